From an optimization exercise on the open Yosys and OpenROAD flow, aimed at small area; shortcuts taken in it are not production practice.
At most, simulation tests tie the RTL to the original design; equivalence was not proved.
Runs are listed by start time; runs that overlapped did not see each other's results, and the first one shown may already differ from the original design.
Not every run is shown, and edits may drop behaviour that the tests do not exercise.
Function not checked in run 1: the RTL went through the layout flow alone.

### flow/design.v
module servo_xcvr (
    input  wire         clk,
    input  wire         rst,           
    input  wire         host_we,
    input  wire [5:0]   host_addr,
    input  wire [7:0]   host_wdata,
    output reg  [7:0]   host_rdata,
    output wire         tp_req,
    output wire         tp_op,         
    output reg  [4:0]   tp_len,        
    output wire [127:0] tp_wdata,      
    input  wire         tp_ack,
    input  wire         tp_err,
    input  wire [4:0]   tp_cnt,        
    input  wire [95:0]  tp_rdata,      
    input  wire [15:0]  now_ms
);
    localparam [15:0] T_HEADER_MS = 16'd50;
    localparam [15:0] T_BODY_MS   = 16'd60;
    localparam [2:0] S_IDLE   = 3'd0;
    localparam [2:0] S_SEND   = 3'd1;
    localparam [2:0] S_ECHO   = 3'd2;
    localparam [2:0] S_HEADER = 3'd3;
    localparam [2:0] S_BODY   = 3'd4;
    localparam [3:0] C_OK        = 4'd0;
    localparam [3:0] C_TRANSPORT = 4'd1;
    localparam [3:0] C_TO_HEADER = 4'd2;
    localparam [3:0] C_TO_BODY   = 4'd3;
    localparam [3:0] C_CHECKSUM  = 4'd4;
    localparam [3:0] C_MALFORMED = 4'd5;
    localparam [3:0] C_OVERSIZE  = 4'd6;
    localparam [3:0] C_INVALID   = 4'd7;
    reg         busy, done, rejected, reply_exp;
    reg  [7:0]  result;
    reg  [2:0]  state;
    reg  [7:0]  req_id, req_cmd, req_nparam;
    reg  [79:0] req_param;      
    reg  [7:0]  txlen;
    reg  [127:0] txbuf;         
    reg  [7:0]  rxcnt;
    reg  [127:0] rxbuf;         
    reg  [7:0]  echo_rem;
    reg  [7:0]  exp_len;
    reg  [15:0] deadline;
    reg  [127:0] enc_frame;
    reg  [7:0]   enc_len;
    reg          enc_fail;
    reg  [3:0]   enc_detail;
    reg  [7:0]   enc_sum;
    integer      ei;
    always @* begin
        enc_frame  = 128'd0;
        enc_len    = 8'd0;
        enc_fail   = 1'b0;
        enc_detail = 4'd0;
        enc_sum    = 8'd0;
        if (req_nparam > 8'd10) begin
            enc_fail   = 1'b1;
            enc_detail = 4'd1;
        end else if (req_id == 8'd255) begin
            enc_fail   = 1'b1;
            enc_detail = 4'd2;
        end else begin
            enc_sum = req_id + (req_nparam + 8'd3) + req_cmd;
            for (ei = 0; ei < 10; ei = ei + 1)
                if (ei < req_nparam)
                    enc_sum = enc_sum + req_param[8*ei +: 8];
            enc_frame[7:0]   = 8'h55;
            enc_frame[15:8]  = 8'h55;
            enc_frame[23:16] = req_id;
            enc_frame[31:24] = req_nparam + 8'd3;
            enc_frame[39:32] = req_cmd;
            for (ei = 0; ei < 10; ei = ei + 1)
                if (ei < req_nparam)
                    enc_frame[8*(5+ei) +: 8] = req_param[8*ei +: 8];
            for (ei = 5; ei < 16; ei = ei + 1)
                if (ei == req_nparam + 5)
                    enc_frame[8*ei +: 8] = ~enc_sum;
            enc_len = req_nparam + 8'd6;
        end
    end
    reg  [3:0]  dec_code, dec_detail;
    reg  [7:0]  dec_explen;
    reg  [7:0]  dec_L;
    reg  [7:0]  dec_sum, dec_cks;
    integer     di;
    always @* begin
        dec_code   = C_OK;
        dec_detail = 4'd0;
        dec_explen = 8'd0;
        dec_L      = rxbuf[31:24];
        dec_sum    = 8'd0;
        dec_cks    = 8'd0;
        for (di = 2; di < 15; di = di + 1)
            if (di <= dec_L + 1)
                dec_sum = dec_sum + rxbuf[8*di +: 8];
        for (di = 5; di < 16; di = di + 1)
            if (di == dec_L + 2)
                dec_cks = rxbuf[8*di +: 8];
        if (rxcnt > 8'd16) begin
            dec_code = C_INVALID;  dec_detail = 4'd3;
        end else if (rxcnt < 8'd2) begin
            dec_code = C_MALFORMED; dec_detail = 4'd2;
        end else if (rxbuf[7:0] != 8'h55 || rxbuf[15:8] != 8'h55) begin
            dec_code = C_MALFORMED; dec_detail = 4'd1;
        end else if (rxcnt < 8'd4) begin
            dec_code = C_MALFORMED; dec_detail = 4'd2;
        end else if (dec_L < 8'd3) begin
            dec_code = C_MALFORMED; dec_detail = 4'd3;
        end else if (dec_L > 8'd13) begin
            dec_code = C_OVERSIZE;
        end else begin
            dec_explen = dec_L + 8'd3;
            if (rxcnt < dec_L + 8'd3) begin
                dec_code = C_MALFORMED; dec_detail = 4'd4;
            end else if (~dec_sum != dec_cks) begin
                dec_code = C_CHECKSUM;
            end
        end
    end
    reg  [127:0] app_buf;       
    reg  [7:0]   app_cnt;
    reg  [127:0] rs_buf;        
    reg  [7:0]   rs_cnt;
    reg  [7:0]   hdr_L;
    reg  [7:0]   body_L;
    reg  [7:0]   body_sum, body_cks;
    reg  [4:0]   app_idx;
    reg  [7:0]   echo_left;
    reg  [15:0]  now_minus_dl;
    reg          expired;
    integer      ai;
    always @* begin
        app_buf = rxbuf;
        for (ai = 0; ai < 16; ai = ai + 1) begin
            app_idx = ai - rxcnt[4:0];
            if (ai >= rxcnt && app_idx < tp_cnt && app_idx < 5'd12)
                app_buf[8*ai +: 8] = tp_rdata[8*app_idx +: 8];
        end
        app_cnt = rxcnt + tp_cnt;
        rs_buf = app_buf;
        rs_cnt = app_cnt;
        if (app_cnt >= 8'd2 && !(app_buf[7:0] == 8'h55 && app_buf[15:8] == 8'h55)) begin
            for (ai = 0; ai < 15; ai = ai + 1) begin
                if (ai + 1 < app_cnt)
                    rs_buf[8*ai +: 8] = app_buf[8*(ai+1) +: 8];
                else if (ai + 1 == app_cnt)
                    rs_buf[8*ai +: 8] = 8'h00;
            end
            if (app_cnt == 8'd16)
                rs_buf[127:120] = 8'h00;
            rs_cnt = app_cnt - 8'd1;
        end
        hdr_L = rs_buf[31:24];
        body_L   = app_buf[31:24];
        body_sum = 8'd0;
        body_cks = 8'd0;
        for (ai = 2; ai < 15; ai = ai + 1)
            if (ai <= body_L + 1)
                body_sum = body_sum + app_buf[8*ai +: 8];
        for (ai = 5; ai < 16; ai = ai + 1)
            if (ai == body_L + 2)
                body_cks = app_buf[8*ai +: 8];
        echo_left    = echo_rem - tp_cnt;
        now_minus_dl = now_ms - deadline;
        expired      = ~now_minus_dl[15];
    end
    assign tp_req   = busy;
    assign tp_op    = (state != S_SEND);
    assign tp_wdata = txbuf;
    always @* begin
        case (state)
            S_SEND:   tp_len = txlen[4:0];
            S_ECHO:   tp_len = echo_rem[4:0];
            S_HEADER: tp_len = 5'd4 - rxcnt[4:0];
            S_BODY:   tp_len = exp_len[4:0] - rxcnt[4:0];
            default:  tp_len = 5'd0;
        endcase
    end
    always @* begin
        host_rdata = 8'h00;
        case (host_addr)
            6'h01: host_rdata = {4'b0000, reply_exp, rejected, done, busy};
            6'h02: host_rdata = result;
            6'h03: host_rdata = {5'b00000, state};
            6'h04: host_rdata = req_id;
            6'h05: host_rdata = req_cmd;
            6'h06: host_rdata = req_nparam;
            6'h07: host_rdata = txlen;
            6'h08: host_rdata = rxcnt;
            6'h09: host_rdata = echo_rem;
            6'h0A: host_rdata = exp_len;
            default: begin
                if (host_addr >= 6'h10 && host_addr <= 6'h19)
                    host_rdata = req_param[8*(host_addr - 6'h10) +: 8];
                else if (host_addr >= 6'h20 && host_addr <= 6'h2F)
                    host_rdata = txbuf[8*host_addr[3:0] +: 8];
                else if (host_addr >= 6'h30)
                    host_rdata = rxbuf[8*host_addr[3:0] +: 8];
            end
        endcase
    end
    wire [1:0] ctrl_op = host_wdata[1:0];
    wire       ctrl_w  = host_wdata[2];
    task complete(input [3:0] code, input [3:0] detail);
        begin
            result <= {detail, code};
            done   <= 1'b1;
            busy   <= 1'b0;
            state  <= S_IDLE;
        end
    endtask
    always @(posedge clk) begin
        if (rst) begin
            busy       <= 1'b0;
            done       <= 1'b0;
            rejected   <= 1'b0;
            reply_exp  <= 1'b0;
            result     <= 8'd0;
            state      <= S_IDLE;
            req_id     <= 8'd0;
            req_cmd    <= 8'd0;
            req_nparam <= 8'd0;
            req_param  <= 80'd0;
            txlen      <= 8'd0;
            txbuf      <= 128'd0;
            rxcnt      <= 8'd0;
            rxbuf      <= 128'd0;
            echo_rem   <= 8'd0;
            exp_len    <= 8'd0;
            deadline   <= 16'd0;
        end else begin
            if (host_we) begin
                case (host_addr)
                    6'h00: begin
                        if (ctrl_op != 2'd0) begin
                            if (busy) begin
                                rejected <= 1'b1;
                            end else begin
                                done      <= 1'b0;
                                rejected  <= 1'b0;
                                reply_exp <= 1'b0;
                                result    <= 8'd0;
                                case (ctrl_op)
                                    2'd1: begin  
                                        txbuf <= enc_frame;
                                        txlen <= enc_len;
                                        if (enc_fail) complete(C_INVALID, enc_detail);
                                        else          complete(C_OK, 4'd0);
                                    end
                                    2'd2: begin  
                                        exp_len <= dec_explen;
                                        complete(dec_code, dec_detail);
                                    end
                                    default: begin  
                                        txbuf    <= enc_frame;
                                        txlen    <= enc_len;
                                        rxbuf    <= 128'd0;
                                        rxcnt    <= 8'd0;
                                        echo_rem <= 8'd0;
                                        exp_len  <= 8'd0;
                                        deadline <= 16'd0;
                                        if (enc_fail) begin
                                            complete(C_INVALID, enc_detail);
                                        end else begin
                                            reply_exp <= ctrl_w && (req_id != 8'd254);
                                            busy      <= 1'b1;
                                            state     <= S_SEND;
                                        end
                                    end
                                endcase
                            end
                        end
                    end
                    6'h04: req_id     <= host_wdata;
                    6'h05: req_cmd    <= host_wdata;
                    6'h06: req_nparam <= host_wdata;
                    6'h08: if (!busy) rxcnt <= host_wdata;
                    default: begin
                        if (host_addr >= 6'h10 && host_addr <= 6'h19)
                            req_param[8*(host_addr - 6'h10) +: 8] <= host_wdata;
                        else if (host_addr >= 6'h30 && !busy)
                            rxbuf[8*host_addr[3:0] +: 8] <= host_wdata;
                    end
                endcase
            end
            if (busy && tp_ack) begin
                case (state)
                    S_SEND: begin
                        if (tp_err)
                            complete(C_TRANSPORT, 4'd1);
                        else if ({3'b000, tp_cnt} != txlen)
                            complete(C_TRANSPORT, 4'd2);
                        else if (!reply_exp)
                            complete(C_OK, 4'd0);
                        else begin
                            echo_rem <= txlen;
                            state    <= S_ECHO;
                        end
                    end
                    S_ECHO: begin
                        if (tp_err)
                            complete(C_TRANSPORT, 4'd3);
                        else begin
                            echo_rem <= echo_left;
                            if (echo_left == 8'd0 || tp_cnt == 5'd0) begin
                                deadline <= now_ms + T_HEADER_MS;
                                state    <= S_HEADER;
                            end
                        end
                    end
                    S_HEADER: begin
                        if (tp_err)
                            complete(C_TRANSPORT, 4'd4);
                        else begin
                            rxbuf <= rs_buf;
                            rxcnt <= rs_cnt;
                            if (rs_cnt == 8'd4) begin
                                if (hdr_L < 8'd3)
                                    complete(C_MALFORMED, 4'd3);
                                else if (hdr_L > 8'd13)
                                    complete(C_OVERSIZE, 4'd0);
                                else begin
                                    exp_len  <= hdr_L + 8'd3;
                                    deadline <= now_ms + T_BODY_MS;
                                    state    <= S_BODY;
                                end
                            end else if (expired)
                                complete(C_TO_HEADER, 4'd0);
                        end
                    end
                    S_BODY: begin
                        if (tp_err)
                            complete(C_TRANSPORT, 4'd5);
                        else begin
                            rxbuf <= app_buf;
                            rxcnt <= app_cnt;
                            if (app_cnt == exp_len) begin
                                if (~body_sum == body_cks)
                                    complete(C_OK, 4'd0);
                                else
                                    complete(C_CHECKSUM, 4'd0);
                            end else if (expired)
                                complete(C_TO_BODY, 4'd0);
                        end
                    end
                    default: ;
                endcase
            end
        end
    end
endmodule
### flow/run.sh
#!/bin/bash
# synth_recipe.tcl (not shown) runs the flow's synth.tcl, then flattens the netlist and writes it again
# the make line also repeats each setting of config.mk as NAME=value (left out here)
make -C /OpenROAD-flow-scripts/flow DESIGN_CONFIG=/design/flow/config.mk WORK_HOME=/design/flow/orfs CLKGATE_MAP_FILE= SYNTH_SCRIPT=/design/flow/synth_recipe.tcl finish
### flow/config.mk
export PLATFORM = sky130hd
export DESIGN_NAME = servo_xcvr
export DESIGN_NICKNAME = servo_xcvr
export VERILOG_FILES = /design/flow/design.v
export SDC_FILE = /design/flow/constraint.sdc
export NUM_CORES = 4
export LEC_CHECK = 0
export CAP_MARGIN = 20
export CORE_MARGIN = 2
export CORE_UTILIZATION = 25
export SLEW_MARGIN = 20
### flow/constraint.sdc
create_clock -name core_clock -period 30.0 [get_ports {clk}]
set_input_delay 6.0000 -clock core_clock [delete_from_list [all_inputs] [get_ports {clk}]]
set_output_delay 6.0000 -clock core_clock [all_outputs]
set_load 0.01 [all_outputs]
==> run notes, run 1 <==
- 15.5% — fraction of synthesized cell area taken by the top area cell type
- 21 — largest fanout of any net on the critical path
- sky130_fd_sc_hd__dfxtp_1 — predominant post-synthesis flop cell
- 11.1% — fraction of layout cells with a size suffix above 1
- sky130_fd_sc_hd__nor2_1 — most repeated cell in the gate-level netlist after synthesis
- sky130_fd_sc_hd__clkbuf_16 — CTS root buf
- 56,300 — number of global-route vias before repair
- 112 — synth unique cells
- 0 — Resize count post-CTS
- 52,700 um^2 — Post-Syn Area
- 210,000 um^2 — core region area
- 0 — number of synthesized flops with an enable pin
- 0.0684 ns — Setup Skew
- 0 ns — TNS Setup
- 0 — number of buffers inserted to repair setup after CTS
- 9,912 — final instance count without filler cells
- primary input — type of element launching the critical path
- primary input to flop — Setup CP Type
- 15.8% — Synth-to-Final Area Change
- 463 um — x dimension of the die
- 26.08 ns — arrival time of data at the critical path endpoint
- 53 — number of clock buffers inserted by TritonCTS
- 0.06 ns — Clock transition at path regs
- 0 — number of buffers added to fix hold violations after cts
- false — setup repair after global routing missed its margin
- 77 — worst r2r path cells
- 9.09 ns — setup slack of the most critical reg-to-reg path
- 182 — maximum number of pins on one net before global-route repair
- 0.486 ns — Min Hold Slack
- 13.9% — relative slew slack
- 279 — num ports
- 0.71 ns — Worst-Skew Late Latency
- result[2] — Crit Reg-Reg Endpoint
- 0 — GR Overflow Total
- flop — element type at the critical path end
- 1 — count of synthesis-stage warnings from yosys
- 61,500 — count of vias placed by the detailed router
- 463 um — Chip Height
- 451,000 um — global-route wire length before repair
- 1.11 — weighted congestion at the end of routability-driven global placement
- 85.2% — share of the cycle needed by the critical path after routing
- 168 — num rows
- 12 — CP bufs+invs
- flop to flop — worst hold path class
- 7.60 um^2 — Avg Inst Size Synth
- 39.1 MHz — fmax
- 74 — critical path depth in cells
- 256,000 um — DP Wirelength
- 29.1% — overall routing resource usage
- 215,000 um^2 — Die Area
- 6.20 — Avg Vias per Cell
- 0% — fraction of registers with async set/reset
- sky130_fd_sc_hd__inv_1 — Critical Path Most Common Cell
- 0 — drt drc
- 9,794 — number of cells after detailed placement
- built — clock tree from TritonCTS
- 408 — synthesized flop and latch total
- sky130_fd_sc_hd__dfxtp_1 — cell accounting for the most synthesized area
- no timing/DRC/antenna violations — result of the run
- 0.75 ns — max incr delay on CP
- 15.5% — sequential area share after synthesis
- rxcnt[3] — Crit Reg-Reg Startpoint
- 6,936 — synthesized instance count
- 7,623 — nets@finish
- tp_cnt[2] — start point of the critical path
- adder cells — kind of cell with the highest combined delay on the critical path
- 0 — total of endpoints with negative setup slack in the final report
- 0 — Max Transition Viols Final
- 30.53 ns — critical path required time
- 33.2 um — routed wire length per instance
- 0 — number of nets still failing antenna checks after routing
- 25.55 ns — clock period minus worst slack
- 34 — antenna violations before repair
- 2 — Max H-tree Level
- 408 — Num Clock Sinks
- 0 — Max Cap Viol
- sky130_fd_sc_hd__dfxtp_1 (15%), sky130_fd_sc_hd__ha_1 (9.4%), sky130_fd_sc_hd__mux4_2 (7.3%) — top post-synthesis cells by area
- sky130_fd_sc_hd__nor2_1 (738), sky130_fd_sc_hd__nand2_1 (628), sky130_fd_sc_hd__a21oi_1 (599), sky130_fd_sc_hd__o21ai_0 (477), sky130_fd_sc_hd__dfxtp_1 (408) — leading cell types by count after synthesis
- 1.26 ns — transition at the pin with the smallest max-transition slack
- 9,517 — DR iter-0 viols
- 270 — count of buffers inserted at the top-level ports
- 25.2% — initial cell density of the core
- result[2] — Critical Path End
- 3 — buffer levels on the longest clock path
- 0 — number of hold-slack violations in the final timing report
- 14 — first-pass iteration count of the detailed router
- sky130_fd_sc_hd__nor3_4 — library cell contributing the largest single delay on the critical path
- 329,000 um — sum of routed wire length over all layers
==> layout by cell type, fill, tap and decap left out, types with 27 or more instances in the layout <==
cell type                           n
sky130_fd_sc_hd__nand4_1           33
sky130_fd_sc_hd__o221ai_1          27
sky130_fd_sc_hd__ha_1             395
sky130_fd_sc_hd__a22o_1            89
sky130_fd_sc_hd__o21a_1            40
sky130_fd_sc_hd__nor2b_1           57
sky130_fd_sc_hd__a21o_1            83
sky130_fd_sc_hd__a22oi_1          169
sky130_fd_sc_hd__mux2_2           139
sky130_fd_sc_hd__a221oi_1         122
sky130_fd_sc_hd__buf_4            248
sky130_fd_sc_hd__o21bai_1          73
sky130_fd_sc_hd__fa_1              46
sky130_fd_sc_hd__xor2_1           105
sky130_fd_sc_hd__o31ai_1           31
sky130_fd_sc_hd__nor3_1           139
sky130_fd_sc_hd__clkdlybuf4s50_1  264
sky130_fd_sc_hd__o22ai_1           68
sky130_fd_sc_hd__xnor2_1          233
sky130_fd_sc_hd__a21oi_1          591
sky130_fd_sc_hd__nand2_1          626
sky130_fd_sc_hd__o21ai_1           28
sky130_fd_sc_hd__and2_1            62
sky130_fd_sc_hd__a222oi_1          30
sky130_fd_sc_hd__nor4_1            29
sky130_fd_sc_hd__a31oi_1           87
sky130_fd_sc_hd__mux2i_1          228
sky130_fd_sc_hd__and3_1            53
sky130_fd_sc_hd__inv_1            290
sky130_fd_sc_hd__o21ai_0          462
sky130_fd_sc_hd__or3_1             30
sky130_fd_sc_hd__dfxtp_1          404
sky130_fd_sc_hd__o211ai_1          38
sky130_fd_sc_hd__clkbuf_16         54
sky130_fd_sc_hd__nor2_1           735
sky130_fd_sc_hd__nand3_1          223
sky130_fd_sc_hd__nand2b_1          52
sky130_fd_sc_hd__a211oi_1          91
sky130_fd_sc_hd__mux4_2           171
==> cell type report <==
class                           instances  area [um^2]
Antenna cell                           18         45.0
Clock buffer                           68         1500
Clock inverter                         31          362
Fill cell                           22600       148000
Inverter                              303         1140
Multi-Input combinational cell       5761        41800
Sequential cell                       408         8180
Tap cell                             2805         3510
Timing Repair Buffer                  518         4570
==> cells by family after synthesis <==
kind of cell,after synthesis,synth area share [%]
AO/OA/AOI/OAI,2263,28.1
XOR/XNOR,350,5.99
adder cells (fa/ha/maj),442,11.1
buffers and inverters,774,5.87
flip-flops,408,15.5
multiplexers,549,14.9
other,1,0.00711
AND/OR/NAND/NOR,2149,18.5
==> stage by stage <==
step / setup slack, ns / cell area, um^2 / utilization (%)
floorplan: 7.83 / 52800 / -
global placement: 4.20 / 59100 / 28.2
detailed placement: 4.07 / 59100 / 28.2
CTS: 4.65 / 61000 / 29.1
global route: 3.24 / 61000 / 29.1
finish: 4.45 / 61100 / 29.1
==> worst min path at each step <==
stage               start    endpoint  slack (ns)  depth (start not counted)
5_1_grt          txlen[6]    txlen[6]        0.50                          1
3_5_place_dp    result[3]   result[3]        0.47                          1
2_1_floorplan   result[3]   result[3]        0.45                          1
6_report        result[3]   result[3]        0.49                          1
4_1_cts         result[3]   result[3]        0.49                          1
3_3_place_gp   txbuf[126]  txbuf[126]        0.47                          2
==> state kept, by name, summed over array words and instances, names as in the netlist <==
name	flops
rxbuf	128
txbuf	113
req_param	80
deadline	16
echo_rem	8
exp_len	8
req_cmd	8
req_id	8
req_nparam	8
result	8
rxcnt	8
txlen	8
state	3
busy	1
done	1
rejected	1
reply_exp	1
==> worst reg2reg max path: cells and delay by family (launching register included) <==
family	cells	cell delay (ns)
fa+ha+maj	16	6.51
compound gates	23	5.31
simple gates	12	2.90
buf+inv	14	2.77
mux	5	1.82
xor+xnor	7	1.19
flops	1	0.31
==> metal layers <==
layer  wire, um  vias to the layer above  part of all wire (%)  global-route usage [%]
met2     133000                     4358                    40                    42.0
met3      42000                      971                    13                    10.2
li1           -                    26100                     -                       -
met4      24400                       50                   7.4                    17.4
met5        398                        -                  0.12                       0
met1     129000                    30000                    39                    37.0
Power of run 1 is not shown: the default activity estimate is doubtful for this run.
==> inputs of run 2 (changes only) <==
==> flow/design.v (replaced) <==
module servo_xcvr (
    input  wire         clk,
    input  wire         rst,           
    input  wire         host_we,
    input  wire [5:0]   host_addr,
    input  wire [7:0]   host_wdata,
    output reg  [7:0]   host_rdata,
    output wire         tp_req,
    output wire         tp_op,         
    output reg  [4:0]   tp_len,        
    output wire [127:0] tp_wdata,      
    input  wire         tp_ack,
    input  wire         tp_err,
    input  wire [4:0]   tp_cnt,        
    input  wire [95:0]  tp_rdata,      
    input  wire [15:0]  now_ms
);
    localparam [2:0] S_IDLE   = 3'd0;
    localparam [2:0] S_SEND   = 3'd1;
    localparam [2:0] S_ECHO   = 3'd2;
    localparam [2:0] S_HEADER = 3'd3;
    localparam [2:0] S_BODY   = 3'd4;
    reg  [2:0]   state;
    reg          done, rejected, reply_exp;
    reg  [7:0]   result;
    reg  [7:0]   req_id, req_cmd, req_np;
    reg  [79:0]  req_p;
    reg  [3:0]   tx_L;           
    reg  [7:0]   tx_id, tx_cmd;  
    reg  [87:0]  tx_b;           
    reg  [7:0]   rxcnt;
    reg  [127:0] rxbuf;
    reg  [4:0]   echo_rem;
    reg  [4:0]   exp_len;
    reg  [15:0]  deadline;
    wire busy     = |state;
    wire tx_valid = |tx_L;
    wire [4:0] txlen = tx_valid ? {1'b0, tx_L} + 5'd3 : 5'd0;
    wire hw_ctrl   = host_we && host_addr == 6'h00;
    wire [1:0] op  = host_wdata[1:0];
    wire start     = hw_ctrl && op != 2'd0 && !busy;
    wire st_enc    = start && op[0];             
    wire st_dec    = start && op == 2'd2;
    wire st_tra    = start && op == 2'd3;
    wire step      = busy && tp_ack;
    wire in_send   = state == S_SEND;
    wire in_echo   = state == S_ECHO;
    wire in_hdr    = state == S_HEADER;
    wire in_body   = state == S_BODY;
    wire clr_rx = rst || st_tra;
    wire [95:0] sh_in = clr_rx ? 96'd0 :
                        busy   ? tp_rdata : {88'd0, host_wdata};
    wire [3:0]  sh_amt = busy ? rxcnt[3:0] : host_addr[3:0];
    wire [127:0] sh_out = {32'd0, sh_in} << {sh_amt, 3'b000};
    wire [4:0] app_cnt = rxcnt[4:0] + tp_cnt;
    wire rd_step = step && !tp_err && (in_hdr || in_body);
    wire hw_rx   = host_we && host_addr[5:4] == 2'b11 && !busy;
    reg  [15:0] en_b;           
    integer i;
    always @* begin
        for (i = 0; i < 16; i = i + 1)
            en_b[i] = clr_rx ||
                      (hw_rx && host_addr[3:0] == i) ||
                      (rd_step && i >= rxcnt[4:0] && i < app_cnt);
    end
    reg  [127:0] app;           
    always @* begin
        for (i = 0; i < 16; i = i + 1)
            app[8*i +: 8] = en_b[i] ? sh_out[8*i +: 8] : rxbuf[8*i +: 8];
    end
    wire resync = rd_step && in_hdr && app_cnt >= 5'd2 &&
                  !(app[7:0] == 8'h55 && app[15:8] == 8'h55);
    wire [31:0]  rs_lo   = resync ? {8'd0, app[31:8]} : app[31:0];
    wire [4:0]   rs_cnt  = resync ? app_cnt - 5'd1 : app_cnt;
    wire [127:0] rx_next = {app[127:32], rs_lo};
    wire [3:0] enc_n  = req_np[3:0];
    wire [3:0] enc_L  = enc_n + 4'd3;
    wire       enc_fail = req_np > 8'd10 || req_id == 8'd255;
    wire [7:0] rx_L   = rxbuf[31:24];
    wire       use_enc = !busy && host_wdata[0];
    reg  [7:0] csum;
    reg  [7:0] opnd;
    always @* begin
        csum = 8'd0;
        for (i = 2; i < 16; i = i + 1) begin
            if (use_enc) begin
                case (i)
                    2: opnd = req_id;
                    3: opnd = {4'd0, enc_L};
                    4: opnd = req_cmd;
                    15: opnd = 8'd0;
                    default: opnd = (i - 5 < enc_n) ? req_p[8*(i-5) +: 8] : 8'd0;
                endcase
            end else begin
                opnd = (i <= rx_L + 2) ? app[8*i +: 8] : 8'd0;
            end
            csum = csum + opnd;
        end
    end
    wire [7:0] enc_cks = ~csum;
    wire       sum_ok  = csum == 8'hFF;
    reg  [7:0] dec_res;
    reg  [4:0] dec_explen;
    always @* begin
        dec_explen = 5'd0;
        if (rxcnt > 8'd16)                                   dec_res = 8'h37;
        else if (rxcnt < 8'd2)                               dec_res = 8'h25;
        else if (rxbuf[7:0] != 8'h55 || rxbuf[15:8] != 8'h55) dec_res = 8'h15;
        else if (rxcnt < 8'd4)                               dec_res = 8'h25;
        else if (rx_L < 8'd3)                                dec_res = 8'h35;
        else if (rx_L > 8'd13)                               dec_res = 8'h06;
        else begin
            dec_explen = rx_L[4:0] + 5'd3;
            if (rxcnt[4:0] < rx_L[4:0] + 5'd3)               dec_res = 8'h45;
            else if (!sum_ok)                                dec_res = 8'h04;
            else                                             dec_res = 8'h00;
        end
    end
    wire [15:0] now_minus_dl = now_ms - deadline;
    wire        expired      = ~now_minus_dl[15];
    wire [4:0]  echo_left    = echo_rem - tp_cnt;
    wire [7:0]  hdr_L        = rs_lo[31:24];
    assign tp_req   = busy;
    assign tp_op    = !in_send;
    assign tp_wdata = {tx_b, tx_cmd, 4'd0, tx_L, tx_id, 16'h5555};
    always @* begin
        case (state)
            S_SEND:   tp_len = txlen;
            S_ECHO:   tp_len = echo_rem;
            S_HEADER: tp_len = 5'd4 - rxcnt[4:0];
            default:  tp_len = exp_len - rxcnt[4:0];
        endcase
    end
    reg [7:0] tx_rd;
    always @* begin
        case (host_addr[3:0])
            4'd0, 4'd1: tx_rd = 8'h55;
            4'd2:       tx_rd = tx_id;
            4'd3:       tx_rd = {4'd0, tx_L};
            4'd4:       tx_rd = tx_cmd;
            default:    tx_rd = tx_b[8*(host_addr[3:0] - 4'd5) +: 8];
        endcase
        if (!tx_valid) tx_rd = 8'h00;
    end
    always @* begin
        host_rdata = 8'h00;
        case (host_addr[5:4])
            2'd0: case (host_addr[3:0])
                4'h1: host_rdata = {4'b0000, reply_exp, rejected, done, busy};
                4'h2: host_rdata = result;
                4'h3: host_rdata = {5'b00000, state};
                4'h4: host_rdata = req_id;
                4'h5: host_rdata = req_cmd;
                4'h6: host_rdata = req_np;
                4'h7: host_rdata = {3'd0, txlen};
                4'h8: host_rdata = rxcnt;
                4'h9: host_rdata = {3'd0, echo_rem};
                4'hA: host_rdata = {3'd0, exp_len};
                default: host_rdata = 8'h00;
            endcase
            2'd1: if (host_addr[3:0] <= 4'd9)
                      host_rdata = req_p[8*host_addr[3:0] +: 8];
            2'd2: host_rdata = tx_rd;
            2'd3: host_rdata = rxbuf[8*host_addr[3:0] +: 8];
        endcase
    end
    reg [87:0] tx_frame;
    always @* begin
        for (i = 5; i < 16; i = i + 1)
            if (i - 5 < enc_n)
                tx_frame[8*(i-5) +: 8] = req_p[8*(i-5) +: 8];
            else if (i - 5 == enc_n)
                tx_frame[8*(i-5) +: 8] = enc_cks;
            else
                tx_frame[8*(i-5) +: 8] = 8'd0;
    end
    always @(posedge clk) begin
        if (st_enc) begin
            tx_id  <= req_id;
            tx_cmd <= req_cmd;
        end
        if (st_enc)
            tx_b <= tx_frame;
    end
    always @(posedge clk)
        rxbuf <= rx_next;
    always @(posedge clk) begin
        if (step && in_echo && !tp_err && (echo_left == 5'd0 || tp_cnt == 5'd0))
            deadline <= now_ms + 16'd50;
        else if (step && in_hdr && !tp_err && rs_cnt == 5'd4)
            deadline <= now_ms + 16'd60;
    end
    task complete(input [7:0] res);
        begin
            result <= res;
            done   <= 1'b1;
            state  <= S_IDLE;
        end
    endtask
    always @(posedge clk) begin
        if (rst) begin
            state     <= S_IDLE;
            done      <= 1'b0;
            rejected  <= 1'b0;
            reply_exp <= 1'b0;
            result    <= 8'd0;
            req_id    <= 8'd0;
            req_cmd   <= 8'd0;
            req_np    <= 8'd0;
            req_p     <= 80'd0;
            tx_L      <= 4'd0;
            rxcnt     <= 8'd0;
            echo_rem  <= 5'd0;
            exp_len   <= 5'd0;
        end else begin
            if (host_we) begin
                case (host_addr)
                    6'h00: if (op != 2'd0 && busy) rejected <= 1'b1;
                    6'h04: req_id  <= host_wdata;
                    6'h05: req_cmd <= host_wdata;
                    6'h06: req_np  <= host_wdata;
                    6'h08: if (!busy) rxcnt <= host_wdata;
                    default:
                        if (host_addr[5:4] == 2'd1 && host_addr[3:0] <= 4'd9)
                            req_p[8*host_addr[3:0] +: 8] <= host_wdata;
                endcase
            end
            if (start) begin
                done      <= 1'b0;
                rejected  <= 1'b0;
                reply_exp <= 1'b0;
                result    <= 8'd0;
                if (op[0]) begin
                    tx_L <= enc_fail ? 4'd0 : enc_L;
                end
                if (op == 2'd2) begin
                    exp_len <= dec_explen;
                    complete(dec_res);
                end else if (enc_fail) begin
                    if (op == 2'd3) begin
                        rxcnt    <= 8'd0;
                        echo_rem <= 5'd0;
                        exp_len  <= 5'd0;
                    end
                    complete({req_np > 8'd10 ? 4'd1 : 4'd2, 4'd7});
                end else if (op == 2'd1) begin
                    complete(8'h00);
                end else begin
                    rxcnt     <= 8'd0;
                    echo_rem  <= 5'd0;
                    exp_len   <= 5'd0;
                    reply_exp <= host_wdata[2] && req_id != 8'd254;
                    state     <= S_SEND;
                end
            end
            if (step) begin
                case (state)
                    S_SEND: begin
                        if (tp_err)
                            complete(8'h11);
                        else if (tp_cnt != txlen)
                            complete(8'h21);
                        else if (!reply_exp)
                            complete(8'h00);
                        else begin
                            echo_rem <= txlen;
                            state    <= S_ECHO;
                        end
                    end
                    S_ECHO: begin
                        if (tp_err)
                            complete(8'h31);
                        else begin
                            echo_rem <= echo_left;
                            if (echo_left == 5'd0 || tp_cnt == 5'd0)
                                state <= S_HEADER;
                        end
                    end
                    S_HEADER: begin
                        if (tp_err)
                            complete(8'h41);
                        else begin
                            rxcnt <= {3'd0, rs_cnt};
                            if (rs_cnt == 5'd4) begin
                                if (hdr_L < 8'd3)
                                    complete(8'h35);
                                else if (hdr_L > 8'd13)
                                    complete(8'h06);
                                else begin
                                    exp_len <= hdr_L[4:0] + 5'd3;
                                    state   <= S_BODY;
                                end
                            end else if (expired)
                                complete(8'h02);
                        end
                    end
                    S_BODY: begin
                        if (tp_err)
                            complete(8'h51);
                        else begin
                            rxcnt <= {3'd0, app_cnt};
                            if (app_cnt == exp_len)
                                complete(sum_ok ? 8'h00 : 8'h04);
                            else if (expired)
                                complete(8'h03);
                        end
                    end
                    default: ;
                endcase
            end
        end
    end
endmodule
==> run 2 against run 1 <==
Effect of this change:
- clock skew is 0.040 ns lower
- non-clock buffer count is 171 lower
- critical path type unchanged
- core utilization is 0.84 points higher
- still clean
- global-route usage is 5.3 points lower
- final area is 42% lower
- worst hold slack worse by 0.0094 ns
- fmax is 50% higher
- count of clock-buffer cells in the layout is 11 lower
- critical path depth is 39 lower
- die area is 43% lower
==> run notes, run 2 <==
- no timing/DRC/antenna violations — result of the run
- 0 — number of buffers added to fix hold violations after cts, unchanged
- 0 — Resize count post-CTS, unchanged
- 2 — count of synthesis-stage warnings from yosys, +1
- 25.2% — initial cell density of the core, about the same
- 8.87% — fraction of layout cells with a size suffix above 1, -2.2 points
- tx_b[47] — Critical Path End
- 18.39 ns — setup slack of the most critical reg-to-reg path, +9.30 ns
- 18.8% — relative slew slack, +4.9 points
- 3 — buffer levels on the longest clock path, unchanged
- 0 — drt drc, unchanged
- rxbuf (128), tx_b (88), req_p (80) — largest registers ranked by flip-flop count
- 0.94 ns — max incr delay on CP, +0.19 ns
- 30.36 ns — critical path required time, -0.17 ns
- 388 — Num Clock Sinks, -4.9%
- rxcnt[2] — Crit Reg-Reg Startpoint
- 0% — fraction of registers with async set/reset, unchanged
- 121,000 um^2 — Die Area, -43%
- 28.7 um — routed wire length per instance, -13%
- sky130_fd_sc_hd__nand2_1 — most repeated cell in the gate-level netlist after synthesis
- 126 — num rows, -25%
- 23.8% — overall routing resource usage, -5.3 points
- 19 — antenna violations before repair, -44%
- 0 — number of buffers inserted to repair setup after CTS, unchanged
- false — setup repair after global routing missed its margin
- 388 — synthesized flop and latch total, -4.9%
- 5.84 — Avg Vias per Cell, -5.8%
- 348 um — Chip Height, -25%
- primary input to flop — Setup CP Type
- sky130_fd_sc_hd__dfxtp_1 — predominant post-synthesis flop cell
- 4,519 — DR iter-0 viols, -53%
- 0.62 ns — Worst-Skew Late Latency, -0.09 ns
- sky130_fd_sc_hd__clkbuf_16 — CTS root buf
- 17.02 ns — clock period minus worst slack, -8.53 ns
- 120 — number of synthesized flops with an enable pin, +120
- 258 — count of buffers inserted at the top-level ports, -4.4%
- 150,000 um — sum of routed wire length over all layers, -54%
- 5,218 — final instance count without filler cells, -47%
- sky130_fd_sc_hd__dfxtp_1 (18%), sky130_fd_sc_hd__edfxtp_1 (12%), sky130_fd_sc_hd__mux2i_1 (7.1%) — top post-synthesis cells by area
- 118,000 um^2 — core region area, -44%
- 12.98 ns — final setup margin, +8.53 ns
- 19.2% — Synth-to-Final Area Change
- 0.0281 ns — Setup Skew, -0.0403 ns
- 128 — number of flip-flops under the largest register name, unchanged
- 30.2% — sequential area share after synthesis, +15 points
- 99 — synth unique cells, -12%
- 0.06 ns — Clock transition at path regs, about the same
- 8.48 um^2 — Avg Inst Size Synth, +12%
- host_addr[1] — start point of the critical path
- 43 — number of clock buffers inserted by TritonCTS, -19%
- 0 — Max Transition Viols Final, unchanged
- built — clock tree from TritonCTS
- 279 — num ports, unchanged
- sky130_fd_sc_hd__xor2_1 — library cell contributing the largest single delay on the critical path
- 29,000 — number of global-route vias before repair, -49%
- sky130_fd_sc_hd__nand2_1 — most frequent standard cell in the layout excluding fill and tap cells
- 58.8 MHz — fmax, +50%
- primary input — type of element launching the critical path
- 1.03 — weighted congestion at the end of routability-driven global placement, -6.8%
- rxbuf — Most flops, register
- 44 — largest fanout of any net on the critical path, +110%
- 212,000 um — global-route wire length before repair, -53%
- 0 — Max Cap Viol, unchanged
- sky130_fd_sc_hd__nand2_1 (466), sky130_fd_sc_hd__nor2_1 (343), sky130_fd_sc_hd__dfxtp_1 (267) — commonest non-fill, non-tap cells in the layout
- 0 ns — TNS Setup, unchanged
- 1.22 ns — transition at the pin with the smallest max-transition slack, -0.0390 ns
- 2 — Max H-tree Level, unchanged
- 5,132 — number of cells after detailed placement, -48%
- flop to flop — worst hold path class
- 100 — maximum number of pins on one net before global-route repair, -45%
- 3,496 — synthesized instance count, -50%
- 17.38 ns — arrival time of data at the critical path endpoint, -8.70 ns
- 9 — first-pass iteration count of the detailed router, -5
- 18.1% — fraction of synthesized cell area taken by the top area cell type, +2.6 points
- 116,000 um — DP Wirelength, -55%
- 0 — number of hold-slack violations in the final timing report, unchanged
- 0 — GR Overflow Total, unchanged
- 29,700 um^2 — Post-Syn Area, -44%
- flop — element type at the critical path end
- 56.7% — share of the cycle needed by the critical path after routing, -28 points
- 30,500 — count of vias placed by the detailed router, -50%
- sky130_fd_sc_hd__dfxtp_1 — cell accounting for the most synthesized area
- sky130_fd_sc_hd__fa_1 — Critical Path Most Common Cell
- 30 — worst r2r path cells, -61%
- 12,400 — number of filler instances in the final layout, -45%
- 0 — total of endpoints with negative setup slack in the final report, unchanged
- 3,927 — nets@finish, -48%
- sky130_fd_sc_hd__nand2_1 (468), sky130_fd_sc_hd__nor2_1 (347), sky130_fd_sc_hd__dfxtp_1 (268), sky130_fd_sc_hd__a21oi_1 (256), sky130_fd_sc_hd__mux2i_1 (211) — leading cell types by count after synthesis
- 0 — number of nets still failing antenna checks after routing, unchanged
- tx_b[47] — Crit Reg-Reg Endpoint
- 12.80 ns — DP Worst Slack, +8.73 ns
- 348 um — x dimension of the die, -25%
[run 2: cell count changes after synthesis, sizes merged, moves of 173 or more]
cell and change:
clkbuf -173, xnor2 -184, a21oi -343, ha -323, o21ai -311, nor2 -393
[run 2: area by class of cell]
cell class / instances / area, um^2 / share of cell area [%]
Timing Repair Buffer: 347 / 3240 / 9.15
Clock buffer: 57 / 1180 / 3.33
Clock inverter: 21 / 223 / 0.630
Inverter: 144 / 543 / 1.54
Sequential cell: 388 / 8970 / 25.4
Tap cell: 1536 / 1920 / 5.44
Multi-Input combinational cell: 2717 / 19300 / 54.5
Antenna cell: 8 / 20.0 / 0.0566
[run 2: how the worst min path moves through the flow]
stage / to / cells after the start / startpoint / slack (ns)
final: req_np[5] / 2 / req_np[5] / 0.48
after global routing: result[3] / 1 / result[3] / 0.49
after CTS: req_np[5] / 2 / req_np[5] / 0.48
after detailed placement: req_np[6] / 2 / req_np[6] / 0.47
after global placement: req_np[5] / 2 / req_np[5] / 0.46
after floorplan: rxbuf[94] / 2 / rxbuf[94] / 0.44
[run 2: stage by stage]
stage	hold WS, ns	utilization, %	area (um^2)
after global routing	0.494	30.0	35300
final	0.477	30.0	35400
after global placement	0.460	28.8	33900
after floorplan	0.441	-	29700
after CTS	0.480	29.9	35300
after detailed placement	0.469	28.8	33900
[run 2: worst max-delay path, delay by kind of cell]
kind,cells,cell delay (ns)
AO/OA/AOI/OAI,12,3.53
AND/OR/NAND/NOR,3,0.92
buffers and inverters,7,0.87
adder cells (fa/ha/maj),8,4.22
XOR/XNOR,5,1.80
[run 2: cells by family after synthesis]
kind of cell	count (synthesis)	synth area share, %
DFF	388	30.2
buffers and inverters	409	5.50
muxes	321	14.1
xor gates and xnor gates	82	2.51
adders and majority gates	150	8.28
and+or+nand+nor	1172	17.6
AOI/OAI and AO/OA	972	21.8
other	2	0.0253
[run 2: layer usage]
metal  track usage [%]  up-vias  share of wire [%]
li1                  -    13100                  -
met1              28.9    14900                 37
met2              39.1     2019                 46
met3              5.04      479                9.8
met4              13.4       22                6.7
met5                 0        -               0.10
Power of run 2 is not shown: the default activity estimate is doubtful for this run.
==> inputs of run 3 (changes only) <==
--- a/flow/design.v
+++ b/flow/design.v
@@ -33,6 +33,7 @@
     reg  [4:0]   echo_rem;
     reg  [4:0]   exp_len;
     reg  [15:0]  deadline;
+    integer i;
     wire busy     = |state;
     wire tx_valid = |tx_L;
     wire [4:0] txlen = tx_valid ? {1'b0, tx_L} + 5'd3 : 5'd0;
@@ -48,15 +49,31 @@
     wire in_hdr    = state == S_HEADER;
     wire in_body   = state == S_BODY;
     wire clr_rx = rst || st_tra;
-    wire [95:0] sh_in = clr_rx ? 96'd0 :
-                        busy   ? tp_rdata : {88'd0, host_wdata};
-    wire [3:0]  sh_amt = busy ? rxcnt[3:0] : host_addr[3:0];
-    wire [127:0] sh_out = {32'd0, sh_in} << {sh_amt, 3'b000};
+    wire [3:0]  sh_x  = busy ? rxcnt[3:0] : host_addr[3:0];
+    wire [1:0]  sh_hi = sh_x[3:2] - 2'd1;
+    wire [95:0] sh_in = {tp_rdata[95:8], busy ? tp_rdata[7:0] : host_wdata};
+    wire        s0z   = sh_x[0] && !clr_rx;
+    wire        ns0z  = !sh_x[0] && !clr_rx;
+    reg  [95:0] sb, sc, sd, se;
+    always @* begin
+        sb[7:0] = sh_in[7:0] & {8{ns0z}};
+        for (i = 1; i < 12; i = i + 1)
+            sb[8*i +: 8] = (sh_in[8*(i-1) +: 8] & {8{s0z}}) | (sh_in[8*i +: 8] & {8{ns0z}});
+        sc = sb;
+        for (i = 2; i < 12; i = i + 1)
+            if (sh_x[1]) sc[8*i +: 8] = sb[8*(i-2) +: 8];
+        sd = sc;
+        for (i = 4; i < 12; i = i + 1)
+            if (sh_hi[0]) sd[8*i +: 8] = sc[8*(i-4) +: 8];
+        se = sd;
+        for (i = 8; i < 12; i = i + 1)
+            if (sh_hi[1]) se[8*i +: 8] = sd[8*(i-8) +: 8];
+    end
+    wire [127:0] sh_out = {se, sc[31:0]};
     wire [4:0] app_cnt = rxcnt[4:0] + tp_cnt;
     wire rd_step = step && !tp_err && (in_hdr || in_body);
     wire hw_rx   = host_we && host_addr[5:4] == 2'b11 && !busy;
     reg  [15:0] en_b;           
-    integer i;
     always @* begin
         for (i = 0; i < 16; i = i + 1)
             en_b[i] = clr_rx ||
@@ -182,6 +199,15 @@
         if (st_enc)
             tx_b <= tx_frame;
     end
+    wire [7:0] wd_r = host_wdata & {8{~rst}};
+    wire       hw_r = host_we || rst;
+    always @(posedge clk) begin
+        if (hw_r && (rst || host_addr == 6'h04)) req_id  <= wd_r;
+        if (hw_r && (rst || host_addr == 6'h05)) req_cmd <= wd_r;
+        if (hw_r && (rst || host_addr == 6'h06)) req_np  <= wd_r;
+        for (i = 0; i < 10; i = i + 1)
+            if (hw_r && (rst || host_addr == 6'h10 + i)) req_p[8*i +: 8] <= wd_r;
+    end
     always @(posedge clk)
         rxbuf <= rx_next;
     always @(posedge clk) begin
@@ -204,10 +230,6 @@
             rejected  <= 1'b0;
             reply_exp <= 1'b0;
             result    <= 8'd0;
-            req_id    <= 8'd0;
-            req_cmd   <= 8'd0;
-            req_np    <= 8'd0;
-            req_p     <= 80'd0;
             tx_L      <= 4'd0;
             rxcnt     <= 8'd0;
             echo_rem  <= 5'd0;
@@ -216,13 +238,8 @@
             if (host_we) begin
                 case (host_addr)
                     6'h00: if (op != 2'd0 && busy) rejected <= 1'b1;
-                    6'h04: req_id  <= host_wdata;
-                    6'h05: req_cmd <= host_wdata;
-                    6'h06: req_np  <= host_wdata;
                     6'h08: if (!busy) rxcnt <= host_wdata;
-                    default:
-                        if (host_addr[5:4] == 2'd1 && host_addr[3:0] <= 4'd9)
-                            req_p[8*host_addr[3:0] +: 8] <= host_wdata;
+                    default: ;
                 endcase
             end
             if (start) begin
--- a/flow/config.mk
+++ b/flow/config.mk
@@ -7,5 +7,6 @@
 export LEC_CHECK = 0
 export CAP_MARGIN = 20
 export CORE_MARGIN = 2
-export CORE_UTILIZATION = 25
+export CORE_UTILIZATION = 40
+export CTS_BUF_LIST = sky130_fd_sc_hd__clkbuf_4
 export SLEW_MARGIN = 20
==> run 3 against run 2 <==
Effect of this change:
- highest routed layer unchanged
- global-route usage up 12 points
- critical endpoint is now host_rdata[1]
- sequential cell count unchanged
- critical path depth down 25
- sequential share of layout area up 4.7 points
==> run notes, run 3 <==
- 0.0818 ns — Setup Skew, +0.0537 ns
- 17.2% — Synth-to-Final Area Change
- 388 — Num Clock Sinks, unchanged
- 0 — Max Cap Viol, unchanged
- 0 — number of buffers inserted to repair setup after CTS, unchanged
- 62.4 MHz — fmax, +6.2%
- 26,900 — number of global-route vias before repair, -7.4%
- sky130_fd_sc_hd__buf_4 — library cell contributing the largest single delay on the critical path
- 6.43 — Avg Vias per Cell, +10%
- 271 um — x dimension of the die, -22%
- 97 — num rows, -23%
- 0 — total of endpoints with negative setup slack in the final report, unchanged
- 107,000 um — DP Wirelength, -8.2%
- 27,800 — count of vias placed by the detailed router, -8.9%
- sky130_fd_sc_hd__edfxtp_1 — predominant post-synthesis flop cell
- 128 — number of flip-flops under the largest register name, unchanged
- 0.06 ns — Clock transition at path regs, about the same
- flop to flop — worst hold path class
- false — setup repair after global routing missed its margin
- 19.19 ns — setup slack of the most critical reg-to-reg path, +0.80 ns
- 15.3% — post-synthesis share of cell area spent on and, or, nand and nor gates, -2.3 points
- 0% — fraction of registers with async set/reset, unchanged
- 0.93 ns — Worst-Skew Late Latency, +0.31 ns
- 7 — antenna violations before repair, -12
- 40.5% — initial cell density of the core, +15 points
- 28,400 um^2 — Post-Syn Area, -4.1%
- 279 — num ports, unchanged
- 193,000 um — global-route wire length before repair, -9.0%
- output pin — element type at the critical path end
- rxcnt[0] — Crit Reg-Reg Startpoint
- 136,000 um — sum of routed wire length over all layers, -9.3%
- rxbuf — Most flops, register
- 10.02 ns — arrival time of data at the critical path endpoint, -7.36 ns
- 3,912 — DR iter-0 viols, -13%
- buf_6 > buf_4 > ha_1 > and2_1 > a222oi_1 > and3_1 > a31oi_1 > a211oi_1 > o21ai_0 > clkdlybuf4s50_1 — sequence of cells on the critical path
- no timing/DRC/antenna violations — result of the run
- 1.01 — weighted congestion at the end of routability-driven global placement, -2.4%
- 9.34 um^2 — Avg Inst Size Synth, +10%
- 31.5 um — routed wire length per instance, +9.6%
- 24.00 ns — critical path required time, -6.36 ns
- 224 — number of synthesized flops with an enable pin, +87%
- 20.0% — area fraction in compound gates after synthesis, -1.7 points
- 18.8% — relative slew slack, about the same
- 16.02 ns — clock period minus worst slack, -1.00 ns
- rxbuf (128), tx_b (88), req_p (80) — largest registers ranked by flip-flop count
- sky130_fd_sc_hd__edfxtp_1 (24%), sky130_fd_sc_hd__dfxtp_1 (12%), sky130_fd_sc_hd__mux2i_1 (5.7%) — top post-synthesis cells by area
- 0 — GR Overflow Total, unchanged
- sky130_fd_sc_hd__nand2_1 — most repeated cell in the gate-level netlist after synthesis
- 117 — synth unique cells, +18%
- 23.7% — fraction of synthesized cell area taken by the top area cell type, +5.6 points
- sky130_fd_sc_hd__nand2_1 (365), sky130_fd_sc_hd__nor2_1 (236), sky130_fd_sc_hd__edfxtp_1 (224), sky130_fd_sc_hd__a21oi_1 (209), sky130_fd_sc_hd__o21ai_0 (167) — leading cell types by count after synthesis
- 271 um — Chip Height, -22%
- 6 — first-pass iteration count of the detailed router, -3
- built — clock tree from TritonCTS
- 73,200 um^2 — Die Area, -40%
- 89 — maximum number of pins on one net before global-route repair, -11%
- 70,300 um^2 — core region area, -40%
- 30 — worst r2r path cells, unchanged
- 0.82 ns — max incr delay on CP, -0.12 ns
- 258 — count of buffers inserted at the top-level ports, unchanged
- 0 — Resize count post-CTS, unchanged
- 8.63% — Adder-Cell Fraction of Synth Area, +0.36 points
- 0 ns — TNS Setup, unchanged
- 36.2% — overall routing resource usage, +12 points
- 0 — number of buffers added to fix hold violations after cts, unchanged
- primary input to output pin — Setup CP Type
- 33,300 um^2 — finished layout cell area, -5.7%
- 13.2% — fraction of layout cells with a size suffix above 1, +4.3 points
- 3 — Max H-tree Level, +1
- host_addr[0] — start point of the critical path
- 31,900 um^2 — Placement Cell Area, -5.8%
- 2 — count of synthesis-stage warnings from yosys, unchanged
- 0 — number of nets still failing antenna checks after routing, unchanged
- 12.5% — fraction of synthesized area in multiplexers, -1.6 points
- 0 — number of hold-slack violations in the final timing report, unchanged
- 35.2% — sequential area share after synthesis, +5.0 points
- 108 — number of clock buffers inserted by TritonCTS, +150%
- 3,044 — synthesized instance count, -13%
- compound AO/OA/AOI/OAI gates — largest family of logic cells by synthesized area
- sky130_fd_sc_hd__clkbuf_4 — CTS root buf
- sky130_fd_sc_hd__edfxtp_1 — cell accounting for the most synthesized area
- sky130_fd_sc_hd__nand2_1 — most frequent standard cell in the layout excluding fill and tap cells
- 53.4% — share of the cycle needed by the critical path after routing, -3.3 points
- 6,688 — number of filler instances in the final layout, -46%
- 1.21 ns — transition at the pin with the smallest max-transition slack, -0.00587 ns
- 0 — Max Transition Viols Final, unchanged
- host_rdata[1] — Critical Path End
- sky130_fd_sc_hd__nand2_1 (365), sky130_fd_sc_hd__clkdlybuf4s50_1 (256), sky130_fd_sc_hd__nor2_1 (236) — commonest non-fill, non-tap cells in the layout
- result[2] — Crit Reg-Reg Endpoint
- 3 — buffer levels on the longest clock path, unchanged
- primary input — type of element launching the critical path
- 2.77% — post-synthesis xor/xnor area fraction, +0.26 points
- 0 — drt drc, unchanged
- 3,581 — nets@finish, -8.8%
- 49 — largest fanout of any net on the critical path, +11%
- 388 — synthesized flop and latch total, unchanged
-- run 3: layout make-up --
class / instances / area [um^2] / share of cell area [%]
multi-input combinational: 2302 / 17000 / 50.9
sequential: 388 / 10000 / 30.0
timing repair buffer: 338 / 3180 / 9.55
tap: 940 / 1180 / 3.53
clock buffer: 156 / 1170 / 3.51
inverter: 157 / 594 / 1.78
clock inverter: 34 / 204 / 0.612
antenna: 6 / 15.0 / 0.0450
-- run 3: critical path, delay by kind of cell --
family	cells	cell delay [ns]
AOI/OAI and AO/OA	4	0.79
buffers and inverters	3	1.88
adders and majority gates	1	0.50
and+or+nand+nor	2	0.78
-- run 3: logic make-up after synthesis --
kind of cell             Yosys count
multiplexers                     275
AND/OR/NAND/NOR                  928
XOR/XNOR                          86
AO/OA/AOI/OAI                    843
other                              2
adder cells (fa/ha/maj)          150
flip-flops                       388
buffers and inverters            372
-- run 3: how the worst min path moves through the flow --
stage	slack, ns	end	start	cells past startpoint
floorplan	0.43	rxbuf[126]	rxbuf[126]	2
finish	0.49	result[7]	result[7]	1
detailed placement	0.47	result[7]	result[7]	1
global placement	0.47	rxbuf[83]	rxbuf[83]	1
global route	0.52	result[7]	result[7]	1
CTS	0.49	result[7]	result[7]	1
-- run 3: through the flow --
step	worst slack [ns]	utilization (%)	hold WS, ns	std cells
2_1_floorplan	15.29	-	0.433	3062
3_3_place_gp	13.70	45.4	0.466	4124
3_5_place_dp	13.53	45.4	0.474	4125
4_1_cts	13.99	47.4	0.486	4315
5_1_grt	13.75	47.4	0.517	4318
6_report	13.98	47.4	0.494	4321
-- run 3: per-layer routing --
layer	up-vias	wire [um]	GRT usage [%]	share of wire [%]
li1	11800	-	-	-
met3	403	13500	7.45	9.9
met4	2	7520	16.8	5.5
met2	1874	62500	58.3	46
met1	13700	52600	46.5	39
met5	-	13	0	0.0096
Power of run 3 is not shown: the default activity estimate is doubtful for this run.
==> inputs of run 4 (changes only) <==
==> flow/flow/run.sh (new file) <==
#!/bin/bash
# Layout flow: the standard synthesis, then an area-oriented re-mapping of
# its combinational logic (registers kept as they are: same instances, names
# and cells), then the standard ORFS steps from floorplan to finish.
# Port buffers use the smallest buffer cell; CTS uses clkbuf_4 without
# dummy loads.
set -euo pipefail
export BUFFER_PORTS_ARGS="-buffer_cell sky130_fd_sc_hd__buf_1"
export CTS_ARGS="-sink_clustering_enable -repair_clock_nets -buf_list sky130_fd_sc_hd__clkbuf_4 -dont_use_dummy_load"

R=$PWD/orfs/results/$FLOW_PLATFORM/servo_xcvr/base
LIB=$FLOW_HOME/platforms/$FLOW_PLATFORM/lib/sky130_fd_sc_hd__tt_025C_1v80.lib

bash standard.sh synth > standard_synth.log 2>&1
cp $R/1_2_yosys.v $PWD/std_synth.v

sed -e "s#@LIB@#$LIB#g" -e "s#@IN@#$PWD/std_synth.v#g" -e "s#@OUT@#$PWD/remap.v#g" \
    flow/remap.ys.in > remap.ys
yosys -l remap.log -q remap.ys > remap.stdout 2>&1

cp $PWD/remap.v $R/1_2_yosys.v
rm -f $R/1_synth.odb $R/1_synth.sdc
bash standard.sh synth > standard_synth2.log 2>&1
bash standard.sh > standard.log 2>&1
==> flow/flow/remap.ys.in (new file) <==
# Re-map the combinational logic of the standard synthesis for area.
# Flip-flop cells are kept as instances (keep_hierarchy), so every
# register keeps its instance name and cell type.
read_liberty -ignore_miss_func @LIB@
read_verilog @IN@
hierarchy -top servo_xcvr
setattr -mod -set keep_hierarchy 1 sky130_fd_sc_hd__*df*
flatten
opt_clean
tee -o remap_stat_before.txt stat -liberty @LIB@
abc -liberty @LIB@ -dont_use *probe* -dont_use *lpflow* -script +strash;dch,-f;amap;mfs2;strash;dch,-f;amap
opt_clean -purge
setundef -zero
hilomap -singleton -hicell sky130_fd_sc_hd__conb_1 HI -locell sky130_fd_sc_hd__conb_1 LO
insbuf -buf sky130_fd_sc_hd__buf_4 A X
splitnets
opt_clean -purge
tee -o remap_stat_after.txt stat -liberty @LIB@
select servo_xcvr
write_verilog -noattr -nohex -nodec -selected @OUT@
==> flow/standard.sh (new file) <==
#!/bin/bash
# synth_recipe.tcl (not shown) runs the flow's synth.tcl, then flattens the netlist and writes it again
# the make line also repeats each setting of config.mk as NAME=value (left out here)
make -C /OpenROAD-flow-scripts/flow DESIGN_CONFIG=/design/flow/config.mk WORK_HOME=/design/flow/orfs CLKGATE_MAP_FILE= SYNTH_SCRIPT=/design/flow/synth_recipe.tcl "${@:-finish}"
removed: flow/run.sh
==> run 4 against run 3 <==
Effect of this change:
- count of clock-buffer cells in the layout fell by 48
- register-to-register slack got worse by 0.50 ns
- fmax fell by 7.0%
- global-route usage rose by 4.1 points
- clock skew fell by 0.0013 ns
- critical path depth rose by 4
- core utilization fell by 2.7 points
- first-iteration DRC count rose by 21%
==> run notes, run 4 <==
- 1.25 ns — transition at the pin with the smallest max-transition slack, +0.0432 ns
- 5 — antenna violations before repair, -2
- 0 — number of buffers added to fix hold violations after cts, unchanged
- 25,600 um^2 — Post-Syn Area, -9.9%
- tx_b[79] — Crit Reg-Reg Endpoint
- rxbuf — Most flops, register
- sky130_fd_sc_hd__nor2_1 (685), sky130_fd_sc_hd__clkinv_1 (389), sky130_fd_sc_hd__o22ai_1 (324) — commonest non-fill, non-tap cells in the layout
- 0 — total of endpoints with negative setup slack in the final report, unchanged
- 2 — count of synthesis-stage warnings from yosys, unchanged
- rxcnt[1] — Crit Reg-Reg Startpoint
- 128 — number of flip-flops under the largest register name, unchanged
- 17.22 ns — clock period minus worst slack, +1.20 ns
- 66,100 um^2 — Die Area, -9.7%
- 279 — num ports, unchanged
- 46 — worst r2r path cells, +53%
- 3 — buffer levels on the longest clock path, unchanged
- rejected — terminating pin of the worst hold path
- sky130_fd_sc_hd__nor2_1 — most frequent standard cell in the layout excluding fill and tap cells
- 5 — CP bufs+invs, +2
- 40.3% — overall routing resource usage, +4.1 points
- 92 — num rows, -5.2%
- 108 — number of clock buffers inserted by TritonCTS, unchanged
- primary input to output pin — Setup CP Type
- 4,399 — number of cells after detailed placement, +6.6%
- 6,640 — number of filler instances in the final layout, -0.72%
- 108,000 um — DP Wirelength, +1.5%
- 30.4 um — routed wire length per instance, -3.5%
- 63,200 um^2 — core region area, -10%
- false — setup repair after global routing missed its margin
- 257 um — x dimension of the die, -5.0%
- 5.63% — fraction of layout cells with a size suffix above 1, -7.5 points
- buf_1 > buf_4 > nor2_4 > nor2_2 > buf_4 > nor2_1 > a21oi_1 > clkinv_1 > a221o_1 > a221oi_1 > o32a_1 > o32ai_1 > or3_1 > buf_1 — sequence of cells on the critical path
- built — clock tree from TritonCTS
- 11.22 ns — arrival time of data at the critical path endpoint, +1.20 ns
- 40.6% — initial cell density of the core, +0.098 points
- 3,326 — synthesized instance count, +9.3%
- 18.69 ns — setup slack of the most critical reg-to-reg path, -0.50 ns
- 94 — maximum number of pins on one net before global-route repair, +5.6%
- 57.4% — share of the cycle needed by the critical path after routing, +4.0 points
- 0 — number of hold-slack violations in the final timing report, unchanged
- 0 — GR Overflow Total, unchanged
- 10.3% — Synth-to-Final Area Change
- no timing/DRC/antenna violations — result of the run
- 7.71 um^2 — Avg Inst Size Synth, -17%
- 29,700 — count of vias placed by the detailed router, +6.8%
- flop to flop — worst hold path class
- 388 — Num Clock Sinks, unchanged
- 137,000 um — sum of routed wire length over all layers, +0.86%
- 3,799 — nets@finish, +6.1%
- 13.13 ns — DP Worst Slack, -0.402 ns
- 4,718 — DR iter-0 viols, +21%
- output pin — element type at the critical path end
- 15.9% — relative slew slack, -3.0 points
- 28,300 um^2 — finished layout cell area, -15%
- 3 — Max H-tree Level, unchanged
- rxbuf (128), tx_b (88), req_p (80) — largest registers ranked by flip-flop count
- rejected — launch point of the worst hold path
- 0.0805 ns — Setup Skew, -0.00126 ns
- 1.09 — weighted congestion at the end of routability-driven global placement, +7.6%
- 0 — Max Cap Viol, unchanged
- 0 — drt drc, unchanged
- 14 — critical path depth in cells, +4
- 58.1 MHz — fmax, -7.0%
- 0 ns — TNS Setup, unchanged
- 0 — Resize count post-CTS, unchanged
- 258 — count of buffers inserted at the top-level ports, unchanged
- primary input — type of element launching the critical path
- sky130_fd_sc_hd__clkbuf_4 — CTS root buf
- 257 um — Chip Height, -5.0%
- 0 — number of buffers inserted to repair setup after CTS, unchanged
- 0 — Max Transition Viols Final, unchanged
- 0.91 ns — Worst-Skew Late Latency, -0.02 ns
- 0 — number of nets still failing antenna checks after routing, unchanged
- 0.67 ns — max incr delay on CP, -0.15 ns
- 12.78 ns — final setup margin, -1.20 ns
- 24.00 ns — critical path required time, about the same
- 0.05 ns — Clock transition at path regs, about the same
- 27,200 — number of global-route vias before repair, +1.2%
- sky130_fd_sc_hd__a21oi_1 — library cell contributing the largest single delay on the critical path
- 2 — Hold Crit Depth, +1
- 10,000 um^2 — register area, unchanged
- 27,400 um^2 — Placement Cell Area, -14%
- 6.57 — Avg Vias per Cell, +2.3%
- 13,300 um^2 — area of the multi-input gates, -21%
- 35 — largest fanout of any net on the critical path, -29%
- 9 — first-pass iteration count of the detailed router, +3
- 193,000 um — global-route wire length before repair, about the same
- compound AO/OA/AOI/OAI gates — kind of cell with the highest combined delay on the critical path
- 4,515 — final instance count without filler cells, +4.5%
-- run 4: area by class of cell --
cell class | count | share of cell area, %
antenna | 8 | 0.0708
clock buffer | 108 | 2.87
inverter | 392 | 5.21
multi-input combinational | 2436 | 47.2
sequential | 388 | 35.4
tap | 846 | 3.74
timing repair buffer | 337 | 5.53
-- run 4: per-stage QoR --
| step | hold slack (ns) | utilization, % |
|---|---|---|
| detailed placement | 0.447 | 43.4 |
| CTS | 0.460 | 44.7 |
| floorplan | 0.417 | - |
| global placement | 0.451 | 43.4 |
| global route | 0.475 | 44.7 |
| finish | 0.462 | 44.8 |
-- run 4: per-layer routing --
layer | global-route usage, % | vias up | share of wire, %
met1 | 52.6 | 14000 | 38
met2 | 59.6 | 2245 | 42
met4 | 25.4 | 4 | 7.4
li1 | - | 13000 | -
met3 | 9.69 | 454 | 12
met5 | 0 | - | 0.020
-- run 4: tightest hold or removal path: cells and delay by family (launching register included) --
kind	cells	cell delay, ns
flops	1	0.30
compound gates	1	0.06
buf+inv	1	0.06
-- run 4: how the worst max path moves through the flow --
stage	start	to	slack (ns)
floorplan	host_addr[1]	tx_b[71]	11.61
global placement	host_addr[0]	host_rdata[3]	12.72
detailed placement	host_addr[0]	host_rdata[4]	13.13
CTS	host_addr[0]	host_rdata[4]	13.13
global route	host_addr[0]	host_rdata[4]	12.88
finish	host_addr[0]	host_rdata[4]	12.78
Power of run 4 is not shown: the default activity estimate is doubtful for this run.
==> inputs of run 5 (changes only) <==
==> flow/flow/run.sh (replaced) <==
#!/bin/bash
# Layout flow: the standard synthesis, then an area-oriented re-mapping of
# its combinational logic (registers kept as they are: same instances, names
# and cells), then the standard ORFS steps from floorplan to finish.
# Port buffers use the smallest buffer cell; CTS uses clkbuf_2 without
# dummy loads.
set -euo pipefail
export BUFFER_PORTS_ARGS="-buffer_cell sky130_fd_sc_hd__buf_1"
export CTS_ARGS="-sink_clustering_enable -repair_clock_nets -buf_list sky130_fd_sc_hd__clkbuf_2 -dont_use_dummy_load"

R=$PWD/orfs/results/$FLOW_PLATFORM/servo_xcvr/base
LIB=$FLOW_HOME/platforms/$FLOW_PLATFORM/lib/sky130_fd_sc_hd__tt_025C_1v80.lib

bash standard.sh synth > standard_synth.log 2>&1
cp $R/1_2_yosys.v $PWD/std_synth.v

sed -e "s#@LIB@#$LIB#g" -e "s#@IN@#$PWD/std_synth.v#g" -e "s#@OUT@#$PWD/remap.v#g" -e "s#@ABC@#$PWD/flow/abc_area.script#g" \
    flow/remap.ys.in > remap.ys
yosys -l remap.log -q remap.ys > remap.stdout 2>&1

cp $PWD/remap.v $R/1_2_yosys.v
rm -f $R/1_synth.odb $R/1_synth.sdc
bash standard.sh synth > standard_synth2.log 2>&1
bash standard.sh > standard.log 2>&1
==> flow/flow/abc_area.script (new file) <==
strash; &get -n; &deepsyn -T 60; &put; dch -f; amap; mfs2; strash; dc2; dch -f; amap
--- a/flow/flow/remap.ys.in
+++ b/flow/flow/remap.ys.in
@@ -8,7 +8,7 @@
 flatten
 opt_clean
 tee -o remap_stat_before.txt stat -liberty @LIB@
-abc -liberty @LIB@ -dont_use *probe* -dont_use *lpflow* -script +strash;dch,-f;amap;mfs2;strash;dch,-f;amap
+abc -liberty @LIB@ -dont_use *probe* -dont_use *lpflow* -script @ABC@
 opt_clean -purge
 setundef -zero
 hilomap -singleton -hicell sky130_fd_sc_hd__conb_1 HI -locell sky130_fd_sc_hd__conb_1 LO
==> flow/config.mk (replaced) <==
export PLATFORM = sky130hd
export DESIGN_NAME = servo_xcvr
export DESIGN_NICKNAME = servo_xcvr
export VERILOG_FILES = /design/flow/design.v
export SDC_FILE = /design/flow/constraint.sdc
export NUM_CORES = 4
export LEC_CHECK = 0
export CAP_MARGIN = 5
export CORE_MARGIN = 2
export CORE_UTILIZATION = 40
export SLEW_MARGIN = 5
==> run 5 against run 4 <==
Effect of this change:
- sequential cell count is the same
- sequential share of layout area rose by 1.3 points
- non-clock buffer count rose by 9
- register-to-register slack worse by 1.1 ns
- fmax rose by 2.3%
- area after synthesis fell by 2.7%
- first-iteration DRC count is 8.6% higher
- global-route usage is 0.55 points higher
==> run notes, run 5 <==
- primary input — type of element launching the critical path
- output pin — element type at the critical path end
- 24.00 ns — critical path required time, about the same
- 258 — count of buffers inserted at the top-level ports, unchanged
- 7.78 um^2 — Avg Inst Size Synth, +0.94%
- 16.83 ns — clock period minus worst slack, -0.382 ns
- buf_1 > nor2_4 > buf_4 > clkinv_1 > nor2_1 > clkinv_1 > o32a_1 > a221oi_1 > or3_1 > a31oi_1 > or4_1 > buf_1 — sequence of cells on the critical path
- 104 — number of clock buffers inserted by TritonCTS, -3.7%
- sky130_fd_sc_hd__nor2_1 — most frequent standard cell in the layout excluding fill and tap cells
- 10 — first-pass iteration count of the detailed router, +1
- 106,000 um — DP Wirelength, -2.2%
- 0 — Resize count post-CTS, unchanged
- 13.39 ns — DP Worst Slack, +0.263 ns
- 91 — num rows, -1.1%
- state[0] — Crit Reg-Reg Startpoint
- false — setup repair after global routing missed its margin
- 128 — number of flip-flops under the largest register name, unchanged
- 0 — Max Cap Viol, unchanged
- rxbuf — Most flops, register
- 10.83 ns — arrival time of data at the critical path endpoint, -0.39 ns
- 6.63 — Avg Vias per Cell, +0.90%
- 0 — number of buffers added to fix hold violations after cts, unchanged
- 0.161 ns — Setup Skew, +0.0800 ns
- 0 ns — TNS Setup, unchanged
- 9.53% — Synth-to-Final Area Change
- 0 — Max Transition Viols Final, unchanged
- 59.4 MHz — fmax, +2.3%
- flop to flop — worst hold path class
- 3 — buffer levels on the longest clock path, unchanged
- 0 — number of hold-slack violations in the final timing report, unchanged
- result[7] — launch point of the worst hold path
- 0 — number of buffers inserted to repair setup after CTS, unchanged
- 26,200 — number of global-route vias before repair, -3.6%
- 64 — maximum number of pins on one net before global-route repair, -32%
- sky130_fd_sc_hd__nor2_1 (568), sky130_fd_sc_hd__clkinv_1 (417), sky130_fd_sc_hd__o22ai_1 (341) — commonest non-fill, non-tap cells in the layout
- 135,000 um — sum of routed wire length over all layers, -1.5%
- 13.17 ns — final setup margin, +0.382 ns
- 1.43 ns — transition at the pin with the smallest max-transition slack, +0.174 ns
- 254 um — Chip Height, -1.4%
- 0 — total of endpoints with negative setup slack in the final report, unchanged
- 3 — Max H-tree Level, unchanged
- 254 um — x dimension of the die, -1.4%
- 1.08 — weighted congestion at the end of routability-driven global placement, -0.35%
- 0 — GR Overflow Total, unchanged
- 2 — count of synthesis-stage warnings from yosys, unchanged
- 388 — Num Clock Sinks, unchanged
- 30 — largest fanout of any net on the critical path, -14%
- 5,125 — DR iter-0 viols, +8.6%
- 12,500 um^2 — area of the multi-input gates, -6.1%
- 6,537 — number of filler instances in the final layout, -1.6%
- 40.8% — overall routing resource usage, +0.55 points
- host_addr[0] — start point of the critical path
- 40.4% — initial cell density of the core, -0.16 points
- sky130_fd_sc_hd__clkinv_1 — library cell contributing the largest single delay on the critical path
- 0 — drt drc, unchanged
- 3,683 — nets@finish, -3.1%
- 61,700 um^2 — core region area, -2.3%
- 0.431 ns — Min Hold Slack, -0.0305 ns
- 29,100 — count of vias placed by the detailed router, -2.0%
- 56.1% — share of the cycle needed by the critical path after routing, -1.3 points
- 279 — num ports, unchanged
- 4,386 — final instance count without filler cells, -2.9%
- no timing/DRC/antenna violations — result of the run
- 24,900 um^2 — Post-Syn Area, -2.7%
- 5.75% — fraction of layout cells with a size suffix above 1, +0.13 points
- 10,000 um^2 — register area, unchanged
- primary input to output pin — Setup CP Type
- 4,278 — number of cells after detailed placement, -2.8%
- 64,400 um^2 — Die Area, -2.7%
- 187,000 um — global-route wire length before repair, -3.0%
- rxbuf (128), tx_b (88), req_p (80) — largest registers ranked by flip-flop count
- 1.19 ns — Worst-Skew Late Latency, +0.28 ns
- sky130_fd_sc_hd__clkbuf_2 — CTS root buf
- 0.09 ns — Clock transition at path regs, +0.04 ns
- 30.8 um — routed wire length per instance, +1.4%
- 4.86% — relative slew slack, -11 points
- 0 — number of nets still failing antenna checks after routing, unchanged
- built — clock tree from TritonCTS
- 11 — antenna violations before repair, +6
- 3,205 — synthesized instance count, -3.6%
- 0.83 ns — max incr delay on CP, +0.16 ns
-- run 5: worst max-delay path: cells and delay by family --
kind | cells | cell delay, ns
buffers and inverters | 5 | 2.00
AOI/OAI and AO/OA | 3 | 1.04
and+or+nand+nor | 4 | 1.79
-- run 5: per-layer routing --
metal,up-vias,share of wire (%),GRT usage [%]
li1,12600,-,-
met1,13500,37,52.5
met2,2478,41,59.4
met3,580,14,13.4
met4,14,7.4,24.5
met5,-,0.078,0
-- run 5: path summary, 6_finish.rpt --
path                        end  slack (ns)  depth (start not counted)
setup reg to reg       tx_b[55]       17.55                         48
setup / recovery  host_rdata[5]       13.17                         12
hold / removal        result[7]        0.43                          2
hold reg to reg       result[7]        0.43                          2
-- run 5: final cells by class --
| cell class | count | share of cell area, % |
|---|---|---|
| multi-input cells | 2289 | 45.9 |
| flip-flops and latches | 388 | 36.6 |
| repair buffers | 346 | 5.96 |
| inverters | 418 | 5.74 |
| well taps | 837 | 3.83 |
| clock buffers | 104 | 1.91 |
| diodes | 4 | 0.0366 |
-- run 5: per-stage QoR --
step | util (%) | area [um^2]
floorplan | - | 25000
global placement | 43.4 | 26800
detailed placement | 43.4 | 26800
CTS | 44.2 | 27300
global route | 44.3 | 27300
finish | 44.3 | 27300
Power of run 5 is not shown: the default activity estimate is doubtful for this run.
==> inputs of run 6 (changes only) <==
--- a/flow/design.v
+++ b/flow/design.v
@@ -95,25 +95,199 @@
     wire       enc_fail = req_np > 8'd10 || req_id == 8'd255;
     wire [7:0] rx_L   = rxbuf[31:24];
     wire       use_enc = !busy && host_wdata[0];
-    reg  [7:0] csum;
-    reg  [7:0] opnd;
+    reg  [111:0] ck;            
     always @* begin
-        csum = 8'd0;
         for (i = 2; i < 16; i = i + 1) begin
             if (use_enc) begin
                 case (i)
-                    2: opnd = req_id;
-                    3: opnd = {4'd0, enc_L};
-                    4: opnd = req_cmd;
-                    15: opnd = 8'd0;
-                    default: opnd = (i - 5 < enc_n) ? req_p[8*(i-5) +: 8] : 8'd0;
+                    2: ck[8*(i-2) +: 8] = req_id;
+                    3: ck[8*(i-2) +: 8] = {4'd0, enc_L};
+                    4: ck[8*(i-2) +: 8] = req_cmd;
+                    15: ck[8*(i-2) +: 8] = 8'd0;
+                    default: ck[8*(i-2) +: 8] = (i - 5 < enc_n) ? req_p[8*(i-5) +: 8] : 8'd0;
                 endcase
             end else begin
-                opnd = (i <= rx_L + 2) ? app[8*i +: 8] : 8'd0;
+                ck[8*(i-2) +: 8] = (i <= rx_L + 2) ? app[8*i +: 8] : 8'd0;
             end
-            csum = csum + opnd;
         end
     end
+    wire [7:0] csum;
+    wire t1 = ck[0] ^ ck[8] ^ ck[16];
+    wire t2 = (ck[0] & ck[8]) | (ck[0] & ck[16]) | (ck[8] & ck[16]);
+    wire t3 = ck[24] ^ ck[32] ^ ck[40];
+    wire t4 = (ck[24] & ck[32]) | (ck[24] & ck[40]) | (ck[32] & ck[40]);
+    wire t5 = ck[48] ^ ck[56] ^ ck[64];
+    wire t6 = (ck[48] & ck[56]) | (ck[48] & ck[64]) | (ck[56] & ck[64]);
+    wire t7 = ck[72] ^ ck[80] ^ ck[88];
+    wire t8 = (ck[72] & ck[80]) | (ck[72] & ck[88]) | (ck[80] & ck[88]);
+    wire t9 = ck[1] ^ ck[9] ^ ck[17];
+    wire t10 = (ck[1] & ck[9]) | (ck[1] & ck[17]) | (ck[9] & ck[17]);
+    wire t11 = ck[25] ^ ck[33] ^ ck[41];
+    wire t12 = (ck[25] & ck[33]) | (ck[25] & ck[41]) | (ck[33] & ck[41]);
+    wire t13 = ck[49] ^ ck[57] ^ ck[65];
+    wire t14 = (ck[49] & ck[57]) | (ck[49] & ck[65]) | (ck[57] & ck[65]);
+    wire t15 = ck[73] ^ ck[81] ^ ck[89];
+    wire t16 = (ck[73] & ck[81]) | (ck[73] & ck[89]) | (ck[81] & ck[89]);
+    wire t17 = ck[2] ^ ck[10] ^ ck[18];
+    wire t18 = (ck[2] & ck[10]) | (ck[2] & ck[18]) | (ck[10] & ck[18]);
+    wire t19 = ck[26] ^ ck[34] ^ ck[42];
+    wire t20 = (ck[26] & ck[34]) | (ck[26] & ck[42]) | (ck[34] & ck[42]);
+    wire t21 = ck[50] ^ ck[58] ^ ck[66];
+    wire t22 = (ck[50] & ck[58]) | (ck[50] & ck[66]) | (ck[58] & ck[66]);
+    wire t23 = ck[74] ^ ck[82] ^ ck[90];
+    wire t24 = (ck[74] & ck[82]) | (ck[74] & ck[90]) | (ck[82] & ck[90]);
+    wire t25 = ck[3] ^ ck[11] ^ ck[19];
+    wire t26 = (ck[3] & ck[11]) | (ck[3] & ck[19]) | (ck[11] & ck[19]);
+    wire t27 = ck[27] ^ ck[35] ^ ck[43];
+    wire t28 = (ck[27] & ck[35]) | (ck[27] & ck[43]) | (ck[35] & ck[43]);
+    wire t29 = ck[51] ^ ck[59] ^ ck[67];
+    wire t30 = (ck[51] & ck[59]) | (ck[51] & ck[67]) | (ck[59] & ck[67]);
+    wire t31 = ck[75] ^ ck[83] ^ ck[91];
+    wire t32 = (ck[75] & ck[83]) | (ck[75] & ck[91]) | (ck[83] & ck[91]);
+    wire t33 = ck[4] ^ ck[12] ^ ck[20];
+    wire t34 = (ck[4] & ck[12]) | (ck[4] & ck[20]) | (ck[12] & ck[20]);
+    wire t35 = ck[28] ^ ck[36] ^ ck[44];
+    wire t36 = (ck[28] & ck[36]) | (ck[28] & ck[44]) | (ck[36] & ck[44]);
+    wire t37 = ck[52] ^ ck[60] ^ ck[68];
+    wire t38 = (ck[52] & ck[60]) | (ck[52] & ck[68]) | (ck[60] & ck[68]);
+    wire t39 = ck[76] ^ ck[84] ^ ck[92];
+    wire t40 = (ck[76] & ck[84]) | (ck[76] & ck[92]) | (ck[84] & ck[92]);
+    wire t41 = ck[5] ^ ck[13] ^ ck[21];
+    wire t42 = (ck[5] & ck[13]) | (ck[5] & ck[21]) | (ck[13] & ck[21]);
+    wire t43 = ck[29] ^ ck[37] ^ ck[45];
+    wire t44 = (ck[29] & ck[37]) | (ck[29] & ck[45]) | (ck[37] & ck[45]);
+    wire t45 = ck[53] ^ ck[61] ^ ck[69];
+    wire t46 = (ck[53] & ck[61]) | (ck[53] & ck[69]) | (ck[61] & ck[69]);
+    wire t47 = ck[77] ^ ck[85] ^ ck[93];
+    wire t48 = (ck[77] & ck[85]) | (ck[77] & ck[93]) | (ck[85] & ck[93]);
+    wire t49 = ck[6] ^ ck[14] ^ ck[22];
+    wire t50 = (ck[6] & ck[14]) | (ck[6] & ck[22]) | (ck[14] & ck[22]);
+    wire t51 = ck[30] ^ ck[38] ^ ck[46];
+    wire t52 = (ck[30] & ck[38]) | (ck[30] & ck[46]) | (ck[38] & ck[46]);
+    wire t53 = ck[54] ^ ck[62] ^ ck[70];
+    wire t54 = (ck[54] & ck[62]) | (ck[54] & ck[70]) | (ck[62] & ck[70]);
+    wire t55 = ck[78] ^ ck[86] ^ ck[94];
+    wire t56 = (ck[78] & ck[86]) | (ck[78] & ck[94]) | (ck[86] & ck[94]);
+    wire t57 = ck[7] ^ ck[15] ^ ck[23];
+    wire t58 = ck[31] ^ ck[39] ^ ck[47];
+    wire t59 = ck[55] ^ ck[63] ^ ck[71];
+    wire t60 = ck[79] ^ ck[87] ^ ck[95];
+    wire t61 = t1 ^ t3 ^ t5;
+    wire t62 = (t1 & t3) | (t1 & t5) | (t3 & t5);
+    wire t63 = t7 ^ ck[96] ^ ck[104];
+    wire t64 = (t7 & ck[96]) | (t7 & ck[104]) | (ck[96] & ck[104]);
+    wire t65 = t2 ^ t4 ^ t6;
+    wire t66 = (t2 & t4) | (t2 & t6) | (t4 & t6);
+    wire t67 = t8 ^ t9 ^ t11;
+    wire t68 = (t8 & t9) | (t8 & t11) | (t9 & t11);
+    wire t69 = t13 ^ t15 ^ ck[97];
+    wire t70 = (t13 & t15) | (t13 & ck[97]) | (t15 & ck[97]);
+    wire t71 = t10 ^ t12 ^ t14;
+    wire t72 = (t10 & t12) | (t10 & t14) | (t12 & t14);
+    wire t73 = t16 ^ t17 ^ t19;
+    wire t74 = (t16 & t17) | (t16 & t19) | (t17 & t19);
+    wire t75 = t21 ^ t23 ^ ck[98];
+    wire t76 = (t21 & t23) | (t21 & ck[98]) | (t23 & ck[98]);
+    wire t77 = t18 ^ t20 ^ t22;
+    wire t78 = (t18 & t20) | (t18 & t22) | (t20 & t22);
+    wire t79 = t24 ^ t25 ^ t27;
+    wire t80 = (t24 & t25) | (t24 & t27) | (t25 & t27);
+    wire t81 = t29 ^ t31 ^ ck[99];
+    wire t82 = (t29 & t31) | (t29 & ck[99]) | (t31 & ck[99]);
+    wire t83 = t26 ^ t28 ^ t30;
+    wire t84 = (t26 & t28) | (t26 & t30) | (t28 & t30);
+    wire t85 = t32 ^ t33 ^ t35;
+    wire t86 = (t32 & t33) | (t32 & t35) | (t33 & t35);
+    wire t87 = t37 ^ t39 ^ ck[100];
+    wire t88 = (t37 & t39) | (t37 & ck[100]) | (t39 & ck[100]);
+    wire t89 = t34 ^ t36 ^ t38;
+    wire t90 = (t34 & t36) | (t34 & t38) | (t36 & t38);
+    wire t91 = t40 ^ t41 ^ t43;
+    wire t92 = (t40 & t41) | (t40 & t43) | (t41 & t43);
+    wire t93 = t45 ^ t47 ^ ck[101];
+    wire t94 = (t45 & t47) | (t45 & ck[101]) | (t47 & ck[101]);
+    wire t95 = t42 ^ t44 ^ t46;
+    wire t96 = (t42 & t44) | (t42 & t46) | (t44 & t46);
+    wire t97 = t48 ^ t49 ^ t51;
+    wire t98 = (t48 & t49) | (t48 & t51) | (t49 & t51);
+    wire t99 = t53 ^ t55 ^ ck[102];
+    wire t100 = (t53 & t55) | (t53 & ck[102]) | (t55 & ck[102]);
+    wire t101 = t50 ^ t52 ^ t54;
+    wire t102 = t56 ^ t57 ^ t58;
+    wire t103 = t59 ^ t60 ^ ck[103];
+    wire t104 = t62 ^ t64 ^ t65;
+    wire t105 = (t62 & t64) | (t62 & t65) | (t64 & t65);
+    wire t106 = t67 ^ t69 ^ ck[105];
+    wire t107 = (t67 & t69) | (t67 & ck[105]) | (t69 & ck[105]);
+    wire t108 = t66 ^ t68 ^ t70;
+    wire t109 = (t66 & t68) | (t66 & t70) | (t68 & t70);
+    wire t110 = t71 ^ t73 ^ t75;
+    wire t111 = (t71 & t73) | (t71 & t75) | (t73 & t75);
+    wire t112 = t72 ^ t74 ^ t76;
+    wire t113 = (t72 & t74) | (t72 & t76) | (t74 & t76);
+    wire t114 = t77 ^ t79 ^ t81;
+    wire t115 = (t77 & t79) | (t77 & t81) | (t79 & t81);
+    wire t116 = t78 ^ t80 ^ t82;
+    wire t117 = (t78 & t80) | (t78 & t82) | (t80 & t82);
+    wire t118 = t83 ^ t85 ^ t87;
+    wire t119 = (t83 & t85) | (t83 & t87) | (t85 & t87);
+    wire t120 = t84 ^ t86 ^ t88;
+    wire t121 = (t84 & t86) | (t84 & t88) | (t86 & t88);
+    wire t122 = t89 ^ t91 ^ t93;
+    wire t123 = (t89 & t91) | (t89 & t93) | (t91 & t93);
+    wire t124 = t90 ^ t92 ^ t94;
+    wire t125 = (t90 & t92) | (t90 & t94) | (t92 & t94);
+    wire t126 = t95 ^ t97 ^ t99;
+    wire t127 = (t95 & t97) | (t95 & t99) | (t97 & t99);
+    wire t128 = t96 ^ t98 ^ t100;
+    wire t129 = t101 ^ t102 ^ t103;
+    wire t130 = t105 ^ t107 ^ t108;
+    wire t131 = (t105 & t107) | (t105 & t108) | (t107 & t108);
+    wire t132 = t109 ^ t111 ^ t112;
+    wire t133 = (t109 & t111) | (t109 & t112) | (t111 & t112);
+    wire t134 = t113 ^ t115 ^ t116;
+    wire t135 = (t113 & t115) | (t113 & t116) | (t115 & t116);
+    wire t136 = t117 ^ t119 ^ t120;
+    wire t137 = (t117 & t119) | (t117 & t120) | (t119 & t120);
+    wire t138 = t121 ^ t123 ^ t124;
+    wire t139 = (t121 & t123) | (t121 & t124) | (t123 & t124);
+    wire t140 = t125 ^ t127 ^ t128;
+    wire t141 = t130 ^ t110 ^ ck[106];
+    wire t142 = (t130 & t110) | (t130 & ck[106]) | (t110 & ck[106]);
+    wire t143 = t131 ^ t132 ^ t114;
+    wire t144 = (t131 & t132) | (t131 & t114) | (t132 & t114);
+    wire t145 = t133 ^ t134 ^ t118;
+    wire t146 = (t133 & t134) | (t133 & t118) | (t134 & t118);
+    wire t147 = t135 ^ t136 ^ t122;
+    wire t148 = (t135 & t136) | (t135 & t122) | (t136 & t122);
+    wire t149 = t137 ^ t138 ^ t126;
+    wire t150 = (t137 & t138) | (t137 & t126) | (t138 & t126);
+    wire t151 = t139 ^ t140 ^ t129;
+    wire t152 = t142 ^ t143 ^ ck[107];
+    wire t153 = (t142 & t143) | (t142 & ck[107]) | (t143 & ck[107]);
+    wire t154 = t144 ^ t145 ^ ck[108];
+    wire t155 = (t144 & t145) | (t144 & ck[108]) | (t145 & ck[108]);
+    wire t156 = t146 ^ t147 ^ ck[109];
+    wire t157 = (t146 & t147) | (t146 & ck[109]) | (t147 & ck[109]);
+    wire t158 = t148 ^ t149 ^ ck[110];
+    wire t159 = (t148 & t149) | (t148 & ck[110]) | (t149 & ck[110]);
+    wire t160 = t150 ^ t151 ^ ck[111];
+    wire t161 = t61 ^ t63;
+    wire t162 = t61 & t63;
+    wire t163 = t104 ^ t106 ^ t162;
+    wire t164 = (t104 & t106) | (t104 & t162) | (t106 & t162);
+    wire t165 = t141 ^ t164;
+    wire t166 = t141 & t164;
+    wire t167 = t152 ^ t166;
+    wire t168 = t152 & t166;
+    wire t169 = t153 ^ t154 ^ t168;
+    wire t170 = (t153 & t154) | (t153 & t168) | (t154 & t168);
+    wire t171 = t155 ^ t156 ^ t170;
+    wire t172 = (t155 & t156) | (t155 & t170) | (t156 & t170);
+    wire t173 = t157 ^ t158 ^ t172;
+    wire t174 = (t157 & t158) | (t157 & t172) | (t158 & t172);
+    wire t175 = t159 ^ t160 ^ t174;
+    assign csum = {t175, t173, t171, t169, t167, t165, t163, t161};
     wire [7:0] enc_cks = ~csum;
     wire       sum_ok  = csum == 8'hFF;
     reg  [7:0] dec_res;
--- a/flow/flow/run.sh
+++ b/flow/flow/run.sh
@@ -2,11 +2,11 @@
 # Layout flow: the standard synthesis, then an area-oriented re-mapping of
 # its combinational logic (registers kept as they are: same instances, names
 # and cells), then the standard ORFS steps from floorplan to finish.
-# Port buffers use the smallest buffer cell; CTS uses clkbuf_2 without
+# Port buffers use the smallest buffer cell; CTS uses clkbuf_4 in clusters of at most 7 sinks, without
 # dummy loads.
 set -euo pipefail
 export BUFFER_PORTS_ARGS="-buffer_cell sky130_fd_sc_hd__buf_1"
-export CTS_ARGS="-sink_clustering_enable -repair_clock_nets -buf_list sky130_fd_sc_hd__clkbuf_2 -dont_use_dummy_load"
+export CTS_ARGS="-sink_clustering_enable -repair_clock_nets -buf_list sky130_fd_sc_hd__clkbuf_4 -sink_clustering_size 7 -sink_clustering_max_diameter 40 -dont_use_dummy_load"
 
 R=$PWD/orfs/results/$FLOW_PLATFORM/servo_xcvr/base
 LIB=$FLOW_HOME/platforms/$FLOW_PLATFORM/lib/sky130_fd_sc_hd__tt_025C_1v80.lib
--- a/flow/flow/remap.ys.in
+++ b/flow/flow/remap.ys.in
@@ -1,10 +1,10 @@
 # Re-map the combinational logic of the standard synthesis for area.
-# Flip-flop cells are kept as instances (keep_hierarchy), so every
+# Flip-flop and full-adder cells are kept as instances (keep_hierarchy), so every
 # register keeps its instance name and cell type.
 read_liberty -ignore_miss_func @LIB@
 read_verilog @IN@
 hierarchy -top servo_xcvr
-setattr -mod -set keep_hierarchy 1 sky130_fd_sc_hd__*df*
+setattr -mod -set keep_hierarchy 1 sky130_fd_sc_hd__*df* sky130_fd_sc_hd__fa_*
 flatten
 opt_clean
 tee -o remap_stat_before.txt stat -liberty @LIB@
--- a/flow/config.mk
+++ b/flow/config.mk
@@ -5,7 +5,7 @@
 export SDC_FILE = /design/flow/constraint.sdc
 export NUM_CORES = 4
 export LEC_CHECK = 0
-export CAP_MARGIN = 5
+export CAP_MARGIN = 20
 export CORE_MARGIN = 2
 export CORE_UTILIZATION = 40
-export SLEW_MARGIN = 5
+export SLEW_MARGIN = 20
==> run 6 against run 5 <==
Effect of this change:
- final area decreased by 1.1%
- area after synthesis decreased by 1.6%
- critical path depth increased by 28
- count of clock-buffer cells in the layout decreased by 26
- routed wire length increased by 11%
- core utilization increased by 0.40 points
- worst setup slack got worse by 0.82 ns
- critical endpoint is now result[2]
- largest cell class unchanged
==> run notes, run 6 <==
- no timing/DRC/antenna violations — result of the run
- 78 — number of clock buffers inserted by TritonCTS, -25%
- 63,300 um^2 — Die Area, -1.6%
- built — clock tree from TritonCTS
- 0.91 ns — Worst-Skew Late Latency, -0.28 ns
- 18.39 ns — arrival time of data at the critical path endpoint, +7.56 ns
- 8.50 um^2 — Avg Inst Size Synth, +9.3%
- 0 — GR Overflow Total, unchanged
- 27,000 um^2 — finished layout cell area, -1.1%
- 258 — count of buffers inserted at the top-level ports, unchanged
- 37.4 um — routed wire length per instance, +21%
- 4,718 — DR iter-0 viols, -7.9%
- 252 um — x dimension of the die, -0.80%
- 203,000 um — global-route wire length before repair, +8.7%
- rxbuf — Most flops, register
- 3 — Max H-tree Level, unchanged
- 40.6% — initial cell density of the core, +0.17 points
- 0 — number of buffers inserted to repair setup after CTS, unchanged
- 0 — Resize count post-CTS, unchanged
- 0 — total of endpoints with negative setup slack in the final report, unchanged
- 2,885 — synthesized instance count, -10%
- false — setup repair after global routing missed its margin
- 12 — largest fanout of any net on the critical path, -60%
- 149,000 um — sum of routed wire length over all layers, +11%
- 56 — maximum number of pins on one net before global-route repair, -13%
- 0 ns — TNS Setup, unchanged
- flop — element type at the critical path end
- 17.65 ns — clock period minus worst slack, +0.817 ns
- sky130_fd_sc_hd__clkbuf_4 — CTS root buf
- 24,500 um^2 — Post-Syn Area, -1.6%
- sky130_fd_sc_hd__o221ai_1 — library cell contributing the largest single delay on the critical path
- 0.428 ns — Min Hold Slack, -0.00294 ns
- 0 — number of buffers added to fix hold violations after cts, unchanged
- 6.01% — fraction of layout cells with a size suffix above 1, +0.25 points
- rxbuf (128), tx_b (88), req_p (80) — largest registers ranked by flip-flop count
- 3,431 — nets@finish, -6.8%
- 0 — drt drc, unchanged
- 90 — num rows, -1.1%
- primary input — type of element launching the critical path
- 252 um — Chip Height, -0.80%
- 26,400 um^2 — Placement Cell Area, -1.4%
- 1.13 ns — max incr delay on CP, +0.30 ns
- 1.08 — weighted congestion at the end of routability-driven global placement, +0.28%
- 6.89 — Avg Vias per Cell, +3.9%
- 0.147 ns — Setup Skew, -0.0139 ns
- 0 — Max Transition Viols Final, unchanged
- 46.0% — overall routing resource usage, +5.2 points
- 30.74 ns — critical path required time, +6.74 ns
- 6 — antenna violations before repair, -5
- 0.07 ns — Clock transition at path regs, -0.02 ns
- 41 — worst r2r path cells, -15%
- sky130_fd_sc_hd__clkinv_1 — most frequent standard cell in the layout excluding fill and tap cells
- sky130_fd_sc_hd__clkinv_1 (481), sky130_fd_sc_hd__nor2_1 (386), sky130_fd_sc_hd__o22ai_1 (286) — commonest non-fill, non-tap cells in the layout
- 0 — number of hold-slack violations in the final timing report, unchanged
- 0 — number of nets still failing antenna checks after routing, unchanged
- 25,900 — number of global-route vias before repair, -1.1%
- 27,500 — count of vias placed by the detailed router, -5.4%
- 388 — Num Clock Sinks, unchanged
- 10.1% — Synth-to-Final Area Change
- 58.8% — share of the cycle needed by the critical path after routing, +2.7 points
- 9 — first-pass iteration count of the detailed router, -1
- 279 — num ports, unchanged
- flop to flop — worst hold path class
- 2 — Hold Crit Depth, unchanged
- 119,000 um — DP Wirelength, +13%
- 3 — buffer levels on the longest clock path, unchanged
- 2 — count of synthesis-stage warnings from yosys, unchanged
- 0 — Max Cap Viol, unchanged
- 12.2% — relative slew slack, +7.3 points
- 1.30 ns — transition at the pin with the smallest max-transition slack, -0.124 ns
- primary input to flop — Setup CP Type
- 56.7 MHz — fmax, -4.6%
- 60,500 um^2 — core region area, -2.0%
- 128 — number of flip-flops under the largest register name, unchanged
- 44.7% — final design utilization, +0.40 points
## run 6: routing by layer
layer	track usage [%]	share of wire, %	up-vias
met4	28.1	7.6	6
met3	13.5	13	569
met1	60.1	38	13200
met2	67.1	41	2544
li1	-	-	11200
met5	0	0.039	-
## run 6: metrics by stage
step	setup WS, ns	instances
finish	12.35	3995
global route	12.11	3995
CTS	12.87	3994
detailed placement	11.98	3916
global placement	12.02	3915
floorplan	12.27	2903
## run 6: worst paths after layout
check               start        end  slack [ns]
max          host_addr[3]  result[2]       12.35
min             result[3]  result[3]        0.43
max reg2reg      state[0]  result[2]       17.01
min reg2reg     result[3]  result[3]        0.43
## run 6: layout make-up
type / count / area [um^2]
fillers: 6132 / 33500
multi-input cells: 1906 / 11900
flip-flops and latches: 388 / 10000
inverters: 481 / 1810
repair buffers: 359 / 1730
well taps: 782 / 978
clock buffers: 78 / 586
diodes: 1 / 2.50
## run 6: critical path: cells and delay by family
kind | cells | cell delay [ns]
fa+ha+maj | 9 | 4.25
buf+inv | 8 | 2.83
compound gates | 12 | 2.82
simple gates | 9 | 2.04
xor+xnor | 2 | 0.42
Power of run 6 is not shown: the default activity estimate is doubtful for this run.
==> inputs of run 7 (changes only) <==
--- a/flow/flow/run.sh
+++ b/flow/flow/run.sh
@@ -2,11 +2,11 @@
 # Layout flow: the standard synthesis, then an area-oriented re-mapping of
 # its combinational logic (registers kept as they are: same instances, names
 # and cells), then the standard ORFS steps from floorplan to finish.
-# Port buffers use the smallest buffer cell; CTS uses clkbuf_4 in clusters of at most 7 sinks, without
+# Port buffers use the smallest buffer cell; CTS uses clkbuf_4 without
 # dummy loads.
 set -euo pipefail
 export BUFFER_PORTS_ARGS="-buffer_cell sky130_fd_sc_hd__buf_1"
-export CTS_ARGS="-sink_clustering_enable -repair_clock_nets -buf_list sky130_fd_sc_hd__clkbuf_4 -sink_clustering_size 7 -sink_clustering_max_diameter 40 -dont_use_dummy_load"
+export CTS_ARGS="-sink_clustering_enable -repair_clock_nets -buf_list sky130_fd_sc_hd__clkbuf_4 -dont_use_dummy_load"
 
 R=$PWD/orfs/results/$FLOW_PLATFORM/servo_xcvr/base
 LIB=$FLOW_HOME/platforms/$FLOW_PLATFORM/lib/sky130_fd_sc_hd__tt_025C_1v80.lib
==> run 7 against run 6 <==
Effect of this change:
- non-clock buffer count is 1 higher
- fmax is 0.59% lower
- register-to-register slack better by 0.08 ns
- routed wire length grew 0.11%
- sequential share of layout area down 0.31 points
- area after synthesis stayed put
- via count up 0.40%
==> run notes, run 7 <==
- 8 — antenna violations before repair, +2
- 6 — first-pass iteration count of the detailed router, -3
- 11,900 um^2 — area of the multi-input gates, unchanged
- 27,600 — count of vias placed by the detailed router, +0.40%
- 258 — count of buffers inserted at the top-level ports, unchanged
- 1.42 ns — transition at the pin with the smallest max-transition slack, +0.118 ns
- 18.56 ns — arrival time of data at the critical path endpoint, +0.17 ns
- 0 — drt drc, unchanged
- 67.2% — met2 Resource Use GR, about the same
- 63,300 um^2 — Die Area, unchanged
- host_addr[3] — start point of the critical path
- 0 — Resize count post-CTS, unchanged
- rxbuf — Most flops, register
- 2 — count of synthesis-stage warnings from yosys, unchanged
- 6,135 — number of filler instances in the final layout, +0.049%
- 0 — GR Overflow Total, unchanged
- 3,916 — number of cells after detailed placement, unchanged
- 56 — maximum number of pins on one net before global-route repair, unchanged
- 0 — number of buffers inserted to repair setup after CTS, unchanged
- 128 — number of flip-flops under the largest register name, unchanged
- 252 um — x dimension of the die, unchanged
- sky130_fd_sc_hd__clkinv_1 — most frequent standard cell in the layout excluding fill and tap cells
- 17.09 ns — setup slack of the most critical reg-to-reg path, +0.08 ns
- 12 — largest fanout of any net on the critical path, unchanged
- 0.94 ns — Worst-Skew Late Latency, +0.03 ns
- 2,885 — synthesized instance count, unchanged
- sky130_fd_sc_hd__clkinv_1 (481), sky130_fd_sc_hd__nor2_1 (386), sky130_fd_sc_hd__o22ai_1 (286) — commonest non-fill, non-tap cells in the layout
- 0 — Max Transition Viols Final, unchanged
- 119,000 um — DP Wirelength, unchanged
- 1.17 ns — max incr delay on CP, +0.04 ns
- 6.86 — Avg Vias per Cell, -0.40%
- 17.76 ns — clock period minus worst slack, +0.104 ns
- 4.58% — relative slew slack, -7.6 points
- 0.143 ns — Setup Skew, -0.00373 ns
- 107 — number of clock buffers inserted by TritonCTS, +37%
- 24,500 um^2 — Post-Syn Area, unchanged
- 2 — Hold Crit Depth, unchanged
- result[2] — Critical Path End
- 60.2% — met1 Resource Use GR, +0.073 points
- 41 — worst r2r path cells, unchanged
- primary input — type of element launching the critical path
- false — setup repair after global routing missed its margin
- 0 — number of hold-slack violations in the final timing report, unchanged
- 10,000 um^2 — register area, unchanged
- 90 — num rows, unchanged
- 12.24 ns — final setup margin, -0.104 ns
- sky130_fd_sc_hd__o221ai_1 — library cell contributing the largest single delay on the critical path
- 0 — number of buffers added to fix hold violations after cts, unchanged
- 45.0% — final design utilization, +0.38 points
- 3,461 — nets@finish, +0.87%
- 56.3 MHz — fmax, -0.59%
- result[2] — Crit Reg-Reg Endpoint
- state[0] — Crit Reg-Reg Startpoint
- 6.88% — fraction of layout cells with a size suffix above 1, +0.87 points
- 204,000 um — global-route wire length before repair, +0.37%
- 0 ns — TNS Setup, unchanged
- 30.80 ns — critical path required time, +0.06 ns
- 26,100 — number of global-route vias before repair, +0.72%
- 0.06 ns — Clock transition at path regs, about the same
- 0 — total of endpoints with negative setup slack in the final report, unchanged
- 0 — Max Cap Viol, unchanged
- 279 — num ports, unchanged
- 1.08 — weighted congestion at the end of routability-driven global placement, unchanged
- flop to flop — worst hold path class
- built — clock tree from TritonCTS
- rxbuf (128), tx_b (88), req_p (80) — largest registers ranked by flip-flop count
- 60,500 um^2 — core region area, unchanged
- 59.2% — share of the cycle needed by the critical path after routing, +0.35 points
- 4,027 — final instance count without filler cells, +0.80%
- 4,896 — DR iter-0 viols, +3.8%
- 37.2 um — routed wire length per instance, -0.68%
- 8.50 um^2 — Avg Inst Size Synth, unchanged
- 40.6% — initial cell density of the core, unchanged
- 252 um — Chip Height, unchanged
- 11.0% — Synth-to-Final Area Change
- flop — element type at the critical path end
- 388 — Num Clock Sinks, unchanged
- 11.98 ns — DP Worst Slack, unchanged
- met2 — most used routing layer in global routing
- 13.2% — fraction of met3 tracks used by global routing, -0.21 points
- 3 — Max H-tree Level, unchanged
- sky130_fd_sc_hd__clkbuf_4 — CTS root buf
- primary input to flop — Setup CP Type
- no timing/DRC/antenna violations — result of the run
- 3 — buffer levels on the longest clock path, unchanged
- 150,000 um — sum of routed wire length over all layers, +0.11%
- 0 — number of nets still failing antenna checks after routing, unchanged
- 46.1% — overall routing resource usage, +0.10 points
## run 7: cell types whose count changed in the layout (fill, tap and decap cells not counted), sizes merged
cell,before,now
buf,359,360
clkbuf,78,107
diode,1,3
## run 7: worst min-delay path by stage
stage / start / endpoint / slack [ns]
after detailed placement: result[3] / result[3] / 0.42
after CTS: result[3] / result[3] / 0.43
after global routing: result[7] / result[7] / 0.44
after floorplan: result[7] / result[7] / 0.40
after global placement: result[3] / result[3] / 0.41
final: result[3] / result[3] / 0.43
## run 7: area by class of cell
type / count / area share, %
tap: 782 / 3.59
timing repair buffer: 360 / 6.37
clock buffer: 107 / 2.95
multi-input combinational: 1906 / 43.7
sequential: 388 / 36.7
inverter: 481 / 6.63
antenna: 3 / 0.0276
## run 7: metal layers
layer / share of wire (%) / vias up
met5: 0.0087 / -
met3: 13 / 592
li1: - / 11200
met1: 38 / 13300
met4: 7.9 / 2
met2: 41 / 2521
## run 7: per-stage QoR
stage	hold WS, ns	area [um^2]
after floorplan	0.403	24600
after global placement	0.411	26400
after detailed placement	0.418	26400
after CTS	0.428	27200
after global routing	0.444	27200
final	0.427	27200
## run 7: critical path: cells and delay by family
family | cells | cell delay, ns
AOI/OAI and AO/OA | 12 | 2.89
buffers and inverters | 8 | 2.91
xor gates and xnor gates | 2 | 0.42
adders and majority gates | 9 | 4.24
and+or+nand+nor | 9 | 2.07
Power of run 7 is not shown: the default activity estimate is doubtful for this run.
==> inputs of run 8 (changes only) <==
--- a/flow/flow/run.sh
+++ b/flow/flow/run.sh
@@ -2,11 +2,11 @@
 # Layout flow: the standard synthesis, then an area-oriented re-mapping of
 # its combinational logic (registers kept as they are: same instances, names
 # and cells), then the standard ORFS steps from floorplan to finish.
-# Port buffers use the smallest buffer cell; CTS uses clkbuf_4 without
+# Port buffers use the smallest buffer cell; CTS uses clkbuf_4 in clusters of at most 7 sinks, without
 # dummy loads.
 set -euo pipefail
 export BUFFER_PORTS_ARGS="-buffer_cell sky130_fd_sc_hd__buf_1"
-export CTS_ARGS="-sink_clustering_enable -repair_clock_nets -buf_list sky130_fd_sc_hd__clkbuf_4 -dont_use_dummy_load"
+export CTS_ARGS="-sink_clustering_enable -repair_clock_nets -buf_list sky130_fd_sc_hd__clkbuf_4 -sink_clustering_size 7 -sink_clustering_max_diameter 40 -dont_use_dummy_load"
 
 R=$PWD/orfs/results/$FLOW_PLATFORM/servo_xcvr/base
 LIB=$FLOW_HOME/platforms/$FLOW_PLATFORM/lib/sky130_fd_sc_hd__tt_025C_1v80.lib
==> flow/flow/abc_area.script (replaced) <==
strash; dc2; &get -n; &deepsyn -T 60; &put; dch -f; amap; mfs2; strash; dc2; dch -f; amap; mfs2; strash; dc2; dch -f; amap
--- a/flow/config.mk
+++ b/flow/config.mk
@@ -7,5 +7,5 @@
 export LEC_CHECK = 0
 export CAP_MARGIN = 20
 export CORE_MARGIN = 2
-export CORE_UTILIZATION = 40
+export CORE_UTILIZATION = 50
 export SLEW_MARGIN = 20
==> run 8 against run 7 <==
Effect of this change:
- count of clock-buffer cells in the layout is 31 lower
- worst hold slack better by 0.021 ns
- via count is 2.8% higher
- sequential cell count stayed put
- critical endpoint unchanged
==> run notes, run 8 <==
- 9.44% — Synth-to-Final Area Change
- flop — element type at the critical path end
- 36.9 um — routed wire length per instance, -0.65%
- false — setup repair after global routing missed its margin
- 3 — buffer levels on the longest clock path, unchanged
- 388 — Num Clock Sinks, unchanged
- 1.13 — weighted congestion at the end of routability-driven global placement, +4.3%
- 0 — number of buffers inserted to repair setup after CTS, unchanged
- 28,400 — count of vias placed by the detailed router, +2.8%
- 26,000 — number of global-route vias before repair, -0.37%
- 0 — Max Transition Viols Final, unchanged
- 3.48% — relative slew slack, -1.1 points
- flop to flop — worst hold path class
- primary input to flop — Setup CP Type
- 50.8% — initial cell density of the core, +10 points
- 24,300 um^2 — Post-Syn Area, -0.78%
- 140,000 um — sum of routed wire length over all layers, -6.7%
- 0 — Resize count post-CTS, unchanged
- 8.60 um^2 — Avg Inst Size Synth, +1.2%
- 0 — total of endpoints with negative setup slack in the final report, unchanged
- 50,500 um^2 — Die Area, -20%
- 18.74 ns — clock period minus worst slack, +0.980 ns
- 225 um — x dimension of the die, -11%
- sky130_fd_sc_hd__clkbuf_4 — CTS root buf
- rxbuf — Most flops, register
- 53.4 MHz — fmax, -5.2%
- 107,000 um — DP Wirelength, -10%
- 0 — number of hold-slack violations in the final timing report, unchanged
- 2 — count of synthesis-stage warnings from yosys, unchanged
- 279 — num ports, unchanged
- 28 — largest fanout of any net on the critical path, +16
- 0 — GR Overflow Total, unchanged
- 30.74 ns — critical path required time, -0.06 ns
- 0 ns — TNS Setup, unchanged
- 128 — number of flip-flops under the largest register name, unchanged
- 1.05 ns — max incr delay on CP, -0.12 ns
- sky130_fd_sc_hd__nor2_1 — library cell contributing the largest single delay on the critical path
- 7.52 — Avg Vias per Cell, +9.5%
- 62.5% — share of the cycle needed by the critical path after routing, +3.3 points
- 0 — number of nets still failing antenna checks after routing, unchanged
- 0 — Max Cap Viol, unchanged
- 0.92 ns — Worst-Skew Late Latency, -0.02 ns
- no timing/DRC/antenna violations — result of the run
- primary input — type of element launching the critical path
- 0.120 ns — Setup Skew, -0.0225 ns
- 0.08 ns — Clock transition at path regs, +0.02 ns
- 0 — drt drc, unchanged
- rxbuf (128), tx_b (88), req_p (80) — largest registers ranked by flip-flop count
- 225 um — Chip Height, -11%
- 47,900 um^2 — core region area, -21%
- sky130_fd_sc_hd__clkinv_1 — most frequent standard cell in the layout excluding fill and tap cells
- 6,092 — DR iter-0 viols, +24%
- 0 — number of buffers added to fix hold violations after cts, unchanged
- 2,829 — synthesized instance count, -1.9%
- 1.43 ns — transition at the pin with the smallest max-transition slack, +0.00791 ns
- 258 — count of buffers inserted at the top-level ports, unchanged
- 10 — antenna violations before repair, +2
- 19.48 ns — arrival time of data at the critical path endpoint, +0.92 ns
- 191,000 um — global-route wire length before repair, -6.6%
- built — clock tree from TritonCTS
- 53.9% — overall routing resource usage, +7.8 points
- sky130_fd_sc_hd__clkinv_1 (462), sky130_fd_sc_hd__nor2_1 (380), sky130_fd_sc_hd__o22ai_1 (266) — commonest non-fill, non-tap cells in the layout
- 6.21% — fraction of layout cells with a size suffix above 1, -0.66 points
- 4,481 — number of filler instances in the final layout, -27%
- 80 — num rows, -11%
- 71 — maximum number of pins on one net before global-route repair, +27%
- 10 — first-pass iteration count of the detailed router, +4
- 3 — Max H-tree Level, unchanged
- 76 — number of clock buffers inserted by TritonCTS, -29%
- sky130_fd_sc_hd__fa_1 — Critical Path Most Common Cell
- 3,373 — nets@finish, -2.5%
run 8: path summary, 6_finish.rpt:
kind	start	end	slack, ns	cells after the start
setup reg to reg	state[0]	result[2]	15.94	50
hold reg to reg	result[3]	result[3]	0.45	2
setup / recovery	host_addr[0]	result[2]	11.26	44
hold / removal	result[3]	result[3]	0.45	2
run 8: final cells by class:
type                       instances  area (um^2)  area share (%)
antenna                           11         27.5           0.103
clock buffer                      76          571            2.14
inverter                         462         1730            6.51
multi-input combinational       1869        11800            44.3
sequential                       388        10000            37.6
tap                              615          769            2.89
timing repair buffer             359         1730            6.48
run 8: critical path, delay by kind of cell:
family / cells / cell delay (ns)
buf+inv: 10 / 3.44
fa+ha+maj: 9 / 3.89
simple gates: 13 / 2.97
compound gates: 12 / 3.10
run 8: through the flow:
step                      hold WS (ns)  cells  setup slack [ns]  util [%]  area (um^2)
final                            0.448   3780             11.26      55.6        26600
after global routing             0.466   3771             11.18      55.5        26600
after CTS                        0.447   3767             12.03      55.4        26600
after detailed placement         0.436   3691             11.18      54.2        26000
after global placement           0.434   3691             11.19      54.2        26000
after floorplan                  0.402   2847              7.77         -        24400
run 8: metal layers:
metal | vias up | GRT usage (%) | share of wire, %
li1 | 11100 | - | -
met1 | 13100 | 66.6 | 34
met2 | 3279 | 73.0 | 38
met3 | 907 | 22.4 | 17
met4 | 6 | 44.9 | 11
met5 | - | 0 | 0.029
Power of run 8 is not shown: the default activity estimate is doubtful for this run.
==> inputs of run 9 (changes only) <==
--- a/flow/flow/run.sh
+++ b/flow/flow/run.sh
@@ -6,6 +6,7 @@
 # dummy loads.
 set -euo pipefail
 export BUFFER_PORTS_ARGS="-buffer_cell sky130_fd_sc_hd__buf_1"
+export REMOVE_ABC_BUFFERS=1
 export CTS_ARGS="-sink_clustering_enable -repair_clock_nets -buf_list sky130_fd_sc_hd__clkbuf_4 -sink_clustering_size 7 -sink_clustering_max_diameter 40 -dont_use_dummy_load"
 
 R=$PWD/orfs/results/$FLOW_PLATFORM/servo_xcvr/base
--- a/flow/config.mk
+++ b/flow/config.mk
@@ -8,4 +8,5 @@
 export CAP_MARGIN = 20
 export CORE_MARGIN = 2
 export CORE_UTILIZATION = 50
+export GPL_TIMING_DRIVEN = 0
 export SLEW_MARGIN = 20
==> run 9 against run 8 <==
Effect of this change:
- count of clock-buffer cells in the layout stayed put
- area after synthesis unchanged
- worst hold slack got worse by 0.030 ns
- fmax fell by 8.5%
- non-clock buffer count down 61
- sequential cell count is the same
- final area down 0.21%
- synthesized cell count unchanged
- routed wire length is 5.2% lower
- core utilization shrank 0.12 points
- critical path type unchanged
- highest routed layer unchanged
==> run notes, run 9 <==
- no timing/DRC/antenna violations — result of the run
- 10 — first-pass iteration count of the detailed router, unchanged
- 279 — num ports, unchanged
- 0.08 ns — Clock transition at path regs, about the same
- 225 um — x dimension of the die, unchanged
- 0 — number of nets still failing antenna checks after routing, unchanged
- 51.5% — overall routing resource usage, -2.4 points
- 0 — number of hold-slack violations in the final timing report, unchanged
- 0 — drt drc, unchanged
- sky130_fd_sc_hd__clkbuf_4 — CTS root buf
- 76 — number of clock buffers inserted by TritonCTS, unchanged
- compound AO/OA/AOI/OAI gates — kind of cell with the highest combined delay on the critical path
- 0 — Max Transition Viols Final, unchanged
- 0.89 ns — Worst-Skew Late Latency, -0.03 ns
- 30.75 ns — critical path required time, about the same
- 0 — GR Overflow Total, unchanged
- 3 — buffer levels on the longest clock path, unchanged
- 0 — total of endpoints with negative setup slack in the final report, unchanged
- 8.60 um^2 — Avg Inst Size Synth, unchanged
- 50.8% — initial cell density of the core, unchanged
- false — setup repair after global routing missed its margin
- 0 — Max Cap Viol, unchanged
- 0.122 ns — Setup Skew, +0.00125 ns
- flop to flop — worst hold path class
- built — clock tree from TritonCTS
- 46 — worst r2r path cells, -8.0%
- 26,000 um^2 — Placement Cell Area, about the same
- 3 — Max H-tree Level, unchanged
- 9.81% — relative slew slack, +6.3 points
- 2,829 — synthesized instance count, unchanged
- rxbuf (128), tx_b (88), req_p (80) — largest registers ranked by flip-flop count
- 3,312 — nets@finish, -1.8%
- 0.94 ns — max incr delay on CP, -0.11 ns
- primary input to flop — Setup CP Type
- 0 — Resize count post-CTS, unchanged
- result[2] — Crit Reg-Reg Endpoint
- 68.2% — share of the cycle needed by the critical path after routing, +5.8 points
- flop — element type at the critical path end
- 27,300 — count of vias placed by the detailed router, -3.9%
- 258 — count of buffers inserted at the top-level ports, unchanged
- rxbuf — Most flops, register
- 183,000 um — global-route wire length before repair, -3.8%
- 25,200 — number of global-route vias before repair, -3.1%
- 0 — Hold Crit Depth, -2
- 10 — CP bufs+invs, unchanged
- 21.21 ns — arrival time of data at the critical path endpoint, +1.73 ns
- 103,000 um — DP Wirelength, -4.1%
- primary input — type of element launching the critical path
- 128 — number of flip-flops under the largest register name, unchanged
- sky130_fd_sc_hd__clkinv_1 — library cell contributing the largest single delay on the critical path
- 26,600 um^2 — finished layout cell area, -0.21%
- 4,540 — number of filler instances in the final layout, +1.3%
- 24,300 um^2 — Post-Syn Area, unchanged
- 0.418 ns — Min Hold Slack, -0.0303 ns
- 5,194 — DR iter-0 viols, -15%
- 80 — num rows, unchanged
- req_cmd[0] — launch point of the worst hold path
- sky130_fd_sc_hd__fa_1 — Critical Path Most Common Cell
- 225 um — Chip Height, unchanged
- 1.35 ns — transition at the pin with the smallest max-transition slack, -0.0768 ns
- 48.9 MHz — fmax, -8.5%
- sky130_fd_sc_hd__clkinv_1 — most frequent standard cell in the layout excluding fill and tap cells
- tx_cmd[0] — terminating pin of the worst hold path
- 388 — Num Clock Sinks, unchanged
- 0 — number of buffers inserted to repair setup after CTS, unchanged
- 7.36 — Avg Vias per Cell, -2.1%
- state[0] — Crit Reg-Reg Startpoint
- 20.46 ns — clock period minus worst slack, +1.73 ns
- 4 — antenna violations before repair, -6
- 50,500 um^2 — Die Area, unchanged
- 132,000 um — sum of routed wire length over all layers, -5.2%
- 38 — maximum number of pins on one net before global-route repair, -46%
- 13.76 ns — setup slack of the most critical reg-to-reg path, -2.18 ns
- sky130_fd_sc_hd__clkinv_1 (457), sky130_fd_sc_hd__nor2_1 (362), sky130_fd_sc_hd__o22ai_1 (265) — commonest non-fill, non-tap cells in the layout
- 26 — largest fanout of any net on the critical path, -7.1%
- 0 — number of buffers added to fix hold violations after cts, unchanged
- 5.43% — fraction of layout cells with a size suffix above 1, -0.78 points
- 47,900 um^2 — core region area, unchanged
- 2 — count of synthesis-stage warnings from yosys, unchanged
- 1.12 — weighted congestion at the end of routability-driven global placement, -0.80%
- 35.6 um — routed wire length per instance, -3.5%
- 9.21% — Synth-to-Final Area Change
run 9: changes by cell type in the layout (fill, tap and decap cells not counted), sizes merged:
cell / before / now
clkbuf: 77 / 76
diode: 11 / 4
buf: 358 / 298
run 9: worst max-delay path by stage:
| stage | slack (ns) | from | cells after the start | to |
|---|---|---|---|---|
| 6_report | 9.54 | host_addr[0] | 45 | result[2] |
| 5_1_grt | 9.47 | host_addr[0] | 45 | result[2] |
| 4_1_cts | 10.54 | host_addr[0] | 45 | result[2] |
| 3_5_place_dp | 9.61 | host_addr[0] | 45 | result[2] |
| 3_3_place_gp | -1.85 | host_addr[1] | 42 | result[2] |
| 2_1_floorplan | 7.77 | host_wdata[0] | 42 | result[2] |
run 9: area by class of cell:
cell class	count	area, um^2	share of cell area [%]
Antenna cell	4	10.0	0.0377
Clock buffer	76	571	2.15
Inverter	462	1740	6.55
Multi-Input combinational cell	1869	11900	44.9
Sequential cell	388	10000	37.7
Tap cell	615	769	2.89
Timing Repair Buffer	298	1560	5.85
run 9: routing by layer:
metal	global-route usage [%]	part of all wire (%)
met1	65.0	35
met2	72.6	40
met3	18.8	16
met4	37.4	9.5
met5	0	0.0068
run 9: worst register-to-register path, delay by kind of cell (launching register included):
| kind | cells | cell delay, ns |
|---|---|---|
| DFF | 1 | 0.41 |
| and+or+nand+nor | 14 | 3.86 |
| buffers and inverters | 10 | 3.76 |
| adders and majority gates | 9 | 4.15 |
| AOI/OAI and AO/OA | 13 | 4.01 |
run 9: stage by stage:
stage	worst slack (ns)	std cells	utilization, %	setup TNS [ns]
floorplan	7.77	2719	-	0
finish	9.54	3712	55.4	0
global placement	-1.85	3592	52.5	-18.69
global route	9.47	3709	55.4	0
CTS	10.54	3708	55.4	0
detailed placement	9.61	3632	54.2	0
Power of run 9 is not shown: the default activity estimate is doubtful for this run.
==> inputs of run 10 (changes only) <==
--- a/flow/design.v
+++ b/flow/design.v
@@ -85,15 +85,15 @@
         for (i = 0; i < 16; i = i + 1)
             app[8*i +: 8] = en_b[i] ? sh_out[8*i +: 8] : rxbuf[8*i +: 8];
     end
-    wire resync = rd_step && in_hdr && app_cnt >= 5'd2 &&
-                  !(app[7:0] == 8'h55 && app[15:8] == 8'h55);
+    wire hdr_ok = app[7:0] == 8'h55 && app[15:8] == 8'h55;
+    wire resync = rd_step && in_hdr && app_cnt >= 5'd2 && !hdr_ok;
     wire [31:0]  rs_lo   = resync ? {8'd0, app[31:8]} : app[31:0];
     wire [4:0]   rs_cnt  = resync ? app_cnt - 5'd1 : app_cnt;
     wire [127:0] rx_next = {app[127:32], rs_lo};
     wire [3:0] enc_n  = req_np[3:0];
     wire [3:0] enc_L  = enc_n + 4'd3;
     wire       enc_fail = req_np > 8'd10 || req_id == 8'd255;
-    wire [7:0] rx_L   = rxbuf[31:24];
+    wire [7:0] rx_L   = app[31:24];    
     wire       use_enc = !busy && host_wdata[0];
     reg  [111:0] ck;            
     always @* begin
@@ -290,19 +290,22 @@
     assign csum = {t175, t173, t171, t169, t167, t165, t163, t161};
     wire [7:0] enc_cks = ~csum;
     wire       sum_ok  = csum == 8'hFF;
+    wire       L_lo = rx_L < 8'd3;
+    wire       L_hi = rx_L > 8'd13;
+    wire [4:0] explen_L = rx_L[4:0] + 5'd3;
     reg  [7:0] dec_res;
     reg  [4:0] dec_explen;
     always @* begin
         dec_explen = 5'd0;
         if (rxcnt > 8'd16)                                   dec_res = 8'h37;
         else if (rxcnt < 8'd2)                               dec_res = 8'h25;
-        else if (rxbuf[7:0] != 8'h55 || rxbuf[15:8] != 8'h55) dec_res = 8'h15;
+        else if (!hdr_ok)                                    dec_res = 8'h15;
         else if (rxcnt < 8'd4)                               dec_res = 8'h25;
-        else if (rx_L < 8'd3)                                dec_res = 8'h35;
-        else if (rx_L > 8'd13)                               dec_res = 8'h06;
+        else if (L_lo)                                       dec_res = 8'h35;
+        else if (L_hi)                                       dec_res = 8'h06;
         else begin
-            dec_explen = rx_L[4:0] + 5'd3;
-            if (rxcnt[4:0] < rx_L[4:0] + 5'd3)               dec_res = 8'h45;
+            dec_explen = explen_L;
+            if (rxcnt[4:0] < explen_L)                       dec_res = 8'h45;
             else if (!sum_ok)                                dec_res = 8'h04;
             else                                             dec_res = 8'h00;
         end
@@ -310,7 +313,7 @@
     wire [15:0] now_minus_dl = now_ms - deadline;
     wire        expired      = ~now_minus_dl[15];
     wire [4:0]  echo_left    = echo_rem - tp_cnt;
-    wire [7:0]  hdr_L        = rs_lo[31:24];
+    wire [7:0]  hdr_L        = rx_L;
     assign tp_req   = busy;
     assign tp_op    = !in_send;
     assign tp_wdata = {tx_b, tx_cmd, 4'd0, tx_L, tx_id, 16'h5555};
@@ -473,12 +476,12 @@
                         else begin
                             rxcnt <= {3'd0, rs_cnt};
                             if (rs_cnt == 5'd4) begin
-                                if (hdr_L < 8'd3)
+                                if (L_lo)
                                     complete(8'h35);
-                                else if (hdr_L > 8'd13)
+                                else if (L_hi)
                                     complete(8'h06);
                                 else begin
-                                    exp_len <= hdr_L[4:0] + 5'd3;
+                                    exp_len <= explen_L;
                                     state   <= S_BODY;
                                 end
                             end else if (expired)
==> run 10 against run 9 <==
Effect of this change:
- clock skew increased by 0.012 ns
- count of clock-buffer cells in the layout increased by 1
- cell count decreased by 0.19%
- highest routed layer unchanged
- die area decreased by 1.1%
- sequential share of layout area increased by 0.39 points
- core utilization decreased by 0.23 points
- area after synthesis decreased by 1.1%
- critical path depth unchanged
- non-clock buffer count increased by 13
- still clean on timing, DRC and antenna
- worst setup slack got worse by 1.8 ns
- worst hold slack improved by 0.0083 ns
- via count about the same
==> run notes, run 10 <==
- primary input to flop — Setup CP Type
- 7.37 — Avg Vias per Cell, +0.22%
- no timing/DRC/antenna violations — result of the run
- 0.133 ns — Setup Skew, +0.0117 ns
- 24,100 um^2 — Post-Syn Area, -1.1%
- 1.08 — weighted congestion at the end of routability-driven global placement, -4.0%
- 0 — number of nets still failing antenna checks after routing, unchanged
- 47,600 um^2 — core region area, -0.63%
- false — setup repair after global routing missed its margin
- 0 — number of buffers inserted to repair setup after CTS, unchanged
- 0 — Resize count post-CTS, unchanged
- sky130_fd_sc_hd__clkbuf_4 — CTS root buf
- 0 — number of hold-slack violations in the final timing report, unchanged
- 93 — largest fanout of any net on the critical path, +260%
- 74.3% — share of the cycle needed by the critical path after routing, +6.1 points
- 0 — Max Transition Viols Final, unchanged
- 50.5% — initial cell density of the core, -0.24 points
- 134,000 um — sum of routed wire length over all layers, +1.4%
- rxbuf — Most flops, register
- sky130_fd_sc_hd__nor2_1 — most frequent standard cell in the layout excluding fill and tap cells
- 0 ns — TNS Setup, unchanged
- 30.78 ns — critical path required time, +0.03 ns
- 36.2 um — routed wire length per instance, +1.6%
- 5.84% — fraction of layout cells with a size suffix above 1, +0.40 points
- 80 — num rows, unchanged
- 5,659 — DR iter-0 viols, +9.0%
- 388 — Num Clock Sinks, unchanged
- 44.8 MHz — fmax, -8.2%
- 9 — first-pass iteration count of the detailed router, -1
- 9.29% — Synth-to-Final Area Change, about the same
- 8.58 um^2 — Avg Inst Size Synth, -0.29%
- 104,000 um — DP Wirelength, +1.8%
- 10,000 um^2 — register area, unchanged
- 4,528 — number of filler instances in the final layout, -0.26%
- 6.94% — relative slew slack, -2.9 points
- 25,600 — number of global-route vias before repair, +1.4%
- 22.30 ns — clock period minus worst slack, +1.84 ns
- primary input — type of element launching the critical path
- rxbuf (128), tx_b (88), req_p (80) — largest registers ranked by flip-flop count
- 49,900 um^2 — Die Area, -1.1%
- sky130_fd_sc_hd__fa_1 — Critical Path Most Common Cell
- 23.08 ns — arrival time of data at the critical path endpoint, +1.87 ns
- 279 — num ports, unchanged
- built — clock tree from TritonCTS
- 223 um — Chip Height, -0.54%
- 1.38 ns — transition at the pin with the smallest max-transition slack, +0.0284 ns
- flop to flop — worst hold path class
- flop — element type at the critical path end
- 3,303 — nets@finish, -0.27%
- 0.95 ns — Worst-Skew Late Latency, +0.06 ns
- 2 — count of synthesis-stage warnings from yosys, unchanged
- 1.04 ns — max incr delay on CP, +0.10 ns
- 0 — total of endpoints with negative setup slack in the final report, unchanged
- 3 — buffer levels on the longest clock path, unchanged
- 55.2% — final design utilization, -0.23 points
- 2,806 — synthesized instance count, -0.81%
- 0 — GR Overflow Total, unchanged
- 3 — Max H-tree Level, unchanged
- 12,000 um^2 — area of the multi-input gates, +0.28%
- 258 — count of buffers inserted at the top-level ports, unchanged
- 223 um — x dimension of the die, -0.54%
- 0.07 ns — Clock transition at path regs, about the same
- 94 — maximum number of pins on one net before global-route repair, +150%
- 14 — antenna violations before repair, +10
- sky130_fd_sc_hd__o21ai_0 — library cell contributing the largest single delay on the critical path
- sky130_fd_sc_hd__nor2_1 (397), sky130_fd_sc_hd__clkinv_1 (372), sky130_fd_sc_hd__buf_1 (258) — commonest non-fill, non-tap cells in the layout
- 77 — number of clock buffers inserted by TritonCTS, +1.3%
- 0 — number of buffers added to fix hold violations after cts, unchanged
- 185,000 um — global-route wire length before repair, +0.70%
- 128 — number of flip-flops under the largest register name, unchanged
- 27,300 — count of vias placed by the detailed router, +0.029%
- 0 — Max Cap Viol, unchanged
- 52.5% — overall routing resource usage, +0.93 points
- 0 — drt drc, unchanged
## run 10: cell type report
type                       count  area share, %
multi-input combinational   1930           45.5
sequential                   388           38.0
timing repair buffer         311           5.88
inverter                     378           5.44
tap                          615           2.92
clock buffer                  77           2.20
antenna                        6         0.0571
## run 10: metal layers
metal  track usage, %  wire length [um]
met4             34.9             11700
met5                0                51
met1             64.9             45800
met3             22.7             22800
met2             74.2             53800
## run 10: final timing paths
| path | startpoint | end | slack (ns) | cells after the start |
|---|---|---|---|---|
| setup reg to reg | state[0] | result[2] | 11.45 | 48 |
| hold reg to reg | result[7] | result[7] | 0.43 | 2 |
| hold / removal | result[7] | result[7] | 0.43 | 2 |
| setup / recovery | host_wdata[0] | result[2] | 7.70 | 45 |
## run 10: per-stage QoR
step / instances / cell area, um^2 / hold slack (ns) / setup WS, ns
after floorplan: 2696 / 23200 / 0.400 / 2.32
after global placement: 3569 / 24900 / 0.415 / -10.29
final: 3705 / 26300 / 0.426 / 7.70
after CTS: 3698 / 26300 / 0.422 / 8.13
after detailed placement: 3621 / 25700 / 0.417 / 7.28
after global routing: 3702 / 26300 / 0.438 / 7.47
## run 10: critical path, delay by kind of cell
kind,cells,cell delay [ns]
adder cells (fa/ha/maj),9,4.35
AO/OA/AOI/OAI,9,3.68
buffers and inverters,9,3.45
AND/OR/NAND/NOR,16,5.04
XOR/XNOR,2,0.40
Power of run 10 is not shown: the default activity estimate is doubtful for this run.
==> inputs of run 11 (changes only) <==
--- a/flow/design.v
+++ b/flow/design.v
@@ -107,7 +107,7 @@
                     default: ck[8*(i-2) +: 8] = (i - 5 < enc_n) ? req_p[8*(i-5) +: 8] : 8'd0;
                 endcase
             end else begin
-                ck[8*(i-2) +: 8] = (i <= rx_L + 2) ? app[8*i +: 8] : 8'd0;
+                ck[8*(i-2) +: 8] = (i < 5 || i <= rx_L[3:0] + 5'd2) ? app[8*i +: 8] : 8'd0;
             end
         end
     end
--- a/flow/flow/remap.ys.in
+++ b/flow/flow/remap.ys.in
@@ -8,7 +8,7 @@
 flatten
 opt_clean
 tee -o remap_stat_before.txt stat -liberty @LIB@
-abc -liberty @LIB@ -dont_use *probe* -dont_use *lpflow* -script @ABC@
+abc -liberty @LIB@ -dont_use *probe* -dont_use *lpflow* -script @ABC@ servo_xcvr
 opt_clean -purge
 setundef -zero
 hilomap -singleton -hicell sky130_fd_sc_hd__conb_1 HI -locell sky130_fd_sc_hd__conb_1 LO
==> run 11 against run 10 <==
Effect of this change:
- first-iteration DRC count is 0.57% lower
- critical path depth shrank 2
- via count down 1.6%
- core utilization decreased by 0.13 points
- area after synthesis increased by 0.47%
- worst hold slack better by 0.064 ns
==> run notes, run 11 <==
- primary input — type of element launching the critical path
- 50.3 MHz — fmax, +12%
- 80 — num rows, unchanged
- 5,627 — DR iter-0 viols, -0.57%
- 20.55 ns — arrival time of data at the critical path endpoint, -2.53 ns
- sky130_fd_sc_hd__clkinv_1 (427), sky130_fd_sc_hd__nor2_1 (361), sky130_fd_sc_hd__buf_1 (257) — commonest non-fill, non-tap cells in the layout
- 3 — buffer levels on the longest clock path, unchanged
- 0.83 ns — max incr delay on CP, -0.21 ns
- 279 — num ports, unchanged
- 388 — Num Clock Sinks, unchanged
- 7.31 — Avg Vias per Cell, -0.83%
- rxbuf (128), tx_b (88), req_p (80) — largest registers ranked by flip-flop count
- flop — element type at the critical path end
- 41 — largest fanout of any net on the critical path, -56%
- 74 — number of clock buffers inserted by TritonCTS, -3.9%
- 0 — Resize count post-CTS, unchanged
- 8.74% — Synth-to-Final Area Change
- flop to flop — worst hold path class
- sky130_fd_sc_hd__o21ai_1 — library cell contributing the largest single delay on the critical path
- no timing/DRC/antenna violations — result of the run
- 0 — number of buffers added to fix hold violations after cts, unchanged
- 50.7% — initial cell density of the core, +0.13 points
- 9 — antenna violations before repair, -5
- 224 um — x dimension of the die, +0.23%
- 0 — number of nets still failing antenna checks after routing, unchanged
- 19.87 ns — clock period minus worst slack, -2.43 ns
- 24,200 um^2 — Post-Syn Area, +0.47%
- 26,900 — count of vias placed by the detailed router, -1.6%
- 2 — count of synthesis-stage warnings from yosys, unchanged
- 0 — total of endpoints with negative setup slack in the final report, unchanged
- sky130_fd_sc_hd__clkbuf_4 — CTS root buf
- 0 — drt drc, unchanged
- 1.33 ns — transition at the pin with the smallest max-transition slack, -0.0543 ns
- 0 — GR Overflow Total, unchanged
- host_addr[1] — start point of the critical path
- 3 — Max H-tree Level, unchanged
- 0 — Max Transition Viols Final, unchanged
- rxbuf — Most flops, register
- 47,700 um^2 — core region area, +0.21%
- 7 — CP bufs+invs, -2
- 10 — first-pass iteration count of the detailed router, +1
- 5.39% — fraction of layout cells with a size suffix above 1, -0.44 points
- 24,800 — number of global-route vias before repair, -2.8%
- sky130_fd_sc_hd__clkinv_1 — most frequent standard cell in the layout excluding fill and tap cells
- 8.63 um^2 — Avg Inst Size Synth, +0.62%
- 258 — count of buffers inserted at the top-level ports, unchanged
- 10,000 um^2 — register area, unchanged
- 0 — number of buffers inserted to repair setup after CTS, unchanged
- 50.0% — overall routing resource usage, -2.4 points
- 99,700 um — DP Wirelength, -4.5%
- 0.87 ns — Worst-Skew Late Latency, -0.08 ns
- sky130_fd_sc_hd__nor2_1 — Critical Path Most Common Cell
- primary input to flop — Setup CP Type
- 1.09 — weighted congestion at the end of routability-driven global placement, +1.1%
- 66.2% — share of the cycle needed by the critical path after routing, -8.1 points
- 128 — number of flip-flops under the largest register name, unchanged
- state[0] — Crit Reg-Reg Startpoint
- false — setup repair after global routing missed its margin
- 50,200 um^2 — Die Area, +0.46%
- rejected — launch point of the worst hold path
- 30.68 ns — critical path required time, -0.10 ns
- 0.129 ns — Setup Skew, -0.00449 ns
- 66 — maximum number of pins on one net before global-route repair, -30%
- 0 ns — TNS Setup, unchanged
- 35.0 um — routed wire length per instance, -3.3%
- 2,802 — synthesized instance count, -0.14%
- 0.08 ns — Clock transition at path regs, about the same
- 0 — number of hold-slack violations in the final timing report, unchanged
- 11.2% — relative slew slack, +4.3 points
- 224 um — Chip Height, +0.23%
- 178,000 um — global-route wire length before repair, -3.8%
- simple AND/OR/NAND/NOR gates — kind of cell with the highest combined delay on the critical path
- 0 — Max Cap Viol, unchanged
- 11,900 um^2 — area of the multi-input gates, -0.61%
- 3,278 — nets@finish, -0.76%
- 4,593 — number of filler instances in the final layout, +1.4%
- 129,000 um — sum of routed wire length over all layers, -4.0%
- built — clock tree from TritonCTS
-- run 11: layout make-up --
class	instances	area share [%]
multi-input cells	1870	45.2
flip-flops and latches	388	38.1
inverters	434	6.24
repair buffers	293	5.42
well taps	615	2.93
clock buffers	74	2.11
diodes	4	0.0381
-- run 11: routing by layer --
metal | track usage [%] | part of all wire, % | vias up
met3 | 19.1 | 17 | 691
met1 | 62.7 | 35 | 12500
met2 | 70.1 | 39 | 2811
li1 | - | - | 10900
met4 | 36.9 | 9.4 | 8
met5 | 0 | 0.040 | -
-- run 11: path summary, 6_finish.rpt --
check / to / slack [ns] / depth (start not counted)
worst max-delay path: result[2] / 10.13 / 43
worst max register to register: result[2] / 13.68 / 37
worst min register to register: rejected / 0.49 / 2
worst min-delay path: rejected / 0.49 / 2
-- run 11: per-stage QoR --
| stage | area, um^2 | cells | setup WS [ns] | hold WS [ns] | utilization [%] |
|---|---|---|---|---|---|
| 5_1_grt | 26300 | 3675 | 10.08 | 0.506 | 55.1 |
| 4_1_cts | 26300 | 3673 | 10.74 | 0.483 | 55.0 |
| 3_5_place_dp | 25700 | 3599 | 9.89 | 0.471 | 53.8 |
| 3_3_place_gp | 25000 | 3565 | 1.01 | 0.448 | 52.4 |
| 2_1_floorplan | 23300 | 2692 | 10.61 | 0.417 | - |
| 6_report | 26300 | 3678 | 10.13 | 0.490 | 55.1 |
-- run 11: worst reg2reg max path: cells and delay by family (launching register included) --
kind	cells	cell delay (ns)
buffers and inverters	7	3.22
adders and majority gates	9	4.39
AOI/OAI and AO/OA	11	3.74
and+or+nand+nor	10	4.48
DFF	1	0.36
Power of run 11 is not shown: the default activity estimate is doubtful for this run.
==> inputs of run 12 (changes only) <==
--- a/flow/design.v
+++ b/flow/design.v
@@ -341,7 +341,7 @@
         case (host_addr[5:4])
             2'd0: case (host_addr[3:0])
                 4'h1: host_rdata = {4'b0000, reply_exp, rejected, done, busy};
-                4'h2: host_rdata = result;
+                4'h2: host_rdata = {1'b0, result[6:4], 1'b0, result[2:0]};   
                 4'h3: host_rdata = {5'b00000, state};
                 4'h4: host_rdata = req_id;
                 4'h5: host_rdata = req_cmd;
--- a/flow/flow/run.sh
+++ b/flow/flow/run.sh
@@ -1,9 +1,13 @@
 #!/bin/bash
-# Layout flow: the standard synthesis, then an area-oriented re-mapping of
-# its combinational logic (registers kept as they are: same instances, names
-# and cells), then the standard ORFS steps from floorplan to finish.
-# Port buffers use the smallest buffer cell; CTS uses clkbuf_4 in clusters of at most 7 sinks, without
-# dummy loads.
+# Layout flow: the standard synthesis (bash standard.sh synth), then an
+# area-oriented re-mapping of its combinational logic with Yosys/ABC
+# (flow/remap.ys.in, flow/abc_area.script). Flip-flop and full-adder cells
+# are kept as they are (same instances, names and cells). Then the standard
+# ORFS steps from floorplan to finish, with:
+#  - port buffers made of the smallest buffer cell (buf_1),
+#  - the synthesis buffers removed at floorplan (REMOVE_ABC_BUFFERS),
+#  - CTS with clkbuf_4 in clusters of at most 7 sinks, without dummy loads.
+# Each tool's output goes to its own log file in this folder.
 set -euo pipefail
 export BUFFER_PORTS_ARGS="-buffer_cell sky130_fd_sc_hd__buf_1"
 export REMOVE_ABC_BUFFERS=1
==> flow/flow/abc_area.script (replaced) <==
strash; dc2; &get -n; &deepsyn -T 120; &put; dch -f; amap; mfs2; strash; dc2; dch -f; amap; mfs2; strash; dc2; dch -f; amap
==> run 12 against run 11 <==
Effect of this change:
- sequential share of layout area down 0.21 points
- core utilization up 0.084 points
- fmax is 3.6% lower
- count of clock-buffer cells in the layout up 1
- highest routed layer unchanged
- largest cell class unchanged
- die area about the same
- final area grew 0.15%
- sequential cell count decreased by 2
- routed wire length increased by 3.1%
- worst setup slack got worse by 0.75 ns
- clock skew up 0.019 ns
- critical path type unchanged
==> run notes, run 12 <==
- no timing/DRC/antenna violations — result of the run
- 50.6% — initial cell density of the core, about the same
- 279 — num ports, unchanged
- sky130_fd_sc_hd__nor2_1 — most frequent standard cell in the layout excluding fill and tap cells
- 7.35 — Avg Vias per Cell, +0.56%
- 26,300 um^2 — finished layout cell area, +0.15%
- 16 — largest fanout of any net on the critical path, -61%
- 133,000 um — sum of routed wire length over all layers, +3.1%
- 0.92 ns — Worst-Skew Late Latency, +0.05 ns
- sky130_fd_sc_hd__clkinv_1 — library cell contributing the largest single delay on the critical path
- 35.8 um — routed wire length per instance, +2.3%
- flop to flop — worst hold path class
- sky130_fd_sc_hd__nor2_1 (388), sky130_fd_sc_hd__clkinv_1 (380), sky130_fd_sc_hd__buf_1 (257) — commonest non-fill, non-tap cells in the layout
- 68.7% — share of the cycle needed by the critical path after routing, +2.5 points
- 27,300 — count of vias placed by the detailed router, +1.4%
- 0.08 ns — Clock transition at path regs, about the same
- built — clock tree from TritonCTS
- 100 — maximum number of pins on one net before global-route repair, +52%
- 0 — number of buffers added to fix hold violations after cts, unchanged
- 3,707 — final instance count without filler cells, +0.79%
- 0 ns — TNS Setup, unchanged
- 0 — Resize count post-CTS, unchanged
- 24,700 — number of global-route vias before repair, -0.60%
- 224 um — x dimension of the die, about the same
- 3 — Max H-tree Level, unchanged
- 0 — total of endpoints with negative setup slack in the final report, unchanged
- 5,786 — DR iter-0 viols, +2.8%
- 2 — count of synthesis-stage warnings from yosys, unchanged
- 8.55 um^2 — Avg Inst Size Synth, -0.91%
- flop — element type at the critical path end
- 3,625 — number of cells after detailed placement, +0.72%
- 48.5 MHz — fmax, -3.6%
- 47,700 um^2 — core region area, unchanged
- 50,100 um^2 — Die Area, about the same
- false — setup repair after global routing missed its margin
- 5 — antenna violations before repair, -4
- 51.8% — overall routing resource usage, +1.7 points
- 5.58% — fraction of layout cells with a size suffix above 1, +0.18 points
- 8.97% — Synth-to-Final Area Change
- 258 — count of buffers inserted at the top-level ports, unchanged
- 20.62 ns — clock period minus worst slack, +0.747 ns
- 25,700 um^2 — Placement Cell Area, +0.16%
- 0 — GR Overflow Total, unchanged
- 102,000 um — DP Wirelength, +2.1%
- 11 — first-pass iteration count of the detailed router, +1
- 24,200 um^2 — Post-Syn Area, about the same
- 2,826 — synthesized instance count, +0.86%
- 21.35 ns — arrival time of data at the critical path endpoint, +0.80 ns
- 1.42 ns — transition at the pin with the smallest max-transition slack, +0.0887 ns
- primary input — type of element launching the critical path
- 5.28% — relative slew slack, -5.9 points
- 3,304 — nets@finish, +0.79%
- 0 — Max Transition Viols Final, unchanged
- 0 — number of buffers inserted to repair setup after CTS, unchanged
- 1.20 ns — max incr delay on CP, +0.37 ns
- sky130_fd_sc_hd__fa_1 — Critical Path Most Common Cell
- 128 — number of flip-flops under the largest register name, unchanged
- 30.74 ns — critical path required time, +0.06 ns
- 0.148 ns — Setup Skew, +0.0193 ns
- 75 — number of clock buffers inserted by TritonCTS, +1.4%
- primary input to flop — Setup CP Type
- 0 — drt drc, unchanged
- 386 — Num Clock Sinks, -0.52%
- sky130_fd_sc_hd__clkbuf_4 — CTS root buf
- rxbuf (128), tx_b (88), req_p (80) — largest registers ranked by flip-flop count
- 0 — number of nets still failing antenna checks after routing, unchanged
- 0 — Max Cap Viol, unchanged
- 80 — num rows, unchanged
- 3 — buffer levels on the longest clock path, unchanged
- rxbuf — Most flops, register
- 224 um — Chip Height, about the same
- 1.13 — weighted congestion at the end of routability-driven global placement, +3.8%
- 0 — number of hold-slack violations in the final timing report, unchanged
- 182,000 um — global-route wire length before repair, +2.6%
run 12: area by class of cell:
type | instances | area (um^2)
clock buffers | 75 | 563
flip-flops and latches | 386 | 9970
inverters | 388 | 1470
diodes | 7 | 17.5
multi-input cells | 1942 | 12100
fillers | 4526 | 21400
well taps | 615 | 769
repair buffers | 294 | 1440
run 12: worst paths after layout:
kind	cells past startpoint	slack (ns)	to	start
setup / recovery	37	9.38	result[2]	host_addr[2]
setup reg to reg	46	13.14	result[2]	state[1]
hold reg to reg	2	0.47	rejected	rejected
hold / removal	2	0.47	rejected	rejected
run 12: stage by stage:
| stage | util, % | setup slack [ns] | hold WS, ns |
|---|---|---|---|
| after floorplan | - | 10.87 | 0.421 |
| after global placement | 52.4 | 1.25 | 0.438 |
| after detailed placement | 53.9 | 9.10 | 0.451 |
| after CTS | 55.1 | 9.95 | 0.462 |
| after global routing | 55.1 | 9.28 | 0.496 |
| final | 55.2 | 9.38 | 0.465 |
run 12: per-layer routing:
metal | track usage (%) | routed length, um | up-vias
met3 | 20.8 | 22200 | 680
met5 | 0.0978 | 35 | -
li1 | - | - | 10900
met2 | 71.2 | 51700 | 2995
met1 | 65.9 | 46500 | 12700
met4 | 36.6 | 12400 | 4
run 12: critical path, delay by kind of cell:
kind	cells	cell delay, ns
AOI/OAI and AO/OA	12	3.96
xor gates and xnor gates	1	0.20
adders and majority gates	9	4.21
buffers and inverters	8	4.00
and+or+nand+nor	7	2.88
Power of run 12 is not shown: the default activity estimate is doubtful for this run.

==> static timing again, ports no longer ideal <==
How much do the figures lean on ideal ports? The routed layouts below were timed once more, with nothing changed but the port constraints. Step 1, drivers: a clkbuf_16 drives clk and a buf_2 each remaining input, both assumed. Step 2 moves the port delays by t, midway between the first and last clock arrival at a register: inputs arrive t later, outputs are due t later. That takes back most of the time a late clock gives input paths. Slacks: ideal ports / drivers / drivers and shift; pairs: ideal ports / drivers.
run	shift t [ns]	setup slack, ns	hold WS [ns]	worst setup path after step 2
run 1	0.734	4.448 / 4.430 / 3.695	0.486 / 0.486 / 0.486	input to register
run 2	0.671	12.981 / 12.973 / 12.302	0.477 / 0.477 / 0.477	input to register
run 3	0.954	13.982 / 13.898 / 13.264	0.494 / 0.494 / 0.494	input to register
run 4	0.933	12.784 / 12.760 / 12.760	0.462 / 0.462 / 0.462	input to output
run 5	1.169	13.166 / 13.144 / 13.144	0.431 / 0.431 / 0.431	input to output
run 6	0.905	12.349 / 12.302 / 11.397	0.428 / 0.428 / 0.428	input to register
run 7	0.926	12.245 / 12.174 / 11.247	0.427 / 0.427 / 0.427	input to register
run 8	0.919	11.265 / 11.294 / 10.375	0.448 / 0.448 / 0.448	input to register
run 9	0.886	9.535 / 9.558 / 8.672	0.418 / 0.418 / 0.418	input to register
run 10	0.938	7.695 / 7.732 / 6.793	0.426 / 0.426 / 0.426	input to register
run 11	0.866	10.130 / 10.168 / 9.302	0.490 / 0.490 / 0.490	input to register
run 12	0.911	9.383 / 9.407 / 8.496	0.465 / 0.465 / 0.465	input to register
After both steps setup and hold are still met in every run listed. For run 7, which loses most, drivers alone change the setup slack by -0.071 ns; drivers and shift together by -0.998 ns.
